What follows belongs to an exercise in optimizing a design on an open flow for small area, a short achievable clock period and few clock cycles; a production flow would make more cautious choices.
Where RTL was checked, it was by simulation tests only, not by an equivalence proof against the original.
The runs stand in the order in which they began. Some may have run side by side, so a run need not build on the results above it, and the first need not be the original design.
Some runs may be left out. An edit can pass the tests and still lose a function that they never use.
Function not checked in runs 3 to 5: the RTL went through the layout flow alone.
Power and IR drop assume default switching activity.

**design/flow/run.sh**
```bash
#!/bin/bash
# synth_recipe.tcl (not shown) runs the flow's synth.tcl, then flattens the netlist and writes it again
# the make line also repeats each setting of config.mk as NAME=value (left out here)
make -C /OpenROAD-flow-scripts/flow DESIGN_CONFIG=/design/flow/config.mk WORK_HOME=/design/flow/orfs CLKGATE_MAP_FILE= SYNTH_SCRIPT=/design/flow/synth_recipe.tcl finish
```
**design/flow/config.mk**
```make
export PLATFORM = sky130hd
export DESIGN_NAME = vpe_stripe_solver
export DESIGN_NICKNAME = vpe_stripe_solver
export VERILOG_FILES = /design/flow/design.v
export SDC_FILE = /design/flow/constraint.sdc
export NUM_CORES = 4
export LEC_CHECK = 0
export CAP_MARGIN = 20
export CORE_MARGIN = 2
export CORE_UTILIZATION = 40
export SLEW_MARGIN = 20
```
**design/flow/constraint.sdc**
```tcl
create_clock -name core_clock -period 14.0 [get_ports {clk}]
set_input_delay 2.8000 -clock core_clock [delete_from_list [all_inputs] [get_ports {clk}]]
set_output_delay 2.8000 -clock core_clock [all_outputs]
set_load 0.01 [all_outputs]
```
**design/flow/design.v**
```verilog
module vpe_stripe_solver (
  input             clk,
  input             rst_n,
  input             start,
  input             cfg_scheme,      
  input      [3:0]  cfg_ngroups,     
  input      [47:0] cfg_gsize,       
  input      [63:0] fail_data,       
  input      [7:0]  fail_lp,         
  input             fail_gp,         
  output            busy,
  output            done,
  output     [1:0]  cls_rollup,
  output     [15:0] cls_group,       
  output     [1:0]  cls_gp,
  output            rd_valid,
  output     [5:0]  rd_slot,
  input             rd_ready,
  input      [31:0] rd_data,
  output            out_valid,
  output     [5:0]  out_slot,
  output     [31:0] out_data,
  input             out_ready
);
  localparam [1:0] C_OK = 2'd0, C_REC = 2'd1, C_DL = 2'd2;
  localparam [2:0] S_IDLE  = 3'd0,
                   S_READ  = 3'd1,
                   S_FIX   = 3'd2,
                   S_SOLVE = 3'd3,
                   S_EMIT  = 3'd4,
                   S_DONE  = 3'd5;
  function automatic [7:0] gf_mul(input [7:0] a, input [7:0] b);
    reg [7:0] r, x;
    integer i;
    begin
      r = 8'd0;
      x = a;
      for (i = 0; i < 8; i = i + 1) begin
        if (b[i]) r = r ^ x;
        x = {x[6:0], 1'b0} ^ (x[7] ? 8'h1d : 8'h00);
      end
      gf_mul = r;
    end
  endfunction
  function automatic [31:0] gf_mulw(input [7:0] c, input [31:0] w);
    begin
      gf_mulw = {gf_mul(c, w[31:24]), gf_mul(c, w[23:16]),
                 gf_mul(c, w[15:8]),  gf_mul(c, w[7:0])};
    end
  endfunction
  function automatic [7:0] gf_inv(input [7:0] a);
    case (a)
      8'h00: gf_inv = 8'h00;
      8'h01: gf_inv = 8'h01;
      8'h02: gf_inv = 8'h8e;
      8'h03: gf_inv = 8'hf4;
      8'h04: gf_inv = 8'h47;
      8'h05: gf_inv = 8'ha7;
      8'h06: gf_inv = 8'h7a;
      8'h07: gf_inv = 8'hba;
      8'h08: gf_inv = 8'had;
      8'h09: gf_inv = 8'h9d;
      8'h0a: gf_inv = 8'hdd;
      8'h0b: gf_inv = 8'h98;
      8'h0c: gf_inv = 8'h3d;
      8'h0d: gf_inv = 8'haa;
      8'h0e: gf_inv = 8'h5d;
      8'h0f: gf_inv = 8'h96;
      8'h10: gf_inv = 8'hd8;
      8'h11: gf_inv = 8'h72;
      8'h12: gf_inv = 8'hc0;
      8'h13: gf_inv = 8'h58;
      8'h14: gf_inv = 8'he0;
      8'h15: gf_inv = 8'h3e;
      8'h16: gf_inv = 8'h4c;
      8'h17: gf_inv = 8'h66;
      8'h18: gf_inv = 8'h90;
      8'h19: gf_inv = 8'hde;
      8'h1a: gf_inv = 8'h55;
      8'h1b: gf_inv = 8'h80;
      8'h1c: gf_inv = 8'ha0;
      8'h1d: gf_inv = 8'h83;
      8'h1e: gf_inv = 8'h4b;
      8'h1f: gf_inv = 8'h2a;
      8'h20: gf_inv = 8'h6c;
      8'h21: gf_inv = 8'hed;
      8'h22: gf_inv = 8'h39;
      8'h23: gf_inv = 8'h51;
      8'h24: gf_inv = 8'h60;
      8'h25: gf_inv = 8'h56;
      8'h26: gf_inv = 8'h2c;
      8'h27: gf_inv = 8'h8a;
      8'h28: gf_inv = 8'h70;
      8'h29: gf_inv = 8'hd0;
      8'h2a: gf_inv = 8'h1f;
      8'h2b: gf_inv = 8'h4a;
      8'h2c: gf_inv = 8'h26;
      8'h2d: gf_inv = 8'h8b;
      8'h2e: gf_inv = 8'h33;
      8'h2f: gf_inv = 8'h6e;
      8'h30: gf_inv = 8'h48;
      8'h31: gf_inv = 8'h89;
      8'h32: gf_inv = 8'h6f;
      8'h33: gf_inv = 8'h2e;
      8'h34: gf_inv = 8'ha4;
      8'h35: gf_inv = 8'hc3;
      8'h36: gf_inv = 8'h40;
      8'h37: gf_inv = 8'h5e;
      8'h38: gf_inv = 8'h50;
      8'h39: gf_inv = 8'h22;
      8'h3a: gf_inv = 8'hcf;
      8'h3b: gf_inv = 8'ha9;
      8'h3c: gf_inv = 8'hab;
      8'h3d: gf_inv = 8'h0c;
      8'h3e: gf_inv = 8'h15;
      8'h3f: gf_inv = 8'he1;
      8'h40: gf_inv = 8'h36;
      8'h41: gf_inv = 8'h5f;
      8'h42: gf_inv = 8'hf8;
      8'h43: gf_inv = 8'hd5;
      8'h44: gf_inv = 8'h92;
      8'h45: gf_inv = 8'h4e;
      8'h46: gf_inv = 8'ha6;
      8'h47: gf_inv = 8'h04;
      8'h48: gf_inv = 8'h30;
      8'h49: gf_inv = 8'h88;
      8'h4a: gf_inv = 8'h2b;
      8'h4b: gf_inv = 8'h1e;
      8'h4c: gf_inv = 8'h16;
      8'h4d: gf_inv = 8'h67;
      8'h4e: gf_inv = 8'h45;
      8'h4f: gf_inv = 8'h93;
      8'h50: gf_inv = 8'h38;
      8'h51: gf_inv = 8'h23;
      8'h52: gf_inv = 8'h68;
      8'h53: gf_inv = 8'h8c;
      8'h54: gf_inv = 8'h81;
      8'h55: gf_inv = 8'h1a;
      8'h56: gf_inv = 8'h25;
      8'h57: gf_inv = 8'h61;
      8'h58: gf_inv = 8'h13;
      8'h59: gf_inv = 8'hc1;
      8'h5a: gf_inv = 8'hcb;
      8'h5b: gf_inv = 8'h63;
      8'h5c: gf_inv = 8'h97;
      8'h5d: gf_inv = 8'h0e;
      8'h5e: gf_inv = 8'h37;
      8'h5f: gf_inv = 8'h41;
      8'h60: gf_inv = 8'h24;
      8'h61: gf_inv = 8'h57;
      8'h62: gf_inv = 8'hca;
      8'h63: gf_inv = 8'h5b;
      8'h64: gf_inv = 8'hb9;
      8'h65: gf_inv = 8'hc4;
      8'h66: gf_inv = 8'h17;
      8'h67: gf_inv = 8'h4d;
      8'h68: gf_inv = 8'h52;
      8'h69: gf_inv = 8'h8d;
      8'h6a: gf_inv = 8'hef;
      8'h6b: gf_inv = 8'hb3;
      8'h6c: gf_inv = 8'h20;
      8'h6d: gf_inv = 8'hec;
      8'h6e: gf_inv = 8'h2f;
      8'h6f: gf_inv = 8'h32;
      8'h70: gf_inv = 8'h28;
      8'h71: gf_inv = 8'hd1;
      8'h72: gf_inv = 8'h11;
      8'h73: gf_inv = 8'hd9;
      8'h74: gf_inv = 8'he9;
      8'h75: gf_inv = 8'hfb;
      8'h76: gf_inv = 8'hda;
      8'h77: gf_inv = 8'h79;
      8'h78: gf_inv = 8'hdb;
      8'h79: gf_inv = 8'h77;
      8'h7a: gf_inv = 8'h06;
      8'h7b: gf_inv = 8'hbb;
      8'h7c: gf_inv = 8'h84;
      8'h7d: gf_inv = 8'hcd;
      8'h7e: gf_inv = 8'hfe;
      8'h7f: gf_inv = 8'hfc;
      8'h80: gf_inv = 8'h1b;
      8'h81: gf_inv = 8'h54;
      8'h82: gf_inv = 8'ha1;
      8'h83: gf_inv = 8'h1d;
      8'h84: gf_inv = 8'h7c;
      8'h85: gf_inv = 8'hcc;
      8'h86: gf_inv = 8'he4;
      8'h87: gf_inv = 8'hb0;
      8'h88: gf_inv = 8'h49;
      8'h89: gf_inv = 8'h31;
      8'h8a: gf_inv = 8'h27;
      8'h8b: gf_inv = 8'h2d;
      8'h8c: gf_inv = 8'h53;
      8'h8d: gf_inv = 8'h69;
      8'h8e: gf_inv = 8'h02;
      8'h8f: gf_inv = 8'hf5;
      8'h90: gf_inv = 8'h18;
      8'h91: gf_inv = 8'hdf;
      8'h92: gf_inv = 8'h44;
      8'h93: gf_inv = 8'h4f;
      8'h94: gf_inv = 8'h9b;
      8'h95: gf_inv = 8'hbc;
      8'h96: gf_inv = 8'h0f;
      8'h97: gf_inv = 8'h5c;
      8'h98: gf_inv = 8'h0b;
      8'h99: gf_inv = 8'hdc;
      8'h9a: gf_inv = 8'hbd;
      8'h9b: gf_inv = 8'h94;
      8'h9c: gf_inv = 8'hac;
      8'h9d: gf_inv = 8'h09;
      8'h9e: gf_inv = 8'hc7;
      8'h9f: gf_inv = 8'ha2;
      8'ha0: gf_inv = 8'h1c;
      8'ha1: gf_inv = 8'h82;
      8'ha2: gf_inv = 8'h9f;
      8'ha3: gf_inv = 8'hc6;
      8'ha4: gf_inv = 8'h34;
      8'ha5: gf_inv = 8'hc2;
      8'ha6: gf_inv = 8'h46;
      8'ha7: gf_inv = 8'h05;
      8'ha8: gf_inv = 8'hce;
      8'ha9: gf_inv = 8'h3b;
      8'haa: gf_inv = 8'h0d;
      8'hab: gf_inv = 8'h3c;
      8'hac: gf_inv = 8'h9c;
      8'had: gf_inv = 8'h08;
      8'hae: gf_inv = 8'hbe;
      8'haf: gf_inv = 8'hb7;
      8'hb0: gf_inv = 8'h87;
      8'hb1: gf_inv = 8'he5;
      8'hb2: gf_inv = 8'hee;
      8'hb3: gf_inv = 8'h6b;
      8'hb4: gf_inv = 8'heb;
      8'hb5: gf_inv = 8'hf2;
      8'hb6: gf_inv = 8'hbf;
      8'hb7: gf_inv = 8'haf;
      8'hb8: gf_inv = 8'hc5;
      8'hb9: gf_inv = 8'h64;
      8'hba: gf_inv = 8'h07;
      8'hbb: gf_inv = 8'h7b;
      8'hbc: gf_inv = 8'h95;
      8'hbd: gf_inv = 8'h9a;
      8'hbe: gf_inv = 8'hae;
      8'hbf: gf_inv = 8'hb6;
      8'hc0: gf_inv = 8'h12;
      8'hc1: gf_inv = 8'h59;
      8'hc2: gf_inv = 8'ha5;
      8'hc3: gf_inv = 8'h35;
      8'hc4: gf_inv = 8'h65;
      8'hc5: gf_inv = 8'hb8;
      8'hc6: gf_inv = 8'ha3;
      8'hc7: gf_inv = 8'h9e;
      8'hc8: gf_inv = 8'hd2;
      8'hc9: gf_inv = 8'hf7;
      8'hca: gf_inv = 8'h62;
      8'hcb: gf_inv = 8'h5a;
      8'hcc: gf_inv = 8'h85;
      8'hcd: gf_inv = 8'h7d;
      8'hce: gf_inv = 8'ha8;
      8'hcf: gf_inv = 8'h3a;
      8'hd0: gf_inv = 8'h29;
      8'hd1: gf_inv = 8'h71;
      8'hd2: gf_inv = 8'hc8;
      8'hd3: gf_inv = 8'hf6;
      8'hd4: gf_inv = 8'hf9;
      8'hd5: gf_inv = 8'h43;
      8'hd6: gf_inv = 8'hd7;
      8'hd7: gf_inv = 8'hd6;
      8'hd8: gf_inv = 8'h10;
      8'hd9: gf_inv = 8'h73;
      8'hda: gf_inv = 8'h76;
      8'hdb: gf_inv = 8'h78;
      8'hdc: gf_inv = 8'h99;
      8'hdd: gf_inv = 8'h0a;
      8'hde: gf_inv = 8'h19;
      8'hdf: gf_inv = 8'h91;
      8'he0: gf_inv = 8'h14;
      8'he1: gf_inv = 8'h3f;
      8'he2: gf_inv = 8'he6;
      8'he3: gf_inv = 8'hf0;
      8'he4: gf_inv = 8'h86;
      8'he5: gf_inv = 8'hb1;
      8'he6: gf_inv = 8'he2;
      8'he7: gf_inv = 8'hf1;
      8'he8: gf_inv = 8'hfa;
      8'he9: gf_inv = 8'h74;
      8'hea: gf_inv = 8'hf3;
      8'heb: gf_inv = 8'hb4;
      8'hec: gf_inv = 8'h6d;
      8'hed: gf_inv = 8'h21;
      8'hee: gf_inv = 8'hb2;
      8'hef: gf_inv = 8'h6a;
      8'hf0: gf_inv = 8'he3;
      8'hf1: gf_inv = 8'he7;
      8'hf2: gf_inv = 8'hb5;
      8'hf3: gf_inv = 8'hea;
      8'hf4: gf_inv = 8'h03;
      8'hf5: gf_inv = 8'h8f;
      8'hf6: gf_inv = 8'hd3;
      8'hf7: gf_inv = 8'hc9;
      8'hf8: gf_inv = 8'h42;
      8'hf9: gf_inv = 8'hd4;
      8'hfa: gf_inv = 8'he8;
      8'hfb: gf_inv = 8'h75;
      8'hfc: gf_inv = 8'h7f;
      8'hfd: gf_inv = 8'hff;
      8'hfe: gf_inv = 8'h7e;
      8'hff: gf_inv = 8'hfd;
      default: gf_inv = 8'h00;
    endcase
  endfunction
  function automatic [7:0] gf_pow2(input [5:0] k);
    case (k)
      6'd0: gf_pow2 = 8'h01;
      6'd1: gf_pow2 = 8'h02;
      6'd2: gf_pow2 = 8'h04;
      6'd3: gf_pow2 = 8'h08;
      6'd4: gf_pow2 = 8'h10;
      6'd5: gf_pow2 = 8'h20;
      6'd6: gf_pow2 = 8'h40;
      6'd7: gf_pow2 = 8'h80;
      6'd8: gf_pow2 = 8'h1d;
      6'd9: gf_pow2 = 8'h3a;
      6'd10: gf_pow2 = 8'h74;
      6'd11: gf_pow2 = 8'he8;
      6'd12: gf_pow2 = 8'hcd;
      6'd13: gf_pow2 = 8'h87;
      6'd14: gf_pow2 = 8'h13;
      6'd15: gf_pow2 = 8'h26;
      6'd16: gf_pow2 = 8'h4c;
      6'd17: gf_pow2 = 8'h98;
      6'd18: gf_pow2 = 8'h2d;
      6'd19: gf_pow2 = 8'h5a;
      6'd20: gf_pow2 = 8'hb4;
      6'd21: gf_pow2 = 8'h75;
      6'd22: gf_pow2 = 8'hea;
      6'd23: gf_pow2 = 8'hc9;
      6'd24: gf_pow2 = 8'h8f;
      6'd25: gf_pow2 = 8'h03;
      6'd26: gf_pow2 = 8'h06;
      6'd27: gf_pow2 = 8'h0c;
      6'd28: gf_pow2 = 8'h18;
      6'd29: gf_pow2 = 8'h30;
      6'd30: gf_pow2 = 8'h60;
      6'd31: gf_pow2 = 8'hc0;
      6'd32: gf_pow2 = 8'h9d;
      6'd33: gf_pow2 = 8'h27;
      6'd34: gf_pow2 = 8'h4e;
      6'd35: gf_pow2 = 8'h9c;
      6'd36: gf_pow2 = 8'h25;
      6'd37: gf_pow2 = 8'h4a;
      6'd38: gf_pow2 = 8'h94;
      6'd39: gf_pow2 = 8'h35;
      6'd40: gf_pow2 = 8'h6a;
      6'd41: gf_pow2 = 8'hd4;
      6'd42: gf_pow2 = 8'hb5;
      6'd43: gf_pow2 = 8'h77;
      6'd44: gf_pow2 = 8'hee;
      6'd45: gf_pow2 = 8'hc1;
      6'd46: gf_pow2 = 8'h9f;
      6'd47: gf_pow2 = 8'h23;
      6'd48: gf_pow2 = 8'h46;
      6'd49: gf_pow2 = 8'h8c;
      6'd50: gf_pow2 = 8'h05;
      6'd51: gf_pow2 = 8'h0a;
      6'd52: gf_pow2 = 8'h14;
      6'd53: gf_pow2 = 8'h28;
      6'd54: gf_pow2 = 8'h50;
      6'd55: gf_pow2 = 8'ha0;
      6'd56: gf_pow2 = 8'h5d;
      6'd57: gf_pow2 = 8'hba;
      6'd58: gf_pow2 = 8'h69;
      6'd59: gf_pow2 = 8'hd2;
      6'd60: gf_pow2 = 8'hb9;
      6'd61: gf_pow2 = 8'h6f;
      6'd62: gf_pow2 = 8'hde;
      6'd63: gf_pow2 = 8'ha1;
      default: gf_pow2 = 8'h01;
    endcase
  endfunction
  function automatic [7:0] coef(input sch, input [5:0] k);
    begin
      coef = sch ? 8'h01 : gf_pow2(k);
    end
  endfunction
  reg        scheme;
  reg [3:0]  ng;
  reg [5:0]  gsize [0:7];
  reg [63:0] fdata;
  reg [7:0]  flp;
  reg        fgp;
  reg [2:0]  state;
  reg [5:0]  slot;
  reg [2:0]  gidx;
  reg [31:0] pacc [0:7];    
  reg [31:0] qacc;          
  reg [31:0] vi, vj;        
  reg [1:0]  cnt [0:7];                 
  reg [5:0]  first [0:7];               
  reg [5:0]  second [0:7];              
  reg [2:0]  cur_grp;                   
  reg [5:0]  grp_left;                  
  reg [6:0]  ndata;
  reg [6:0]  ngp_slot;                  
  reg        poff [0:7];
  reg        need_ok [0:7];             
  reg        gdet [0:7];
  reg [1:0]  gcls [0:7];
  reg [1:0]  qcls;
  reg [1:0]  rollup;
  reg        has_tgt;
  reg [2:0]  tgt;
  reg        any_dl;
  integer    g, h;
  always @* begin
    ndata = 7'd0;
    for (g = 0; g < 8; g = g + 1)
      if (g < ng) ndata = ndata + {1'b0, gsize[g]};
    ngp_slot = ndata + {3'd0, ng};
    for (g = 0; g < 8; g = g + 1) begin
      poff[g] = (g < ng) && flp[g];
      if (!scheme)
        need_ok[g] = (cnt[g] == 2'd0) || (cnt[g] == 2'd1 && !poff[g]);
      else
        need_ok[g] = !(poff[g] && cnt[g] != 2'd0);
    end
    for (g = 0; g < 8; g = g + 1) begin
      if (!scheme) begin
        if (need_ok[g])
          gdet[g] = 1'b1;
        else if ((cnt[g] == 2'd1 && poff[g]) || (cnt[g] == 2'd2 && !poff[g])) begin
          gdet[g] = !fgp;
          for (h = 0; h < 8; h = h + 1)
            if (h != g && !need_ok[h]) gdet[g] = 1'b0;
        end else
          gdet[g] = 1'b0;
      end else begin
        if (!poff[g])
          gdet[g] = (cnt[g] <= 2'd1);
        else if (cnt[g] == 2'd0)
          gdet[g] = 1'b1;
        else if (cnt[g] == 2'd1) begin
          gdet[g] = !fgp;
          for (h = 0; h < 8; h = h + 1)
            if (h != g && !need_ok[h]) gdet[g] = 1'b0;
        end else
          gdet[g] = 1'b0;
      end
    end
    any_dl = 1'b0;
    for (g = 0; g < 8; g = g + 1) begin
      if (g >= ng || (cnt[g] == 2'd0 && !poff[g])) gcls[g] = C_OK;
      else if (gdet[g])                             gcls[g] = C_REC;
      else                                          gcls[g] = C_DL;
      if (gcls[g] == C_DL) any_dl = 1'b1;
    end
    if (!fgp)         qcls = C_OK;
    else if (!any_dl) qcls = C_REC;
    else              qcls = C_DL;
    rollup = C_OK;
    for (g = 0; g < 8; g = g + 1)
      if (gcls[g] == C_REC) rollup = C_REC;
    if (qcls == C_REC) rollup = C_REC;
    if (any_dl || qcls == C_DL) rollup = C_DL;
    has_tgt = 1'b0;
    tgt     = 3'd0;
    for (g = 0; g < 8; g = g + 1)
      if (g < ng && gdet[g] &&
          ((cnt[g] == 2'd1 && poff[g]) || (!scheme && cnt[g] == 2'd2 && !poff[g]))) begin
        has_tgt = 1'b1;
        tgt     = g[2:0];
      end
  end
  reg       s_data, s_lp, s_gp, s_failed;
  reg [2:0] s_grp;
  /*verilator lint_off UNUSEDSIGNAL*/
  reg [6:0] s_lpidx;
  /*verilator lint_on UNUSEDSIGNAL*/
  always @* begin
    s_data   = ({1'b0, slot} < ndata);
    s_lp     = !s_data && ({1'b0, slot} < ngp_slot);
    s_gp     = ({1'b0, slot} == ngp_slot);
    s_lpidx  = {1'b0, slot} - ndata;
    s_grp    = s_data ? cur_grp : s_lpidx[2:0];
    s_failed = s_data ? fdata[slot] :
               s_lp   ? flp[s_grp]  :
               s_gp   ? fgp         : 1'b0;
  end
  wire last_slot = ({1'b0, slot} == ngp_slot);
  wire        rd_fire  = (state == S_READ) && !s_failed && rd_ready;
  wire [31:0] rd_wdata = gf_mulw(coef(scheme, slot), rd_data);
  wire        fix_en   = ({1'b0, gidx} < ng) && !(has_tgt && gidx == tgt) &&
                         !poff[gidx] && (cnt[gidx] != 2'd0);
  wire [31:0] fix_term = gf_mulw(coef(scheme, first[gidx]), pacc[gidx]);
  wire [7:0]  ci     = coef(scheme, first[tgt]);
  wire [7:0]  cj     = coef(scheme, second[tgt]);
  wire        two    = (cnt[tgt] == 2'd2);
  wire [31:0] qprime = two ? (qacc ^ gf_mulw(cj, pacc[tgt])) : qacc;
  wire [7:0]  dinv   = gf_inv(two ? (ci ^ cj) : ci);
  wire [31:0] sol_i  = gf_mulw(dinv, qprime);
  reg [31:0] e_val;
  reg [1:0]  e_cls;
  always @* begin
    e_cls = s_gp ? qcls : gcls[s_grp];
    if (s_gp)
      e_val = qacc;
    else if (has_tgt && s_grp == tgt)
      e_val = (s_data && two && slot == second[tgt]) ? vj :
              s_data                          ? vi : vj;
    else
      e_val = pacc[s_grp];
  end
  task advance_group;
    begin
      if (grp_left == 6'd1) begin
        cur_grp  <= cur_grp + 3'd1;
        grp_left <= gsize[cur_grp + 3'd1];
      end else
        grp_left <= grp_left - 6'd1;
    end
  endtask
  always @(posedge clk) begin
    if (!rst_n) begin
      state <= S_IDLE;
      slot  <= 6'd0;
      gidx  <= 3'd0;
    end else begin
      case (state)
        S_IDLE, S_DONE: begin
          state <= S_IDLE;
          if (start) begin
            scheme <= cfg_scheme;
            ng     <= cfg_ngroups;
            for (g = 0; g < 8; g = g + 1)
              gsize[g] <= cfg_gsize[6*g +: 6];
            fdata  <= fail_data;
            flp    <= fail_lp;
            fgp    <= fail_gp;
            for (g = 0; g < 8; g = g + 1)
              pacc[g] <= 32'd0;
            qacc   <= 32'd0;
            for (g = 0; g < 8; g = g + 1) begin
              cnt[g]    <= 2'd0;
              first[g]  <= 6'd0;
              second[g] <= 6'd0;
            end
            cur_grp  <= 3'd0;
            grp_left <= cfg_gsize[5:0];
            slot     <= 6'd0;
            state    <= S_READ;
          end
        end
        S_READ: begin
          if (s_failed || rd_ready) begin
            if (rd_fire) begin
              if (s_data) begin
                pacc[s_grp] <= pacc[s_grp] ^ rd_data;
                qacc        <= qacc ^ rd_wdata;
              end else if (s_lp) begin
                pacc[s_grp] <= pacc[s_grp] ^ rd_data;
              end else begin
                qacc        <= qacc ^ rd_data;
              end
            end
            if (s_data && s_failed) begin
              if (cnt[cur_grp] == 2'd0)      first[cur_grp]  <= slot;
              else if (cnt[cur_grp] == 2'd1) second[cur_grp] <= slot;
              if (cnt[cur_grp] != 2'd3)      cnt[cur_grp]    <= cnt[cur_grp] + 2'd1;
            end
            if (s_data) advance_group();
            if (last_slot) begin
              gidx  <= 3'd0;
              state <= S_FIX;
            end else
              slot <= slot + 6'd1;
          end
        end
        S_FIX: begin
          if (fix_en) qacc <= qacc ^ fix_term;
          gidx <= gidx + 3'd1;
          if (gidx == 3'd7) state <= S_SOLVE;
        end
        S_SOLVE: begin
          vi    <= sol_i;
          vj    <= pacc[tgt] ^ sol_i;
          cur_grp  <= 3'd0;
          grp_left <= gsize[0];
          slot     <= 6'd0;
          state    <= S_EMIT;
        end
        S_EMIT: begin
          if (!(s_failed && e_cls == C_REC) || out_ready) begin
            if (s_data) advance_group();
            if (last_slot) state <= S_DONE;
            else           slot  <= slot + 6'd1;
          end
        end
        default: state <= S_IDLE;
      endcase
    end
  end
  assign busy      = !(state == S_IDLE || state == S_DONE);
  assign done      = (state == S_DONE);
  assign rd_valid  = (state == S_READ) && !s_failed;
  assign rd_slot   = slot;
  assign out_valid = (state == S_EMIT) && s_failed && (e_cls == C_REC);
  assign out_slot  = slot;
  assign out_data  = e_val;
  reg [15:0] cls_group_r;
  always @* begin
    for (g = 0; g < 8; g = g + 1)
      cls_group_r[2*g +: 2] = gcls[g];
  end
  assign cls_rollup = done ? rollup : 2'd0;
  assign cls_group  = done ? cls_group_r : 16'd0;
  assign cls_gp     = done ? qcls : 2'd0;
endmodule
```
==> results of run 1 <==
[report_power, final]
| group | total [mW] | switching, mW | internal, mW |
|---|---|---|---|
| logic | 10.7 | 5.95 | 4.73 |
| registers | 2.73 | 0.116 | 2.62 |
| clock network | 1.98 | 0.864 | 1.11 |
| total | 15.4 | 6.93 | 8.46 |
[cell usage after synthesis, drive strengths merged (57+ instances only)]
cell type and count:
a21oi 319, mux2 111, nor3 127, and3 82, o21ai 284, ha 131
and2 83, nand3 209, xnor2 765, nand2b 57, edfxtp 599, clkbuf 342
buf 185, xor2 192, mux2i 141, mux4 173, nor2b 58, nand2 829
a31oi 79, xnor3 63, inv 121, a211oi 83, nor2 1249
[state kept, by name, indices dropped and copies added, names as in the netlist, 4 cells and up, named ones only]
name	count
ng	4
second	48
pacc	256
slot	6
fdata	64
grp_left	6
gsize	48
vj	32
vi	32
qacc	32
first	48
cnt	16
flp	8
[cell families (layout without fill, tap and decap cells)]
logic type / Yosys count / count (layout) / synth area share [%]
AO/OA/AOI/OAI: 1328 / 1328 / 14.7
flip-flops: 625 / 625 / 30.2
XOR/XNOR: 1028 / 1028 / 16.7
AND/OR/NAND/NOR: 2846 / 2846 / 20.3
buffers and inverters: 652 / 812 / 4.43
adder cells (fa/ha/maj): 140 / 140 / 2.97
other: 0 / 5 / 0
multiplexers: 425 / 425 / 10.7
[stage by stage]
stage / setup TNS (ps) / setup slack, ps
6_report: 0 / 392
5_1_grt: -363 / -90.5
4_1_cts: 0 / 10.4
3_5_place_dp: 0 / 143
3_3_place_gp: 0 / 260
2_1_floorplan: 0 / 785
[cells in the final DEF, fill, tap and decap left out, types with 81 or more instances in the layout]
cell type        synthesis  final
a21oi_1                317    301
and2_1                  82     81
and3_1                  82     82
buf_4                   24    299
clkbuf_16                0     81
clkdlybuf4s50_1          0    213
edfxtp_1               599    599
ha_1                   131    131
inv_1                  113    111
mux2_2                 109    109
mux2i_1                141    108
mux4_2                 173    173
nand2_1                829    818
nand3_1                209    207
nor2_1                1240   1238
nor3_1                 122    121
o21ai_0                259    245
xnor2_1                747    737
xor2_1                 185    182
[layout make-up]
type | count | area (µm²) | share of cell area [%]
clock inverter | 49 | 458 | 0.657
sequential | 625 | 18500 | 26.6
timing repair buffer | 549 | 5050 | 7.25
antenna | 5 | 12.5 | 0.0179
inverter | 125 | 472 | 0.676
tap | 2030 | 2540 | 3.64
clock buffer | 89 | 1970 | 2.83
multi-input combinational | 5767 | 40700 | 58.4
[metal layers]
layer  vias to the layer above  GRT usage (%)
li1                      25258              -
met1                     27902           39.8
met2                      3702           48.9
met3                       637           5.73
met4                         6           12.4
met5                         -              0
[critical path: cells and delay by family, from the launching register on]
family	cells	cell delay (ps)
fa+ha+maj	9	3770
buf+inv	10	1680
simple gates	11	1510
compound gates	9	1190
flops	1	390
mux	6	1570
[timing repair]
item                       in CTS  in global routing
resized for setup              35                 80
setup endpoints to repair      34                 34
pin swaps                       2                  6
gates cloned                    4                  4
setup buffers                   9                 19
[path summary, 6_finish.rpt]
path / startpoint / to / slack [ps] / depth (start not counted)
worst min-delay path: state[2]$_SDFFE_PN0P_ / qacc[28]$_SDFFCE_PN0P_ / 640 / 1
worst max register to register: ng[3]$_DFFE_PP_ / flop / 1520 / 52
worst min register to register: state[2]$_SDFFE_PN0P_ / qacc[28]$_SDFFCE_PN0P_ / 640 / 1
worst max-delay path: ng[3]$_DFFE_PP_ / out_data[13] / 390 / 45
==> impl_results.md, run 1 <==
* Synth-to-Final Area Change at 13.9%
* GP Congestion at 0.976
* Rows at 143
* Vias per cell at about 6.2
* Layout Nets at 7446
* Share of the synthesized area in the top cell type at 29.4%
* IO Pins at approximately 230
* Met3 wire len at 27.4 mm
* Critical path peak fanout at 17
* Die X at a little under 400 µm
* Initial Utilization at 40.3%
* Post-CTS Hold Fix Bufs at 0
* Max Clock Freq at 73.5 MHz
* Placed Cells at 9060
* Total power at ~15 mW
* Final Max Slew Viols at 0
* Drt first pass iters at 7
* Clock tree buffer depth at 3
* Largest cells by area after synthesis: edfxtp_1, xnor2_1, nor2_1, mux4_2, nand2_1
* Minimum period implied by the final worst setup slack at 13610 ps
* Final Setup Violations at 0
* Max IR drop VDD at 0.331 mV
* Number of global-route vias before repair at approximately 54000
* Gr usage total at 30.3%
* Core area at about 150000 µm²
* Slowest-stage cell, CP: or4_4
* Status: no timing/DRC/antenna violations
* Number of flops mapped to enable cells by yosys at ~600
* CP Data Required Time at ~11000 ps
* Critical Path End Type: output pin
* TritonCTS clock tree: built
* Synth Cell Area at just over 60000 µm²
* Avg WL per Cell at 26.6 µm
* Worst-Margin Slew at 1170 ps
* Clock latency on the worst-skew pair at between 600 and 700 ps
* CP max stage delay at 570 ps
* Final instance area at about 70000 µm²
* Worst Hold Slack at 637 ps
* Final HPWL DP at between 150 and 200 mm
* Top_reg_cell synth: edfxtp_1
* Synth Net Count at around 7300
* Yosys warnings at 6
* Wire length on met2 at 113 mm
* Initial drt markers at 7627
* Period utilization at 97.2%
* Ys async rst share at 0%
* Fillers at roughly 14000
* Metal-1 WL at 94.9 mm
* Total gr overflow at 0
* Worst min-delay path class: reg -> reg
* Largest net degree at the start of global routing at 86
* Root Driver: clkbuf_16
* Global-route wire length before repair at 359 mm
* Clock Pin Slew Worst Setup and Hold Paths at 60 ps
* Clock sinks at 625
* Cell taking the most area after synthesis: edfxtp_1
* Final WL at approximately 250 mm
* Initial antenna violation count at 7
* Post-route core utilization at between 40% and 50%
* Final Non-Filler Cells at approximately 9000
* Die Height at 395 µm
* Critical Path AT at 10810 ps
* Leakage power at between 20 and 30 nW
* Share of layout cells above drive strength 1 at 13.2%
* Mean Syn Cell Area at 8.69 µm²
* DRC Markers at 0
* Placed Area at ~66000 µm²
* Vias at 57505
* Slew margin rel. at 19.5%
* IO buf count at 230
* Post-route ant nets at 0
* CTS H-tree lvls at 3
* Sequential cell area fraction in the yosys report at 30.2%
* Pwr Density at around 220 nW/µm²
* Setup Skew at ~37 ps
* Synthesized flop and latch total at 625
* Top Layer Used: met5
* Max-Cap Viols at 0
* Startpoint Class: flop
* TritonCTS Buffers at 75
* Die area at ~160000 µm²
* Fin. Hold Viols at 0
* RSZ-0062 raised after global routing: true
* Cell count after synthesis at 7044
* Distinct cells, synth at 120
* CP Class: reg -> out
Testbench counts, summed over its fixed seeds: cycles 211,579.
==> run 2: changes to the inputs <==
==> design/flow/design.v (replaced) <==
module vpe_stripe_solver (
  input             clk,
  input             rst_n,
  input             start,
  input             cfg_scheme,      
  input      [3:0]  cfg_ngroups,     
  input      [47:0] cfg_gsize,       
  input      [63:0] fail_data,       
  input      [7:0]  fail_lp,         
  input             fail_gp,         
  output            busy,
  output            done,
  output     [1:0]  cls_rollup,
  output     [15:0] cls_group,       
  output     [1:0]  cls_gp,
  output            rd_valid,
  output     [5:0]  rd_slot,
  input             rd_ready,
  input      [31:0] rd_data,
  output            out_valid,
  output     [5:0]  out_slot,
  output     [31:0] out_data,
  input             out_ready
);
  localparam [1:0] C_OK = 2'd0, C_REC = 2'd1, C_DL = 2'd2;
  localparam [4:0] S_IDLE  = 5'd0,  S_DONE  = 5'd1,  S_ANA0 = 5'd2,  S_ANA  = 5'd3,
                   S_PLAN  = 5'd4,  S_TGP   = 5'd5,  S_LJT  = 5'd6,  S_HT   = 5'd7,
                   S_TLOW  = 5'd8,  S_LJA   = 5'd9,  S_HA   = 5'd10, S_TUP  = 5'd11,
                   S_SOLVE = 5'd12, S_EMI   = 5'd13, S_EMJ  = 5'd14, S_LJL  = 5'd15,
                   S_LPJ   = 5'd16, S_EMLPT = 5'd17, S_GPE  = 5'd18, S_END  = 5'd19;
  function automatic [31:0] mul2w(input [31:0] w);    
    integer b;
    begin
      for (b = 0; b < 4; b = b + 1)
        mul2w[8*b +: 8] = {w[8*b +: 7], 1'b0} ^ (w[8*b+7] ? 8'h1d : 8'h00);
    end
  endfunction
  function automatic [31:0] div2w(input [31:0] w);    
    integer b;
    begin
      for (b = 0; b < 4; b = b + 1)
        div2w[8*b +: 8] = {w[8*b], w[8*b+1 +: 7] ^ (w[8*b] ? 7'h0e : 7'h00)};
    end
  endfunction
  function automatic [7:0] ctab(input [5:0] d);
    case (d)
      6'd0: ctab = 8'h00;
      6'd1: ctab = 8'hf4;
      6'd2: ctab = 8'ha7;
      6'd3: ctab = 8'h9d;
      6'd4: ctab = 8'h72;
      6'd5: ctab = 8'hed;
      6'd6: ctab = 8'h5f;
      6'd7: ctab = 8'h54;
      6'd8: ctab = 8'ha0;
      6'd9: ctab = 8'ha9;
      6'd10: ctab = 8'hfb;
      6'd11: ctab = 8'h74;
      6'd12: ctab = 8'h85;
      6'd13: ctab = 8'he4;
      6'd14: ctab = 8'hc0;
      6'd15: ctab = 8'h8a;
      6'd16: ctab = 8'h67;
      6'd17: ctab = 8'hdc;
      6'd18: ctab = 8'h26;
      6'd19: ctab = 8'h63;
      6'd20: ctab = 8'hf2;
      6'd21: ctab = 8'he9;
      6'd22: ctab = 8'hb4;
      6'd23: ctab = 8'hd2;
      6'd24: ctab = 8'h02;
      6'd25: ctab = 8'h8e;
      6'd26: ctab = 8'hba;
      6'd27: ctab = 8'haa;
      6'd28: ctab = 8'hde;
      6'd29: ctab = 8'h89;
      6'd30: ctab = 8'h57;
      6'd31: ctab = 8'h59;
      6'd32: ctab = 8'hac;
      6'd33: ctab = 8'h2c;
      6'd34: ctab = 8'h93;
      6'd35: ctab = 8'h09;
      6'd36: ctab = 8'h60;
      6'd37: ctab = 8'h1e;
      6'd38: ctab = 8'hbc;
      6'd39: ctab = 8'ha4;
      6'd40: ctab = 8'hb3;
      6'd41: ctab = 8'h43;
      6'd42: ctab = 8'heb;
      6'd43: ctab = 8'hda;
      6'd44: ctab = 8'h6a;
      6'd45: ctab = 8'h12;
      6'd46: ctab = 8'hc7;
      6'd47: ctab = 8'h39;
      6'd48: ctab = 8'h04;
      6'd49: ctab = 8'h69;
      6'd50: ctab = 8'h47;
      6'd51: ctab = 8'h98;
      6'd52: ctab = 8'h3e;
      6'd53: ctab = 8'hd0;
      6'd54: ctab = 8'h23;
      6'd55: ctab = 8'h82;
      6'd56: ctab = 8'h97;
      6'd57: ctab = 8'h7b;
      6'd58: ctab = 8'h52;
      6'd59: ctab = 8'hf6;
      6'd60: ctab = 8'hc5;
      6'd61: ctab = 8'h2f;
      6'd62: ctab = 8'h91;
      6'd63: ctab = 8'h1c;
      default: ctab = 8'h00;
    endcase
  endfunction
  reg  [4:0]  st;
  reg         scheme;
  reg  [3:0]  ng;
  reg  [5:0]  E [0:7];         
  reg  [63:0] fd;
  reg  [7:0]  flp;
  reg         fgp;
  reg  [1:0]  cnt [0:7];       
  reg  [6:0]  p;               
  reg  [2:0]  g;               
  reg  [5:0]  s;               
  reg  [5:0]  send;            
  reg  [5:0]  pslot;           
  reg         cf;              
  reg         first;           
  reg         lpv;             
  reg  [5:0]  fslot;           
  reg  [5:0]  ireg, jreg;      
  reg         seenj;
  reg  [2:0]  bcnt;
  reg  [31:0] A, T, P, V;
  reg         ovalid;
  reg  [5:0]  oslot;
  integer k;
  reg  [7:0]  gvalid, nle0, pok, loc_m, lpr_m, tgt_m, dl_m, rec_m;
  reg  [1:0]  gcls [0:7];
  reg  [2:0]  t;
  reg         modeT, modeG, tc, any_dl, any_rec;
  reg  [1:0]  qcls, rollup;
  reg  [15:0] cls_group_r;
  always @* begin
    for (k = 0; k < 8; k = k + 1) begin
      gvalid[k] = (k < ng);
      nle0[k]   = (cnt[k] == 2'd0) || (cnt[k] == 2'd1 && !flp[k]);
      pok[k]    = !(flp[k] && cnt[k] != 2'd0);
    end
    for (k = 0; k < 8; k = k + 1) begin : cl
      reg det, oth;
      if (!scheme) begin
        oth = ((~nle0 & ~(8'd1 << k)) == 8'd0);
        det = nle0[k] ||
              (((cnt[k] == 2'd1 && flp[k]) || (cnt[k] == 2'd2 && !flp[k])) && !fgp && oth);
      end else begin
        oth = ((~pok & ~(8'd1 << k)) == 8'd0);
        det = (!flp[k] && cnt[k] <= 2'd1) || (flp[k] && cnt[k] == 2'd0) ||
              (flp[k] && cnt[k] == 2'd1 && !fgp && oth);
      end
      if (!gvalid[k] || (cnt[k] == 2'd0 && !flp[k])) gcls[k] = C_OK;
      else if (det)                                  gcls[k] = C_REC;
      else                                           gcls[k] = C_DL;
      rec_m[k] = (gcls[k] == C_REC);
      dl_m[k]  = (gcls[k] == C_DL);
      loc_m[k] = rec_m[k] && cnt[k] == 2'd1 && !flp[k];
      lpr_m[k] = rec_m[k] && cnt[k] == 2'd0 && flp[k];
      tgt_m[k] = rec_m[k] && !loc_m[k] && !lpr_m[k];
      cls_group_r[2*k +: 2] = gcls[k];
    end
    t = 3'd0;
    for (k = 0; k < 8; k = k + 1)
      if (tgt_m[k]) t = k[2:0];
    modeT  = |tgt_m;
    tc     = !flp[t];              
    any_dl = |dl_m;
    any_rec = |rec_m;
    qcls   = !fgp ? C_OK : any_dl ? C_DL : C_REC;
    modeG  = fgp && !any_dl;
    rollup = (any_dl || qcls == C_DL) ? C_DL : (any_rec || qcls == C_REC) ? C_REC : C_OK;
  end
  wire [7:0] lpe_m = lpr_m | (tgt_m & flp);    
  function automatic [3:0] ffs8(input [7:0] m);    
    integer i;
    begin
      ffs8 = 4'd0;
      for (i = 7; i >= 0; i = i - 1)
        if (m[i]) ffs8 = {1'b1, i[2:0]};
    end
  endfunction
  function automatic [7:0] ge_mask(input [3:0] x);    
    ge_mask = 8'hff << x;
  endfunction
  wire [5:0] ndata  = E[7];
  wire [5:0] gpslot = E[7] + {2'd0, ng};
  wire [2:0] ngm1   = ng[2:0] - 3'd1;
  reg  [4:0] nx_st;
  reg  [2:0] nx_g;
  always @* begin : nxt
    reg [3:0] lf, pf;
    reg       to_loc, to_lp;
    reg [3:0] lfrom, pfrom;
    nx_st  = S_END;
    nx_g   = g;
    to_loc = 1'b0;
    to_lp  = 1'b0;
    lfrom  = 4'd0;
    pfrom  = 4'd0;
    case (st)
      S_PLAN:  if (modeT) nx_st = S_TGP;
               else begin to_loc = 1'b1; lfrom = 4'd0; end
      S_TGP:   if (t == 3'd0) begin nx_st = S_TLOW; nx_g = t; end
               else begin nx_st = loc_m[0] ? S_LJT : S_HT; nx_g = 3'd0; end
      S_LJT:   nx_st = S_HT;
      S_HT:    if (g + 3'd1 == t) begin nx_st = S_TLOW; nx_g = t; end
               else begin nx_g = g + 3'd1; nx_st = loc_m[g + 3'd1] ? S_LJT : S_HT; end
      S_TLOW:  if (t == ngm1) begin nx_st = S_TUP; nx_g = t; end
               else begin nx_g = ngm1; nx_st = (!scheme && loc_m[ngm1]) ? S_LJA : S_HA; end
      S_LJA:   nx_st = S_HA;
      S_HA:    if (modeT && g - 3'd1 == t) begin nx_st = S_TUP; nx_g = t; end
               else if (!modeT && g == 3'd0) nx_st = S_GPE;
               else begin nx_g = g - 3'd1; nx_st = (!scheme && loc_m[g - 3'd1]) ? S_LJA : S_HA; end
      S_TUP:   nx_st = tc ? S_SOLVE : S_EMI;
      S_SOLVE: nx_st = S_EMI;
      S_EMI:   if (tc) nx_st = S_EMJ;
               else begin to_loc = 1'b1; lfrom = {1'b0, t} + 4'd1; end
      S_EMJ:   begin to_loc = 1'b1; lfrom = {1'b0, t} + 4'd1; end
      S_LJL:   begin to_loc = 1'b1; lfrom = {1'b0, g} + 4'd1; end
      S_LPJ, S_EMLPT: begin to_lp = 1'b1; pfrom = {1'b0, g} + 4'd1; end
      default: nx_st = S_END;
    endcase
    lf = ffs8(loc_m & ge_mask(lfrom));
    if (to_loc) begin
      if (lf[3]) begin nx_st = S_LJL; nx_g = lf[2:0]; end
      else begin to_lp = 1'b1; pfrom = 4'd0; end
    end
    pf = ffs8(lpe_m & ge_mask(pfrom));
    if (to_lp) begin
      if (pf[3]) begin
        nx_g  = pf[2:0];
        nx_st = (modeT && pf[2:0] == t) ? S_EMLPT : S_LPJ;
      end else if (modeG) begin
        nx_g  = ngm1;
        nx_st = (!scheme && loc_m[ngm1]) ? S_LJA : S_HA;
      end else
        nx_st = S_END;
    end
  end
  wire       nx_desc  = (nx_st == S_HA) || (nx_st == S_TUP);
  wire [5:0] nx_start = (nx_g == 3'd0) ? 6'd0 : E[nx_g - 3'd1];
  wire [5:0] nx_endm1 = E[nx_g] - 6'd1;
  wire [5:0] nx_s     = nx_desc ? nx_endm1 : nx_start;
  wire [5:0] nx_send  = nx_desc ? nx_start : nx_endm1;
  wire [5:0] nx_pslot = (nx_st == S_TGP || nx_st == S_GPE) ? gpslot : ndata + {3'd0, nx_g};
  wire       entering_a = (nx_st == S_LJA || nx_st == S_HA || nx_st == S_TUP) &&
                          !(st == S_LJA || st == S_HA);
  wire [63:0] amask = fd & ~((64'd1 << p) - 64'd1);
  reg  [5:0]  af;
  reg         amulti;
  always @* begin : ana
    integer i;
    reg seen;
    af = 6'd0;
    for (i = 63; i >= 0; i = i - 1)
      if (amask[i]) af = i[5:0];
    seen   = 1'b0;
    amulti = 1'b0;
    for (i = 0; i < 64; i = i + 1) begin
      if (amask[i] && seen) amulti = 1'b1;
      if (amask[i]) seen = 1'b1;
    end
  end
  reg [2:0] agrp;
  always @* begin : agr
    integer i;
    agrp = 3'd0;
    for (i = 0; i < 7; i = i + 1)
      if (E[i] <= af) agrp = agrp + 3'd1;
  end
  wire st_lj   = (st == S_LJT) || (st == S_LJA) || (st == S_LJL);
  wire st_h    = (st == S_HT) || (st == S_HA);
  wire rd_en   = st_lj || (st == S_LPJ) || (st == S_TGP) ||
                 (st_h && (lpv || !cf)) ||
                 (st == S_TLOW && !cf) ||
                 (st == S_TUP && (!cf || (tc && !seenj)));
  wire rsel    = (st_lj && cf) || (st == S_TGP) || (st_h && lpv) || (st == S_TUP && cf);
  wire stall   = ovalid && !out_ready;
  wire adv     = !stall && (!rd_en || rd_ready);
  reg vend;
  always @* begin
    case (st)
      S_LJT, S_LJA, S_LJL, S_LPJ: vend = (s == send);
      S_HT, S_HA:                 vend = lpv || (s == send);
      S_TLOW:                     vend = cf;
      S_TUP:                      vend = cf && (!tc || seenj);
      S_SOLVE:                    vend = (bcnt == 3'd0);
      default:                    vend = 1'b1;
    endcase
  end
  wire [31:0] p_base = first ? 32'd0 : P;
  wire [31:0] pn     = p_base ^ rd_data;
  wire [31:0] hx     = (lpv || !cf) ? rd_data : P;         
  wire [31:0] th     = T ^ hx;
  wire [31:0] tnext  = scheme ? th : div2w(th);
  wire [31:0] amul   = scheme ? A : mul2w(A);
  wire [7:0]  cval   = ctab(jreg - ireg);
  wire [31:0] rsol   = A ^ T ^ P ^ V;
  reg [5:0] s_step;
  always @* s_step = (st == S_HA || st == S_TUP) ? s - 6'd1 : s + 6'd1;
  always @(posedge clk) begin
    if (!rst_n) begin
      st     <= S_IDLE;
      ovalid <= 1'b0;
    end else begin
      if (ovalid && out_ready) ovalid <= 1'b0;
      case (st)
        S_IDLE, S_DONE: begin
          st <= S_IDLE;
          if (start) begin
            scheme <= cfg_scheme;
            ng     <= cfg_ngroups;
            for (k = 0; k < 8; k = k + 1) begin
              E[k]   <= cfg_gsize[6*k +: 6];
              cnt[k] <= 2'd0;
            end
            fd     <= fail_data;
            flp    <= fail_lp;
            fgp    <= fail_gp;
            st     <= S_ANA0;
          end
        end
        S_ANA0: begin : a0
          reg [5:0] acc;
          acc = 6'd0;
          for (k = 0; k < 8; k = k + 1) begin
            acc  = acc + E[k];
            E[k] <= acc;
          end
          p  <= 7'd0;
          if (fd != 64'd0)             st <= S_ANA;
          else if (flp != 8'd0 || fgp) st <= S_PLAN;
          else                         st <= S_DONE;
        end
        S_ANA: begin
          if (amask != 64'd0) begin
            if (cnt[agrp] != 2'd3) cnt[agrp] <= cnt[agrp] + 2'd1;
            p <= {1'b0, af} + 7'd1;
          end
          if (!amulti) st <= S_PLAN;
        end
        S_END: begin
          if (!stall) st <= S_DONE;
        end
        default: begin
          if (adv) begin
            case (st)
              S_LJT, S_LJA, S_LJL, S_LPJ: begin
                P <= pn;
                if (cf) fslot <= s;
                if (vend && st != S_LJA) begin
                  V      <= pn;
                  ovalid <= 1'b1;
                  oslot  <= (st == S_LPJ) ? pslot : cf ? s : fslot;
                end
              end
              S_TGP: T <= rd_data;
              S_HT:  T <= tnext;
              S_HA:  A <= amul ^ hx;
              S_TLOW: begin
                if (!cf) begin
                  T <= tnext;
                  P <= pn;
                end else begin
                  ireg <= s;
                  V    <= p_base;
                end
              end
              S_TUP: begin
                if (!cf) begin
                  A <= amul ^ rd_data;
                  P <= pn;
                end else if (tc && !seenj) begin
                  A     <= amul;
                  P     <= pn;
                  jreg  <= s;
                  seenj <= 1'b1;
                end else begin
                  A    <= amul;
                  P    <= p_base;
                  ireg <= s;
                end
              end
              S_SOLVE: begin
                if (bcnt == 3'd7) begin
                  A <= rsol;
                  T <= cval[7] ? rsol : 32'd0;
                end else
                  T <= mul2w(T) ^ (cval[bcnt] ? A : 32'd0);
                bcnt <= bcnt - 3'd1;
              end
              S_EMI: begin
                ovalid <= 1'b1;
                oslot  <= ireg;
                if (tc) V <= T ^ P ^ V;
                else begin
                  V <= A ^ T;
                  A <= A ^ T ^ P ^ V;
                end
              end
              S_EMJ: begin
                ovalid <= 1'b1;
                oslot  <= jreg;
                V      <= T;
              end
              S_EMLPT, S_GPE: begin
                ovalid <= 1'b1;
                oslot  <= pslot;
                V      <= A;
              end
              default: ;
            endcase
            first <= 1'b0;
            if (st == S_PLAN || vend) begin
              if (nx_st == S_END && st == S_PLAN) st <= S_DONE;
              else                                st <= nx_st;
              g     <= nx_g;
              s     <= nx_s;
              send  <= nx_send;
              pslot <= nx_pslot;
              cf    <= fd[nx_s];
              lpv   <= scheme && !flp[nx_g];
              first <= 1'b1;
              seenj <= 1'b0;
              bcnt  <= 3'd7;
              if (entering_a) A <= 32'd0;
            end else begin
              s  <= s_step;
              cf <= fd[s_step];
            end
          end
        end
      endcase
    end
  end
  assign busy       = !(st == S_IDLE || st == S_DONE);
  assign done       = (st == S_DONE);
  assign rd_valid   = rd_en;
  assign rd_slot    = rsel ? pslot : s;
  assign out_valid  = ovalid;
  assign out_slot   = oslot;
  assign out_data   = V;
  assign cls_rollup = rollup;
  assign cls_group  = cls_group_r;
  assign cls_gp     = qcls;
endmodule
==> impl_results.md, run 2 <==
* Top_reg_cell synth: edfxtp_1
* Number of flops mapped to enable cells by yosys at 329 (-45%)
* Total gr overflow at 0 (unchanged)
* Setup crit start: p[6]$_SDFFCE_PN0P_
* Startpoint Class: flop
* Synth Net Count at 4218 (-43%)
* Share of layout cells above drive strength 1 at 6.32% (-6.8 points)
* Clock latency on the worst-skew pair at 610 ps (-80 ps)
* Minimum period implied by the final worst setup slack at 12660 ps (-950 ps)
* Reg-to-Reg End: cnt[2][0]$_SDFFCE_PN0P_
* Core area at 80200 µm² (-47%)
* Vias at 32258 (-44%)
* Slowest-stage cell, CP: xnor2_1
* Most frequent cells in the layout: nand2_1, edfxtp_1, a21oi_1
* Sequential cell area fraction in the yosys report at 31.0% (+0.74 points)
* Synth Cell Area at 32300 µm² (-47%)
* Initial Utilization at 40.3% (about the same)
* Fin. Hold Viols at 0 (unchanged)
* Final WL at 128 mm (-48%)
* Clock sinks at 335 (-46%)
* Initial drt markers at 3989 (-48%)
* TritonCTS Buffers at 44 (-41%)
* GP Congestion at 1.00 (+2.7%)
* Vias per cell at 6.33 (+1.7%)
* Rows at 104 (-27%)
* Post-route ant nets at 0 (unchanged)
* Period utilization at 90.4% (-6.8 points)
* Layout Nets at 4296 (-42%)
* Slew margin rel. at 28.7% (+9.2 points)
* Synth-to-Final Area Change at 14.8%
* Root Driver: clkbuf_16
* Clock Pin Slew Worst Setup and Hold Paths at 70 ps (about the same)
* RSZ-0062 raised after global routing: false
* Post-Place Setup Slack at 1550 ps (+1410 ps)
* Share of the synthesized area in the top cell type at 30.6% (+1.2 points)
* Cell count along the critical path at 55 (+22%)
* # resized after CTS at 0 (-100%)
* Fillers at 7984 (-45%)
* CP Data Required Time at 14310 ps (+3110 ps)
* Number of global-route vias before repair at 30075 (-44%)
* Distinct cells, synth at 111 (-7.5%)
* Placed Area at 35500 µm² (-46%)
* Largest regs: fd x64, E x48
* Final HPWL DP at 91.1 mm (-47%)
* Final instance area at 37000 µm² (-47%)
* Multi-input gate area at 20800 µm² (-49%)
* IO buf count at 230 (unchanged)
* Yosys warnings at 3 (-3)
* CTS H-tree lvls at 2 (-1)
* Gr usage total at 29.8% (-0.47 points)
* Worst min-delay path class: reg -> reg
* # diodes at 0 (-5)
* TritonCTS clock tree: built
* Max-Cap Viols at 0 (unchanged)
* Post-CTS Hold Fix Bufs at 0 (unchanged)
* Final Max Slew Viols at 0 (unchanged)
* Most common cell in the netlist: nand2_1
* Largest reg by FF count: fd
* Die area at 83000 µm² (-47%)
* Synthesized flop and latch total at 335 (-46%)
* Initial antenna violation count at 1 (-6)
* Ys async rst share at 0% (unchanged)
* Cell count after synthesis at 3924 (-44%)
* Register Area at 10000 µm² (-46%)
* Global-route wire length before repair at 190 mm (-47%)
* Final Non-Filler Cells at 5096 (-45%)
* Worst-Margin Slew at 1070 ps (-109 ps)
* RR Startpoint: p[6]$_SDFFCE_PN0P_
* Final Setup Violations at 0 (unchanged)
* Critical Path AT at 12970 ps (+2160 ps)
* Placed Cells at 5016 (-45%)
* Commonest non-fill, non-tap cell in the layout: nand2_1
* Avg WL per Cell at 25.1 µm (-5.7%)
* DRC Markers at 0 (unchanged)
* CP Class: reg -> reg
* Setup ws final at 1340 ps (+950 ps)
* Crit path max-delay family: compound AO/OA/AOI/OAI gates
* CP max stage delay at 610 ps (+40 ps)
* Setup bufs post-CTS at 0 (-9)
* Cell taking the most area after synthesis: edfxtp_1
* Setup TNS at 0 ps (unchanged)
* Max Clock Freq at 79.0 MHz (+7.5%)
* Largest register FFs at 64 (-75%)
* Largest cells by area after synthesis: edfxtp_1, xnor2_1, nand2_1, a21oi_1, ha_1
* Post-synth top cells: nand2_1, a21oi_1, edfxtp_1
* Setup Skew at 17.6 ps (-19.7 ps)
* Worst R2R Setup Slack at 1340 ps (-180 ps)
* Most numerous cell on the critical path: ha_1
* Critical Path End Type: flop
* IO Pins at 231 (unchanged)
* Buf+Inv Stages, Crit Path at 4 (-6)
* Critical path peak fanout at 16 (-1)
* Status: no timing/DRC/antenna violations
* Die Height at 288 µm (-27%)
* Drt first pass iters at 6 (-1)
* Die X at 288 µm (-27%)
* CP Capture Point: cnt[2][0]$_SDFFCE_PN0P_
* Clock tree buffer depth at 3 (unchanged)
* Largest net degree at the start of global routing at 65 (-24%)
* Mean Syn Cell Area at 8.22 µm² (-5.3%)
* Worst Hold Launch: fslot[1]$_DFFE_PP_
* Reg2Reg Depth at 55 (+5.8%)
## run 2: changes by cell type after synthesis, sizes merged, moves of 83 or more
cell | before | now
nor2 | 1249 | 321
xnor2 | 765 | 230
nand2 | 829 | 481
edfxtp | 599 | 329
mux4 | 173 | 11
buf | 185 | 55
clkbuf | 342 | 221
nand3 | 209 | 105
mux2 | 111 | 27
xor2 | 192 | 109
## run 2: worst min-delay path by stage
stage | endpoint | slack [ps] | cells past startpoint
2_1_floorplan | fslot[0]$_DFFE_PP_ | 510 | 2
3_3_place_gp | fslot[3]$_DFFE_PP_ | 520 | 2
3_5_place_dp | fslot[2]$_DFFE_PP_ | 530 | 2
4_1_cts | fslot[1]$_DFFE_PP_ | 550 | 2
5_1_grt | fslot[2]$_DFFE_PP_ | 580 | 2
6_report | fslot[1]$_DFFE_PP_ | 550 | 2
## run 2: stage by stage
stage | util (%) | hold slack (ps)
6_report | 46.2 | 548
5_1_grt | 46.2 | 582
3_5_place_dp | 44.3 | 531
4_1_cts | 46.2 | 547
3_3_place_gp | 44.3 | 524
2_1_floorplan | - | 510
## run 2: final cells by class
type	count	area share (%)
clock buffer	53	3.12
clock inverter	27	0.993
inverter	141	1.44
multi-input combinational	3172	56.1
sequential	335	27.0
tap	1060	3.58
timing repair buffer	308	7.82
## run 2: per-layer routing
metal  vias to the layer above  track usage, %  routed length, µm
met1                     15383            40.2              53300
li1                      14726               -                  -
met3                       346            4.59              11500
met4                         0            12.3               5840
met5                         -               0                  0
met2                      1803            47.7              57400
## run 2: worst reg2reg max path: cells and delay by family, from the launching register on
kind	cells	cell delay (ps)
simple gates	15	2410
flops	1	480
xor+xnor	3	1070
mux	3	840
compound gates	22	4500
fa+ha+maj	8	2410
buf+inv	4	660
## run 2: cells by family after synthesis
family                   after synthesis  synth area share, %
AND/OR/NAND/NOR                     1325                 19.2
buffers and inverters                417                 5.04
multiplexers                         153                 5.31
adder cells (fa/ha/maj)              139                 5.56
flip-flops                           335                 31.0
AO/OA/AOI/OAI                       1216                 24.7
XOR/XNOR                             339                 9.20
Testbench counts for the RTL of run 2, summed over its fixed seeds: cycles 59,038.
Power of run 2 is not shown: the default activity estimate is doubtful for this run.
==> run 3: changes to the inputs <==
--- a/design/flow/design.v
+++ b/design/flow/design.v
@@ -27,7 +27,7 @@
                    S_PLAN  = 5'd4,  S_TGP   = 5'd5,  S_LJT  = 5'd6,  S_HT   = 5'd7,
                    S_TLOW  = 5'd8,  S_LJA   = 5'd9,  S_HA   = 5'd10, S_TUP  = 5'd11,
                    S_SOLVE = 5'd12, S_EMI   = 5'd13, S_EMJ  = 5'd14, S_LJL  = 5'd15,
-                   S_LPJ   = 5'd16, S_EMLPT = 5'd17, S_GPE  = 5'd18, S_END  = 5'd19;
+                   S_LPJ   = 5'd16, S_EMLPT = 5'd17, S_GPE  = 5'd18, S_END  = 5'd19, S_DISP = 5'd20;
   function automatic [31:0] mul2w(input [31:0] w);    
     integer b;
     begin
@@ -120,11 +120,16 @@
   reg         fgp;
   reg  [1:0]  cnt [0:7];       
   reg  [6:0]  p;               
+  reg  [5:0]  fa;              
+  reg         fav;
+  reg  [7:0]  r_loc, r_lpe, r_rec, r_dl;
+  reg  [2:0]  r_t;
+  reg         r_modeT, r_modeG, r_tc;
+  reg  [5:0]  r_gpslot;
   reg  [2:0]  g;               
   reg  [5:0]  s;               
   reg  [5:0]  send;            
   reg  [5:0]  pslot;           
-  reg         cf;              
   reg         first;           
   reg         lpv;             
   reg  [5:0]  fslot;           
@@ -192,7 +197,7 @@
     ge_mask = 8'hff << x;
   endfunction
   wire [5:0] ndata  = E[7];
-  wire [5:0] gpslot = E[7] + {2'd0, ng};
+  wire [5:0] gpslot = r_gpslot;
   wire [2:0] ngm1   = ng[2:0] - 3'd1;
   reg  [4:0] nx_st;
   reg  [2:0] nx_g;
@@ -207,41 +212,40 @@
     lfrom  = 4'd0;
     pfrom  = 4'd0;
     case (st)
-      S_PLAN:  if (modeT) nx_st = S_TGP;
-               else begin to_loc = 1'b1; lfrom = 4'd0; end
-      S_TGP:   if (t == 3'd0) begin nx_st = S_TLOW; nx_g = t; end
-               else begin nx_st = loc_m[0] ? S_LJT : S_HT; nx_g = 3'd0; end
+      S_DISP:  begin to_loc = 1'b1; lfrom = 4'd0; end
+      S_TGP:   if (r_t == 3'd0) begin nx_st = S_TLOW; nx_g = r_t; end
+               else begin nx_st = r_loc[0] ? S_LJT : S_HT; nx_g = 3'd0; end
       S_LJT:   nx_st = S_HT;
-      S_HT:    if (g + 3'd1 == t) begin nx_st = S_TLOW; nx_g = t; end
-               else begin nx_g = g + 3'd1; nx_st = loc_m[g + 3'd1] ? S_LJT : S_HT; end
-      S_TLOW:  if (t == ngm1) begin nx_st = S_TUP; nx_g = t; end
-               else begin nx_g = ngm1; nx_st = (!scheme && loc_m[ngm1]) ? S_LJA : S_HA; end
+      S_HT:    if (g + 3'd1 == r_t) begin nx_st = S_TLOW; nx_g = r_t; end
+               else begin nx_g = g + 3'd1; nx_st = r_loc[g + 3'd1] ? S_LJT : S_HT; end
+      S_TLOW:  if (r_t == ngm1) begin nx_st = S_TUP; nx_g = r_t; end
+               else begin nx_g = ngm1; nx_st = (!scheme && r_loc[ngm1]) ? S_LJA : S_HA; end
       S_LJA:   nx_st = S_HA;
-      S_HA:    if (modeT && g - 3'd1 == t) begin nx_st = S_TUP; nx_g = t; end
-               else if (!modeT && g == 3'd0) nx_st = S_GPE;
-               else begin nx_g = g - 3'd1; nx_st = (!scheme && loc_m[g - 3'd1]) ? S_LJA : S_HA; end
-      S_TUP:   nx_st = tc ? S_SOLVE : S_EMI;
+      S_HA:    if (r_modeT && g - 3'd1 == r_t) begin nx_st = S_TUP; nx_g = r_t; end
+               else if (!r_modeT && g == 3'd0) nx_st = S_GPE;
+               else begin nx_g = g - 3'd1; nx_st = (!scheme && r_loc[g - 3'd1]) ? S_LJA : S_HA; end
+      S_TUP:   nx_st = r_tc ? S_SOLVE : S_EMI;
       S_SOLVE: nx_st = S_EMI;
-      S_EMI:   if (tc) nx_st = S_EMJ;
-               else begin to_loc = 1'b1; lfrom = {1'b0, t} + 4'd1; end
-      S_EMJ:   begin to_loc = 1'b1; lfrom = {1'b0, t} + 4'd1; end
+      S_EMI:   if (r_tc) nx_st = S_EMJ;
+               else begin to_loc = 1'b1; lfrom = {1'b0, r_t} + 4'd1; end
+      S_EMJ:   begin to_loc = 1'b1; lfrom = {1'b0, r_t} + 4'd1; end
       S_LJL:   begin to_loc = 1'b1; lfrom = {1'b0, g} + 4'd1; end
       S_LPJ, S_EMLPT: begin to_lp = 1'b1; pfrom = {1'b0, g} + 4'd1; end
       default: nx_st = S_END;
     endcase
-    lf = ffs8(loc_m & ge_mask(lfrom));
+    lf = ffs8(r_loc & ge_mask(lfrom));
     if (to_loc) begin
       if (lf[3]) begin nx_st = S_LJL; nx_g = lf[2:0]; end
       else begin to_lp = 1'b1; pfrom = 4'd0; end
     end
-    pf = ffs8(lpe_m & ge_mask(pfrom));
+    pf = ffs8(r_lpe & ge_mask(pfrom));
     if (to_lp) begin
       if (pf[3]) begin
         nx_g  = pf[2:0];
-        nx_st = (modeT && pf[2:0] == t) ? S_EMLPT : S_LPJ;
-      end else if (modeG) begin
+        nx_st = (r_modeT && pf[2:0] == r_t) ? S_EMLPT : S_LPJ;
+      end else if (r_modeG) begin
         nx_g  = ngm1;
-        nx_st = (!scheme && loc_m[ngm1]) ? S_LJA : S_HA;
+        nx_st = (!scheme && r_loc[ngm1]) ? S_LJA : S_HA;
       end else
         nx_st = S_END;
     end
@@ -256,33 +260,26 @@
                           !(st == S_LJA || st == S_HA);
   wire [63:0] amask = fd & ~((64'd1 << p) - 64'd1);
   reg  [5:0]  af;
-  reg         amulti;
   always @* begin : ana
     integer i;
-    reg seen;
     af = 6'd0;
     for (i = 63; i >= 0; i = i - 1)
       if (amask[i]) af = i[5:0];
-    seen   = 1'b0;
-    amulti = 1'b0;
-    for (i = 0; i < 64; i = i + 1) begin
-      if (amask[i] && seen) amulti = 1'b1;
-      if (amask[i]) seen = 1'b1;
-    end
   end
   reg [2:0] agrp;
   always @* begin : agr
     integer i;
     agrp = 3'd0;
     for (i = 0; i < 7; i = i + 1)
-      if (E[i] <= af) agrp = agrp + 3'd1;
+      if (E[i] <= fa) agrp = agrp + 3'd1;
   end
+  wire cf      = fd[s];           
   wire st_lj   = (st == S_LJT) || (st == S_LJA) || (st == S_LJL);
   wire st_h    = (st == S_HT) || (st == S_HA);
   wire rd_en   = st_lj || (st == S_LPJ) || (st == S_TGP) ||
                  (st_h && (lpv || !cf)) ||
                  (st == S_TLOW && !cf) ||
-                 (st == S_TUP && (!cf || (tc && !seenj)));
+                 (st == S_TUP && (!cf || (r_tc && !seenj)));
   wire rsel    = (st_lj && cf) || (st == S_TGP) || (st_h && lpv) || (st == S_TUP && cf);
   wire stall   = ovalid && !out_ready;
   wire adv     = !stall && (!rd_en || rd_ready);
@@ -292,7 +289,7 @@
       S_LJT, S_LJA, S_LJL, S_LPJ: vend = (s == send);
       S_HT, S_HA:                 vend = lpv || (s == send);
       S_TLOW:                     vend = cf;
-      S_TUP:                      vend = cf && (!tc || seenj);
+      S_TUP:                      vend = cf && (!r_tc || seenj);
       S_SOLVE:                    vend = (bcnt == 3'd0);
       default:                    vend = 1'b1;
     endcase
@@ -326,6 +323,9 @@
             fd     <= fail_data;
             flp    <= fail_lp;
             fgp    <= fail_gp;
+            p      <= 7'd0;
+            r_rec  <= 8'd0;
+            r_dl   <= 8'd0;
             st     <= S_ANA0;
           end
         end
@@ -336,17 +336,35 @@
             acc  = acc + E[k];
             E[k] <= acc;
           end
-          p  <= 7'd0;
+          p   <= {1'b0, af} + 7'd1;      
+          fa  <= af;
           if (fd != 64'd0)             st <= S_ANA;
           else if (flp != 8'd0 || fgp) st <= S_PLAN;
           else                         st <= S_DONE;
         end
         S_ANA: begin
-          if (amask != 64'd0) begin
-            if (cnt[agrp] != 2'd3) cnt[agrp] <= cnt[agrp] + 2'd1;
-            p <= {1'b0, af} + 7'd1;
-          end
-          if (!amulti) st <= S_PLAN;
+          if (cnt[agrp] != 2'd3) cnt[agrp] <= cnt[agrp] + 2'd1;
+          p  <= {1'b0, af} + 7'd1;
+          fa <= af;
+          if (amask == 64'd0) st <= S_PLAN;
+        end
+        S_PLAN: begin
+          r_loc    <= loc_m;
+          r_lpe    <= lpe_m;
+          r_rec    <= rec_m;
+          r_dl     <= dl_m;
+          r_t      <= t;
+          r_modeT  <= modeT;
+          r_modeG  <= modeG;
+          r_tc     <= tc;
+          r_gpslot <= E[7] + {2'd0, ng};
+          if (modeT) begin
+            st    <= S_TGP;
+            pslot <= E[7] + {2'd0, ng};
+          end else if (loc_m != 8'd0 || lpe_m != 8'd0 || modeG)
+            st <= S_DISP;
+          else
+            st <= S_DONE;
         end
         S_END: begin
           if (!stall) st <= S_DONE;
@@ -379,7 +397,7 @@
                 if (!cf) begin
                   A <= amul ^ rd_data;
                   P <= pn;
-                end else if (tc && !seenj) begin
+                end else if (r_tc && !seenj) begin
                   A     <= amul;
                   P     <= pn;
                   jreg  <= s;
@@ -401,7 +419,7 @@
               S_EMI: begin
                 ovalid <= 1'b1;
                 oslot  <= ireg;
-                if (tc) V <= T ^ P ^ V;
+                if (r_tc) V <= T ^ P ^ V;
                 else begin
                   V <= A ^ T;
                   A <= A ^ T ^ P ^ V;
@@ -420,23 +438,19 @@
               default: ;
             endcase
             first <= 1'b0;
-            if (st == S_PLAN || vend) begin
-              if (nx_st == S_END && st == S_PLAN) st <= S_DONE;
-              else                                st <= nx_st;
+            if (vend) begin
+              st    <= nx_st;
               g     <= nx_g;
               s     <= nx_s;
               send  <= nx_send;
               pslot <= nx_pslot;
-              cf    <= fd[nx_s];
               lpv   <= scheme && !flp[nx_g];
               first <= 1'b1;
               seenj <= 1'b0;
               bcnt  <= 3'd7;
               if (entering_a) A <= 32'd0;
-            end else begin
+            end else
               s  <= s_step;
-              cf <= fd[s_step];
-            end
           end
         end
       endcase
@@ -449,7 +463,12 @@
   assign out_valid  = ovalid;
   assign out_slot   = oslot;
   assign out_data   = V;
-  assign cls_rollup = rollup;
-  assign cls_group  = cls_group_r;
-  assign cls_gp     = qcls;
+  wire       o_dl  = |r_dl;
+  wire [1:0] o_q   = !fgp ? C_OK : o_dl ? C_DL : C_REC;
+  genvar gi;
+  generate for (gi = 0; gi < 8; gi = gi + 1) begin : og
+    assign cls_group[2*gi +: 2] = {r_dl[gi], r_rec[gi]};
+  end endgenerate
+  assign cls_gp     = o_q;
+  assign cls_rollup = (o_dl || o_q == C_DL) ? C_DL : (|r_rec || o_q == C_REC) ? C_REC : C_OK;
 endmodule
==> impl_results.md, run 3 <==
* TritonCTS Buffers at 47 (+6.8%)
* Critical path peak fanout at 44 (+28)
* IO Pins at 231 (unchanged)
* Post-synth top cells: nand2_1, edfxtp_1, o21ai_0
* Number of global-route vias before repair at 29774 (-1.0%)
* Synth Net Count at 4213 (-0.12%)
* Clock sinks at 384 (+15%)
* # resized after CTS at 0 (unchanged)
* Setup bufs post-CTS at 0 (unchanged)
* Ys async rst share at 0% (unchanged)
* Vias at 31529 (-2.3%)
* Root Driver: clkbuf_16
* Slew margin rel. at 23.9% (-4.8 points)
* Largest register FFs at 64 (unchanged)
* Commonest non-fill, non-tap cell in the layout: nand2_1
* CP max stage delay at 680 ps (+70 ps)
* Cell taking the most area after synthesis: edfxtp_1
* Fin. Hold Viols at 0 (unchanged)
* Share of layout cells above drive strength 1 at 6.53% (+0.21 points)
* Most numerous cell on the critical path: buf_4
* Most common cell in the netlist: nand2_1
* Clock tree buffer depth at 3 (unchanged)
* Critical Path End Type: output pin
* Largest net degree at the start of global routing at 81 (+25%)
* Most frequent cells in the layout: nand2_1, edfxtp_1, o21ai_0
* Synth Cell Area at 33800 µm² (+4.7%)
* Final Setup Violations at 0 (unchanged)
* Synthesized flop and latch total at 384 (+15%)
* Worst-Margin Slew at 1130 ps (+62.3 ps)
* Sequential cell area fraction in the yosys report at 33.9% (+3.0 points)
* Setup TNS at 0 ps (unchanged)
* Worst Hold Slack at 570 ps (+22.3 ps)
* Post-CTS Hold Fix Bufs at 0 (unchanged)
* DRC Markers at 0 (unchanged)
* Top_reg_cell synth: edfxtp_1
* Die area at 86800 µm² (+4.7%)
* Initial drt markers at 3283 (-18%)
* Largest cells by area after synthesis: edfxtp_1, xnor2_1, nand2_1, o21ai_0, ha_1
* Cell count after synthesis at 3918 (-0.15%)
* Clock latency on the worst-skew pair at 630 ps (+20 ps)
* Layout Nets at 4275 (-0.49%)
* Crit-path cells: buf_4 > mux4_2 > mux4_2 > mux2i_1 > mux2_2 > buf_4 > or2_2 > buf_4 > o21ai_0 > o2111ai_1 > clkdlybuf4s50_1
* Fillers at 8049 (+0.81%)
* Status: no timing/DRC/antenna violations
* Final HPWL DP at 85.1 mm (-6.6%)
* Drt first pass iters at 6 (unchanged)
* Setup Skew at 50.3 ps (+32.7 ps)
* Gr usage total at 27.6% (-2.2 points)
* Critical Path AT at 5620 ps (-7350 ps)
* CP Class: reg -> out
* Worst R2R Setup Slack at 7050 ps (+5710 ps)
* Die Height at 295 µm (+2.3%)
* TritonCTS clock tree: built
* GP Congestion at 0.978 (-2.4%)
* Startpoint Class: flop
* Share of the synthesized area in the top cell type at 33.6% (+3.0 points)
* Max Clock Freq at 119 MHz (+50%)
* Clock Pin Slew Worst Setup and Hold Paths at 60 ps (about the same)
* CP Data Required Time at 11200 ps (-3110 ps)
* Slowest-stage cell, CP: clkdlybuf4s50_1
* Largest regs: fd x64, E x48
* Initial Utilization at 40.4% (+0.13 points)
* Final Max Slew Viols at 0 (unchanged)
* Total gr overflow at 0 (unchanged)
* Distinct cells, synth at 97 (-13%)
* Final WL at 123 mm (-4.2%)
* Yosys warnings at 3 (unchanged)
* RSZ-0062 raised after global routing: false
* Vias per cell at 6.12 (-3.3%)
* Max-Cap Viols at 0 (unchanged)
* Post-route ant nets at 0 (unchanged)
* CTS H-tree lvls at 2 (unchanged)
* Largest reg by FF count: fd
* Initial antenna violation count at 1 (unchanged)
* Core area at 83700 µm² (+4.4%)
* Minimum period implied by the final worst setup slack at 8420 ps (-4230 ps)
* IO buf count at 230 (unchanged)
* Die X at 295 µm (+2.3%)
* Mean Syn Cell Area at 8.63 µm² (+4.9%)
* Global-route wire length before repair at 185 mm (-2.2%)
* Synth-to-Final Area Change at 13.8%
* Worst min-delay path class: reg -> reg
* Number of flops mapped to enable cells by yosys at 378 (+15%)
* Period utilization at 60.2% (-30 points)
* Avg WL per Cell at 23.8 µm (-5.2%)
* Rows at 106 (+1.9%)
[run 3: routing by layer]
layer	global-route usage, %	part of all wire (%)
met3	4.07	8.7
met5	0	0
met1	37.8	42
met4	12.0	4.4
met2	43.4	45
[run 3: final timing paths]
kind                       from                  to  cells past startpoint
max              s[0]$_DFFE_PP_            rd_valid                     11
max reg2reg      s[0]$_DFFE_PP_     P[13]$_DFFE_PP_                     17
min reg2reg  fslot[0]$_DFFE_PP_  fslot[0]$_DFFE_PP_                      1
min          fslot[0]$_DFFE_PP_  fslot[0]$_DFFE_PP_                      1
[run 3: through the flow]
step / instance area (µm²) / util (%) / worst slack [ps] / cells
floorplan: 33800 / - / 7600 / 3918
global placement: 37000 / 44.2 / 6360 / 5065
detailed placement: 37000 / 44.2 / 6280 / 5065
CTS: 38500 / 46.0 / 5600 / 5149
global route: 38500 / 46.0 / 5440 / 5149
finish: 38500 / 46.0 / 5580 / 5151
[run 3: area by class of cell]
cell class,count,area (µm²),area share [%]
inverter,122,459,1.19
antenna,2,5.00,0.0130
clock inverter,22,251,0.654
sequential,384,11500,29.8
timing repair buffer,293,2780,7.21
multi-input combinational,3132,20900,54.2
clock buffer,62,1230,3.20
tap,1134,1420,3.69
[run 3: logic make-up after synthesis]
logic type               after synthesis  synth area share [%]
buffers and inverters                402                  4.64
multiplexers                         164                  6.37
AND/OR/NAND/NOR                     1311                  18.0
XOR/XNOR                             435                  11.3
flip-flops                           384                  33.9
AO/OA/AOI/OAI                       1087                  20.5
adder cells (fa/ha/maj)              135                  5.22
[run 3: worst max-delay path: cells and delay by family (launching register included)]
kind                   cells  cell delay [ps]
muxes                      4             1450
DFF                        1              450
AOI/OAI and AO/OA          2              490
buffers and inverters      4             2280
and+or+nand+nor            1              240
Power of run 3 is not shown: the default activity estimate is doubtful for this run.
==> run 4: changes to the inputs <==
--- a/design/flow/config.mk
+++ b/design/flow/config.mk
@@ -5,7 +5,9 @@
 export SDC_FILE = /design/flow/constraint.sdc
 export NUM_CORES = 4
 export LEC_CHECK = 0
+export ABC_CLOCK_PERIOD_IN_PS = 4000
 export CAP_MARGIN = 20
 export CORE_MARGIN = 2
 export CORE_UTILIZATION = 40
+export SETUP_SLACK_MARGIN = 5
 export SLEW_MARGIN = 20
==> impl_results.md, run 4 <==
* Post-synth top cells: nand2_1, edfxtp_1, o21ai_0
* Share of the synthesized area in the top cell type at 33.6% (unchanged)
* Cell taking the most area after synthesis: edfxtp_1
* Synthesized flop and latch total at 384 (unchanged)
* Clock Pin Slew Worst Setup and Hold Paths at 60 ps (about the same)
* Number of flops mapped to enable cells by yosys at 378 (unchanged)
* CP Data Required Time at 11200 ps (about the same)
* CTS H-tree lvls at 2 (unchanged)
* Initial drt markers at 3283 (unchanged)
* Drt first pass iters at 6 (unchanged)
* TritonCTS Buffers at 47 (unchanged)
* Final HPWL DP at 85.1 mm (unchanged)
* Largest register FFs at 64 (unchanged)
* Layout Nets at 4275 (unchanged)
* DRC Markers at 0 (unchanged)
* Worst min-delay path class: reg -> reg
* Crit-path cells: buf_4 > mux4_2 > mux4_2 > mux2i_1 > mux2_2 > buf_4 > or2_2 > buf_4 > o21ai_0 > o2111ai_1 > clkdlybuf4s50_1
* Critical Path AT at 5620 ps (about the same)
* Final WL at 123 mm (unchanged)
* Fin. Hold Viols at 0 (unchanged)
* Setup bufs post-CTS at 0 (unchanged)
* RR Startpoint: s[0]$_DFFE_PP_
* Minimum period implied by the final worst setup slack at 8420 ps (unchanged)
* Largest regs: fd x64, E x48
* Gr usage total at 27.6% (unchanged)
* Largest net degree at the start of global routing at 81 (unchanged)
* Mean Syn Cell Area at 8.63 µm² (unchanged)
* Core area at 83700 µm² (unchanged)
* Worst hold stages at 1 (unchanged)
* Critical Path End Type: output pin
* Rows at 106 (unchanged)
* Clock tree buffer depth at 3 (unchanged)
* Total gr overflow at 0 (unchanged)
* Startpoint Class: flop
* Die area at 86800 µm² (unchanged)
* Most numerous cell on the critical path: buf_4
* Share of layout cells above drive strength 1 at 6.53% (unchanged)
* Vias per cell at 6.12 (unchanged)
* Period utilization at 60.2% (unchanged)
* Max Clock Freq at 119 MHz (unchanged)
* Root Driver: clkbuf_16
* Number of global-route vias before repair at 29774 (unchanged)
* Die Height at 295 µm (unchanged)
* Synth Net Count at 4213 (unchanged)
* CP max stage delay at 680 ps (about the same)
* Largest cells by area after synthesis: edfxtp_1, xnor2_1, nand2_1, o21ai_0, ha_1
* Sequential cell area fraction in the yosys report at 33.9% (unchanged)
* Worst R2R Setup Slack at 7050 ps (about the same)
* Final Setup Violations at 0 (unchanged)
* Worst Hold Launch: fslot[0]$_DFFE_PP_
* Ys async rst share at 0% (unchanged)
* Synth-to-Final Area Change at 13.8% (unchanged)
* TritonCTS clock tree: built
* Most common cell in the netlist: nand2_1
* IO buf count at 230 (unchanged)
* GP Congestion at 0.978 (unchanged)
* Setup TNS at 0 ps (unchanged)
* Initial antenna violation count at 1 (unchanged)
* Reg-to-Reg End: P[13]$_DFFE_PP_
* Avg WL per Cell at 23.8 µm (unchanged)
* IO Pins at 231 (unchanged)
* Worst-Margin Slew at 1130 ps (unchanged)
* Yosys warnings at 3 (unchanged)
* Final Max Slew Viols at 0 (unchanged)
* Commonest non-fill, non-tap cell in the layout: nand2_1
* Reg2Reg Depth at 17 (unchanged)
* Hold Crit Endpoint: fslot[0]$_DFFE_PP_
* Synth Cell Area at 33800 µm² (unchanged)
* Post-route ant nets at 0 (unchanged)
* RSZ-0062 raised after global routing: false
* CP Class: reg -> out
* Global-route wire length before repair at 185 mm (unchanged)
* Top_reg_cell synth: edfxtp_1
* Slew margin rel. at 23.9% (unchanged)
* Cell count after synthesis at 3918 (unchanged)
* Slowest-stage cell, CP: clkdlybuf4s50_1
* Largest reg by FF count: fd
* Distinct cells, synth at 97 (unchanged)
* Die X at 295 µm (unchanged)
* Vias at 31529 (unchanged)
* Clock latency on the worst-skew pair at 630 ps (about the same)
* Critical path peak fanout at 44 (unchanged)
* Status: no timing/DRC/antenna violations
* Clock sinks at 384 (unchanged)
* Max-Cap Viols at 0 (unchanged)
* Setup Skew at 50.3 ps (unchanged)
* Initial Utilization at 40.4% (unchanged)
* Most frequent cells in the layout: nand2_1, edfxtp_1, o21ai_0
* # resized after CTS at 0 (unchanged)
* Post-CTS Hold Fix Bufs at 0 (unchanged)
-- run 4: cell counts in the layout (fill, tap and decap cells not counted) --
Identical to the previous run, type by type.
-- run 4: per-layer routing --
metal	vias to the layer above	GRT usage, %	share of wire, %
met4	0	12.0	4.4
li1	14481	-	-
met1	15120	37.8	42
met2	1623	43.4	45
met3	305	4.07	8.7
met5	-	0	0
-- run 4: final cells by class --
class	instances	area (µm²)
Clock inverter	22	251
Inverter	122	459
Timing Repair Buffer	293	2780
Clock buffer	62	1230
Tap cell	1134	1420
Antenna cell	2	5.00
Fill cell	8049	45200
Multi-Input combinational cell	3132	20900
Sequential cell	384	11500
-- run 4: kinds of logic (layout without fill, tap and decap cells) --
group | after synthesis | in the layout | share of synthesized area (%)
AND/OR/NAND/NOR | 1311 | 1311 | 18.0
adder cells (fa/ha/maj) | 135 | 135 | 5.22
multiplexers | 164 | 164 | 6.37
buffers and inverters | 402 | 499 | 4.64
other | 0 | 2 | 0
AO/OA/AOI/OAI | 1087 | 1087 | 20.5
XOR/XNOR | 435 | 435 | 11.3
flip-flops | 384 | 384 | 33.9
-- run 4: worst max path at each step --
stage / cells past startpoint / slack, ps / to / from
2_1_floorplan: 6 / 7600 / P[0]$_DFFE_PP_ / out_ready
3_3_place_gp: 11 / 6360 / rd_valid / s[0]$_DFFE_PP_
3_5_place_dp: 11 / 6280 / rd_valid / s[0]$_DFFE_PP_
4_1_cts: 11 / 5600 / rd_valid / s[0]$_DFFE_PP_
5_1_grt: 11 / 5440 / rd_valid / s[0]$_DFFE_PP_
6_report: 11 / 5580 / rd_valid / s[0]$_DFFE_PP_
-- run 4: critical path: cells and delay by family, from the launching register on --
family | cells | cell delay (ps)
AOI/OAI and AO/OA | 2 | 490
buffers and inverters | 4 | 2280
DFF | 1 | 450
muxes | 4 | 1450
and+or+nand+nor | 1 | 240
-- run 4: through the flow --
step / hold slack [ps] / utilization (%) / instance area, µm² / cells / setup WS [ps]
2_1_floorplan: 443 / - / 33800 / 3918 / 7600
6_report: 570 / 46.0 / 38500 / 5151 / 5580
4_1_cts: 575 / 46.0 / 38500 / 5149 / 5600
5_1_grt: 588 / 46.0 / 38500 / 5149 / 5440
3_5_place_dp: 561 / 44.2 / 37000 / 5065 / 6280
3_3_place_gp: 554 / 44.2 / 37000 / 5065 / 6360
Power of run 4 is not shown: the default activity estimate is doubtful for this run.
==> run 5: changes to the inputs <==
--- a/design/flow/design.v
+++ b/design/flow/design.v
@@ -135,6 +135,8 @@
   reg  [5:0]  fslot;           
   reg  [5:0]  ireg, jreg;      
   reg         seenj;
+  reg         cf_r;            
+  reg         fj, xlp;         
   reg  [2:0]  bcnt;
   reg  [31:0] A, T, P, V;
   reg         ovalid;
@@ -276,17 +278,18 @@
   wire cf      = fd[s];           
   wire st_lj   = (st == S_LJT) || (st == S_LJA) || (st == S_LJL);
   wire st_h    = (st == S_HT) || (st == S_HA);
-  wire rd_en   = st_lj || (st == S_LPJ) || (st == S_TGP) ||
-                 (st_h && (lpv || !cf)) ||
-                 (st == S_TLOW && !cf) ||
-                 (st == S_TUP && (!cf || (r_tc && !seenj)));
-  wire rsel    = (st_lj && cf) || (st == S_TGP) || (st_h && lpv) || (st == S_TUP && cf);
+  wire rd_en   = st_lj || (st == S_LPJ) || (st == S_TGP) || st_h ||
+                 (st == S_TLOW) || (st == S_TUP);
+  wire rsel    = (st_lj && (xlp || (!first && cf_r))) || (st == S_TGP) || (st_h && lpv) ||
+                 (st == S_TUP && !first && cf_r && r_tc && seenj);
+  wire fj_eff  = fj || (first && cf);
   wire stall   = ovalid && !out_ready;
   wire adv     = !stall && (!rd_en || rd_ready);
   reg vend;
   always @* begin
     case (st)
-      S_LJT, S_LJA, S_LJL, S_LPJ: vend = (s == send);
+      S_LJT, S_LJA, S_LJL:        vend = xlp || (s == send && !fj_eff);
+      S_LPJ:                      vend = (s == send);
       S_HT, S_HA:                 vend = lpv || (s == send);
       S_TLOW:                     vend = cf;
       S_TUP:                      vend = cf && (!r_tc || seenj);
@@ -373,12 +376,17 @@
           if (adv) begin
             case (st)
               S_LJT, S_LJA, S_LJL, S_LPJ: begin
-                P <= pn;
-                if (cf) fslot <= s;
+                if (!xlp && first && cf) begin
+                  P  <= 32'd0;               
+                  fj <= 1'b1;
+                end else
+                  P <= pn;
+                if (!xlp && cf) fslot <= s;
+                if (st != S_LPJ && s == send && fj_eff) xlp <= 1'b1;
                 if (vend && st != S_LJA) begin
                   V      <= pn;
                   ovalid <= 1'b1;
-                  oslot  <= (st == S_LPJ) ? pslot : cf ? s : fslot;
+                  oslot  <= (st == S_LPJ) ? pslot : (cf && !xlp) ? s : fslot;
                 end
               end
               S_TGP: T <= rd_data;
@@ -399,12 +407,12 @@
                   P <= pn;
                 end else if (r_tc && !seenj) begin
                   A     <= amul;
-                  P     <= pn;
+                  P     <= p_base;
                   jreg  <= s;
                   seenj <= 1'b1;
                 end else begin
                   A    <= amul;
-                  P    <= p_base;
+                  P    <= r_tc ? pn : p_base;    
                   ireg <= s;
                 end
               end
@@ -447,10 +455,14 @@
               lpv   <= scheme && !flp[nx_g];
               first <= 1'b1;
               seenj <= 1'b0;
+              fj    <= 1'b0;
+              xlp   <= 1'b0;
               bcnt  <= 3'd7;
               if (entering_a) A <= 32'd0;
-            end else
-              s  <= s_step;
+            end else if (!(st_lj && s == send)) begin
+              s    <= s_step;
+              cf_r <= fd[s_step];
+            end
           end
         end
       endcase
--- a/design/flow/config.mk
+++ b/design/flow/config.mk
@@ -5,9 +5,7 @@
 export SDC_FILE = /design/flow/constraint.sdc
 export NUM_CORES = 4
 export LEC_CHECK = 0
-export ABC_CLOCK_PERIOD_IN_PS = 4000
 export CAP_MARGIN = 20
 export CORE_MARGIN = 2
 export CORE_UTILIZATION = 40
-export SETUP_SLACK_MARGIN = 5
 export SLEW_MARGIN = 20
==> impl_results.md, run 5 <==
* Status: no timing/DRC/antenna violations
* Die X at 297 µm (+0.66%)
* Fin. Hold Viols at 0 (unchanged)
* Max Clock Freq at 141 MHz (+19%)
* TritonCTS clock tree: built
* Largest register FFs at 64 (unchanged)
* Setup Skew at 47.1 ps (-3.19 ps)
* Period utilization at 50.7% (-9.5 points)
* Synth-to-Final Area Change at 14.0%
* Clock Pin Slew Worst Setup and Hold Paths at 60 ps (about the same)
* Final Max Slew Viols at 0 (unchanged)
* CP Class: reg -> reg
* Critical path peak fanout at 8 (-82%)
* Layout Nets at 4235 (-0.94%)
* Post-route ant nets at 0 (unchanged)
* Initial drt markers at 3852 (+17%)
* Most frequent cells in the layout: nand2_1, edfxtp_1, nor2_1
* Global-route wire length before repair at 191 mm (+3.1%)
* Initial Utilization at 40.3% (-0.098 points)
* Final Setup Violations at 0 (unchanged)
* Most numerous cell on the critical path: ha_1
* Worst min-delay path class: reg -> reg
* CP Data Required Time at 14280 ps (+3080 ps)
* Largest net degree at the start of global routing at 65 (-20%)
* Initial antenna violation count at 3 (+2)
* Number of global-route vias before repair at 30529 (+2.5%)
* DRC Markers at 0 (unchanged)
* Met3 Use GR at 4.33% (+0.26 points)
* Setup bufs post-CTS at 0 (unchanged)
* Distinct cells, synth at 110 (+13%)
* Post-CTS Hold Fix Bufs at 0 (unchanged)
* Die area at 88000 µm² (+1.3%)
* Reg-to-Reg End: cnt[2][1]$_SDFFCE_PN0P_
* CP max stage delay at 560 ps (-120 ps)
* Yosys warnings at 3 (unchanged)
* Ys async rst share at 0% (unchanged)
* Mean Syn Cell Area at 8.86 µm² (+2.6%)
* Gr usage total at 28.5% (+0.83 points)
* CTS H-tree lvls at 2 (unchanged)
* Rows at 107 (+0.94%)
* Synthesized flop and latch total at 387 (+0.78%)
* IO Pins at 231 (unchanged)
* Drt first pass iters at 6 (unchanged)
* IO buf count at 230 (unchanged)
* Critical Path End Type: flop
* Most common cell in the netlist: nand2_1
* Final HPWL DP at 89.1 mm (+4.8%)
* Slew margin rel. at 23.2% (-0.66 points)
* Reg2Reg Depth at 29 (+12)
* TritonCTS Buffers at 48 (+2.1%)
* Clock latency on the worst-skew pair at 650 ps (+20 ps)
* Largest regs: fd x64, E x48
* Register Area at 11600 µm² (+0.79%)
* Final Non-Filler Cells at 5119 (-0.62%)
* Clock sinks at 387 (+0.78%)
* Share of the synthesized area in the top cell type at 33.4% (-0.18 points)
* Total gr overflow at 0 (unchanged)
* Worst hold stages at 2 (+1)
* Critical Path AT at 7380 ps (+1760 ps)
* Layer with the highest usage: met2
* # resized after CTS at 0 (unchanged)
* Post-synth top cells: nand2_1, edfxtp_1, nor2_1
* Avg WL per Cell at 25.0 µm (+4.9%)
* Grt met2 use at 46.4% (+3.0 points)
* Top_reg_cell synth: edfxtp_1
* Max-Cap Viols at 0 (unchanged)
* Startpoint Class: flop
* Cell count after synthesis at 3868 (-1.3%)
* GP Congestion at 0.957 (-2.2%)
* Synth Net Count at 4162 (-1.2%)
* Cell taking the most area after synthesis: edfxtp_1
* Root Driver: clkbuf_16
* Die Height at 297 µm (+0.66%)
* Synth Cell Area at 34300 µm² (+1.3%)
* Minimum period implied by the final worst setup slack at 7100 ps (-1330 ps)
* Worst Hold Launch: fslot[4]$_DFFE_PP_
* RR Startpoint: fa[1]$_DFFE_PP_
* Hold Crit Endpoint: fslot[4]$_DFFE_PP_
* Sequential cell area fraction in the yosys report at 33.8% (-0.18 points)
* Placed Cells at 5035 (-0.59%)
* Worst R2R Setup Slack at 6900 ps (-150 ps)
* Vias at 31990 (+1.5%)
* Share of layout cells above drive strength 1 at 8.41% (+1.9 points)
* RSZ-0062 raised after global routing: false
* Worst-Margin Slew at 1140 ps (+16.5 ps)
* Multi-input gate area at 21100 µm² (+1.3%)
* Largest cells by area after synthesis: edfxtp_1, xnor2_1, nand2_1, ha_1, a21oi_1
* Setup TNS at 0 ps (unchanged)
* Number of flops mapped to enable cells by yosys at 381 (+0.79%)
* Final WL at 128 mm (+4.2%)
* Commonest non-fill, non-tap cell in the layout: nand2_1
* GR Layer Usage met1 at 37.6% (-0.19 points)
* Fillers at 8266 (+2.7%)
* Clock tree buffer depth at 3 (unchanged)
* Largest reg by FF count: fd
* Slowest-stage cell, CP: xnor2_1
* Core area at 85000 µm² (+1.6%)
* Vias per cell at 6.25 (+2.1%)
[run 5: changes by cell type after synthesis, moves of 30 or more]
cell      delta
xnor2_1     -57
nand2_1     -80
a31oi_1     +36
nand2b_1    -30
o21ai_0     -56
clkbuf_1    -31
[run 5: stage by stage]
| step | util (%) | instance area [µm²] | hold slack, ps | setup WS, ps |
|---|---|---|---|---|
| 3_5_place_dp | 44.1 | 37500 | 538 | 7000 |
| 2_1_floorplan | - | 34300 | 439 | 7410 |
| 4_1_cts | 45.9 | 39000 | 555 | 6950 |
| 6_report | 45.9 | 39000 | 551 | 6900 |
| 5_1_grt | 45.9 | 39000 | 581 | 6400 |
| 3_3_place_gp | 44.1 | 37500 | 531 | 7120 |
[run 5: area by class of cell]
class / instances / area share [%]
multi-input cells: 3062 / 54.1
flip-flops and latches: 387 / 29.6
repair buffers: 300 / 7.24
well taps: 1144 / 3.67
clock buffers: 57 / 3.16
inverters: 142 / 1.38
clock inverters: 24 / 0.769
diodes: 3 / 0.0192
[run 5: layer usage]
| layer | wire, µm | vias to the layer above |
|---|---|---|
| met4 | 6040 | 2 |
| met3 | 10900 | 342 |
| li1 | - | 14599 |
| met1 | 51900 | 15398 |
| met2 | 59100 | 1649 |
| met5 | 13 | - |
[run 5: worst max-delay path, delay by kind of cell (launching register included)]
kind                     cells  cell delay (ps)
AND/OR/NAND/NOR              6              990
flip-flops                   1              350
adder cells (fa/ha/maj)      7             1860
buffers and inverters        2              310
AO/OA/AOI/OAI                5             1000
XOR/XNOR                     4             1040
multiplexers                 5             1170
[run 5: worst max-delay path by stage]
stage	slack, ps	start	to
6_report	6900	fa[1]$_DFFE_PP_	cnt[2][1]$_SDFFCE_PN0P_
5_1_grt	6400	fa[1]$_DFFE_PP_	cnt[0][0]$_SDFFCE_PN0P_
4_1_cts	6950	fa[1]$_DFFE_PP_	cnt[2][1]$_SDFFCE_PN0P_
3_5_place_dp	7000	fa[1]$_DFFE_PP_	cnt[3][0]$_SDFFCE_PN0P_
3_3_place_gp	7120	fa[1]$_DFFE_PP_	cnt[3][0]$_SDFFCE_PN0P_
2_1_floorplan	7410	rst_n	E[1][0]$_DFFE_PP_
[run 5: logic make-up (layout without fill, tap and decap cells)]
group	after synthesis	count (layout)	share of synthesized area, %
mux	200	200	8.11
buf+inv	419	523	4.89
flops	387	387	33.8
simple gates	1223	1223	16.9
compound gates	1130	1130	21.6
other cells	0	3	0
xor+xnor	377	377	9.68
fa+ha+maj	132	132	5.06
Power of run 5 is not shown: the default activity estimate is doubtful for this run.
==> run 6: changes to the inputs <==
--- a/design/flow/design.v
+++ b/design/flow/design.v
@@ -119,13 +119,15 @@
   reg  [7:0]  flp;
   reg         fgp;
   reg  [1:0]  cnt [0:7];       
-  reg  [6:0]  p;               
+  reg  [5:0]  pa;              
+  reg         pav;             
   reg  [5:0]  fa;              
-  reg         fav;
   reg  [7:0]  r_loc, r_lpe, r_rec, r_dl;
   reg  [2:0]  r_t;
   reg         r_modeT, r_modeG, r_tc;
   reg  [5:0]  r_gpslot;
+  reg  [4:0]  st2;             
+  reg  [2:0]  g2;
   reg  [2:0]  g;               
   reg  [5:0]  s;               
   reg  [5:0]  send;            
@@ -134,28 +136,28 @@
   reg         lpv;             
   reg  [5:0]  fslot;           
   reg  [5:0]  ireg, jreg;      
+  reg  [5:0]  dreg;            
   reg         seenj;
-  reg         cf_r;            
-  reg         fj, xlp;         
   reg  [2:0]  bcnt;
+  reg         fj, xlp;         
+  reg         rdv;             
+  reg         busy_r, done_r;
+  reg  [5:0]  rds;             
   reg  [31:0] A, T, P, V;
   reg         ovalid;
   reg  [5:0]  oslot;
   integer k;
-  reg  [7:0]  gvalid, nle0, pok, loc_m, lpr_m, tgt_m, dl_m, rec_m;
-  reg  [1:0]  gcls [0:7];
+  reg  [7:0]  nle0, pok, loc_m, lpr_m, tgt_m, dl_m, rec_m;
   reg  [2:0]  t;
-  reg         modeT, modeG, tc, any_dl, any_rec;
-  reg  [1:0]  qcls, rollup;
-  reg  [15:0] cls_group_r;
+  reg         modeT, modeG;
   always @* begin
     for (k = 0; k < 8; k = k + 1) begin
-      gvalid[k] = (k < ng);
-      nle0[k]   = (cnt[k] == 2'd0) || (cnt[k] == 2'd1 && !flp[k]);
-      pok[k]    = !(flp[k] && cnt[k] != 2'd0);
+      nle0[k] = (cnt[k] == 2'd0) || (cnt[k] == 2'd1 && !flp[k]);
+      pok[k]  = !(flp[k] && cnt[k] != 2'd0);
     end
     for (k = 0; k < 8; k = k + 1) begin : cl
-      reg det, oth;
+      reg det, oth, valid;
+      valid = (k < ng);
       if (!scheme) begin
         oth = ((~nle0 & ~(8'd1 << k)) == 8'd0);
         det = nle0[k] ||
@@ -165,28 +167,18 @@
         det = (!flp[k] && cnt[k] <= 2'd1) || (flp[k] && cnt[k] == 2'd0) ||
               (flp[k] && cnt[k] == 2'd1 && !fgp && oth);
       end
-      if (!gvalid[k] || (cnt[k] == 2'd0 && !flp[k])) gcls[k] = C_OK;
-      else if (det)                                  gcls[k] = C_REC;
-      else                                           gcls[k] = C_DL;
-      rec_m[k] = (gcls[k] == C_REC);
-      dl_m[k]  = (gcls[k] == C_DL);
+      rec_m[k] = valid && !(cnt[k] == 2'd0 && !flp[k]) && det;
+      dl_m[k]  = valid && !(cnt[k] == 2'd0 && !flp[k]) && !det;
       loc_m[k] = rec_m[k] && cnt[k] == 2'd1 && !flp[k];
       lpr_m[k] = rec_m[k] && cnt[k] == 2'd0 && flp[k];
       tgt_m[k] = rec_m[k] && !loc_m[k] && !lpr_m[k];
-      cls_group_r[2*k +: 2] = gcls[k];
     end
     t = 3'd0;
     for (k = 0; k < 8; k = k + 1)
       if (tgt_m[k]) t = k[2:0];
-    modeT  = |tgt_m;
-    tc     = !flp[t];              
-    any_dl = |dl_m;
-    any_rec = |rec_m;
-    qcls   = !fgp ? C_OK : any_dl ? C_DL : C_REC;
-    modeG  = fgp && !any_dl;
-    rollup = (any_dl || qcls == C_DL) ? C_DL : (any_rec || qcls == C_REC) ? C_REC : C_OK;
+    modeT = |tgt_m;
+    modeG = fgp && !(|dl_m);
   end
-  wire [7:0] lpe_m = lpr_m | (tgt_m & flp);    
   function automatic [3:0] ffs8(input [7:0] m);    
     integer i;
     begin
@@ -195,12 +187,8 @@
         if (m[i]) ffs8 = {1'b1, i[2:0]};
     end
   endfunction
-  function automatic [7:0] ge_mask(input [3:0] x);    
-    ge_mask = 8'hff << x;
-  endfunction
-  wire [5:0] ndata  = E[7];
-  wire [5:0] gpslot = r_gpslot;
-  wire [2:0] ngm1   = ng[2:0] - 3'd1;
+  wire [5:0] ndata = E[7];
+  wire [2:0] ngm1  = ng[2:0] - 3'd1;
   reg  [4:0] nx_st;
   reg  [2:0] nx_g;
   always @* begin : nxt
@@ -208,39 +196,40 @@
     reg       to_loc, to_lp;
     reg [3:0] lfrom, pfrom;
     nx_st  = S_END;
-    nx_g   = g;
+    nx_g   = g2;
     to_loc = 1'b0;
     to_lp  = 1'b0;
     lfrom  = 4'd0;
     pfrom  = 4'd0;
-    case (st)
-      S_DISP:  begin to_loc = 1'b1; lfrom = 4'd0; end
+    case (st2)
+      S_DISP:  if (r_modeT) nx_st = S_TGP;
+               else begin to_loc = 1'b1; lfrom = 4'd0; end
       S_TGP:   if (r_t == 3'd0) begin nx_st = S_TLOW; nx_g = r_t; end
                else begin nx_st = r_loc[0] ? S_LJT : S_HT; nx_g = 3'd0; end
       S_LJT:   nx_st = S_HT;
-      S_HT:    if (g + 3'd1 == r_t) begin nx_st = S_TLOW; nx_g = r_t; end
-               else begin nx_g = g + 3'd1; nx_st = r_loc[g + 3'd1] ? S_LJT : S_HT; end
+      S_HT:    if (g2 + 3'd1 == r_t) begin nx_st = S_TLOW; nx_g = r_t; end
+               else begin nx_g = g2 + 3'd1; nx_st = r_loc[g2 + 3'd1] ? S_LJT : S_HT; end
       S_TLOW:  if (r_t == ngm1) begin nx_st = S_TUP; nx_g = r_t; end
                else begin nx_g = ngm1; nx_st = (!scheme && r_loc[ngm1]) ? S_LJA : S_HA; end
       S_LJA:   nx_st = S_HA;
-      S_HA:    if (r_modeT && g - 3'd1 == r_t) begin nx_st = S_TUP; nx_g = r_t; end
-               else if (!r_modeT && g == 3'd0) nx_st = S_GPE;
-               else begin nx_g = g - 3'd1; nx_st = (!scheme && r_loc[g - 3'd1]) ? S_LJA : S_HA; end
+      S_HA:    if (r_modeT && g2 - 3'd1 == r_t) begin nx_st = S_TUP; nx_g = r_t; end
+               else if (!r_modeT && g2 == 3'd0) nx_st = S_GPE;
+               else begin nx_g = g2 - 3'd1; nx_st = (!scheme && r_loc[g2 - 3'd1]) ? S_LJA : S_HA; end
       S_TUP:   nx_st = r_tc ? S_SOLVE : S_EMI;
       S_SOLVE: nx_st = S_EMI;
       S_EMI:   if (r_tc) nx_st = S_EMJ;
                else begin to_loc = 1'b1; lfrom = {1'b0, r_t} + 4'd1; end
       S_EMJ:   begin to_loc = 1'b1; lfrom = {1'b0, r_t} + 4'd1; end
-      S_LJL:   begin to_loc = 1'b1; lfrom = {1'b0, g} + 4'd1; end
-      S_LPJ, S_EMLPT: begin to_lp = 1'b1; pfrom = {1'b0, g} + 4'd1; end
+      S_LJL:   begin to_loc = 1'b1; lfrom = {1'b0, g2} + 4'd1; end
+      S_LPJ, S_EMLPT: begin to_lp = 1'b1; pfrom = {1'b0, g2} + 4'd1; end
       default: nx_st = S_END;
     endcase
-    lf = ffs8(r_loc & ge_mask(lfrom));
+    lf = ffs8(r_loc & (8'hff << lfrom));
     if (to_loc) begin
       if (lf[3]) begin nx_st = S_LJL; nx_g = lf[2:0]; end
       else begin to_lp = 1'b1; pfrom = 4'd0; end
     end
-    pf = ffs8(r_lpe & ge_mask(pfrom));
+    pf = ffs8(r_lpe & (8'hff << pfrom));
     if (to_lp) begin
       if (pf[3]) begin
         nx_g  = pf[2:0];
@@ -252,15 +241,25 @@
         nx_st = S_END;
     end
   end
-  wire       nx_desc  = (nx_st == S_HA) || (nx_st == S_TUP);
-  wire [5:0] nx_start = (nx_g == 3'd0) ? 6'd0 : E[nx_g - 3'd1];
-  wire [5:0] nx_endm1 = E[nx_g] - 6'd1;
-  wire [5:0] nx_s     = nx_desc ? nx_endm1 : nx_start;
-  wire [5:0] nx_send  = nx_desc ? nx_start : nx_endm1;
-  wire [5:0] nx_pslot = (nx_st == S_TGP || nx_st == S_GPE) ? gpslot : ndata + {3'd0, nx_g};
-  wire       entering_a = (nx_st == S_LJA || nx_st == S_HA || nx_st == S_TUP) &&
+  wire       su_desc  = (st2 == S_HA) || (st2 == S_TUP);
+  wire [5:0] su_start = (g2 == 3'd0) ? 6'd0 : E[g2 - 3'd1];
+  wire [5:0] su_endm1 = E[g2] - 6'd1;
+  wire [5:0] su_s     = su_desc ? su_endm1 : su_start;
+  wire [5:0] su_send  = su_desc ? su_start : su_endm1;
+  wire [5:0] su_pslot = (st2 == S_GPE) ? r_gpslot : ndata + {3'd0, g2};
+  wire       su_lpv   = scheme && !flp[g2];
+  wire       su_rsel  = (st2 == S_TGP) || ((st2 == S_HT || st2 == S_HA) && su_lpv);
+  wire       su_read  = (st2 == S_LJT) || (st2 == S_LJA) || (st2 == S_LJL) || (st2 == S_LPJ) ||
+                        (st2 == S_TGP) || (st2 == S_HT) || (st2 == S_HA) ||
+                        (st2 == S_TLOW) || (st2 == S_TUP);
+  wire       entering_a = (st2 == S_LJA || st2 == S_HA || st2 == S_TUP) &&
                           !(st == S_LJA || st == S_HA);
-  wire [63:0] amask = fd & ~((64'd1 << p) - 64'd1);
+  reg  [63:0] amask;              
+  always @* begin : am
+    integer i;
+    for (i = 0; i < 64; i = i + 1)
+      amask[i] = fd[i] && (!pav || i > pa);
+  end
   reg  [5:0]  af;
   always @* begin : ana
     integer i;
@@ -271,20 +270,19 @@
   reg [2:0] agrp;
   always @* begin : agr
     integer i;
-    agrp = 3'd0;
+    reg [6:0] th;                   
     for (i = 0; i < 7; i = i + 1)
-      if (E[i] <= fa) agrp = agrp + 3'd1;
+      th[i] = (E[i] <= fa);
+    agrp[2] = th[3];
+    agrp[1] = th[3] ? th[5] : th[1];
+    agrp[0] = th[3] ? (th[5] ? th[6] : th[4]) : (th[1] ? th[2] : th[0]);
   end
   wire cf      = fd[s];           
   wire st_lj   = (st == S_LJT) || (st == S_LJA) || (st == S_LJL);
-  wire st_h    = (st == S_HT) || (st == S_HA);
-  wire rd_en   = st_lj || (st == S_LPJ) || (st == S_TGP) || st_h ||
-                 (st == S_TLOW) || (st == S_TUP);
-  wire rsel    = (st_lj && (xlp || (!first && cf_r))) || (st == S_TGP) || (st_h && lpv) ||
-                 (st == S_TUP && !first && cf_r && r_tc && seenj);
-  wire fj_eff  = fj || (first && cf);
   wire stall   = ovalid && !out_ready;
-  wire adv     = !stall && (!rd_en || rd_ready);
+  wire adv     = !stall && (!rdv || rd_ready);
+  wire fj_eff  = fj || (first && cf);
+  wire go_xlp  = st_lj && !xlp && s == send && fj_eff;
   reg vend;
   always @* begin
     case (st)
@@ -303,19 +301,29 @@
   wire [31:0] th     = T ^ hx;
   wire [31:0] tnext  = scheme ? th : div2w(th);
   wire [31:0] amul   = scheme ? A : mul2w(A);
-  wire [7:0]  cval   = ctab(jreg - ireg);
+  reg  [7:0]  cval;
+  always @(posedge clk) cval <= ctab(dreg);
   wire [31:0] rsol   = A ^ T ^ P ^ V;
-  reg [5:0] s_step;
-  always @* s_step = (st == S_HA || st == S_TUP) ? s - 6'd1 : s + 6'd1;
+  wire [5:0] s_step  = (st == S_HA || st == S_TUP) ? s - 6'd1 : s + 6'd1;
+  wire       cf_step = fd[s_step];
+  wire       seenj_n = seenj || (cf && r_tc && !seenj);
+  wire       st_rsel = (st_lj && cf_step) || (st == S_TUP && cf_step && r_tc && seenj_n);
+  wire job_st = !(st == S_IDLE || st == S_DONE || st == S_ANA0 || st == S_ANA ||
+                  st == S_PLAN || st == S_END);
   always @(posedge clk) begin
     if (!rst_n) begin
       st     <= S_IDLE;
+      busy_r <= 1'b0;
+      done_r <= 1'b0;
       ovalid <= 1'b0;
+      rdv    <= 1'b0;
     end else begin
       if (ovalid && out_ready) ovalid <= 1'b0;
       case (st)
         S_IDLE, S_DONE: begin
-          st <= S_IDLE;
+          st     <= S_IDLE;
+          busy_r <= 1'b0;
+          done_r <= 1'b0;
           if (start) begin
             scheme <= cfg_scheme;
             ng     <= cfg_ngroups;
@@ -326,51 +334,64 @@
             fd     <= fail_data;
             flp    <= fail_lp;
             fgp    <= fail_gp;
-            p      <= 7'd0;
+            pav    <= 1'b0;
             r_rec  <= 8'd0;
             r_dl   <= 8'd0;
             st     <= S_ANA0;
+            busy_r <= 1'b1;
+            done_r <= 1'b0;
           end
         end
         S_ANA0: begin : a0
-          reg [5:0] acc;
-          acc = 6'd0;
-          for (k = 0; k < 8; k = k + 1) begin
-            acc  = acc + E[k];
-            E[k] <= acc;
-          end
-          p   <= {1'b0, af} + 7'd1;      
+          reg [5:0] p01, p23, p45, p67, p03;
+          p01 = E[0] + E[1];
+          p23 = E[2] + E[3];
+          p45 = E[4] + E[5];
+          p67 = E[6] + E[7];
+          p03 = p01 + p23;
+          E[1] <= p01;
+          E[2] <= p01 + E[2];
+          E[3] <= p03;
+          E[4] <= p03 + E[4];
+          E[5] <= p03 + p45;
+          E[6] <= p03 + p45 + E[6];
+          E[7] <= p03 + (p45 + p67);
+          pa  <= af;                  
+          pav <= 1'b1;
           fa  <= af;
-          if (fd != 64'd0)             st <= S_ANA;
-          else if (flp != 8'd0 || fgp) st <= S_PLAN;
-          else                         st <= S_DONE;
+          if (fd != 64'd0)             begin st <= S_ANA; busy_r <= 1'b1; done_r <= 1'b0; end
+          else if (flp != 8'd0 || fgp) begin st <= S_PLAN; busy_r <= 1'b1; done_r <= 1'b0; end
+          else                         begin st <= S_DONE; busy_r <= 1'b0; done_r <= 1'b1; end
         end
         S_ANA: begin
           if (cnt[agrp] != 2'd3) cnt[agrp] <= cnt[agrp] + 2'd1;
-          p  <= {1'b0, af} + 7'd1;
+          pa <= af;
           fa <= af;
-          if (amask == 64'd0) st <= S_PLAN;
+          if (amask == 64'd0) begin st <= S_PLAN; busy_r <= 1'b1; done_r <= 1'b0; end
         end
         S_PLAN: begin
           r_loc    <= loc_m;
-          r_lpe    <= lpe_m;
+          r_lpe    <= lpr_m | (tgt_m & flp);
           r_rec    <= rec_m;
           r_dl     <= dl_m;
           r_t      <= t;
           r_modeT  <= modeT;
           r_modeG  <= modeG;
-          r_tc     <= tc;
+          r_tc     <= !flp[t];
           r_gpslot <= E[7] + {2'd0, ng};
-          if (modeT) begin
-            st    <= S_TGP;
-            pslot <= E[7] + {2'd0, ng};
-          end else if (loc_m != 8'd0 || lpe_m != 8'd0 || modeG)
-            st <= S_DISP;
-          else
-            st <= S_DONE;
+          if (modeT || loc_m != 8'd0 || lpr_m != 8'd0 || modeG) begin
+            st     <= S_DISP;
+            busy_r <= 1'b1;
+            done_r <= 1'b0;
+            st2 <= S_DISP;
+          end else begin
+            st     <= S_DONE;
+            busy_r <= 1'b0;
+            done_r <= 1'b1;
+          end
         end
         S_END: begin
-          if (!stall) st <= S_DONE;
+          if (!stall) begin st <= S_DONE; busy_r <= 1'b0; done_r <= 1'b1; end
         end
         default: begin
           if (adv) begin
@@ -382,7 +403,7 @@
                 end else
                   P <= pn;
                 if (!xlp && cf) fslot <= s;
-                if (st != S_LPJ && s == send && fj_eff) xlp <= 1'b1;
+                if (go_xlp) xlp <= 1'b1;
                 if (vend && st != S_LJA) begin
                   V      <= pn;
                   ovalid <= 1'b1;
@@ -402,6 +423,7 @@
                 end
               end
               S_TUP: begin
+                dreg <= dreg + 6'd1;
                 if (!cf) begin
                   A <= amul ^ rd_data;
                   P <= pn;
@@ -410,10 +432,12 @@
                   P     <= p_base;
                   jreg  <= s;
                   seenj <= 1'b1;
+                  dreg  <= 6'd1;
                 end else begin
                   A    <= amul;
                   P    <= r_tc ? pn : p_base;    
                   ireg <= s;
+                  dreg <= dreg;
                 end
               end
               S_SOLVE: begin
@@ -447,31 +471,39 @@
             endcase
             first <= 1'b0;
             if (vend) begin
-              st    <= nx_st;
-              g     <= nx_g;
-              s     <= nx_s;
-              send  <= nx_send;
-              pslot <= nx_pslot;
-              lpv   <= scheme && !flp[nx_g];
+              st     <= st2;
+              busy_r <= 1'b1;
+              done_r <= 1'b0;
+              g     <= g2;
+              st2   <= nx_st;
+              g2    <= nx_g;
+              s     <= su_s;
+              send  <= su_send;
+              pslot <= su_pslot;
+              lpv   <= su_lpv;
               first <= 1'b1;
               seenj <= 1'b0;
               fj    <= 1'b0;
               xlp   <= 1'b0;
               bcnt  <= 3'd7;
+              rdv   <= su_read;
+              rds   <= su_rsel ? ((st2 == S_TGP) ? r_gpslot : su_pslot) : su_s;
               if (entering_a) A <= 32'd0;
-            end else if (!(st_lj && s == send)) begin
-              s    <= s_step;
-              cf_r <= fd[s_step];
+            end else if (go_xlp) begin
+              rds <= pslot;
+            end else begin
+              s   <= s_step;
+              rds <= st_rsel ? pslot : s_step;
             end
           end
         end
       endcase
     end
   end
-  assign busy       = !(st == S_IDLE || st == S_DONE);
-  assign done       = (st == S_DONE);
-  assign rd_valid   = rd_en;
-  assign rd_slot    = rsel ? pslot : s;
+  assign busy       = busy_r;
+  assign done       = done_r;
+  assign rd_valid   = rdv;
+  assign rd_slot    = rds;
   assign out_valid  = ovalid;
   assign out_slot   = oslot;
   assign out_data   = V;
==> impl_results.md, run 6 <==
* TritonCTS Buffers at 50 (+4.2%)
* Largest regs: fd x64, E x48
* Avg WL per Cell at 24.8 µm (-0.95%)
* CP Class: reg -> reg
* Reg2Reg Depth at 10 (-66%)
* IO buf count at 230 (unchanged)
* Post-synth top cells: nand2_1, edfxtp_1, nor2_1
* Synthesized flop and latch total at 408 (+5.4%)
* Share of layout cells above drive strength 1 at 6.65% (-1.8 points)
* Post-route core utilization at 45.7% (-0.20 points)
* Die Height at 299 µm (+0.72%)
* Root Driver: clkbuf_16
* Clock sinks at 408 (+5.4%)
* Core area at 86500 µm² (+1.7%)
* Placed Area at 37700 µm² (+0.67%)
* Initial antenna violation count at 6 (+3)
* Synth Net Count at 4203 (+0.99%)
* Ys async rst share at 0% (unchanged)
* Synth-to-Final Area Change at 13.8%
* Cell taking the most area after synthesis: edfxtp_1
* Largest reg by FF count: fd
* Fillers at 8372 (+1.3%)
* GP Congestion at 0.944 (-1.3%)
* Clock Pin Slew Worst Setup and Hold Paths at 60 ps (about the same)
* Worst Hold Slack at 571 ps (+20.2 ps)
* Slew margin rel. at 25.1% (+1.9 points)
* Initial drt markers at 3810 (-1.1%)
* Cell count along the critical path at 10 (-66%)
* Largest cells by area after synthesis: edfxtp_1, xnor2_1, o21ai_0, nand2_1, ha_1
* Final HPWL DP at 87.6 mm (-1.7%)
* Final WL at 127 mm (-0.75%)
* Clock latency on the worst-skew pair at 630 ps (-20 ps)
* Most common cell in the netlist: nand2_1
* Mean Syn Cell Area at 8.92 µm² (+0.71%)
* Worst hold stages at 1 (-1)
* Vias per cell at 6.25 (about the same)
* Most numerous cell on the critical path: mux4_2
* Final instance area at 39500 µm² (+1.3%)
* Largest net degree at the start of global routing at 71 (+9.2%)
* RSZ-0062 raised after global routing: false
* Total gr overflow at 0 (unchanged)
* Setup TNS at 0 ps (unchanged)
* Synth Cell Area at 34800 µm² (+1.5%)
* Fin. Hold Viols at 0 (unchanged)
* Buf+Inv Stages, Crit Path at 1 (-1)
* Setup Skew at 39.8 ps (-7.29 ps)
* # resized after CTS at 0 (unchanged)
* Yosys warnings at 2 (-1)
* Drt first pass iters at 9 (+3)
* Final Max Slew Viols at 0 (unchanged)
* Multiplexer share of the synthesized area at 6.78% (-1.3 points)
* Clock tree buffer depth at 3 (unchanged)
* Status: no timing/DRC/antenna violations
* Critical path peak fanout at 22 (+14)
* Register Area at 12100 µm² (+4.5%)
* Leakage power at 14.1 nW
* Adder-Cell Fraction of Synth Area at 5.72% (+0.66 points)
* Post-synthesis xor/xnor area fraction at 9.77% (+0.083 points)
* Critical Path AT at 5730 ps (-1650 ps)
* Setup bufs post-CTS at 0 (unchanged)
* Initial Utilization at 40.2% (-0.10 points)
* Final Setup Violations at 0 (unchanged)
* Critical Path End Type: flop
* Crit path max-delay family: multiplexers
* Placed Cells at 5031 (-0.079%)
* Largest family of logic cells by synthesized area: compound AO/OA/AOI/OAI gates
* DRC Markers at 0 (unchanged)
* Multi-input gate area at 21000 µm² (-0.62%)
* TritonCTS clock tree: built
* Top_reg_cell synth: edfxtp_1
* CP max stage delay at 1210 ps (+650 ps)
* Die X at 299 µm (+0.72%)
* IO Pins at 231 (unchanged)
* Cell count after synthesis at 3897 (+0.75%)
* Period utilization at 38.6% (-12 points)
* Total power at about 8.9 mW
* Commonest non-fill, non-tap cell in the layout: nand2_1
* Share of the synthesized area in the top cell type at 33.8% (+0.38 points)
* Distinct cells, synth at 97 (-12%)
* Number of flops mapped to enable cells by yosys at 391 (+2.6%)
* Startpoint Class: flop
* Number of global-route vias before repair at 30789 (+0.85%)
* CTS H-tree lvls at 2 (unchanged)
* Slowest-stage cell, CP: fa_1
* Largest register FFs at 64 (unchanged)
* Minimum period implied by the final worst setup slack at 5400 ps (-1690 ps)
* Die area at 89300 µm² (+1.4%)
* Max IR drop VDD at between 0.5 and 0.6 mV
* Post-Place Setup Slack at 8010 ps (+1010 ps)
* Rows at 108 (+0.93%)
* Final Non-Filler Cells at 5129 (+0.20%)
* Vias at 32068 (+0.24%)
* Global-route wire length before repair at 192 mm (+0.26%)
* Crit-path cells: nand2b_1 > nor2_1 > inv_1 > fa_1 > mux4_2 > mux4_2 > mux4_2 > a21oi_4 > mux2i_1 > mux2i_1
* Most frequent cells in the layout: nand2_1, edfxtp_1, o21ai_0
* Setup ws final at 8600 ps (+1690 ps)
* Layout Nets at 4235 (unchanged)
* Sequential cell area fraction in the yosys report at 34.8% (+1.0 points)
* Worst-Margin Slew at 1120 ps (-21.1 ps)
* Gr usage total at 27.6% (-0.85 points)
* Post-route ant nets at 0 (unchanged)
* Compound-Gate Fraction of Synth Area at 21.4% (-0.13 points)
* Post-CTS Hold Fix Bufs at 0 (unchanged)
* Area share of and/or/nand/nor cells after synthesis at 16.4% (-0.55 points)
* Pwr Density at 224 nW/µm²
* Max Clock Freq at 185 MHz (+31%)
* CP Data Required Time at 14320 ps (+40 ps)
* Max-Cap Viols at 0 (unchanged)
* Worst min-delay path class: reg -> reg
[run 6: routing by layer]
metal	up-vias	track usage (%)	share of wire [%]	wire length (µm)
li1	14580	-	-	-
met1	15440	37.2	41	52400
met2	1756	44.3	46	57900
met3	288	5.16	9.5	12000
met4	4	10.0	3.7	4660
met5	-	0	0.020	25
[run 6: final timing paths]
check,start,end,slack [ps]
worst max-delay path,st[4]$_SDFFE_PN0P_,rds[5]$_DFFE_PP_,8600
worst min-delay path,fslot[3]$_DFFE_PP_,fslot[3]$_DFFE_PP_,570
worst max register to register,st[4]$_SDFFE_PN0P_,rds[5]$_DFFE_PP_,8600
worst min register to register,fslot[3]$_DFFE_PP_,fslot[3]$_DFFE_PP_,570
[run 6: report_power, final]
group,internal [mW],switching (mW)
Clock,0.850,0.569
Sequential,1.74,0.430
Combinational,2.19,3.08
Total,4.78,4.08
[run 6: cells by family (layout without fill, tap and decap cells)]
family / Yosys count / in the layout
adders and majority gates: 144 / 144
other: 0 / 3
muxes: 181 / 181
DFF: 408 / 408
AOI/OAI and AO/OA: 1130 / 1130
and+or+nand+nor: 1212 / 1212
buffers and inverters: 441 / 515
xor gates and xnor gates: 381 / 381
[run 6: worst reg2reg max path, stage by stage, from the launching register on]
cell and delay (ps):
dfxtp_1 550, nand2b_1 490, nor2_1 570, inv_1 120, fa_1 1210, mux4_2 420
mux4_2 540, mux4_2 540, a21oi_4 320, mux2i_1 220, mux2i_1 120
[run 6: final cells by class]
class / instances / area share [%]
timing repair buffer: 285 / 6.88
multi-input combinational: 3048 / 53.1
clock buffer: 59 / 3.38
inverter: 136 / 1.29
antenna: 3 / 0.0190
sequential: 408 / 30.6
clock inverter: 35 / 1.09
tap: 1155 / 3.66
Testbench counts for the RTL of run 6, summed over its fixed seeds: cycles 63,577.
==> run 7: changes to the inputs <==
--- a/design/flow/design.v
+++ b/design/flow/design.v
@@ -126,6 +126,7 @@
   reg  [2:0]  r_t;
   reg         r_modeT, r_modeG, r_tc;
   reg  [5:0]  r_gpslot;
+  reg  [1:0]  r_roll, r_q;
   reg  [4:0]  st2;             
   reg  [2:0]  g2;
   reg  [2:0]  g;               
@@ -188,6 +189,25 @@
     end
   endfunction
   wire [5:0] ndata = E[7];
+  reg  [4:0] fj_st;
+  reg  [2:0] fj_g;
+  always @* begin : fjb
+    reg [3:0] lf0, pf0;
+    reg [7:0] lpe0;
+    reg [2:0] nm1;
+    lpe0 = lpr_m | (tgt_m & flp);
+    lf0  = ffs8(loc_m);
+    pf0  = ffs8(lpe0);
+    nm1  = ng[2:0] - 3'd1;
+    fj_g  = 3'd0;
+    if (modeT)        fj_st = S_TGP;
+    else if (lf0[3]) begin fj_st = S_LJL; fj_g = lf0[2:0]; end
+    else if (pf0[3]) begin fj_st = S_LPJ; fj_g = pf0[2:0]; end
+    else begin
+      fj_g  = nm1;
+      fj_st = (!scheme && loc_m[nm1]) ? S_LJA : S_HA;
+    end
+  end
   wire [2:0] ngm1  = ng[2:0] - 3'd1;
   reg  [4:0] nx_st;
   reg  [2:0] nx_g;
@@ -202,8 +222,6 @@
     lfrom  = 4'd0;
     pfrom  = 4'd0;
     case (st2)
-      S_DISP:  if (r_modeT) nx_st = S_TGP;
-               else begin to_loc = 1'b1; lfrom = 4'd0; end
       S_TGP:   if (r_t == 3'd0) begin nx_st = S_TLOW; nx_g = r_t; end
                else begin nx_st = r_loc[0] ? S_LJT : S_HT; nx_g = 3'd0; end
       S_LJT:   nx_st = S_HT;
@@ -337,6 +355,8 @@
             pav    <= 1'b0;
             r_rec  <= 8'd0;
             r_dl   <= 8'd0;
+            r_q    <= C_OK;
+            r_roll <= C_OK;
             st     <= S_ANA0;
             busy_r <= 1'b1;
             done_r <= 1'b0;
@@ -379,11 +399,14 @@
           r_modeG  <= modeG;
           r_tc     <= !flp[t];
           r_gpslot <= E[7] + {2'd0, ng};
+          r_q      <= !fgp ? C_OK : (|dl_m) ? C_DL : C_REC;
+          r_roll   <= (|dl_m) ? C_DL : (|rec_m || fgp) ? C_REC : C_OK;
           if (modeT || loc_m != 8'd0 || lpr_m != 8'd0 || modeG) begin
             st     <= S_DISP;
             busy_r <= 1'b1;
             done_r <= 1'b0;
-            st2 <= S_DISP;
+            st2    <= fj_st;
+            g2     <= fj_g;
           end else begin
             st     <= S_DONE;
             busy_r <= 1'b0;
@@ -507,12 +530,10 @@
   assign out_valid  = ovalid;
   assign out_slot   = oslot;
   assign out_data   = V;
-  wire       o_dl  = |r_dl;
-  wire [1:0] o_q   = !fgp ? C_OK : o_dl ? C_DL : C_REC;
   genvar gi;
   generate for (gi = 0; gi < 8; gi = gi + 1) begin : og
     assign cls_group[2*gi +: 2] = {r_dl[gi], r_rec[gi]};
   end endgenerate
-  assign cls_gp     = o_q;
-  assign cls_rollup = (o_dl || o_q == C_DL) ? C_DL : (|r_rec || o_q == C_REC) ? C_REC : C_OK;
+  assign cls_gp     = r_q;
+  assign cls_rollup = r_roll;
 endmodule
==> design/flow/flow/run.sh (new file) <==
#!/bin/bash
set -euo pipefail
export SETUP_SLACK_MARGIN=9.5
bash standard.sh > standard.log 2>&1
==> design/flow/standard.sh (new file) <==
#!/bin/bash
# synth_recipe.tcl (not shown) runs the flow's synth.tcl, then flattens the netlist and writes it again
# the make line also repeats each setting of config.mk as NAME=value (left out here)
make -C /OpenROAD-flow-scripts/flow DESIGN_CONFIG=/design/flow/config.mk WORK_HOME=/design/flow/orfs CLKGATE_MAP_FILE= SYNTH_SCRIPT=/design/flow/synth_recipe.tcl "${@:-finish}"
removed: design/flow/run.sh
==> impl_results.md, run 7 <==
* Minimum period implied by the final worst setup slack at 4460 ps (-942 ps)
* IO Pins at 231 (unchanged)
* Pint at 5.12 mW (+7.0%)
* Largest regs: fd x64, E x48
* Clock latency on the worst-skew pair at 640 ps (about the same)
* Distinct cells, synth at 105 (+8.2%)
* Status: no timing/DRC/antenna violations
* Post-route ant nets at 0 (unchanged)
* Leakage power at 14.7 nW (+4.5%)
* Largest cells by area after synthesis: edfxtp_1, xnor2_1, nand2_1, o21ai_0, ha_1
* Worst Hold Launch: fslot[5]$_DFFE_PP_
* Die area at 90800 µm² (+1.7%)
* Drt first pass iters at 7 (-2)
* DRC Markers at 0 (unchanged)
* Final HPWL DP at 87.4 mm (-0.14%)
* Core area at 88000 µm² (+1.7%)
* Most frequent cells in the layout: nand2_1, edfxtp_1, nor2_1
* Layout Nets at 4448 (+5.0%)
* Synth-to-Final Area Change at 16.4%
* Worst hold stages at 2 (+1)
* Clock Pin Slew Worst Setup and Hold Paths at 60 ps (about the same)
* RR Startpoint: scheme$_DFFE_PP_
* Largest reg by FF count: fd
* Total gr overflow at 0 (unchanged)
* Hold Crit Endpoint: fslot[5]$_DFFE_PP_
* Setup TNS at 0 ps (unchanged)
* Critical Path AT at 1660 ps (-4070 ps)
* Largest net degree at the start of global routing at 73 (+2.8%)
* Yosys warnings at 2 (unchanged)
* GP Congestion at 0.980 (+3.8%)
* Clock tree buffer depth at 3 (unchanged)
* Gr usage total at 27.7% (+0.052 points)
* Final Max Slew Viols at 0 (unchanged)
* Slew margin rel. at 24.9% (-0.22 points)
* Initial antenna violation count at 6 (unchanged)
* Switch share at 44.3% (-1.7 points)
* Slowest-stage cell, CP: clkdlybuf4s50_1
* Reg2Reg Depth at 9 (-1)
* Period utilization at 31.9% (-6.7 points)
* Vias at 33170 (+3.4%)
* Initial drt markers at 3754 (-1.5%)
* Psw at 4.06 mW (-0.29%)
* Setup ws final at 9540 ps (+942 ps)
* Logic pwr share at 63.3% (+3.8 points)
* Reg-to-Reg End: st2[4]$_DFFE_PP_
* Initial Utilization at 40.2% (about the same)
* TritonCTS clock tree: built
* Setup Skew at 34.8 ps (-4.97 ps)
* Max Clock Freq at 224 MHz (+21%)
* TritonCTS Buffers at 50 (unchanged)
* Critical Path End Type: output pin
* Final Setup Violations at 0 (unchanged)
* Startpoint Class: flop
* Sequential cell area fraction in the yosys report at 34.5% (-0.26 points)
* Clock network power share at 14.4% (-1.6 points)
* Ys async rst share at 0% (unchanged)
* CP Class: reg -> out
* Synthesized flop and latch total at 412 (+0.98%)
* Placed Cells at 5199 (+3.3%)
* Post-synth top cells: nand2_1, edfxtp_1, nor2_1
* Pwr Density at 223 nW/µm² (-0.46%)
* Crit-path cells: clkdlybuf4s50_1
* Share of the synthesized area in the top cell type at 33.5% (-0.24 points)
* Fillers at 8398 (+0.31%)
* Avg WL per Cell at 24.2 µm (-2.1%)
* Clock sinks at 412 (+0.98%)
* Largest register FFs at 64 (unchanged)
* Global-route wire length before repair at 195 mm (+1.8%)
* Final WL at 129 mm (+2.0%)
* Number of flops mapped to enable cells by yosys at 395 (+1.0%)
* Worst min-delay path class: reg -> reg
* Share of layout cells above drive strength 1 at 9.50% (+2.9 points)
* Post-route core utilization at 46.8% (+1.1 points)
* Buf+Inv Stages, Crit Path at 1 (unchanged)
* Placed Area at 38500 µm² (+1.9%)
* Worst-Margin Slew at 1130 ps (+2.03 ps)
* Final Non-Filler Cells at 5343 (+4.2%)
* CP max stage delay at 580 ps (-630 ps)
* Cell taking the most area after synthesis: edfxtp_1
* RSZ-0062 raised after global routing: true
* Final instance area at 41200 µm² (+4.1%)
* Critical path peak fanout at 2 (-91%)
* Post-Place Setup Slack at 8230 ps (+224 ps)
* Fin. Hold Viols at 0 (unchanged)
* Synth Net Count at 4359 (+3.7%)
* Root Driver: clkbuf_16
* Die X at 301 µm (+0.86%)
* Die Height at 301 µm (+0.86%)
* CP Data Required Time at 11200 ps (-3120 ps)
* Synth Cell Area at 35400 µm² (+1.7%)
* Cell count after synthesis at 4053 (+4.0%)
* Commonest non-fill, non-tap cell in the layout: nand2_1
* Max-Cap Viols at 0 (unchanged)
* Vias per cell at 6.21 (-0.71%)
* CTS H-tree lvls at 2 (unchanged)
* IO buf count at 230 (unchanged)
* Top_reg_cell synth: edfxtp_1
* Number of global-route vias before repair at 31795 (+3.3%)
* Crit path max-delay family: buffers and inverters
* Max IR drop VDD at 0.721 mV (+30%)
* Mean Syn Cell Area at 8.72 µm² (-2.2%)
* Reg power frac at 22.3% (-2.2 points)
* Rows at 109 (+0.93%)
* Most common cell in the netlist: nand2_1
* Worst R2R Setup Slack at 9540 ps (+940 ps)
## run 7: cell count changes after synthesis, sizes merged, moves of 21 or more
cell / previous run / this run
a222oi: 78 / 31
o22ai: 21 / 48
nor2: 322 / 372
a22oi: 20 / 41
inv: 130 / 152
xor2: 166 / 138
nand2: 404 / 473
a221oi: 44 / 78
## run 7: cell families (layout without fill, tap and decap cells)
logic type | Yosys count | count (layout) | synth area share [%]
simple gates | 1318 | 1318 | 17.3
compound gates | 1215 | 1215 | 22.5
other cells | 0 | 1 | 0
mux | 153 | 153 | 5.86
xor+xnor | 351 | 351 | 8.99
fa+ha+maj | 143 | 143 | 5.59
flops | 412 | 412 | 34.5
buf+inv | 461 | 585 | 5.26
## run 7: power by group through the flow
stage,clock [mW],combinational [mW],sequential [mW]
after floorplan,0,3.66,1.83
after global placement,0,4.59,2.06
after detailed placement,0,4.62,2.07
after CTS,1.35,5.12,2.04
after global routing,1.39,6.39,2.07
final,1.32,5.81,2.05
## run 7: how the worst max path moves through the flow
stage                      startpoint                  end  slack (ps)  depth (start not counted)
floorplan                   out_ready       T[0]$_DFFE_PP_        9070                          5
global placement                rst_n  seenj$_SDFFCE_PN0P_        8270                          7
detailed placement              rst_n  seenj$_SDFFCE_PN0P_        8230                          7
CTS                  scheme$_DFFE_PP_     st2[0]$_DFFE_PP_        9500                          9
global route        E[0][0]$_DFFE_PP_    E[7][5]$_DFFE_PP_        9380                         16
finish                V[26]$_DFFE_PP_         out_data[26]        9540                          1
## run 7: final cells by class
class                           count  area, µm²  share of cell area, %
Multi-Input combinational cell   3180      22000                   53.4
Inverter                          153        601                   1.46
Timing Repair Buffer              345       3320                   8.08
Antenna cell                        1       2.50                0.00608
Sequential cell                   412      12200                   29.6
Clock inverter                     28        303                  0.736
Clock buffer                       59       1310                   3.17
Tap cell                         1165       1460                   3.54
## run 7: routing by layer
metal	wire [µm]	global-route usage, %	up-vias
li1	-	-	15202
met1	53500	37.3	15789
met2	58400	43.9	1785
met3	11600	4.65	388
met4	5910	11.6	6
met5	41	0	-
## run 7: timing repair
item,4_1_cts,5_1_grt
endpoints found under the setup margin,303,220
gates cloned,0,3
pin swaps,19,35
setup buffers,33,20
hold buffers,0,0
resized for setup,61,62
hold endpoints to repair,0,0
## run 7: per-stage QoR
step / hold WS, ps / total power, mW
finish: 550 / 9.18
global route: 573 / 9.84
CTS: 553 / 8.50
detailed placement: 534 / 6.69
global placement: 529 / 6.66
floorplan: 469 / 5.49
Testbench counts for the RTL of run 7, summed over its fixed seeds: cycles 61,438.
==> run 8: changes to the inputs <==
--- a/design/flow/design.v
+++ b/design/flow/design.v
@@ -121,8 +121,8 @@
   reg  [1:0]  cnt [0:7];       
   reg  [5:0]  pa;              
   reg         pav;             
-  reg  [5:0]  fa;              
-  reg  [7:0]  r_loc, r_lpe, r_rec, r_dl;
+  reg  [7:0]  r_rec, r_dl;
+  reg  [7:0]  r_loc, r_lpe;    
   reg  [2:0]  r_t;
   reg         r_modeT, r_modeG, r_tc;
   reg  [5:0]  r_gpslot;
@@ -135,9 +135,7 @@
   reg  [5:0]  pslot;           
   reg         first;           
   reg         lpv;             
-  reg  [5:0]  fslot;           
   reg  [5:0]  ireg, jreg;      
-  reg  [5:0]  dreg;            
   reg         seenj;
   reg  [2:0]  bcnt;
   reg         fj, xlp;         
@@ -189,6 +187,12 @@
     end
   endfunction
   wire [5:0] ndata = E[7];
+  always @* begin
+    for (k = 0; k < 8; k = k + 1) begin
+      r_loc[k] = r_rec[k] && !flp[k] && cnt[k] == 2'd1;
+      r_lpe[k] = r_rec[k] && flp[k];
+    end
+  end
   reg  [4:0] fj_st;
   reg  [2:0] fj_g;
   always @* begin : fjb
@@ -290,7 +294,7 @@
     integer i;
     reg [6:0] th;                   
     for (i = 0; i < 7; i = i + 1)
-      th[i] = (E[i] <= fa);
+      th[i] = (E[i] <= pa);
     agrp[2] = th[3];
     agrp[1] = th[3] ? th[5] : th[1];
     agrp[0] = th[3] ? (th[5] ? th[6] : th[4]) : (th[1] ? th[2] : th[0]);
@@ -320,7 +324,7 @@
   wire [31:0] tnext  = scheme ? th : div2w(th);
   wire [31:0] amul   = scheme ? A : mul2w(A);
   reg  [7:0]  cval;
-  always @(posedge clk) cval <= ctab(dreg);
+  always @(posedge clk) cval <= ctab(jreg - ireg);
   wire [31:0] rsol   = A ^ T ^ P ^ V;
   wire [5:0] s_step  = (st == S_HA || st == S_TUP) ? s - 6'd1 : s + 6'd1;
   wire       cf_step = fd[s_step];
@@ -378,7 +382,6 @@
           E[7] <= p03 + (p45 + p67);
           pa  <= af;                  
           pav <= 1'b1;
-          fa  <= af;
           if (fd != 64'd0)             begin st <= S_ANA; busy_r <= 1'b1; done_r <= 1'b0; end
           else if (flp != 8'd0 || fgp) begin st <= S_PLAN; busy_r <= 1'b1; done_r <= 1'b0; end
           else                         begin st <= S_DONE; busy_r <= 1'b0; done_r <= 1'b1; end
@@ -386,12 +389,9 @@
         S_ANA: begin
           if (cnt[agrp] != 2'd3) cnt[agrp] <= cnt[agrp] + 2'd1;
           pa <= af;
-          fa <= af;
           if (amask == 64'd0) begin st <= S_PLAN; busy_r <= 1'b1; done_r <= 1'b0; end
         end
         S_PLAN: begin
-          r_loc    <= loc_m;
-          r_lpe    <= lpr_m | (tgt_m & flp);
           r_rec    <= rec_m;
           r_dl     <= dl_m;
           r_t      <= t;
@@ -425,12 +425,12 @@
                   fj <= 1'b1;
                 end else
                   P <= pn;
-                if (!xlp && cf) fslot <= s;
+                if (!xlp && cf) oslot <= s;
                 if (go_xlp) xlp <= 1'b1;
                 if (vend && st != S_LJA) begin
                   V      <= pn;
                   ovalid <= 1'b1;
-                  oslot  <= (st == S_LPJ) ? pslot : (cf && !xlp) ? s : fslot;
+                  if (st == S_LPJ) oslot <= pslot;
                 end
               end
               S_TGP: T <= rd_data;
@@ -446,7 +446,6 @@
                 end
               end
               S_TUP: begin
-                dreg <= dreg + 6'd1;
                 if (!cf) begin
                   A <= amul ^ rd_data;
                   P <= pn;
@@ -455,12 +454,10 @@
                   P     <= p_base;
                   jreg  <= s;
                   seenj <= 1'b1;
-                  dreg  <= 6'd1;
                 end else begin
                   A    <= amul;
                   P    <= r_tc ? pn : p_base;    
                   ireg <= s;
-                  dreg <= dreg;
                 end
               end
               S_SOLVE: begin
==> design/flow/flow/run.sh (replaced) <==
#!/bin/bash
set -euo pipefail
export SETUP_SLACK_MARGIN=10
bash standard.sh > standard.log 2>&1
--- a/design/flow/config.mk
+++ b/design/flow/config.mk
@@ -7,5 +7,5 @@
 export LEC_CHECK = 0
 export CAP_MARGIN = 20
 export CORE_MARGIN = 2
-export CORE_UTILIZATION = 40
+export CORE_UTILIZATION = 60
 export SLEW_MARGIN = 20
==> impl_results.md, run 8 <==
* Status: no timing/DRC/antenna violations
* Clock sinks at 384 (-6.8%)
* Max Clock Freq at 225 MHz (+0.34%)
* Mean Syn Cell Area at 8.77 µm² (+0.53%)
* Compound-Gate Fraction of Synth Area at 22.9% (+0.36 points)
* Max-Cap Viols at 0 (unchanged)
* CTS H-tree lvls at 2 (unchanged)
* Post-Place Setup Slack at 8510 ps (+278 ps)
* Critical Path AT at 4780 ps (+3120 ps)
* Largest regs: fd x64, E x48
* Pint at 4.91 mW (-4.1%)
* Multi-input gate area at 22700 µm² (+3.4%)
* Setup ws final at 9560 ps (+15.3 ps)
* IO Pins at 231 (unchanged)
* RR Startpoint: E[0][0]$_DFFE_PP_
* Setup Skew at 26.2 ps (-8.60 ps)
* Minimum period implied by the final worst setup slack at 4440 ps (-15.3 ps)
* Most common cell in the netlist: nand2_1
* Die Height at 245 µm (-19%)
* Critical Path End Type: flop
* Synth-to-Final Area Change at 17.8%
* Die area at 59900 µm² (-34%)
* Avg WL per Cell at 26.8 µm (+10%)
* Largest register FFs at 64 (unchanged)
* Drt first pass iters at 11 (+4)
* Final Setup Violations at 0 (unchanged)
* GP Congestion at 1.07 (+9.4%)
* IO buf count at 230 (unchanged)
* Clock latency on the worst-skew pair at 610 ps (-30 ps)
* Clock tree buffer depth at 3 (unchanged)
* Largest reg by FF count: fd
* Top_reg_cell synth: edfxtp_1
* Total power at 9.05 mW (-1.4%)
* Share of the synthesized area in the top cell type at 31.7% (-1.8 points)
* Adder-Cell Fraction of Synth Area at 5.60% (+0.012 points)
* Setup TNS at 0 ps (unchanged)
* Root Driver: clkbuf_16
* Ys async rst share at 0% (unchanged)
* Period utilization at 31.7% (-0.11 points)
* DRC Markers at 0 (unchanged)
* Startpoint Class: flop
* Area share of and/or/nand/nor cells after synthesis at 17.1% (-0.14 points)
* TritonCTS clock tree: built
* Max IR drop VDD at 0.725 mV (+0.49%)
* Number of flops mapped to enable cells by yosys at 367 (-7.1%)
* Synth Cell Area at 34800 µm² (-1.7%)
* Final Non-Filler Cells at 4935 (-7.6%)
* Register Area at 11400 µm² (-6.8%)
* Synth Net Count at 4265 (-2.2%)
* Worst Hold Launch: busy_r$_SDFFE_PN0P_
* Fillers at 4283 (-49%)
* Worst-Margin Slew at 1240 ps (+113 ps)
* Vias per cell at 7.17 (+16%)
* Core area at 57500 µm² (-35%)
* CP Data Required Time at 14340 ps (+3140 ps)
* Worst Hold Slack at 537 ps (-12.2 ps)
* Multiplexer share of the synthesized area at 7.01% (+1.2 points)
* Critical path peak fanout at 3 (+1)
* RSZ-0062 raised after global routing: true
* Switch share at 45.8% (+1.5 points)
* Worst R2R Setup Slack at 9560 ps (+20 ps)
* Share of layout cells above drive strength 1 at 14.6% (+5.1 points)
* Hold Crit Endpoint: busy_r$_SDFFE_PN0P_
* Fin. Hold Viols at 0 (unchanged)
* CP Class: reg -> reg
* Cell count after synthesis at 3962 (-2.2%)
* Commonest non-fill, non-tap cell in the layout: nand2_1
* Cell taking the most area after synthesis: edfxtp_1
* Leakage power at 15.1 nW (+2.3%)
* Worst min-delay path class: reg -> reg
* Layout Nets at 4435 (-0.29%)
* Logic pwr share at 65.1% (+1.8 points)
* Reg-to-Reg End: E[6][5]$_DFFE_PP_
* Reg power frac at 21.6% (-0.7 points)
* Slew margin rel. at 17.4% (-7.5 points)
* Worst hold stages at 2 (unchanged)
* Post-synth top cells: nand2_1, edfxtp_1, nor2_1
* Most frequent cells in the layout: nand2_1, edfxtp_1, nor2_1
* Largest net degree at the start of global routing at 74 (+1.4%)
* Psw at 4.14 mW (+1.9%)
* Largest family of logic cells by synthesized area: compound AO/OA/AOI/OAI gates
* Post-synthesis xor/xnor area fraction at 9.60% (+0.60 points)
* Placed Cells at 4706 (-9.5%)
* Reg2Reg Depth at 17 (+8)
* Total gr overflow at 0 (unchanged)
* Final HPWL DP at 87.0 mm (-0.50%)
* Initial antenna violation count at 3 (-3)
* Pwr Density at 221 nW/µm² (-0.88%)
* Yosys warnings at 2 (unchanged)
* Final Max Slew Viols at 0 (unchanged)
* Final WL at 132 mm (+2.0%)
* TritonCTS Buffers at 45 (-10%)
* Initial drt markers at 5238 (+40%)
* Rows at 88 (-19%)
* Post-route ant nets at 0 (unchanged)
* Global-route wire length before repair at 196 mm (+0.69%)
* Number of global-route vias before repair at 33989 (+6.9%)
* Sequential cell area fraction in the yosys report at 32.7% (-1.8 points)
* Vias at 35398 (+6.7%)
* Gr usage total at 42.2% (+15 points)
* Distinct cells, synth at 110 (+4.8%)
* Clock Pin Slew Worst Setup and Hold Paths at 60 ps (about the same)
* Synthesized flop and latch total at 384 (-6.8%)
* Die X at 245 µm (-19%)
* Initial Utilization at 60.5% (+20 points)
* Largest cells by area after synthesis: edfxtp_1, xnor2_1, nand2_1, o21ai_0, ha_1
* Clock network power share at 13.3% (-1.1 points)
==> run 8: changes by cell type in the layout (fill, tap and decap cells not counted), moves of 18 or more <==
cell             delta
buf_4              +62
nand2_1            -51
o21a_1             -18
edfxtp_1           -28
a21oi_1            -35
a222oi_1           +34
inv_1              -28
buf_2              +62
a221oi_1           -24
clkdlybuf4s50_1    -72
o21ai_0            -32
==> run 8: kinds of logic (layout without fill, tap and decap cells) <==
logic type      count (synthesis)  after routing
mux                           184            184
fa+ha+maj                     140            140
flops                         384            384
xor+xnor                      375            375
buf+inv                       438            641
simple gates                 1266           1269
compound gates               1175           1175
other cells                     0              2
==> run 8: worst max-delay path, stage by stage, from the launching register on <==
cell and delay [ps]:
edfxtp_1 410, ha_2 220, fa_2 570, inv_2 50, fa_1 500, inv_2 50
ha_4 160, fa_2 600, ha_4 250, a21oi_2 180, nor2_2 70, nor2_2 150
xnor2_2 90, ha_1 340, a21oi_2 160, xnor2_1 160, xnor2_1 140, o21ai_1 70
==> run 8: repair_timing <==
action / in CTS / in global routing
cloned: 6 / 5
setup buffers: 90 / 42
gates resized for setup: 394 / 107
pin swaps: 33 / 29
setup endpoints to repair: 573 / 376
hold buffers: 0 / 0
==> run 8: worst max path at each step <==
stage,cells after the start,startpoint,to,slack (ps)
after floorplan,5,rst_n,E[0][0]$_DFFE_PP_,9160
after detailed placement,5,rst_n,fd[52]$_DFFE_PP_,8510
final,17,E[0][0]$_DFFE_PP_,E[6][5]$_DFFE_PP_,9560
after CTS,19,E[0][0]$_DFFE_PP_,E[6][5]$_DFFE_PP_,9630
after global placement,5,rst_n,xlp$_SDFFCE_PN0P_,8380
after global routing,17,E[0][0]$_DFFE_PP_,E[6][5]$_DFFE_PP_,9370
==> run 8: stage by stage <==
step	util [%]	area [µm²]
after detailed placement	65.3	37500
after global placement	65.2	37500
after floorplan	-	35100
final	71.2	40900
after CTS	69.5	40000
after global routing	71.2	40900
==> run 8: power by group through the flow <==
stage	Sequential [mW]	Clock [mW]	Combinational [mW]
final	1.95	1.21	5.89
after global routing	1.97	1.24	6.29
after CTS	1.93	1.20	5.26
after detailed placement	1.98	0	4.70
after global placement	1.97	0	4.50
after floorplan	1.74	0	3.70
==> run 8: cell type report <==
class	count	share of cell area, %
inverters	129	1.27
diodes	2	0.0122
clock buffers	55	2.95
flip-flops and latches	384	27.8
repair buffers	427	9.52
well taps	765	2.34
multi-input cells	3143	55.5
clock inverters	28	0.596
repair inverters	2	0.0306
==> run 8: layer usage <==
layer  routed length (µm)  part of all wire, %  track usage (%)
met5                   28                0.021                0
met4                 8970                  6.8             25.3
met3                18000                   14             10.8
met2                58100                   44             64.9
met1                47000                   36             53.7
Testbench counts for the RTL of run 8, summed over its fixed seeds: cycles 61,438.
==> run 9: changes to the inputs <==
--- a/design/flow/design.v
+++ b/design/flow/design.v
@@ -350,7 +350,8 @@
             scheme <= cfg_scheme;
             ng     <= cfg_ngroups;
             for (k = 0; k < 8; k = k + 1) begin
-              E[k]   <= cfg_gsize[6*k +: 6];
+              if (k % 2 == 0) E[k] <= cfg_gsize[6*k +: 6];
+              else            E[k] <= cfg_gsize[6*k +: 6] + cfg_gsize[6*k-6 +: 6];
               cnt[k] <= 2'd0;
             end
             fd     <= fail_data;
@@ -367,19 +368,16 @@
           end
         end
         S_ANA0: begin : a0
-          reg [5:0] p01, p23, p45, p67, p03;
-          p01 = E[0] + E[1];
-          p23 = E[2] + E[3];
-          p45 = E[4] + E[5];
-          p67 = E[6] + E[7];
-          p03 = p01 + p23;
-          E[1] <= p01;
-          E[2] <= p01 + E[2];
+          reg [5:0] p03, q46, q47;
+          p03 = E[1] + E[3];
+          q46 = E[5] + E[6];
+          q47 = E[5] + E[7];
+          E[2] <= E[1] + E[2];
           E[3] <= p03;
           E[4] <= p03 + E[4];
-          E[5] <= p03 + p45;
-          E[6] <= p03 + p45 + E[6];
-          E[7] <= p03 + (p45 + p67);
+          E[5] <= p03 + E[5];
+          E[6] <= p03 + q46;
+          E[7] <= p03 + q47;
           pa  <= af;                  
           pav <= 1'b1;
           if (fd != 64'd0)             begin st <= S_ANA; busy_r <= 1'b1; done_r <= 1'b0; end
==> design/flow/flow/run.sh (replaced) <==
#!/bin/bash
set -euo pipefail
export SETUP_SLACK_MARGIN=10
export BUFFER_PORTS_ARGS="-buffer_cell sky130_fd_sc_hd__buf_2"
bash standard.sh > standard.log 2>&1
==> impl_results.md, run 9 <==
* TritonCTS Buffers at 45 (unchanged)
* Mean Syn Cell Area at 8.63 µm² (-1.6%)
* Layout Nets at 4467 (+0.72%)
* Clock latency on the worst-skew pair at 620 ps (about the same)
* Minimum period implied by the final worst setup slack at 4120 ps (-324 ps)
* Most frequent cells in the layout: nand2_1, edfxtp_1, nor2_1
* Most common cell in the netlist: nand2_1
* Status: no timing/DRC/antenna violations
* Critical path peak fanout at 2 (-1)
* Post-synth top cells: nand2_1, nor2_1, edfxtp_1
* Die Height at 243 µm (-0.74%)
* Largest cells by area after synthesis: edfxtp_1, xnor2_1, nand2_1, o21ai_0, ha_1
* Cell count after synthesis at 3966 (+0.10%)
* CTS H-tree lvls at 2 (unchanged)
* Post-Place Setup Slack at 8290 ps (-217 ps)
* Critical Path End Type: output pin
* Slowest-stage cell, CP: edfxtp_1
* Largest regs: fd x64, E x48
* Post-route ant nets at 0 (unchanged)
* Rows at 87 (-1.1%)
* Crit-path cells: buf_6
* Setup Skew at 27.1 ps (+0.880 ps)
* Sequential cell area fraction in the yosys report at 33.2% (+0.50 points)
* Gr usage total at 41.7% (-0.46 points)
* Synth Cell Area at 34200 µm² (-1.5%)
* CP Class: reg -> out
* Share of the synthesized area in the top cell type at 32.2% (+0.49 points)
* Die X at 243 µm (-0.74%)
* Synth Net Count at 4277 (+0.28%)
* Number of flops mapped to enable cells by yosys at 367 (unchanged)
* Pwr Density at 172 nW/µm² (-22%)
* CP Data Required Time at 11200 ps (-3140 ps)
* Fin. Hold Viols at 0 (unchanged)
* Core area at 56400 µm² (-1.9%)
* GP Congestion at 1.02 (-5.3%)
* Leakage power at 15.0 nW (-0.85%)
* Max Clock Freq at 243 MHz (+7.9%)
* Initial Utilization at 60.7% (+0.24 points)
* RSZ-0062 raised after global routing: true
* IO buf count at 230 (unchanged)
* Period utilization at 29.4% (-2.3 points)
* Critical Path AT at 1320 ps (-3460 ps)
* TritonCTS clock tree: built
* Clock Pin Slew Worst Setup and Hold Paths at 60 ps (about the same)
* Top_reg_cell synth: edfxtp_1
* Crit path max-delay family: flip-flops
* Initial antenna violation count at 6 (+3)
* Post-route core utilization at 70.4% (-0.80 points)
* Slew margin rel. at 15.3% (-2.2 points)
* Max-Cap Viols at 0 (unchanged)
* CP max stage delay at 520 ps (-80 ps)
* Worst-Margin Slew at 1270 ps (+32.8 ps)
* Largest reg by FF count: fd
* Clock tree buffer depth at 3 (unchanged)
* Largest register FFs at 64 (unchanged)
* Final WL at 130 mm (-1.8%)
* Distinct cells, synth at 90 (-18%)
* Die area at 59000 µm² (-1.5%)
* Initial drt markers at 5614 (+7.2%)
* Avg WL per Cell at 26.2 µm (-2.2%)
* DRC Markers at 0 (unchanged)
* Buf+Inv Stages, Crit Path at 1 (-1)
* Total power at 6.84 mW (-24%)
* Synthesized flop and latch total at 384 (unchanged)
* Clock sinks at 384 (unchanged)
* IO Pins at 231 (unchanged)
* Final HPWL DP at 84.8 mm (-2.6%)
* Max IR drop VDD at 0.189 mV (-74%)
* Largest net degree at the start of global routing at 77 (+4.1%)
* Post-CTS Hold Fix Bufs at 0 (unchanged)
* Setup TNS at 0 ps (unchanged)
* Yosys warnings at 2 (unchanged)
* Drt first pass iters at 8 (-3)
* Commonest non-fill, non-tap cell in the layout: nand2_1
* Startpoint Class: flop
* Final Setup Violations at 0 (unchanged)
* Root Driver: clkbuf_16
* Global-route wire length before repair at 194 mm (-1.2%)
* Vias per cell at 7.11 (-0.92%)
* Final Max Slew Viols at 0 (unchanged)
* Setup ws final at 9880 ps (+324 ps)
* Ys async rst share at 0% (unchanged)
* Vias at 35209 (-0.53%)
* Worst min-delay path class: reg -> reg
* Cell taking the most area after synthesis: edfxtp_1
* Number of global-route vias before repair at 33566 (-1.2%)
* Share of layout cells above drive strength 1 at 17.6% (+3.1 points)
* Total gr overflow at 0 (unchanged)
* Synth-to-Final Area Change at 16.0%
run 9: cell count changes in the layout (fill, tap and decap cells not counted), sizes merged, moves of 17 or more:
cell	before	now
o21ai	299	331
xor2	151	169
nand2b	39	22
a221oi	55	78
clkdlybuf4s50	148	0
a21oi	267	289
o221ai	41	23
buf	259	430
nand3	67	89
mux2i	131	112
and3	45	26
run 9: worst register-to-register path, cell delays in order (launching register included):
cell and delay [ps]:
edfxtp_1 400, buf_12 160, clkinv_16 70, ha_1 330, nor2b_1 150, o21a_1 170, o21a_1 170, o21ai_0 270
a21oi_2 140, mux2i_4 240, mux2i_4 140, mux4_2 460, inv_2 70, a21oi_2 50, ha_2 180, nor3_4 230
buf_4 170, nand4_1 160, nand2_1 140
run 9: cell type report:
cell class | count | area (µm²)
multi-input cells | 3137 | 21900
fillers | 4379 | 16700
flip-flops and latches | 384 | 11400
repair buffers | 441 | 3320
clock buffers | 51 | 1190
well taps | 756 | 946
inverters | 146 | 607
clock inverters | 33 | 388
diodes | 5 | 12.5
repair inverters | 1 | 11.3
run 9: logic make-up after synthesis:
family / Yosys count / share of synthesized area (%)
and+or+nand+nor: 1246 / 16.6
muxes: 160 / 6.01
adders and majority gates: 148 / 5.94
xor gates and xnor gates: 383 / 9.92
DFF: 384 / 33.2
AOI/OAI and AO/OA: 1200 / 23.1
buffers and inverters: 445 / 5.15
run 9: final timing paths:
check | from | to | slack [ps] | cells past startpoint
setup / recovery | V[14]$_DFFE_PP_ | out_data[14] | 9880 | 1
hold / removal | rdv$_SDFFE_PN0P_ | rdv$_SDFFE_PN0P_ | 520 | 2
setup reg to reg | pa[1]$_SDFFCE_PP0P_ | cnt[0][0]$_SDFFCE_PN0P_ | 10000 | 18
hold reg to reg | rdv$_SDFFE_PN0P_ | rdv$_SDFFE_PN0P_ | 520 | 2
run 9: report_power, final:
| part | internal [mW] | switching, mW |
|---|---|---|
| sequential | 1.58 | 0.324 |
| clock | 0.746 | 0.541 |
| combinational | 1.47 | 2.18 |
run 9: repair_timing:
action | in CTS | in global routing
setup buffers | 79 | 56
resized for setup | 102 | 89
pin swaps | 13 | 21
setup endpoints to repair | 447 | 355
cloned | 5 | 8
run 9: routing by layer:
| layer | global-route usage [%] | vias up | share of wire [%] |
|---|---|---|---|
| met5 | 0 | - | 0.010 |
| met4 | 22.9 | 2 | 6.4 |
| met3 | 10.2 | 679 | 14 |
| met2 | 65.0 | 2885 | 44 |
| met1 | 53.6 | 16556 | 36 |
| li1 | - | 15087 | - |
run 9: through the flow:
stage	hold WS [ps]	cells	area, µm²
finish	523	4954	39700
global route	525	4954	39700
CTS	510	4884	38700
detailed placement	548	4716	35900
global placement	530	4716	35900
floorplan	469	3966	34500
Testbench counts for the RTL of run 9, summed over its fixed seeds: cycles 61,438.
==> run 10: changes to the inputs <==
--- a/design/flow/design.v
+++ b/design/flow/design.v
@@ -125,7 +125,6 @@
   reg  [7:0]  r_loc, r_lpe;    
   reg  [2:0]  r_t;
   reg         r_modeT, r_modeG, r_tc;
-  reg  [5:0]  r_gpslot;
   reg  [1:0]  r_roll, r_q;
   reg  [4:0]  st2;             
   reg  [2:0]  g2;
@@ -140,6 +139,9 @@
   reg  [2:0]  bcnt;
   reg         fj, xlp;         
   reg         rdv;             
+  reg         refill;          
+  reg         g1v;
+  reg  [2:0]  g1r;             
   reg         busy_r, done_r;
   reg  [5:0]  rds;             
   reg  [31:0] A, T, P, V;
@@ -237,10 +239,9 @@
       S_HA:    if (r_modeT && g2 - 3'd1 == r_t) begin nx_st = S_TUP; nx_g = r_t; end
                else if (!r_modeT && g2 == 3'd0) nx_st = S_GPE;
                else begin nx_g = g2 - 3'd1; nx_st = (!scheme && r_loc[g2 - 3'd1]) ? S_LJA : S_HA; end
-      S_TUP:   nx_st = r_tc ? S_SOLVE : S_EMI;
-      S_SOLVE: nx_st = S_EMI;
-      S_EMI:   if (r_tc) nx_st = S_EMJ;
+      S_TUP:   if (r_tc) nx_st = S_SOLVE;
                else begin to_loc = 1'b1; lfrom = {1'b0, r_t} + 4'd1; end
+      S_SOLVE: nx_st = S_EMJ;
       S_EMJ:   begin to_loc = 1'b1; lfrom = {1'b0, r_t} + 4'd1; end
       S_LJL:   begin to_loc = 1'b1; lfrom = {1'b0, g2} + 4'd1; end
       S_LPJ, S_EMLPT: begin to_lp = 1'b1; pfrom = {1'b0, g2} + 4'd1; end
@@ -263,18 +264,23 @@
         nx_st = S_END;
     end
   end
-  wire       su_desc  = (st2 == S_HA) || (st2 == S_TUP);
-  wire [5:0] su_start = (g2 == 3'd0) ? 6'd0 : E[g2 - 3'd1];
-  wire [5:0] su_endm1 = E[g2] - 6'd1;
+  wire       planning = (st == S_PLAN);
+  wire [4:0] su_st    = planning ? S_LJL : st2;
+  wire [2:0] su_g     = planning ? g1r : g2;
+  wire [5:0] gps      = E[7] + {2'd0, ng};
+  wire       spec_ok  = g1v && (fj_st == S_LJL) && (fj_g == g1r);
+  wire       su_desc  = (su_st == S_HA) || (su_st == S_TUP);
+  wire [5:0] su_start = (su_g == 3'd0) ? 6'd0 : E[su_g - 3'd1];
+  wire [5:0] su_endm1 = E[su_g] - 6'd1;
   wire [5:0] su_s     = su_desc ? su_endm1 : su_start;
   wire [5:0] su_send  = su_desc ? su_start : su_endm1;
-  wire [5:0] su_pslot = (st2 == S_GPE) ? r_gpslot : ndata + {3'd0, g2};
-  wire       su_lpv   = scheme && !flp[g2];
-  wire       su_rsel  = (st2 == S_TGP) || ((st2 == S_HT || st2 == S_HA) && su_lpv);
-  wire       su_read  = (st2 == S_LJT) || (st2 == S_LJA) || (st2 == S_LJL) || (st2 == S_LPJ) ||
-                        (st2 == S_TGP) || (st2 == S_HT) || (st2 == S_HA) ||
-                        (st2 == S_TLOW) || (st2 == S_TUP);
-  wire       entering_a = (st2 == S_LJA || st2 == S_HA || st2 == S_TUP) &&
+  wire [5:0] su_pslot = (su_st == S_GPE) ? gps : ndata + {3'd0, su_g};
+  wire       su_lpv   = scheme && !flp[su_g];
+  wire       su_rsel  = (su_st == S_TGP) || ((su_st == S_HT || su_st == S_HA) && su_lpv);
+  wire       su_read  = (su_st == S_LJT) || (su_st == S_LJA) || (su_st == S_LJL) || (su_st == S_LPJ) ||
+                        (su_st == S_TGP) || (su_st == S_HT) || (su_st == S_HA) ||
+                        (su_st == S_TLOW) || (su_st == S_TUP);
+  wire       entering_a = (su_st == S_LJA || su_st == S_HA || su_st == S_TUP) &&
                           !(st == S_LJA || st == S_HA);
   reg  [63:0] amask;              
   always @* begin : am
@@ -326,6 +332,7 @@
   reg  [7:0]  cval;
   always @(posedge clk) cval <= ctab(jreg - ireg);
   wire [31:0] rsol   = A ^ T ^ P ^ V;
+  wire [31:0] tsol   = mul2w(T) ^ (cval[bcnt] ? A : 32'd0);
   wire [5:0] s_step  = (st == S_HA || st == S_TUP) ? s - 6'd1 : s + 6'd1;
   wire       cf_step = fd[s_step];
   wire       seenj_n = seenj || (cf && r_tc && !seenj);
@@ -358,6 +365,8 @@
             flp    <= fail_lp;
             fgp    <= fail_gp;
             pav    <= 1'b0;
+            refill <= 1'b0;
+            g1v    <= 1'b0;
             r_rec  <= 8'd0;
             r_dl   <= 8'd0;
             r_q    <= C_OK;
@@ -386,6 +395,8 @@
         end
         S_ANA: begin
           if (cnt[agrp] != 2'd3) cnt[agrp] <= cnt[agrp] + 2'd1;
+          g1v <= 1'b1;
+          if (!g1v) g1r <= agrp;
           pa <= af;
           if (amask == 64'd0) begin st <= S_PLAN; busy_r <= 1'b1; done_r <= 1'b0; end
         end
@@ -396,10 +407,29 @@
           r_modeT  <= modeT;
           r_modeG  <= modeG;
           r_tc     <= !flp[t];
-          r_gpslot <= E[7] + {2'd0, ng};
           r_q      <= !fgp ? C_OK : (|dl_m) ? C_DL : C_REC;
           r_roll   <= (|dl_m) ? C_DL : (|rec_m || fgp) ? C_REC : C_OK;
-          if (modeT || loc_m != 8'd0 || lpr_m != 8'd0 || modeG) begin
+          if (spec_ok) begin
+            st     <= S_LJL;
+            busy_r <= 1'b1;
+            done_r <= 1'b0;
+            st2    <= S_LJL;
+            refill <= 1'b1;
+            g     <= g1r;
+                        g2    <= g1r;
+            s     <= su_s;
+            send  <= su_send;
+            pslot <= su_pslot;
+            lpv   <= su_lpv;
+            first <= 1'b1;
+            seenj <= 1'b0;
+            fj    <= 1'b0;
+            xlp   <= 1'b0;
+            bcnt  <= 3'd7;
+            rdv   <= su_read;
+            rds   <= su_rsel ? ((su_st == S_TGP) ? gps : su_pslot) : su_s;
+            if (entering_a) A <= 32'd0;
+          end else if (modeT || loc_m != 8'd0 || lpr_m != 8'd0 || modeG) begin
             st     <= S_DISP;
             busy_r <= 1'b1;
             done_r <= 1'b0;
@@ -415,7 +445,12 @@
           if (!stall) begin st <= S_DONE; busy_r <= 1'b0; done_r <= 1'b1; end
         end
         default: begin
-          if (adv) begin
+          if (adv && refill) begin
+            st2    <= nx_st;
+            g2     <= nx_g;
+            refill <= 1'b0;
+          end
+          if (adv && !(vend && refill)) begin
             case (st)
               S_LJT, S_LJA, S_LJL, S_LPJ: begin
                 if (!xlp && first && cf) begin
@@ -452,10 +487,15 @@
                   P     <= p_base;
                   jreg  <= s;
                   seenj <= 1'b1;
-                end else begin
+                end else if (r_tc) begin
                   A    <= amul;
-                  P    <= r_tc ? pn : p_base;    
+                  P    <= pn;                    
                   ireg <= s;
+                end else begin
+                  V      <= amul ^ T;
+                  A      <= amul ^ T ^ p_base ^ V;
+                  ovalid <= 1'b1;
+                  oslot  <= s;
                 end
               end
               S_SOLVE: begin
@@ -463,17 +503,13 @@
                   A <= rsol;
                   T <= cval[7] ? rsol : 32'd0;
                 end else
-                  T <= mul2w(T) ^ (cval[bcnt] ? A : 32'd0);
-                bcnt <= bcnt - 3'd1;
-              end
-              S_EMI: begin
-                ovalid <= 1'b1;
-                oslot  <= ireg;
-                if (r_tc) V <= T ^ P ^ V;
-                else begin
-                  V <= A ^ T;
-                  A <= A ^ T ^ P ^ V;
+                  T <= tsol;
+                if (bcnt == 3'd0) begin
+                  V      <= tsol ^ P ^ V;
+                  ovalid <= 1'b1;
+                  oslot  <= ireg;
                 end
+                bcnt <= bcnt - 3'd1;
               end
               S_EMJ: begin
                 ovalid <= 1'b1;
@@ -505,7 +541,7 @@
               xlp   <= 1'b0;
               bcnt  <= 3'd7;
               rdv   <= su_read;
-              rds   <= su_rsel ? ((st2 == S_TGP) ? r_gpslot : su_pslot) : su_s;
+              rds   <= su_rsel ? ((su_st == S_TGP) ? gps : su_pslot) : su_s;
               if (entering_a) A <= 32'd0;
             end else if (go_xlp) begin
               rds <= pslot;
==> impl_results.md, run 10 <==
* Die area at 61600 µm² (+4.4%)
* Ys async rst share at 0% (unchanged)
* Final Non-Filler Cells at 5241 (+5.8%)
* Final WL at 133 mm (+2.4%)
* Fillers at 4663 (+6.5%)
* Pwr Density at 210 nW/µm² (+22%)
* Final instance area at 41700 µm² (+4.9%)
* Vias at 35911 (+2.0%)
* Yosys warnings at 2 (unchanged)
* Core area at 59000 µm² (+4.7%)
* Largest reg by FF count: fd
* Sequential cell area fraction in the yosys report at 31.7% (-1.5 points)
* Period utilization at 29.4% (about the same)
* Setup Skew at 34.4 ps (+7.28 ps)
* Setup TNS at 0 ps (unchanged)
* IO Pins at 231 (unchanged)
* Startpoint Class: flop
* Initial antenna violation count at 4 (-2)
* Placed Cells at 4933 (+4.6%)
* Leakage power at 15.8 nW (+5.5%)
* Vias per cell at 6.85 (-3.6%)
* Most common cell in the netlist: nand2_1
* TritonCTS Buffers at 45 (unchanged)
* Avg WL per Cell at 25.3 µm (-3.2%)
* Global-route wire length before repair at 194 mm (about the same)
* IO buf count at 230 (unchanged)
* Clock Pin Slew Worst Setup and Hold Paths at 70 ps (about the same)
* Synth-to-Final Area Change at 16.5%
* Rows at 89 (+2.3%)
* Max Clock Freq at 243 MHz (about the same)
* Total gr overflow at 0 (unchanged)
* Number of flops mapped to enable cells by yosys at 366 (-0.27%)
* Share of layout cells above drive strength 1 at 18.7% (+1.1 points)
* Status: no timing/DRC/antenna violations
* CP Class: reg -> out
* Largest cells by area after synthesis: edfxtp_1, xnor2_1, a21oi_1, xor2_1, nand2_1
* Synth Net Count at 4506 (+5.4%)
* Clock tree buffer depth at 3 (unchanged)
* Distinct cells, synth at 100 (+11%)
* Synth Cell Area at 35800 µm² (+4.5%)
* Fin. Hold Viols at 0 (unchanged)
* CTS H-tree lvls at 2 (unchanged)
* Critical Path AT at 1320 ps (about the same)
* Die Height at 248 µm (+2.2%)
* Slowest-stage cell, CP: edfxtp_1
* Slew margin rel. at 26.2% (+11 points)
* Largest register FFs at 64 (unchanged)
* Share of the synthesized area in the top cell type at 30.7% (-1.5 points)
* Clock latency on the worst-skew pair at 630 ps (about the same)
* Final Max Slew Viols at 0 (unchanged)
* Cell taking the most area after synthesis: edfxtp_1
* Final HPWL DP at 84.2 mm (-0.70%)
* Most frequent cells in the layout: nand2_1, edfxtp_1, a21oi_1
* Final Setup Violations at 0 (unchanged)
* Layout Nets at 4743 (+6.2%)
* Drt first pass iters at 8 (unchanged)
* Worst Hold Slack at 580 ps (+56.8 ps)
* Buf+Inv Stages, Crit Path at 1 (unchanged)
* Commonest non-fill, non-tap cell in the layout: nand2_1
* Initial Utilization at 60.6% (-0.11 points)
* Post-CTS Hold Fix Bufs at 0 (unchanged)
* Max IR drop VDD at 0.153 mV (-19%)
* GP Congestion at 1.02 (+0.27%)
* Clock sinks at 383 (-0.26%)
* Top_reg_cell synth: edfxtp_1
* Gr usage total at 41.0% (-0.78 points)
* Mean Syn Cell Area at 8.52 µm² (-1.3%)
* Post-route core utilization at 70.6% (+0.18 points)
* Post-synth top cells: nand2_1, a21oi_1, edfxtp_1, nor2_1, xnor2_1
* Root Driver: clkbuf_16
* Critical path peak fanout at 2 (unchanged)
* Crit path max-delay family: flip-flops
* CP max stage delay at 500 ps (-20 ps)
* RSZ-0062 raised after global routing: true
* Worst min-delay path class: reg -> reg
* Placed Area at 37400 µm² (+4.1%)
* Number of global-route vias before repair at 33091 (-1.4%)
* Synthesized flop and latch total at 383 (-0.26%)
* Crit-path cells: buf_2
* Die X at 248 µm (+2.2%)
* Post-route ant nets at 0 (unchanged)
* CP Data Required Time at 11200 ps (about the same)
* TritonCTS clock tree: built
* Max-Cap Viols at 0 (unchanged)
* Minimum period implied by the final worst setup slack at 4120 ps (-2.33 ps)
* Initial drt markers at 4229 (-25%)
* Critical Path End Type: output pin
* DRC Markers at 0 (unchanged)
* Largest regs: fd x64, E x48
* Largest net degree at the start of global routing at 73 (-5.2%)
* Cell count after synthesis at 4196 (+5.8%)
* Worst-Margin Slew at 1100 ps (-169 ps)
## run 10: cell count changes after synthesis, sizes merged, moves of 18 or more
| cell | before | now |
|---|---|---|
| xnor2 | 214 | 309 |
| a222oi | 60 | 25 |
| clkbuf | 235 | 265 |
| a221oi | 78 | 54 |
| o22ai | 41 | 71 |
| nand3 | 89 | 62 |
| xor2 | 169 | 191 |
| nor3 | 73 | 91 |
| o21ai | 331 | 310 |
| a21oi | 289 | 382 |
| a2111oi | 10 | 38 |
## run 10: what timing repair did
item / in CTS / in global routing
pin swaps: 11 / 23
gates cloned: 10 / 8
endpoints found under the hold margin: 0 / 0
setup buffers: 105 / 103
endpoints found under the setup margin: 486 / 318
gates resized for setup: 86 / 104
## run 10: metal layers
metal  vias to the layer above  track usage [%]  part of all wire, %
met2                      2596             63.7                   44
met5                         -                0                0.023
li1                      15920                -                    -
met3                       601             9.16                   13
met4                         4             20.5                  6.0
met1                     16790             54.0                   37
## run 10: where the power goes
part	switching [mW]	internal (mW)	leakage (nW)
registers	0.430	1.67	3.50
logic	3.16	2.31	11.6
clock network	0.526	0.644	0.674
total	4.11	4.63	15.8
## run 10: final timing paths
kind	startpoint	to	slack (ps)	cells past startpoint
setup / recovery	V[5]$_DFFE_PP_	out_data[5]	9880	1
hold / removal	rdv$_SDFFE_PN0P_	rdv$_SDFFE_PN0P_	580	2
setup reg to reg	st[3]$_SDFFE_PN0P_	rds[4]$_DFFE_PP_	10020	13
hold reg to reg	rdv$_SDFFE_PN0P_	rdv$_SDFFE_PN0P_	580	2
## run 10: cell type report
class                           count  area [µm²]  area share [%]
Tap cell                          773         967            2.32
Sequential cell                   383       11300            27.2
Clock buffer                       48        1140            2.73
Clock inverter                     32         254           0.610
Timing Repair inverter              1        7.51          0.0180
Antenna cell                        2        5.00          0.0120
Timing Repair Buffer              500        3740            8.97
Inverter                          159         652            1.56
Multi-Input combinational cell   3343       23600            56.6
## run 10: cell families (layout without fill, tap and decap cells)
group | Yosys count | in the layout | share of synthesized area (%)
multiplexers | 168 | 168 | 6.16
adder cells (fa/ha/maj) | 148 | 148 | 5.68
flip-flops | 383 | 383 | 31.7
XOR/XNOR | 501 | 501 | 12.4
AO/OA/AOI/OAI | 1275 | 1276 | 22.8
buffers and inverters | 472 | 740 | 5.16
AND/OR/NAND/NOR | 1249 | 1250 | 16.1
other | 0 | 2 | 0
## run 10: through the flow
step | setup WS, ps | total power [mW]
finish | 9880 | 8.74
global route | 9870 | 9.17
CTS | 9910 | 8.22
detailed placement | 8380 | 6.65
global placement | 8460 | 6.60
floorplan | 9220 | 5.47
Testbench counts for the RTL of run 10, summed over its fixed seeds: cycles 59,564.
==> run 11: changes to the inputs <==
--- a/design/flow/design.v
+++ b/design/flow/design.v
@@ -239,9 +239,10 @@
       S_HA:    if (r_modeT && g2 - 3'd1 == r_t) begin nx_st = S_TUP; nx_g = r_t; end
                else if (!r_modeT && g2 == 3'd0) nx_st = S_GPE;
                else begin nx_g = g2 - 3'd1; nx_st = (!scheme && r_loc[g2 - 3'd1]) ? S_LJA : S_HA; end
-      S_TUP:   if (r_tc) nx_st = S_SOLVE;
+      S_TUP:   nx_st = r_tc ? S_SOLVE : S_EMI;
+      S_SOLVE: nx_st = S_EMI;
+      S_EMI:   if (r_tc) nx_st = S_EMJ;
                else begin to_loc = 1'b1; lfrom = {1'b0, r_t} + 4'd1; end
-      S_SOLVE: nx_st = S_EMJ;
       S_EMJ:   begin to_loc = 1'b1; lfrom = {1'b0, r_t} + 4'd1; end
       S_LJL:   begin to_loc = 1'b1; lfrom = {1'b0, g2} + 4'd1; end
       S_LPJ, S_EMLPT: begin to_lp = 1'b1; pfrom = {1'b0, g2} + 4'd1; end
@@ -332,7 +333,6 @@
   reg  [7:0]  cval;
   always @(posedge clk) cval <= ctab(jreg - ireg);
   wire [31:0] rsol   = A ^ T ^ P ^ V;
-  wire [31:0] tsol   = mul2w(T) ^ (cval[bcnt] ? A : 32'd0);
   wire [5:0] s_step  = (st == S_HA || st == S_TUP) ? s - 6'd1 : s + 6'd1;
   wire       cf_step = fd[s_step];
   wire       seenj_n = seenj || (cf && r_tc && !seenj);
@@ -487,15 +487,10 @@
                   P     <= p_base;
                   jreg  <= s;
                   seenj <= 1'b1;
-                end else if (r_tc) begin
+                end else begin
                   A    <= amul;
-                  P    <= pn;                    
+                  P    <= r_tc ? pn : p_base;    
                   ireg <= s;
-                end else begin
-                  V      <= amul ^ T;
-                  A      <= amul ^ T ^ p_base ^ V;
-                  ovalid <= 1'b1;
-                  oslot  <= s;
                 end
               end
               S_SOLVE: begin
@@ -503,14 +498,18 @@
                   A <= rsol;
                   T <= cval[7] ? rsol : 32'd0;
                 end else
-                  T <= tsol;
-                if (bcnt == 3'd0) begin
-                  V      <= tsol ^ P ^ V;
-                  ovalid <= 1'b1;
-                  oslot  <= ireg;
-                end
+                  T <= mul2w(T) ^ (cval[bcnt] ? A : 32'd0);
                 bcnt <= bcnt - 3'd1;
               end
+              S_EMI: begin
+                ovalid <= 1'b1;
+                oslot  <= ireg;
+                if (r_tc) V <= T ^ P ^ V;
+                else begin
+                  V <= A ^ T;
+                  A <= A ^ T ^ P ^ V;
+                end
+              end
               S_EMJ: begin
                 ovalid <= 1'b1;
                 oslot  <= jreg;
==> impl_results.md, run 11 <==
* Number of flops mapped to enable cells by yosys at 366 (unchanged)
* Setup ws final at 9670 ps (-211 ps)
* IO Pins at 231 (unchanged)
* Post-synth top cells: nand2_1, nor2_1, edfxtp_1
* Pwr Density at 207 nW/µm² (-1.4%)
* RSZ-0062 raised after global routing: true
* Cell taking the most area after synthesis: edfxtp_1
* Die area at 60200 µm² (-2.3%)
* Initial drt markers at 6460 (+53%)
* Vias per cell at 7.30 (+6.6%)
* Top_reg_cell synth: edfxtp_1
* Root Driver: clkbuf_16
* Post-Place Setup Slack at 7970 ps (-407 ps)
* Gr usage total at 45.1% (+4.2 points)
* Post-CTS Hold Fix Bufs at 0 (unchanged)
* Share of the synthesized area in the top cell type at 31.5% (+0.73 points)
* Period utilization at 30.9% (+1.5 points)
* Fin. Hold Viols at 0 (unchanged)
* Max-Cap Viols at 1 (+1)
* Final Max Slew Viols at 5 (+5)
* Synth Cell Area at 34900 µm² (-2.3%)
* Placed Cells at 4796 (-2.8%)
* Clock sinks at 383 (unchanged)
* Minimum period implied by the final worst setup slack at 4330 ps (+211 ps)
* Crit-path cells: buf_12 > inv_12 > buf_4 > ha_1 > nor2b_1 > o21a_1 > o21a_1 > o21a_1 > o21a_1 > o22ai_2 > mux2i_4 > buf_12 > mux2i_4 > mux4_2 > a21o_1 > ha_4 > buf_6 > nor2_4 > nand2_4 > o21ai_4
* Largest cells by area after synthesis: edfxtp_1, xnor2_1, o21ai_0, a21oi_1, ha_1
* Critical path peak fanout at 6 (+4)
* Ys async rst share at 0% (unchanged)
* Initial antenna violation count at 5 (+1)
* Clock tree buffer depth at 3 (unchanged)
* Largest net degree at the start of global routing at 75 (+2.7%)
* Die X at 245 µm (-1.2%)
* Most numerous cell on the critical path: o21a_1
* Core area at 57600 µm² (-2.4%)
* Initial Utilization at 60.7% (+0.066 points)
* Synth-to-Final Area Change at 19.3%
* TritonCTS clock tree: built
* Final Setup Violations at 0 (unchanged)
* Leakage power at 15.8 nW (about the same)
* Layout Nets at 4651 (-1.9%)
* Final WL at 145 mm (+9.5%)
* Most frequent cells in the layout: nand2_1, edfxtp_1, nor2_1
* Setup Skew at 35.5 ps (+1.12 ps)
* Sequential cell area fraction in the yosys report at 32.4% (+0.75 points)
* Synth Net Count at 4356 (-3.3%)
* Largest regs: fd x64, E x48
* Commonest non-fill, non-tap cell in the layout: nand2_1
* Post-route core utilization at 72.3% (+1.7 points)
* GP Congestion at 1.04 (+1.8%)
* Final HPWL DP at 93.0 mm (+11%)
* Cell count after synthesis at 4046 (-3.6%)
* Critical Path End Type: flop
* Setup TNS at 0 ps (unchanged)
* Max IR drop VDD at 0.143 mV (-6.8%)
* Critical Path AT at 4660 ps (+3340 ps)
* Worst-Margin Slew at 1600 ps (+494 ps)
* IO buf count at 230 (unchanged)
* Drt first pass iters at 10 (+2)
* Avg WL per Cell at 28.2 µm (+11%)
* Final Non-Filler Cells at 5146 (-1.8%)
* TritonCTS Buffers at 46 (+2.2%)
* Die Height at 245 µm (-1.2%)
* Synthesized flop and latch total at 383 (unchanged)
* Largest register FFs at 64 (unchanged)
* Total gr overflow at 0 (unchanged)
* Buf+Inv Stages, Crit Path at 5 (+4)
* Status: complete, but fails checks
* Yosys warnings at 2 (unchanged)
* Crit path max-delay family: compound AO/OA/AOI/OAI gates
* Worst Hold Slack at 539 ps (-40.9 ps)
* Global-route wire length before repair at 209 mm (+7.8%)
* Share of layout cells above drive strength 1 at 21.2% (+2.4 points)
* Clock Pin Slew Worst Setup and Hold Paths at 60 ps (about the same)
* Number of global-route vias before repair at 35940 (+8.6%)
* Failed Checks: max-capacitance violations, max-slew violations
* Startpoint Class: flop
* Rows at 88 (-1.1%)
* Distinct cells, synth at 112 (+12%)
* Max Clock Freq at 231 MHz (-4.9%)
* CP Data Required Time at 14330 ps (+3130 ps)
* CP max stage delay at 440 ps (-60 ps)
* Most common cell in the netlist: nand2_1
* CTS H-tree lvls at 2 (unchanged)
* Vias at 37591 (+4.7%)
* Worst min-delay path class: reg -> reg
* Mean Syn Cell Area at 8.63 µm² (+1.3%)
* Slowest-stage cell, CP: edfxtp_1
* DRC Markers at 0 (unchanged)
* Post-route ant nets at 0 (unchanged)
* CP Class: reg -> reg
* Largest reg by FF count: fd
* Slew margin rel. at -7.54% (-34 points)
* Clock latency on the worst-skew pair at 640 ps (about the same)
==> run 11: logic make-up (layout without fill, tap and decap cells) <==
group	after synthesis	after routing	synth area share, %
compound gates	1299	1299	24.2
xor+xnor	385	385	9.68
fa+ha+maj	147	147	5.78
buf+inv	453	779	5.18
flops	383	383	32.4
mux	165	167	6.52
other cells	0	4	0
simple gates	1214	1217	16.2
==> run 11: where the power goes <==
part	internal [mW]	switching (mW)
clock network	0.712	0.550
registers	1.64	0.340
logic	2.11	3.26
total	4.46	4.15
==> run 11: through the flow <==
step	area, µm²	total power [mW]
floorplan	35300	5.00
global placement	36600	6.05
detailed placement	36600	6.22
CTS	40000	7.92
global route	41700	8.89
finish	41700	8.61
==> run 11: routing by layer <==
metal	vias up	share of wire, %	GRT usage [%]
met5	-	0.016	0
met4	4	8.0	28.6
met3	961	15	13.2
met2	3398	43	69.0
met1	17533	34	56.0
li1	15695	-	-
==> run 11: worst paths after layout <==
path / slack [ps] / from / cells past startpoint / end
setup / recovery: 9670 / pa[1]$_SDFFCE_PP0P_ / 20 / cnt[1][0]$_SDFFCE_PN0P_
hold / removal: 540 / st[2]$_SDFFE_PN0P_ / 2 / st[2]$_SDFFE_PN0P_
setup reg to reg: 9670 / pa[1]$_SDFFCE_PP0P_ / 20 / cnt[1][0]$_SDFFCE_PN0P_
hold reg to reg: 540 / st[2]$_SDFFE_PN0P_ / 2 / st[2]$_SDFFE_PN0P_
==> run 11: worst reg2reg max path: cells and delay by family (launching register included) <==
family	cells	cell delay, ps
compound gates	7	1320
fa+ha+maj	2	420
buf+inv	5	650
flops	1	440
mux	3	690
simple gates	3	500
==> run 11: timing repair <==
action                                  CTS  global route
gates resized for setup                 169           103
endpoints found under the hold margin     0             0
pin swaps                                31            41
setup buffers                           130           118
endpoints found under the setup margin  478           305
cloned                                    8             6
==> run 11: area by class of cell <==
| type | instances | area [µm²] |
|---|---|---|
| flip-flops and latches | 383 | 11400 |
| clock inverters | 28 | 302 |
| fillers | 4171 | 15900 |
| repair buffers | 544 | 4000 |
| well taps | 765 | 957 |
| multi-input cells | 3215 | 23200 |
| diodes | 4 | 10.0 |
| repair inverters | 1 | 7.51 |
| clock buffers | 56 | 1210 |
| inverters | 150 | 627 |
Testbench counts for the RTL of run 11, summed over its fixed seeds: cycles 59,929.

==> static timing again, ports no longer ideal <==
The flow's constraints put no driver on any port. The routed layouts listed below were extracted and timed again, unchanged, in two steps. Step 1: set_driving_cell puts a clkbuf_16 on clk and a buf_2 on each other input, an assumption about the parent block. Step 2 also shifts input and output timing later by t, the mid clock arrival at the registers, as if the neighbouring blocks saw the same clock. Three values: ideal ports, drivers, drivers and shift; two values: the first two.
| run | t, ns | setup slack, ns | worst register clock-pin slew, ns | worst slew at a driven data input, ns |
|---|---|---|---|---|
| run 1 | 0.746 | 0.392 / 0.320 / 1.066 | 0.08 / 0.08 | 0.08 |
| run 2 | 0.671 | 1.342 / 1.342 / 1.342 | 0.07 / 0.07 | 0.12 |
| run 3 | 0.667 | 5.576 / 5.512 / 6.179 | 0.07 / 0.07 | 0.11 |
| run 4 | 0.667 | 5.576 / 5.512 / 6.179 | 0.07 / 0.07 | 0.11 |
| run 5 | 0.696 | 6.904 / 6.904 / 6.904 | 0.07 / 0.07 | 0.13 |
| run 6 | 0.671 | 8.599 / 8.599 / 8.098 | 0.06 / 0.06 | 0.13 |
| run 7 | 0.682 | 9.541 / 9.480 / 8.897 | 0.07 / 0.07 | 0.09 |
| run 8 | 0.665 | 9.556 / 9.556 / 9.321 | 0.07 / 0.07 | 0.10 |
| run 9 | 0.669 | 9.880 / 9.814 / 9.285 | 0.07 / 0.07 | 0.13 |
| run 10 | 0.674 | 9.882 / 9.818 / 9.359 | 0.07 / 0.07 | 0.10 |
| run 11 | 0.683 | 9.671 / 9.671 / 9.323 | 0.07 / 0.07 | 0.12 |
For run 7, which loses most, drivers alone change the setup slack by -0.061 ns; drivers and shift together by -0.644 ns.
